This is an optimization exercise on Yosys and OpenROAD, whose aim is small area, a short achievable clock period and few clock cycles per item, not a production implementation. Where RTL was checked, it was by simulation tests only, not by an equivalence proof against the original. The runs stand in the order in which they began. Some may have run side by side, so a run need not build on the results above it, and the first need not be the original design. The series may have gaps, and a smaller design here may also do less where the tests do not look. The RTL of runs 2, 3, 6 and 7 was laid out without a check of its function.

[design.v]
module enc_blockizer (
    input  wire       clk,
    input  wire       rst,
    input  wire       in_valid,
    input  wire [7:0] in_data,
    input  wire       in_eos,
    output wire       in_ready,
    output reg        x_valid,
    output reg  [7:0] x_data,
    output wire       x_eos,
    input  wire       x_ready
);
    localparam S_FILL     = 3'd0;
    localparam S_SEARCH   = 3'd1;
    localparam S_EMIT_HDR = 3'd2;
    localparam S_EMIT_REF = 3'd3;
    localparam S_EMIT_RUN = 3'd4;
    localparam S_END      = 3'd5;
    reg [2:0] state;
    reg [7:0] win [0:31];    
    reg [5:0] cnt;           
    reg       eos_seen;      
    reg [5:0] idx;           
    reg [5:0] len;           
    reg [2:0] matched;       
    reg       best_valid;
    reg [5:0] best_len;
    reg [2:0] best_m;
    reg [7:0] blk_hdr;
    reg [5:0] rem;           
    function signed [15:0] score;
        input [5:0] l;
        input [2:0] m;
        begin
            score = $signed({13'd0, m}) * ($signed({10'd0, l}) - 16'sd1) - 16'sd8;
        end
    endfunction
    function [2:0] clb;
        input [7:0] p;
        input [7:0] b;
        input [2:0] cap;
        reg   [7:0] d;
        reg   [3:0] n;
        integer     i;
        reg         stop;
        begin
            d    = p ^ b;
            n    = 4'd0;
            stop = 1'b0;
            for (i = 7; i >= 0; i = i - 1) begin
                if (!stop && !d[i])
                    n = n + 4'd1;
                else
                    stop = 1'b1;
            end
            clb = (n < {1'b0, cap}) ? n[2:0] : cap;
        end
    endfunction
    wire [7:0] p_byte  = win[0];
    wire [7:0] b_byte  = win[idx[4:0]];
    wire [2:0] new_m   = clb(p_byte, b_byte, matched);
    wire signed [15:0] cur_score  = score(len, matched);
    wire signed [15:0] new_score  = score(len + 6'd1, new_m);
    wire signed [15:0] best_score = score(best_len, best_m);
    wire decline = new_score < cur_score;
    wire [5:0] res_len = best_valid ? best_len : len;
    wire [2:0] res_m   = (res_len == 6'd1) ? 3'd0 : (best_valid ? best_m : matched);
    assign in_ready = (state == S_FILL) && (cnt != 6'd32) && !eos_seen;
    assign x_eos    = (state == S_END);
    always @(*) begin
        x_valid = 1'b0;
        x_data  = 8'd0;
        case (state)
            S_EMIT_HDR: begin x_valid = 1'b1; x_data = blk_hdr; end
            S_EMIT_REF: begin x_valid = 1'b1; x_data = win[0];  end
            S_EMIT_RUN: begin x_valid = 1'b1; x_data = win[0];  end
            default: ;
        endcase
    end
    integer k;
    always @(posedge clk) begin
        if (rst) begin
            state      <= S_FILL;
            cnt        <= 6'd0;
            eos_seen   <= 1'b0;
            idx        <= 6'd0;
            len        <= 6'd0;
            matched    <= 3'd0;
            best_valid <= 1'b0;
            best_len   <= 6'd0;
            best_m     <= 3'd0;
            blk_hdr    <= 8'd0;
            rem        <= 6'd0;
        end else begin
            case (state)
                S_FILL: begin
                    if (cnt == 6'd32 || eos_seen) begin
                        if (cnt == 6'd0) begin
                            state <= S_END;
                        end else begin
                            state      <= S_SEARCH;
                            idx        <= 6'd1;
                            len        <= 6'd1;
                            matched    <= 3'd7;
                            best_valid <= 1'b0;
                        end
                    end else if (in_valid) begin
                        win[cnt[4:0]] <= in_data;
                        cnt           <= cnt + 6'd1;
                    end else if (in_eos) begin
                        eos_seen <= 1'b1;
                    end
                end
                S_SEARCH: begin
                    if (idx == cnt) begin
                        blk_hdr <= {res_m, res_len[4:0] - 5'd1};
                        rem     <= res_len;
                        state   <= S_EMIT_HDR;
                    end else begin
                        if (decline && (!best_valid || cur_score > best_score)) begin
                            best_valid <= 1'b1;
                            best_len   <= len;
                            best_m     <= matched;
                        end
                        len     <= len + 6'd1;
                        matched <= new_m;
                        idx     <= idx + 6'd1;
                    end
                end
                S_EMIT_HDR: if (x_ready) state <= S_EMIT_REF;
                S_EMIT_REF: if (x_ready) state <= S_EMIT_RUN;
                S_EMIT_RUN: begin
                    if (x_ready) begin
                        for (k = 0; k < 31; k = k + 1)
                            win[k] <= win[k + 1];
                        cnt <= cnt - 6'd1;
                        rem <= rem - 6'd1;
                        if (rem == 6'd1)
                            state <= S_FILL;
                    end
                end
                default: state <= S_END;
            endcase
        end
    end
endmodule
module enc_packer (
    input  wire       clk,
    input  wire       rst,
    input  wire       x_valid,
    input  wire [7:0] x_data,
    input  wire       x_eos,
    output wire       x_ready,
    output reg        out_valid,
    output reg  [7:0] out_data,
    output wire       out_eos,
    input  wire       out_ready
);
    localparam P_HDR  = 2'd0;
    localparam P_REF  = 2'd1;
    localparam P_RES  = 2'd2;
    localparam P_DONE = 2'd3;
    reg [1:0] phase;
    reg [2:0] m;             
    reg [5:0] remaining;     
    reg [7:0] acc_byte;      
    reg [2:0] acc_bits;      
    wire can_step = !out_valid || out_ready;
    assign x_ready = can_step && (phase != P_DONE);
    assign out_eos = (phase == P_DONE) && !out_valid;
    reg [7:0] push_val;
    reg [3:0] push_w;
    always @(*) begin
        case (phase)
            P_HDR:   begin push_val = x_data;                        push_w = 4'd8; end
            P_REF:   begin push_val = x_data >> (4'd8 - {1'b0, m});  push_w = {1'b0, m}; end
            P_RES:   begin push_val = x_data & (8'hFF >> m);         push_w = 4'd8 - {1'b0, m}; end
            default: begin push_val = 8'd0;                          push_w = 4'd0; end
        endcase
    end
    wire [3:0]  total    = {1'b0, acc_bits} + push_w;
    wire [15:0] combined = {acc_byte, 8'd0} | ({8'd0, push_val} << (5'd16 - {1'b0, total}));
    wire        full     = total >= 4'd8;
    always @(posedge clk) begin
        if (rst) begin
            phase     <= P_HDR;
            m         <= 3'd0;
            remaining <= 6'd0;
            acc_byte  <= 8'd0;
            acc_bits  <= 3'd0;
            out_valid <= 1'b0;
            out_data  <= 8'd0;
        end else begin
            if (out_ready)
                out_valid <= 1'b0;
            if (can_step && phase != P_DONE) begin
                if (x_valid) begin
                    if (full) begin
                        out_valid <= 1'b1;
                        out_data  <= combined[15:8];
                        acc_byte  <= combined[7:0];
                        acc_bits  <= total[2:0];
                    end else begin
                        acc_byte  <= combined[15:8];
                        acc_bits  <= total[2:0];
                    end
                    case (phase)
                        P_HDR: begin
                            m         <= x_data[7:5];
                            remaining <= {1'b0, x_data[4:0]} + 6'd1;
                            phase     <= P_REF;
                        end
                        P_REF: phase <= P_RES;
                        default: begin
                            remaining <= remaining - 6'd1;
                            if (remaining == 6'd1)
                                phase <= P_HDR;
                        end
                    endcase
                end else if (x_eos && phase == P_HDR) begin
                    if (acc_bits != 3'd0) begin
                        out_valid <= 1'b1;
                        out_data  <= acc_byte;
                    end
                    acc_byte <= 8'd0;
                    acc_bits <= 3'd0;
                    phase    <= P_DONE;
                end
            end
        end
    end
endmodule
module bitpack_enc (
    input  wire       clk,
    input  wire       rst,
    input  wire       in_valid,
    input  wire [7:0] in_data,
    input  wire       in_eos,
    output wire       in_ready,
    output wire       out_valid,
    output wire [7:0] out_data,
    output wire       out_eos,
    input  wire       out_ready
);
    wire       x_valid;
    wire [7:0] x_data;
    wire       x_eos;
    wire       x_ready;
    enc_blockizer u_blk (
        .clk(clk), .rst(rst),
        .in_valid(in_valid), .in_data(in_data), .in_eos(in_eos), .in_ready(in_ready),
        .x_valid(x_valid), .x_data(x_data), .x_eos(x_eos), .x_ready(x_ready)
    );
    enc_packer u_pack (
        .clk(clk), .rst(rst),
        .x_valid(x_valid), .x_data(x_data), .x_eos(x_eos), .x_ready(x_ready),
        .out_valid(out_valid), .out_data(out_data), .out_eos(out_eos), .out_ready(out_ready)
    );
endmodule
[run.sh]
#!/bin/bash
# synth_recipe.tcl (not shown) runs the flow's synth.tcl, then flattens the netlist and writes it again
# the make line also repeats each setting of config.mk as NAME=value (left out here)
make -C /OpenROAD-flow-scripts/flow DESIGN_CONFIG=/design/flow/config.mk WORK_HOME=/design/flow/orfs CLKGATE_MAP_FILE= SYNTH_SCRIPT=/design/flow/synth_recipe.tcl finish
[config.mk]
export PLATFORM = sky130hd
export DESIGN_NAME = bitpack_enc
export DESIGN_NICKNAME = bitpack_enc
export VERILOG_FILES = /design/flow/design.v
export SDC_FILE = /design/flow/constraint.sdc
export NUM_CORES = 4
export LEC_CHECK = 0
export CAP_MARGIN = 20
export CORE_MARGIN = 2
export CORE_UTILIZATION = 40
export PLACE_DENSITY = 0.6
export SLEW_MARGIN = 20
[constraint.sdc]
create_clock -name core_clock -period 13.0 [get_ports {clk}]
set_input_delay 2.6000 -clock core_clock [delete_from_list [all_inputs] [get_ports {clk}]]
set_output_delay 2.6000 -clock core_clock [all_outputs]
set_load 0.01 [all_outputs]
==> reports/metrics.cfg, run 1 <==
[floorplanning]
design.die.area_um2 = 57300
fp.coreArea_um2 = 55000
placementRows = 86
design.portCount = 24
floorplan.initialDensity_pct = 40.3
die-height_um = 239
die_width_um = 239

[cts]
total_cts_buffers = 37
clkLatencyLatePin_ps = 560
cts_tree = built
cts_root_buffer = sky130_fd_sc_hd__clkbuf_16
ctsHoldBuffers = 0
cts_num_sinks = 341
h-tree-depth = 2
clock_slew_at_the_register_clock_pins_of_the_worst_setup_and_hold_paths_ps = 60
cts_max_path_buffers = 3

[synth]
yosys_warnings = 2
netlist_instances = 2394
synth_simple_gate_area_share_pct = 19.0
synth_seq_area_share_pct = 42.4
ys_async_sr_fraction_pct = 0
main_flop_type_after_synthesis = sky130_fd_sc_hd__edfxtp_1
synth_compound_gate_area_share_pct = 12.3
syn-num-nets = 2547
synth-xor-area-share_pct = 3.35
postSynthRegisterBits = 341
synth_edf_count = 256
syn-cell-area_um2 = 22200
cell_variety_after_synth = 85
yosys.area_share.adder_pct = 9.29
synth_comb_area_leader = simple AND/OR/NAND/NOR gates
avgSynthCellArea_um2 = 9.26
synth_mux_area_share_pct = 8.41

[critical_path]
crit_top_cell = sky130_fd_sc_hd__nor2_1
cell_with_the_biggest_individual_delay_on_the_critical_path = sky130_fd_sc_hd__nor4_1
cp_max_fo = 21
worst_setup_path_start_kind = flip-flop
reg2reg_to = u_blk.best_len[3]$_SDFFE_PP0P_
timing.critical_path.to_type = flip-flop
timing.critical_path.required_ps = 13390
critical-path-max-stage-delay_ps = 680
crit_path_arrival_time_ps = 12180
reg2reg_setup_slack_ps = 1220
setup.worst_path.class = flip-flop to flip-flop
r2r.worst_path.cells = 52

[timing]
final_period_minus_worst_setup_slack_ps = 11780
timing_worst_slew_pin_value_ps = 1160
layout_worst_path_cycle_share_pct = 90.7
accumulated_negative_setup_slack_ps = 0
max_slew_margin_pct = 22.3
maxClockFrequency_mhz = 84.9
clock_skew_ps = 27.2
rsz0062_at_grt = false
setup_violations = 0
timing_hold_violations_final = 0
slew_violations = 0

[grt]
grt_max_degree = 249
grt_pass1_wl_um = 94600
grt_remaining_overflow = 0
track_usage_pct = 21.1
first_global_vias = 16600
antenna_found_initial = 1

[place]
dp_hpwl_um = 43600
globalplace.congestion = 0.866
portBuffers = 23

[route]
detailroute.via_count = 17200
totalWireLength_um = 61200
ant_nets = 0
wl_per_cell_um = 19.6
remaining_drc_errors = 0
drt_first_iter_violations = 1698
first_pass_iters = 6
routed_via_density = 5.49

[flow_run]
max-cap-violations = 0

[hold_path]
worst_hold_path_type = flip-flop to flip-flop
min_delay_startpoint = u_pack.acc_byte[3]$_SDFFE_PP0P_
worstHoldEndpoint = u_pack.acc_byte[3]$_SDFFE_PP0P_
min_path_cells = 2

[final_layout]
synthToLayoutAreaGrowth_pct = 9.29
drive_above_1_share_pct = 6.68
num-nets-final = 2506

[run_status]
run_status = finished clean

==> sequential cells by signal, summed over array words and instances, names as in the netlist, 6 cells and up, named ones only <==
register and flops:
u_blk.win 256, u_blk.rem 6, u_blk.blk_hdr 8, u_pack.remaining 6, u_blk.best_len 6, u_blk.cnt 6, u_blk.len 6, u_blk.idx 6
u_pack.out_data 8, u_pack.acc_byte 8
==> Yosys cell counts (all sizes together) (6+ instances only) <==
master	count	area, µm²
nand2	615	2320
edfxtp	256	7690
mux2i	148	1480
nor2	144	541
inv	130	488
a21oi	120	608
clkbuf	112	422
ha	99	1240
dfxtp	85	1700
o21ai	84	420
a22oi	61	458
xnor2	52	463
fa	41	821
nand3	33	165
xor2	32	280
nor2b	31	194
buf	28	248
nor3	27	150
a21o	24	180
nand2b	23	151
a211oi	21	158
and2	20	125
nand4	16	100
or3	14	87.6
mux2	12	135
a22o	11	96.3
mux4	11	248
and3	10	62.6
o21bai	10	75.1
o22ai	10	62.6
a31oi	9	71.3
nand3b	9	67.6
o21a	9	67.6
nor4	8	108
a221oi	7	61.3
nor3b	7	52.6
or2	7	43.8
o31ai	6	45.0
==> cells by family after synthesis <==
family          count (synthesis)
simple gates                  969
compound gates                415
flops                         341
buf+inv                       274
mux                           171
fa+ha+maj                     140
xor+xnor                       84
==> worst max-delay path, delay by kind of cell, from the launching register on <==
kind                       cells  cell delay (ps)
buffers and inverters          7             1090
and+or+nand+nor               15             2960
xor gates and xnor gates       3              890
muxes                          2              310
adders and majority gates      8             2540
DFF                            1              610
AOI/OAI and AO/OA             17             3210
==> repair_timing <==
item	in CTS	in global routing
gates resized for setup	0	5
setup buffers	0	2
setup endpoints to repair	0	10
==> area by class of cell <==
| class | count | area (µm²) |
|---|---|---|
| tap | 748 | 936 |
| inverter | 134 | 508 |
| clock inverter | 22 | 168 |
| sequential | 341 | 9400 |
| timing repair buffer | 60 | 568 |
| clock buffer | 46 | 1000 |
| multi-input combinational | 1779 | 11700 |
| fill | 5310 | 30800 |
| antenna | 1 | 2.50 |
==> layout by cell type, fill, tap and decap left out, types with 7 or more instances in the layout <==
cell type | synthesis | layout
sky130_fd_sc_hd__a211oi_1 | 21 | 21
sky130_fd_sc_hd__a21o_1 | 24 | 24
sky130_fd_sc_hd__a21oi_1 | 118 | 118
sky130_fd_sc_hd__a221oi_1 | 7 | 7
sky130_fd_sc_hd__a22o_1 | 11 | 11
sky130_fd_sc_hd__a22oi_1 | 61 | 61
sky130_fd_sc_hd__a31oi_1 | 8 | 8
sky130_fd_sc_hd__and2_1 | 20 | 20
sky130_fd_sc_hd__and3_1 | 10 | 10
sky130_fd_sc_hd__buf_4 | 3 | 32
sky130_fd_sc_hd__clkbuf_16 | 0 | 38
sky130_fd_sc_hd__clkdlybuf4s50_1 | 0 | 22
sky130_fd_sc_hd__clkinv_1 | 3 | 10
sky130_fd_sc_hd__dfxtp_1 | 85 | 82
sky130_fd_sc_hd__edfxtp_1 | 256 | 256
sky130_fd_sc_hd__fa_1 | 41 | 41
sky130_fd_sc_hd__ha_1 | 99 | 99
sky130_fd_sc_hd__inv_1 | 129 | 129
sky130_fd_sc_hd__mux2_2 | 12 | 12
sky130_fd_sc_hd__mux2i_1 | 148 | 147
sky130_fd_sc_hd__mux4_2 | 11 | 11
sky130_fd_sc_hd__nand2_1 | 614 | 613
sky130_fd_sc_hd__nand2b_1 | 22 | 22
sky130_fd_sc_hd__nand3_1 | 33 | 33
sky130_fd_sc_hd__nand3b_1 | 9 | 9
sky130_fd_sc_hd__nand4_1 | 16 | 16
sky130_fd_sc_hd__nor2_1 | 144 | 142
sky130_fd_sc_hd__nor2b_1 | 31 | 29
sky130_fd_sc_hd__nor3_1 | 24 | 24
sky130_fd_sc_hd__nor3b_1 | 7 | 7
sky130_fd_sc_hd__o21a_1 | 9 | 9
sky130_fd_sc_hd__o21ai_0 | 81 | 60
sky130_fd_sc_hd__o21ai_1 | 3 | 22
sky130_fd_sc_hd__o21bai_1 | 10 | 10
sky130_fd_sc_hd__o22ai_1 | 10 | 10
sky130_fd_sc_hd__or3_1 | 14 | 14
sky130_fd_sc_hd__xnor2_1 | 51 | 51
sky130_fd_sc_hd__xor2_1 | 32 | 32
==> through the flow <==
step / utilization, % / cell area, µm² / std cells / setup WS [ps] / hold slack, ps
after floorplan: - / 22200 / 2394 / 2710 / 432
after detailed placement: 41.7 / 23000 / 3058 / 602 / 463
after global routing: 44.1 / 24200 / 3130 / 110 / 495
after CTS: 43.9 / 24100 / 3126 / 559 / 477
after global placement: 41.7 / 22900 / 3058 / 946 / 446
final: 44.1 / 24200 / 3131 / 1220 / 471
==> worst max path at each step <==
stage / startpoint / endpoint / slack (ps) / cells past startpoint
floorplan: flip-flop / u_blk.best_len[5]$_SDFFE_PP0P_ / 2710 / 59
global placement: flip-flop / u_blk.best_m[2]$_SDFFE_PP0P_ / 950 / 54
detailed placement: flip-flop / u_blk.best_len[3]$_SDFFE_PP0P_ / 600 / 55
CTS: flip-flop / u_blk.best_len[3]$_SDFFE_PP0P_ / 560 / 55
global route: flip-flop / u_blk.best_len[3]$_SDFFE_PP0P_ / 110 / 55
finish: flip-flop / u_blk.best_len[3]$_SDFFE_PP0P_ / 1220 / 52
==> routing by layer <==
layer  up-vias  wire (µm)  global-route usage, %
met2       511      28200                   34.0
met3       106       3180                   2.43
li1       8258          -                      -
met1      8315      27800                   29.2
met5         -          0                      0
met4         0       2040                   7.41
Testbench counts, summed over its fixed seeds: cycles 127,801, items 31,210.
Power of run 1 is not shown: the default activity estimate is doubtful for this run.
==> run 2: changes to the inputs <==
==> design.v (replaced) <==
module enc_blockizer (
    input  wire       clk,
    input  wire       rst,
    input  wire       in_valid,
    input  wire [7:0] in_data,
    input  wire       in_eos,
    output wire       in_ready,
    output wire       s0_valid,
    output wire [7:0] s0_data,
    output reg        s0_first,    
    output reg  [2:0] blk_m,       
    output reg  [4:0] blk_lm1,     
    input  wire       s0_take,     
    output wire       all_done     
);
    localparam N = 35;
    reg [7:0] f [0:N-1];
    reg [N-1:0] v;
    reg [4:0] rem;         
    reg       eos_seen;
    assign s0_valid = v[0];
    assign s0_data  = f[0];
    assign in_ready = !v[N-1];
    assign all_done = eos_seen && (v == {N{1'b0}});
    reg [31:1] e [0:7];
    reg [4:0]  r [0:7];
    integer t, j;
    always @(*) begin
        for (j = 1; j < 32; j = j + 1) begin
            e[0][j] = v[j + 1];
            for (t = 1; t < 8; t = t + 1)
                e[t][j] = e[t - 1][j] & ~(f[j][8 - t] ^ f[j + 1][8 - t]);
        end
        for (t = 0; t < 8; t = t + 1) begin
            r[t] = 5'd31;
            for (j = 31; j >= 1; j = j - 1)
                if (!e[t][j]) r[t] = j - 1;
        end
    end
    reg        dec [1:7];
    reg  [7:0] sc  [1:7];
    reg  [2:0] b;
    integer a, u;
    always @(*) begin
        for (a = 1; a < 8; a = a + 1) begin
            b = 3'd0;
            for (u = 1; u < a; u = u + 1)
                if (r[u] > r[a]) b = b + 3'd1;
            sc[a]  = a * r[a];
            dec[a] = ((a == 7) || (r[a + (a < 7 ? 1 : 0)] < r[a])) && (r[a] < r[0]) &&
                     ((r[a] >= 5'd7) || ({3'd0, b} * ({3'd0, r[a][2:0]} + 6'd1) < a * r[a][2:0]));
        end
    end
    reg       bv;
    reg [2:0] ba;
    reg [7:0] bs;
    reg [2:0] fm;
    reg [4:0] res_lm1;
    reg [2:0] res_m;
    always @(*) begin
        bv = 1'b0; ba = 3'd0; bs = 8'd0;
        for (a = 7; a >= 1; a = a - 1)
            if (dec[a] && (!bv || sc[a] > bs)) begin
                bv = 1'b1; ba = a; bs = sc[a];
            end
        fm = 3'd0;
        for (a = 1; a < 8; a = a + 1)
            if (r[a] == r[0]) fm = a;
        if (bv) begin
            res_lm1 = r[ba];
            res_m   = ba;
        end else begin
            res_lm1 = r[0];
            res_m   = (r[0] == 5'd0) ? 3'd0 : fm;
        end
    end
    wire s0_free = !v[0] || s0_take;
    wire compact = &(~v[N-1:2] | v[N-2:1]);
    wire win_ok  = (&v[32:1]) || (eos_seen && compact && v[1]);
    wire capture = (rem == 5'd0) && win_ok && s0_free;
    wire take1   = v[1] && s0_free && ((rem != 5'd0) || capture);
    reg [N-1:1] mv;
    reg         hole;
    integer k;
    always @(*) begin
        mv[1] = take1;
        hole  = !v[1];
        for (k = 2; k < N; k = k + 1) begin
            mv[k] = v[k] && (take1 || hole);
            hole  = hole || !v[k];
        end
    end
    wire in_acc   = in_valid && !v[N-1];
    wire free_n2  = !v[N-2] || mv[N-2];
    wire to_n2    = in_acc && free_n2;
    always @(posedge clk) begin
        for (k = 0; k < N - 2; k = k + 1)
            if (mv[k + 1]) f[k] <= f[k + 1];
        if (mv[N-1])    f[N-2] <= f[N-1];
        else if (to_n2) f[N-2] <= in_data;
        if (in_acc && !free_n2) f[N-1] <= in_data;
        if (capture) begin
            blk_m   <= res_m;
            blk_lm1 <= res_lm1;
        end
        if (take1)
            s0_first <= (rem == 5'd0);
    end
    always @(posedge clk) begin
        if (rst) begin
            v        <= {N{1'b0}};
            rem      <= 5'd0;
            eos_seen <= 1'b0;
        end else begin
            v[0] <= take1 || (v[0] && !s0_take);
            for (k = 1; k < N - 2; k = k + 1)
                v[k] <= mv[k + 1] || (v[k] && !mv[k]);
            v[N-2] <= mv[N-1] || to_n2 || (v[N-2] && !mv[N-2]);
            v[N-1] <= (in_acc && !free_n2) || (v[N-1] && !mv[N-1]);
            if (capture)
                rem <= res_lm1;
            else if (take1)
                rem <= rem - 5'd1;
            if (in_eos)
                eos_seen <= 1'b1;
        end
    end
endmodule
module enc_packer #(
    parameter CAP = 23
) (
    input  wire       clk,
    input  wire       rst,
    input  wire       s0_valid,
    input  wire [7:0] s0_data,
    input  wire       s0_first,
    input  wire [2:0] blk_m,
    input  wire [4:0] blk_lm1,
    output wire       s0_take,
    input  wire       all_done,
    output reg        out_valid,
    output reg  [7:0] out_data,
    output reg        out_eos,
    input  wire       out_ready
);
    reg [CAP-1:0] acc;     
    reg [4:0]     cnt;     
    wire [4:0]  w     = s0_first ? 5'd16 : (5'd8 - {2'd0, blk_m});
    wire [15:0] pushl = s0_first ? {blk_m, blk_lm1, s0_data} : {s0_data << blk_m, 8'd0};
    wire        fits  = ({1'b0, cnt} + {1'b0, w}) <= CAP;
    assign s0_take = s0_valid && fits;
    wire [CAP+15:0] sh   = {pushl, {CAP{1'b0}}} >> cnt;
    wire [CAP-1:0]  comb = acc | (s0_take ? sh[CAP+15:16] : {CAP{1'b0}});
    wire [5:0]      cc   = {1'b0, cnt} + (s0_take ? {1'b0, w} : 6'd0);
    wire out_free = !out_valid || out_ready;
    wire full     = cc >= 6'd8;
    wire emit     = out_free && (full || (all_done && cnt != 5'd0));
    always @(posedge clk) begin
        if (rst) begin
            acc       <= {CAP{1'b0}};
            cnt       <= 5'd0;
            out_valid <= 1'b0;
            out_eos   <= 1'b0;
        end else begin
            if (emit) begin
                acc <= {comb[CAP-9:0], 8'd0};
                cnt <= full ? cc[4:0] - 5'd8 : 5'd0;
            end else begin
                acc <= comb;
                cnt <= cc[4:0];
            end
            out_valid <= emit || (out_valid && !out_ready);
            out_eos   <= all_done && cnt == 5'd0 && !out_valid;
        end
    end
    always @(posedge clk)
        if (emit)
            out_data <= comb[CAP-1:CAP-8];
endmodule
module bitpack_enc (
    input  wire       clk,
    input  wire       rst,
    input  wire       in_valid,
    input  wire [7:0] in_data,
    input  wire       in_eos,
    output wire       in_ready,
    output wire       out_valid,
    output wire [7:0] out_data,
    output wire       out_eos,
    input  wire       out_ready
);
    wire       s0_valid;
    wire [7:0] s0_data;
    wire       s0_first;
    wire [2:0] blk_m;
    wire [4:0] blk_lm1;
    wire       s0_take;
    wire       all_done;
    enc_blockizer u_blk (
        .clk(clk), .rst(rst),
        .in_valid(in_valid), .in_data(in_data), .in_eos(in_eos), .in_ready(in_ready),
        .s0_valid(s0_valid), .s0_data(s0_data), .s0_first(s0_first),
        .blk_m(blk_m), .blk_lm1(blk_lm1), .s0_take(s0_take), .all_done(all_done)
    );
    enc_packer u_pack (
        .clk(clk), .rst(rst),
        .s0_valid(s0_valid), .s0_data(s0_data), .s0_first(s0_first),
        .blk_m(blk_m), .blk_lm1(blk_lm1), .s0_take(s0_take), .all_done(all_done),
        .out_valid(out_valid), .out_data(out_data), .out_eos(out_eos), .out_ready(out_ready)
    );
endmodule
==> reports/metrics.cfg, run 2 <==
[run_status]
run_status = failed layout checks  ; was finished clean
checkFailReasons = negative setup slack

[place]
portBuffers = 23  ; unchanged
dp_hpwl_um = 89400  ; was 43600 µm
placed_cell_area_um2 = 39100  ; was 23000 µm²
dpl.cell_count = 5191  ; was 3058
globalplace.congestion = 0.980  ; was 0.866

[cts]
h-tree-depth = 2  ; unchanged
cts_tree = built  ; unchanged
cts_root_buffer = sky130_fd_sc_hd__clkbuf_16  ; unchanged
clock_slew_at_the_register_clock_pins_of_the_worst_setup_and_hold_paths_ps = 60  ; about the same
cts_num_sinks = 368  ; was 341
cts_max_path_buffers = 3  ; unchanged
clkLatencyLatePin_ps = 600  ; was 560 ps
total_cts_buffers = 41  ; was 37

[floorplanning]
design.portCount = 24  ; unchanged
placementRows = 100  ; was 86
die-height_um = 277  ; was 239 µm
floorplan.initialDensity_pct = 40.2  ; was 40.3%
design.die.area_um2 = 76800  ; was 57300 µm²
fp.coreArea_um2 = 74200  ; was 55000 µm²
die_width_um = 277  ; was 239 µm

[final_layout]
synthToLayoutAreaGrowth_pct = 38.8  ; was 9.29%
biggestRegsByFlops = u_blk.f: 280 flops, u_blk.v: 35 flops, u_pack.acc: 23 flops
end_of_flow_core_utilization_pct = 55.8  ; was 44.1%
max_ffs_per_register = 280  ; was 256
largest_register = u_blk.f  ; was u_blk.win
num-nets-final = 4642  ; was 2506
n_antenna_cell = 0  ; was 1
fin_cells = 5315  ; was 3131
design_area_um2 = 41400  ; was 24200 µm²
drive_above_1_share_pct = 32.1  ; was 6.68%
final.fill_count = 6770  ; was 5310
final_cell_mix = 1085 x sky130_fd_sc_hd__buf_4, 297 x sky130_fd_sc_hd__edfxtp_1, 280 x sky130_fd_sc_hd__nor2_1  ; was 613 x sky130_fd_sc_hd__nand2_1, 256 x sky130_fd_sc_hd__edfxtp_1, 147 x sky130_fd_sc_hd__mux2i_1
final_common_cell = sky130_fd_sc_hd__buf_4  ; was sky130_fd_sc_hd__nand2_1

[route]
wl_per_cell_um = 20.4  ; was 19.6 µm
first_pass_iters = 5  ; was 6
totalWireLength_um = 109000  ; was 61200 µm
detailroute.via_count = 29000  ; was 17200
drt_first_iter_violations = 2149  ; was 1698
remaining_drc_errors = 0  ; unchanged
routed_via_density = 5.46  ; was 5.49
ant_nets = 0  ; unchanged

[grt]
grt_max_degree = 59  ; was 249
first_global_vias = 29000  ; was 16600
antenna_found_initial = 0  ; was 1
track_usage_pct = 27.9  ; was 21.1%
grt_pass1_wl_um = 166000  ; was 94600 µm
grt_remaining_overflow = 0  ; unchanged

[critical_path]
timing.critical_path.to_type = flip-flop  ; unchanged
cell_with_the_biggest_individual_delay_on_the_critical_path = sky130_fd_sc_hd__edfxtp_1  ; was sky130_fd_sc_hd__nor4_1
critical-path-max-stage-delay_ps = 560  ; was 680 ps
cp_max_fo = 7  ; was 21
setup.worst_path.class = flip-flop to flip-flop  ; unchanged
crit_path_arrival_time_ps = 19990  ; was 12180 ps
worst_setup_path_start_kind = flip-flop  ; unchanged
timing.critical_path.required_ps = 13480  ; was 13390 ps
crit_top_cell = sky130_fd_sc_hd__a21oi_2  ; was sky130_fd_sc_hd__nor2_1
reg2reg_setup_slack_ps = -6520  ; was 1220 ps

[synth]
cell_variety_after_synth = 109  ; was 85
yosys.area.top_type_share_pct = 29.9  ; was 34.7%
synth_seq_area_share_pct = 34.6  ; was 42.4%
yosys_warnings = 7  ; was 2
synth.top_cells.by_area = sky130_fd_sc_hd__edfxtp_1 30%, sky130_fd_sc_hd__ha_1 12%, sky130_fd_sc_hd__xnor2_1 5.8%  ; was sky130_fd_sc_hd__edfxtp_1 35%, sky130_fd_sc_hd__nand2_1 10%, sky130_fd_sc_hd__dfxtp_1 7.7%
synth_common_cells = 297 x sky130_fd_sc_hd__edfxtp_1, 289 x sky130_fd_sc_hd__ha_1, 287 x sky130_fd_sc_hd__nor2_1  ; was 614 x sky130_fd_sc_hd__nand2_1, 256 x sky130_fd_sc_hd__edfxtp_1, 148 x sky130_fd_sc_hd__mux2i_1
main_flop_type_after_synthesis = sky130_fd_sc_hd__edfxtp_1  ; unchanged
netlist_instances = 3261  ; was 2394
ys_async_sr_fraction_pct = 0  ; unchanged
synth_edf_count = 297  ; was 256
avgSynthCellArea_um2 = 9.16  ; was 9.26 µm²
syn-cell-area_um2 = 29900  ; was 22200 µm²
syn-num-nets = 3588  ; was 2547
synth_most_common_cell = sky130_fd_sc_hd__edfxtp_1  ; was sky130_fd_sc_hd__nand2_1
synth_area_leader_cell = sky130_fd_sc_hd__edfxtp_1  ; unchanged
postSynthRegisterBits = 368  ; was 341

[timing]
accumulated_negative_setup_slack_ps = -83680  ; was 0 ps
slew_violations = 0  ; unchanged
timing_hold_violations_final = 0  ; unchanged
setup_violations = 13  ; was 0
rsz0062_at_grt = true  ; was false
final_period_minus_worst_setup_slack_ps = 19520  ; was 11780 ps
layout_worst_path_cycle_share_pct = 150  ; was 90.7%
worst_slack_ps = -6520  ; was 1220 ps
max_slew_margin_pct = 28.3  ; was 22.3%
clock_skew_ps = 51.2  ; was 27.2 ps
maxClockFrequency_mhz = 51.2  ; was 84.9 MHz
timing_worst_slew_pin_value_ps = 1080  ; was 1160 ps

[hold_path]
worst_hold_path_type = flip-flop to flip-flop  ; unchanged

[flow_run]
max-cap-violations = 0  ; unchanged

run 2: cell count changes in the layout (fill, tap and decap cells not counted), moves of 51 or more:
cell                      before   now
sky130_fd_sc_hd__buf_4        32  1085
sky130_fd_sc_hd__nand2_1     613   234
sky130_fd_sc_hd__mux2i_1     147    32
sky130_fd_sc_hd__nor3_1       24    88
sky130_fd_sc_hd__xor2_1       32    83
sky130_fd_sc_hd__xnor2_1      51   182
sky130_fd_sc_hd__a21oi_1     118   178
sky130_fd_sc_hd__o21ai_0      60   134
sky130_fd_sc_hd__a22oi_1      61     7
sky130_fd_sc_hd__nor2_1      142   280
sky130_fd_sc_hd__nand3_1      33   141
sky130_fd_sc_hd__ha_1         99   274
run 2: critical path, delay by kind of cell, from the launching register on:
| kind | cells | cell delay, ps |
|---|---|---|
| xor+xnor | 2 | 360 |
| simple gates | 29 | 4240 |
| buf+inv | 8 | 1060 |
| compound gates | 50 | 7910 |
| mux | 7 | 1870 |
| fa+ha+maj | 12 | 3350 |
| flops | 1 | 560 |
run 2: what timing repair did:
action | 4_1_cts | 5_1_grt
pin swaps | 46 | 34
hold buffers | 0 | 0
setup buffers | 31 | 19
setup endpoints to repair | 13 | 13
gates resized for setup | 60 | 59
run 2: final cells by class:
class	instances	area [µm²]	share of cell area (%)
Clock buffer	54	1090	2.64
Tap cell	969	1210	2.93
Multi-Input combinational cell	2621	19400	46.9
Sequential cell	368	10300	25.0
Inverter	167	629	1.52
Clock inverter	20	241	0.583
Timing Repair Buffer	1116	8460	20.4
run 2: through the flow:
stage	hold WS [ps]	setup slack (ps)
floorplan	400	-6140
global placement	402	-6810
detailed placement	405	-7230
CTS	411	-6430
global route	417	-7480
finish	406	-6520
run 2: logic make-up (layout without fill, tap and decap cells):
kind of cell             Yosys count  in the layout  share of synthesized area, %
AO/OA/AOI/OAI                    726            726                          16.1
XOR/XNOR                         286            286                          8.44
adder cells (fa/ha/maj)          314            314                          13.8
buffers and inverters            272           1357                          3.53
flip-flops                       368            368                          34.6
multiplexers                      69             69                          2.58
AND/OR/NAND/NOR                 1226           1226                          21.0
run 2: per-layer routing:
layer	routed length (µm)	GRT usage [%]	share of wire (%)	up-vias
met5	0	0	0	-
met4	4750	11.0	4.4	0
met3	5630	3.12	5.2	234
met2	53400	49.9	49	810
met1	44800	34.1	41	13900
li1	-	-	-	14100
run 2: final timing paths:
kind	end	cells past startpoint	startpoint
worst min register to register	u_blk.f[4][0]$_DFFE_PP_	0	u_blk.f[5][0]$_DFFE_PP_
worst max-delay path	u_blk.rem[2]$_SDFFE_PP0P_	108	u_blk.f[26][7]$_DFFE_PP_
worst min-delay path	u_blk.f[4][0]$_DFFE_PP_	0	u_blk.f[5][0]$_DFFE_PP_
worst max register to register	u_blk.rem[2]$_SDFFE_PP0P_	108	u_blk.f[26][7]$_DFFE_PP_
Power of run 2 is not shown: the default activity estimate is doubtful for this run.
==> run 3: changes to the inputs <==
--- a/design.v
+++ b/design.v
@@ -16,6 +16,8 @@
     localparam N = 35;
-    reg [7:0] f [0:N-1];
+    reg [7:0]   f [0:N-1];
     reg [N-1:0] v;
-    reg [4:0] rem;         
-    reg       eos_seen;
+    reg [4:0]   rem;       
+    reg         rv;        
+    reg [4:0]   r [0:7];   
+    reg         eos_seen;
     assign s0_valid = v[0];
@@ -25,3 +27,3 @@
     reg [31:1] e [0:7];
-    reg [4:0]  r [0:7];
+    reg [4:0]  ra [0:7];
     integer t, j;
@@ -29,44 +31,56 @@
         for (j = 1; j < 32; j = j + 1) begin
-            e[0][j] = v[j + 1];
+            e[0][j] = v[j + 2];
             for (t = 1; t < 8; t = t + 1)
-                e[t][j] = e[t - 1][j] & ~(f[j][8 - t] ^ f[j + 1][8 - t]);
+                e[t][j] = e[t - 1][j] & ~(f[j + 1][8 - t] ^ f[j + 2][8 - t]);
         end
         for (t = 0; t < 8; t = t + 1) begin
-            r[t] = 5'd31;
+            ra[t] = 5'd31;
             for (j = 31; j >= 1; j = j - 1)
-                if (!e[t][j]) r[t] = j - 1;
-        end
-    end
-    reg        dec [1:7];
-    reg  [7:0] sc  [1:7];
-    reg  [2:0] b;
+                if (!e[t][j]) ra[t] = j - 1;
+        end
+    end
+    reg [6:1] ne;
+    reg [7:1] nz, dec, win;
+    reg [7:0] sc [1:7];
+    reg [2:0] b  [1:7];
+    reg [2:0] rl;
     integer a, u;
     always @(*) begin
+        for (a = 1; a < 7; a = a + 1)
+            ne[a] = (r[a + 1] != r[a]);
+        for (a = 1; a < 8; a = a + 1)
+            nz[a] = (r[a] != r[0]);
         for (a = 1; a < 8; a = a + 1) begin
-            b = 3'd0;
+            b[a] = 3'd0;
             for (u = 1; u < a; u = u + 1)
-                if (r[u] > r[a]) b = b + 3'd1;
-            sc[a]  = a * r[a];
-            dec[a] = ((a == 7) || (r[a + (a < 7 ? 1 : 0)] < r[a])) && (r[a] < r[0]) &&
-                     ((r[a] >= 5'd7) || ({3'd0, b} * ({3'd0, r[a][2:0]} + 6'd1) < a * r[a][2:0]));
-        end
-    end
-    reg       bv;
-    reg [2:0] ba;
-    reg [7:0] bs;
-    reg [2:0] fm;
+                if (ne[u]) b[a] = u;
+            rl = r[a][2:0];
+            sc[a] = a * r[a];
+            dec[a] = ((a == 7) || ne[a]) && nz[a] &&
+                     ((r[a][4:3] != 2'd0) || (rl == 3'd7) ||
+                      ({3'd0, b[a]} * ({3'd0, rl} + 6'd1) < a * rl));
+        end
+        for (a = 1; a < 8; a = a + 1) begin
+            win[a] = dec[a];
+            for (u = 1; u < 8; u = u + 1) begin
+                if (u > a && dec[u] && sc[u] >= sc[a]) win[a] = 1'b0;
+                if (u < a && dec[u] && sc[u] >  sc[a]) win[a] = 1'b0;
+            end
+        end
+    end
     reg [4:0] res_lm1;
     reg [2:0] res_m;
-    always @(*) begin
-        bv = 1'b0; ba = 3'd0; bs = 8'd0;
-        for (a = 7; a >= 1; a = a - 1)
-            if (dec[a] && (!bv || sc[a] > bs)) begin
-                bv = 1'b1; ba = a; bs = sc[a];
-            end
+    reg [2:0] fm;
+    always @(*) begin
         fm = 3'd0;
         for (a = 1; a < 8; a = a + 1)
-            if (r[a] == r[0]) fm = a;
-        if (bv) begin
-            res_lm1 = r[ba];
-            res_m   = ba;
+            if (!nz[a]) fm = a;
+        if (dec != 7'd0) begin
+            res_lm1 = 5'd0;
+            res_m   = 3'd0;
+            for (a = 1; a < 8; a = a + 1)
+                if (win[a]) begin
+                    res_lm1 = res_lm1 | r[a];
+                    res_m   = res_m | a;
+                end
         end else begin
@@ -76,7 +90,11 @@
     end
-    wire s0_free = !v[0] || s0_take;
-    wire compact = &(~v[N-1:2] | v[N-2:1]);
-    wire win_ok  = (&v[32:1]) || (eos_seen && compact && v[1]);
-    wire capture = (rem == 5'd0) && win_ok && s0_free;
-    wire take1   = v[1] && s0_free && ((rem != 5'd0) || capture);
+    wire s0_free  = !v[0] || s0_take;
+    wire capture  = rv && s0_free;
+    wire take1    = v[1] && s0_free && ((rem != 5'd0) || capture);
+    wire s1_free  = !v[1] || take1;
+    wire dec2     = v[1] ? (rem >= 5'd2) : (rem != 5'd0);
+    wire compact2 = &(~v[N-1:3] | v[N-2:2]);
+    wire win2_ok  = (&v[33:2]) || (eos_seen && compact2 && v[2]);
+    wire arm      = win2_ok && !dec2 && s1_free &&
+                    (capture || (rem == 5'd1) || ((rem == 5'd0) && !v[1]));
     reg [N-1:1] mv;
@@ -86,5 +104,6 @@
         mv[1] = take1;
-        hole  = !v[1];
-        for (k = 2; k < N; k = k + 1) begin
-            mv[k] = v[k] && (take1 || hole);
+        mv[2] = v[2] && s1_free && (dec2 || arm);
+        hole  = !v[2];
+        for (k = 3; k < N; k = k + 1) begin
+            mv[k] = v[k] && (mv[2] || hole);
             hole  = hole || !v[k];
@@ -92,5 +111,5 @@
     end
-    wire in_acc   = in_valid && !v[N-1];
-    wire free_n2  = !v[N-2] || mv[N-2];
-    wire to_n2    = in_acc && free_n2;
+    wire in_acc  = in_valid && !v[N-1];
+    wire free_n2 = !v[N-2] || mv[N-2];
+    wire to_n2   = in_acc && free_n2;
     always @(posedge clk) begin
@@ -106,3 +125,6 @@
         if (take1)
-            s0_first <= (rem == 5'd0);
+            s0_first <= capture;
+        if (arm)
+            for (t = 0; t < 8; t = t + 1)
+                r[t] <= ra[t];
     end
@@ -112,2 +134,3 @@
             rem      <= 5'd0;
+            rv       <= 1'b0;
             eos_seen <= 1'b0;
@@ -123,2 +146,3 @@
                 rem <= rem - 5'd1;
+            rv <= (rv && !capture) || (arm && !(capture && res_lm1 != 5'd0));
             if (in_eos)
==> reports/metrics.cfg, run 3 <==
[place]
globalplace.congestion = 0.911  ; was 0.980
portBuffers = 23  ; unchanged
placed_cell_area_um2 = 29700  ; was 39100 µm²
dp_hpwl_um = 66800  ; was 89400 µm

[timing]
setup_violations = 0  ; was 13
timing_worst_slew_pin_value_ps = 1150  ; was 1080 ps
accumulated_negative_setup_slack_ps = 0  ; was -83680 ps
timing_hold_violations_final = 0  ; unchanged
rsz0062_at_grt = false  ; was true
maxClockFrequency_mhz = 135  ; was 51.2 MHz
slew_violations = 0  ; unchanged
clock_skew_ps = 24.5  ; was 51.2 ps
max_slew_margin_pct = 23.6  ; was 28.3%
layout_worst_path_cycle_share_pct = 57.1  ; was 150%
whs_ps = 415  ; was 406 ps
final_period_minus_worst_setup_slack_ps = 7420  ; was 19520 ps

[synth]
postSynthRegisterBits = 409  ; was 368
synth_area_leader_cell = sky130_fd_sc_hd__edfxtp_1  ; unchanged
main_flop_type_after_synthesis = sky130_fd_sc_hd__edfxtp_1  ; unchanged
yosys.area.top_type_share_pct = 35.4  ; was 29.9%
synth_compound_gate_area_share_pct = 15.1  ; was 16.1%
synth_edf_count = 337  ; was 297
synth_comb_area_leader = simple AND/OR/NAND/NOR gates  ; unchanged
syn-cell-area_um2 = 28600  ; was 29900 µm²
synth_simple_gate_area_share_pct = 18.7  ; was 21.0%
syn-num-nets = 3251  ; was 3588
ys_async_sr_fraction_pct = 0  ; unchanged
synth_mux_area_share_pct = 1.86  ; was 2.58%
yosys.area_share.adder_pct = 11.1  ; was 13.8%
avgSynthCellArea_um2 = 9.54  ; was 9.16 µm²
yosys_warnings = 9  ; was 7
synth_common_cells = 337 x sky130_fd_sc_hd__edfxtp_1, 242 x sky130_fd_sc_hd__nor2_1, 226 x sky130_fd_sc_hd__nand2_1  ; was 297 x sky130_fd_sc_hd__edfxtp_1, 289 x sky130_fd_sc_hd__ha_1, 287 x sky130_fd_sc_hd__nor2_1
cell_variety_after_synth = 89  ; was 109
synth_seq_area_share_pct = 40.4  ; was 34.6%
synth-xor-area-share_pct = 9.09  ; was 8.44%
synth.top_cells.by_area = sky130_fd_sc_hd__edfxtp_1 35%, sky130_fd_sc_hd__ha_1 9.5%, sky130_fd_sc_hd__xnor2_1 5.8%  ; was sky130_fd_sc_hd__edfxtp_1 30%, sky130_fd_sc_hd__ha_1 12%, sky130_fd_sc_hd__xnor2_1 5.8%
synth_most_common_cell = sky130_fd_sc_hd__edfxtp_1  ; unchanged
netlist_instances = 2997  ; was 3261

[route]
ant_nets = 0  ; unchanged
drt_first_iter_violations = 1665  ; was 2149
first_pass_iters = 5  ; unchanged
remaining_drc_errors = 0  ; unchanged
wl_per_cell_um = 21.6  ; was 20.4 µm
detailroute.via_count = 22900  ; was 29000
totalWireLength_um = 85500  ; was 109000 µm
routed_via_density = 5.78  ; was 5.46

[grt]
first_global_vias = 22000  ; was 29000
grt_pass1_wl_um = 131000  ; was 166000 µm
grt_max_degree = 62  ; was 59
grt_remaining_overflow = 0  ; unchanged
track_usage_pct = 22.7  ; was 27.9%
antenna_found_initial = 1  ; was 0

[floorplanning]
die-height_um = 271  ; was 277 µm
fp.coreArea_um2 = 71100  ; was 74200 µm²
floorplan.initialDensity_pct = 40.2  ; about the same
design.portCount = 24  ; unchanged
design.die.area_um2 = 73700  ; was 76800 µm²
die_width_um = 271  ; was 277 µm
placementRows = 98  ; was 100

[cts]
total_cts_buffers = 44  ; was 41
ctsHoldBuffers = 0  ; unchanged
cts_num_sinks = 409  ; was 368
ctsResizeCount = 0  ; was 60
cts_max_path_buffers = 3  ; unchanged
post_cts_buffers = 0  ; was 31
cts_root_buffer = sky130_fd_sc_hd__clkbuf_16  ; unchanged
h-tree-depth = 2  ; unchanged
clkLatencyLatePin_ps = 590  ; was 600 ps
cts_tree = built  ; unchanged
clock_slew_at_the_register_clock_pins_of_the_worst_setup_and_hold_paths_ps = 70  ; was 60 ps

[final_layout]
n_antenna_cell = 0  ; unchanged
final.fill_count = 6898  ; was 6770
final_common_cell = sky130_fd_sc_hd__edfxtp_1  ; was sky130_fd_sc_hd__buf_4
design_area_um2 = 31200  ; was 41400 µm²
final_cell_mix = 337 x sky130_fd_sc_hd__edfxtp_1, 242 x sky130_fd_sc_hd__nor2_1, 226 x sky130_fd_sc_hd__nand2_1  ; was 1085 x sky130_fd_sc_hd__buf_4, 297 x sky130_fd_sc_hd__edfxtp_1, 280 x sky130_fd_sc_hd__nor2_1
num-nets-final = 3224  ; was 4642
drive_above_1_share_pct = 5.19  ; was 32.1%
max_ffs_per_register = 280  ; unchanged
largest_register = u_blk.f  ; unchanged
biggestRegsByFlops = u_blk.f: 280 flops, u_blk.r: 40 flops, u_blk.v: 35 flops  ; was u_blk.f: 280 flops, u_blk.v: 35 flops, u_pack.acc: 23 flops
multiInputGateArea_um2 = 16000  ; was 19400 µm²
synthToLayoutAreaGrowth_pct = 8.98  ; was 38.8%
regArea_um2 = 11600  ; was 10300 µm²

[hold_path]
min_delay_startpoint = u_blk.f[12][0]$_DFFE_PP_  ; was u_blk.f[5][0]$_DFFE_PP_
worst_hold_path_type = flip-flop to flip-flop  ; unchanged

[critical_path]
crit_path_start = u_blk.r[2][0]$_SDFFCE_PN0P_  ; was u_blk.f[26][7]$_DFFE_PP_
setup.worst_path.class = flip-flop to flip-flop  ; unchanged
crit_path_arrival_time_ps = 7900  ; was 19990 ps
critical_path.reg2reg.startpoint = u_blk.r[2][0]$_SDFFCE_PN0P_  ; was u_blk.f[26][7]$_DFFE_PP_
cp_max_fo = 14  ; was 7
worst_setup_path_start_kind = flip-flop  ; unchanged
timing.critical_path.to_type = flip-flop  ; unchanged
timing.critical_path.required_ps = 13480  ; about the same

[flow_run]
max-cap-violations = 0  ; unchanged

[run_status]
run_status = finished clean  ; was failed layout checks

[run 3: cell count changes after synthesis, moves of 17 or more]
cell / previous run / this run
sky130_fd_sc_hd__nand2b_1: 50 / 31
sky130_fd_sc_hd__nor2b_1: 65 / 46
sky130_fd_sc_hd__xor2_1: 86 / 104
sky130_fd_sc_hd__nand4_1: 64 / 46
sky130_fd_sc_hd__ha_1: 289 / 218
sky130_fd_sc_hd__nor2_1: 287 / 242
sky130_fd_sc_hd__a211oi_1: 23 / 40
sky130_fd_sc_hd__o21ai_0: 158 / 136
sky130_fd_sc_hd__o21a_1: 48 / 13
sky130_fd_sc_hd__buf_2: 5 / 23
sky130_fd_sc_hd__edfxtp_1: 297 / 337
sky130_fd_sc_hd__nor4_1: 52 / 34
sky130_fd_sc_hd__clkbuf_1: 92 / 75
[run 3: per-layer routing]
metal | vias up | track usage, % | share of wire, %
met1 | 11300 | 30.8 | 45
met4 | 0 | 5.54 | 2.2
li1 | 11000 | - | -
met3 | 117 | 2.62 | 4.2
met2 | 517 | 38.6 | 48
met5 | - | 0 | 0
[run 3: stage by stage]
| step | setup WS, ps | instances | util, % |
|---|---|---|---|
| 3_3_place_gp | 5480 | 3874 | 41.7 |
| 6_report | 5580 | 3955 | 43.8 |
| 3_5_place_dp | 5750 | 3874 | 41.7 |
| 2_1_floorplan | 7270 | 2997 | - |
| 4_1_cts | 5660 | 3955 | 43.8 |
| 5_1_grt | 5230 | 3955 | 43.8 |
[run 3: kinds of logic after synthesis]
group	count (synthesis)
AO/OA/AOI/OAI	668
XOR/XNOR	295
adder cells (fa/ha/maj)	241
buffers and inverters	266
flip-flops	409
multiplexers	46
AND/OR/NAND/NOR	1072
[run 3: final cells by class]
type,instances,share of cell area [%]
clock buffers,55,3.93
clock inverters,26,0.827
inverters,155,1.87
multi-input cells,2322,51.4
flip-flops and latches,409,37.1
well taps,950,3.81
repair buffers,38,1.08
[run 3: final timing paths]
check / to / slack (ps) / cells after the start
worst max-delay path: u_blk.rem[4]$_SDFFE_PP0P_ / 5580 / 24
worst min-delay path: u_blk.f[11][0]$_DFFE_PP_ / 410 / 0
worst max register to register: u_blk.rem[4]$_SDFFE_PP0P_ / 5580 / 24
worst min register to register: u_blk.f[11][0]$_DFFE_PP_ / 410 / 0
[run 3: worst max-delay path: stages (launching register included)]
cell                       delay, ps
sky130_fd_sc_hd__edfxtp_1        820
sky130_fd_sc_hd__xnor2_1         190
sky130_fd_sc_hd__nand2_1          90
sky130_fd_sc_hd__or2_2           360
sky130_fd_sc_hd__nor2b_1         200
sky130_fd_sc_hd__nor2_1          540
sky130_fd_sc_hd__o21ai_0         330
sky130_fd_sc_hd__and2_1          260
sky130_fd_sc_hd__nand3_1         100
sky130_fd_sc_hd__fa_1            480
sky130_fd_sc_hd__inv_1           100
sky130_fd_sc_hd__ha_1            240
sky130_fd_sc_hd__a21o_1          190
sky130_fd_sc_hd__a21oi_1         170
sky130_fd_sc_hd__xnor2_1          90
sky130_fd_sc_hd__ha_1            280
sky130_fd_sc_hd__nor3_1           50
sky130_fd_sc_hd__a211o_1         300
sky130_fd_sc_hd__o21ai_0         730
sky130_fd_sc_hd__o32ai_1         210
sky130_fd_sc_hd__nor4_2          770
sky130_fd_sc_hd__a22o_1          260
sky130_fd_sc_hd__a221oi_1         60
sky130_fd_sc_hd__a41o_1          300
sky130_fd_sc_hd__a211oi_1        230
Power of run 3 is not shown: the default activity estimate is doubtful for this run.
==> run 4: changes to the inputs <==
--- a/design.v
+++ b/design.v
@@ -41,7 +41,39 @@
     end
+    function gt8;                
+        input [7:0] x;
+        input [7:0] y;
+        integer i;
+        begin
+            gt8 = 1'b0;
+            for (i = 0; i < 8; i = i + 1)
+                gt8 = (x[i] & ~y[i]) | (~(x[i] ^ y[i]) & gt8);
+        end
+    endfunction
+    function [7:0] mulc;         
+        input [2:0] c;
+        input [4:0] x;
+        integer i;
+        begin
+            mulc = 8'd0;
+            for (i = 0; i < 32; i = i + 1)
+                if (x == i) mulc = c * i;
+        end
+    endfunction
+    function decl_small;         
+        input [2:0] c;
+        input [2:0] x;
+        input [2:0] bb;
+        integer i, q;
+        begin
+            decl_small = 1'b0;
+            for (i = 1; i < 7; i = i + 1)
+                for (q = 0; q < 7; q = q + 1)
+                    if (x == i && bb == q)
+                        decl_small = (q * (i + 1) < c * i);
+        end
+    endfunction
     reg [6:1] ne;
-    reg [7:1] nz, dec, win;
+    reg [7:1] nz, dec;
     reg [7:0] sc [1:7];
     reg [2:0] b  [1:7];
-    reg [2:0] rl;
     integer a, u;
@@ -56,8 +88,13 @@
                 if (ne[u]) b[a] = u;
-            rl = r[a][2:0];
-            sc[a] = a * r[a];
-            dec[a] = ((a == 7) || ne[a]) && nz[a] &&
-                     ((r[a][4:3] != 2'd0) || (rl == 3'd7) ||
-                      ({3'd0, b[a]} * ({3'd0, rl} + 6'd1) < a * rl));
-        end
+            sc[a]  = mulc(a, r[a]);
+            dec[a] = ((a == 7) || ne[a]) && nz[a] && (r[a] != 5'd0) &&
+                     ((r[a][4:3] != 2'd0) || (r[a][2:0] == 3'd7) ||
+                      decl_small(a, r[a][2:0], b[a]));
+        end
+    end
+    reg [7:1] win;
+    reg [4:0] res_lm1;
+    reg [2:0] res_m;
+    reg [2:0] fm;
+    always @(*) begin
         for (a = 1; a < 8; a = a + 1) begin
@@ -65,11 +102,6 @@
             for (u = 1; u < 8; u = u + 1) begin
-                if (u > a && dec[u] && sc[u] >= sc[a]) win[a] = 1'b0;
-                if (u < a && dec[u] && sc[u] >  sc[a]) win[a] = 1'b0;
+                if (u > a && dec[u] && !gt8(sc[a], sc[u])) win[a] = 1'b0;
+                if (u < a && dec[u] &&  gt8(sc[u], sc[a])) win[a] = 1'b0;
             end
         end
-    end
-    reg [4:0] res_lm1;
-    reg [2:0] res_m;
-    reg [2:0] fm;
-    always @(*) begin
         fm = 3'd0;
@@ -94,3 +126,3 @@
     wire s1_free  = !v[1] || take1;
-    wire dec2     = v[1] ? (rem >= 5'd2) : (rem != 5'd0);
+    wire dec2     = v[1] ? (rem[4:1] != 4'd0) : (rem != 5'd0);
     wire compact2 = &(~v[N-1:3] | v[N-2:2]);
@@ -152,5 +184,3 @@
 endmodule
-module enc_packer #(
-    parameter CAP = 23
-) (
+module enc_packer (
     input  wire       clk,
@@ -169,18 +199,20 @@
 );
-    reg [CAP-1:0] acc;     
-    reg [4:0]     cnt;     
+    reg [31:0] acc;     
+    reg [5:0]  cnt;
+    wire le16 = !cnt[5] && (!cnt[4] || cnt[3:0] == 4'd0);
+    wire le24 = !cnt[5] && (!cnt[4] || !cnt[3] || cnt[2:0] == 3'd0);
+    wire ge8  = cnt[5:3] != 3'd0;
+    wire fits = s0_first ? le16 : le24;
+    assign s0_take = s0_valid && fits;
     wire [4:0]  w     = s0_first ? 5'd16 : (5'd8 - {2'd0, blk_m});
     wire [15:0] pushl = s0_first ? {blk_m, blk_lm1, s0_data} : {s0_data << blk_m, 8'd0};
-    wire        fits  = ({1'b0, cnt} + {1'b0, w}) <= CAP;
-    assign s0_take = s0_valid && fits;
-    wire [CAP+15:0] sh   = {pushl, {CAP{1'b0}}} >> cnt;
-    wire [CAP-1:0]  comb = acc | (s0_take ? sh[CAP+15:16] : {CAP{1'b0}});
-    wire [5:0]      cc   = {1'b0, cnt} + (s0_take ? {1'b0, w} : 6'd0);
+    wire [47:0] sh    = {pushl, 32'd0} >> cnt;
+    wire [31:0] comb  = acc | (s0_take ? sh[47:16] : 32'd0);
+    wire [5:0]  cc    = cnt + (s0_take ? {1'b0, w} : 6'd0);
     wire out_free = !out_valid || out_ready;
-    wire full     = cc >= 6'd8;
-    wire emit     = out_free && (full || (all_done && cnt != 5'd0));
+    wire emit     = out_free && (ge8 || (all_done && cnt != 6'd0));
     always @(posedge clk) begin
         if (rst) begin
-            acc       <= {CAP{1'b0}};
-            cnt       <= 5'd0;
+            acc       <= 32'd0;
+            cnt       <= 6'd0;
             out_valid <= 1'b0;
@@ -189,10 +221,10 @@
             if (emit) begin
-                acc <= {comb[CAP-9:0], 8'd0};
-                cnt <= full ? cc[4:0] - 5'd8 : 5'd0;
+                acc <= {comb[23:0], 8'd0};
+                cnt <= ge8 ? cc - 6'd8 : 6'd0;
             end else begin
                 acc <= comb;
-                cnt <= cc[4:0];
+                cnt <= cc;
             end
             out_valid <= emit || (out_valid && !out_ready);
-            out_eos   <= all_done && cnt == 5'd0 && !out_valid;
+            out_eos   <= all_done && cnt == 6'd0 && !out_valid;
         end
@@ -201,3 +233,3 @@
         if (emit)
-            out_data <= comb[CAP-1:CAP-8];
+            out_data <= acc[31:24];
 endmodule
==> reports/metrics.cfg, run 4 <==
[cts]
cts_tree = built  ; unchanged
total_cts_buffers = 46  ; was 44
clock_slew_at_the_register_clock_pins_of_the_worst_setup_and_hold_paths_ps = 60  ; was 70 ps
h-tree-depth = 2  ; unchanged
cts_num_sinks = 419  ; was 409
ctsResizeCount = 0  ; unchanged
clkLatencyLatePin_ps = 590  ; about the same
ctsHoldBuffers = 0  ; unchanged
cts_max_path_buffers = 3  ; unchanged
post_cts_buffers = 0  ; unchanged
cts_root_buffer = sky130_fd_sc_hd__clkbuf_16  ; unchanged

[place]
dp_hpwl_um = 56900  ; was 66800 µm
portBuffers = 23  ; unchanged
globalplace.congestion = 0.917  ; was 0.911

[final_layout]
final.fill_count = 6313  ; was 6898
biggestRegsByFlops = u_blk.f: 280 flops, u_blk.r: 40 flops, u_blk.v: 35 flops  ; unchanged
regArea_um2 = 11800  ; was 11600 µm²
multiInputGateArea_um2 = 13800  ; was 16000 µm²
n_antenna_cell = 0  ; unchanged
max_ffs_per_register = 280  ; unchanged
largest_register = u_blk.f  ; unchanged
synthToLayoutAreaGrowth_pct = 8.29  ; was 8.98%
final_cell_mix = 337 x sky130_fd_sc_hd__edfxtp_1, 267 x sky130_fd_sc_hd__nor2_1, 221 x sky130_fd_sc_hd__nand2_1  ; was 337 x sky130_fd_sc_hd__edfxtp_1, 242 x sky130_fd_sc_hd__nor2_1, 226 x sky130_fd_sc_hd__nand2_1
final_common_cell = sky130_fd_sc_hd__edfxtp_1  ; unchanged
drive_above_1_share_pct = 5.69  ; was 5.19%
num-nets-final = 2849  ; was 3224

[floorplanning]
fp.coreArea_um2 = 65900  ; was 71100 µm²
die_width_um = 262  ; was 271 µm
die-height_um = 262  ; was 271 µm
design.portCount = 24  ; unchanged
floorplan.initialDensity_pct = 40.5  ; was 40.2%
placementRows = 94  ; was 98
design.die.area_um2 = 68700  ; was 73700 µm²

[critical_path]
timing.critical_path.to_type = flip-flop  ; unchanged
cp_max_fo = 16  ; was 14
timing.critical_path.required_ps = 13210  ; was 13480 ps
setup.worst_path.class = flip-flop to flip-flop  ; unchanged
crit_path_arrival_time_ps = 4920  ; was 7900 ps
worst_setup_path_start_kind = flip-flop  ; unchanged

[timing]
slew_violations = 0  ; unchanged
layout_worst_path_cycle_share_pct = 36.3  ; was 57.1%
maxClockFrequency_mhz = 212  ; was 135 MHz
clock_skew_ps = 36.6  ; was 24.5 ps
setup_violations = 0  ; unchanged
max_slew_margin_pct = 20.9  ; was 23.6%
timing_hold_violations_final = 0  ; unchanged
accumulated_negative_setup_slack_ps = 0  ; unchanged
rsz0062_at_grt = false  ; unchanged
timing_worst_slew_pin_value_ps = 1190  ; was 1150 ps
final_period_minus_worst_setup_slack_ps = 4710  ; was 7420 ps

[synth]
main_flop_type_after_synthesis = sky130_fd_sc_hd__edfxtp_1  ; unchanged
syn-cell-area_um2 = 26600  ; was 28600 µm²
avgSynthCellArea_um2 = 9.53  ; was 9.54 µm²
synth_area_leader_cell = sky130_fd_sc_hd__edfxtp_1  ; unchanged
synth_most_common_cell = sky130_fd_sc_hd__edfxtp_1  ; unchanged
postSynthRegisterBits = 419  ; was 409
synth_seq_area_share_pct = 44.1  ; was 40.4%
synth.top_cells.by_area = sky130_fd_sc_hd__edfxtp_1 38%, sky130_fd_sc_hd__dfxtp_1 6.2%, sky130_fd_sc_hd__xnor2_1 5.4%  ; was sky130_fd_sc_hd__edfxtp_1 35%, sky130_fd_sc_hd__ha_1 9.5%, sky130_fd_sc_hd__xnor2_1 5.8%
netlist_instances = 2796  ; was 2997
syn-num-nets = 2918  ; was 3251
cell_variety_after_synth = 95  ; was 89
yosys.area.top_type_share_pct = 38.0  ; was 35.4%
synth_edf_count = 337  ; unchanged
yosys_warnings = 9  ; unchanged
ys_async_sr_fraction_pct = 0  ; unchanged
synth_common_cells = 337 x sky130_fd_sc_hd__edfxtp_1, 267 x sky130_fd_sc_hd__nor2_1, 221 x sky130_fd_sc_hd__nand2_1  ; was 337 x sky130_fd_sc_hd__edfxtp_1, 242 x sky130_fd_sc_hd__nor2_1, 226 x sky130_fd_sc_hd__nand2_1

[run_status]
run_status = finished clean  ; unchanged

[route]
remaining_drc_errors = 0  ; unchanged
wl_per_cell_um = 20.6  ; was 21.6 µm
drt_first_iter_violations = 1963  ; was 1665
first_pass_iters = 6  ; was 5
detailroute.via_count = 21100  ; was 22900
totalWireLength_um = 74800  ; was 85500 µm
routed_via_density = 5.83  ; was 5.78
ant_nets = 0  ; unchanged

[grt]
met2_usage_pct = 37.1  ; was 38.6%
global_route.peak_usage_layer = met2  ; unchanged
track_usage_pct = 21.6  ; was 22.7%
grt_max_degree = 76  ; was 62
grtUsageMet3_pct = 2.19  ; was 2.62%
first_global_vias = 20200  ; was 22000
use_met1_pct = 28.7  ; was 30.8%
antenna_found_initial = 0  ; was 1
grt_pass1_wl_um = 117000  ; was 131000 µm
grt_remaining_overflow = 0  ; unchanged

[hold_path]
worst_hold_path_type = flip-flop to flip-flop  ; unchanged

[flow_run]
max-cap-violations = 0  ; unchanged

[run 4: cell types whose count changed in the layout (fill, tap and decap cells not counted), sizes merged, moves of 24 or more]
cell   previous run  this run
nor2            243       267
a21o             50        25
inv             154        96
ha              218       108
xnor2           190       163
nand3           155       113
[run 4: path summary, 6_finish.rpt]
| path | startpoint | slack (ps) | cells after the start | end |
|---|---|---|---|---|
| setup / recovery | u_pack.cnt[4]$_SDFF_PP0_ | 8290 | 10 | u_blk.f[21][2]$_DFFE_PP_ |
| hold / removal | u_blk.f[2][0]$_DFFE_PP_ | 410 | 0 | u_blk.f[1][0]$_DFFE_PP_ |
| hold reg to reg | u_blk.f[2][0]$_DFFE_PP_ | 410 | 0 | u_blk.f[1][0]$_DFFE_PP_ |
| setup reg to reg | u_pack.cnt[4]$_SDFF_PP0_ | 8290 | 10 | u_blk.f[21][2]$_DFFE_PP_ |
[run 4: through the flow]
stage	instances	setup WS [ps]	hold slack, ps	cell area, µm²	utilization (%)
after global routing	3625	7920	407	28900	43.8
after global placement	3542	7990	402	27400	41.5
after CTS	3624	8320	406	28800	43.8
after detailed placement	3542	7940	406	27400	41.5
after floorplan	2796	8210	400	26600	-
final	3625	8290	410	28900	43.8
[run 4: layer usage]
metal  up-vias  share of wire (%)  wire, µm
met1     10300                 43     32500
met3       120                5.0      3760
met4         0                2.8      2060
met2       615                 49     36500
met5         -                  0         0
li1      10100                  -         -
[run 4: logic make-up (layout without fill, tap and decap cells)]
family,Yosys count,in the layout,share of synthesized area (%)
DFF,419,419,44.1
muxes,52,52,2.35
AOI/OAI and AO/OA,646,646,15.8
xor gates and xnor gates,289,289,9.50
and+or+nand+nor,1031,1031,19.1
buffers and inverters,250,215,3.96
adders and majority gates,109,109,5.15
[run 4: final cells by class]
cell class	count	area share, %
Sequential cell	419	40.8
Multi-Input combinational cell	2127	48.0
Inverter	95	1.24
Clock buffer	72	4.79
Clock inverter	10	0.343
Timing Repair Buffer	38	1.17
Tap cell	864	3.75
[run 4: critical path: stages, from the launching register on]
cell and delay (ps):
sky130_fd_sc_hd__dfxtp_1 680, sky130_fd_sc_hd__clkinv_1 470, sky130_fd_sc_hd__a21oi_1 280, sky130_fd_sc_hd__o21ai_0 200
sky130_fd_sc_hd__a21oi_1 290, sky130_fd_sc_hd__o21ai_1 110, sky130_fd_sc_hd__a21boi_1 510, sky130_fd_sc_hd__nor2b_1 570
sky130_fd_sc_hd__and2_1 500, sky130_fd_sc_hd__nor2b_1 330, sky130_fd_sc_hd__a21oi_1 380
Testbench counts for the RTL of run 4, summed over its fixed seeds: cycles 34,909, items 31,210.
Power of run 4 is not shown: the default activity estimate is doubtful for this run.
==> run 5: changes to the inputs <==
--- a/config.mk
+++ b/config.mk
@@ -9,4 +9,4 @@
 export CORE_MARGIN = 2
-export CORE_UTILIZATION = 40
-export PLACE_DENSITY = 0.6
+export CORE_UTILIZATION = 65
+export PLACE_DENSITY = 0.85
 export SLEW_MARGIN = 20
==> reports/metrics.cfg, run 5 <==
[run_status]
run_status = finished clean  ; unchanged

[grt]
grt_pass1_wl_um = 114000  ; was 117000 µm
antenna_found_initial = 0  ; unchanged
first_global_vias = 21100  ; was 20200
track_usage_pct = 34.2  ; was 21.6%
grt_remaining_overflow = 0  ; unchanged
grt_max_degree = 76  ; unchanged

[critical_path]
kind_of_cell_with_the_highest_combined_delay_on_the_critical_path = buffers and inverters  ; was compound AO/OA/AOI/OAI gates
worst_setup_path_start_kind = input port  ; was flip-flop
cp_max_fo = 28  ; was 16
setup.worst_path.class = input port to flip-flop  ; was flip-flop to flip-flop
critical-path-max-stage-delay_ps = 480  ; was 680 ps
timing.critical_path.to_type = flip-flop  ; unchanged
timing.critical_path.required_ps = 13490  ; was 13210 ps
crit_chain = clkdlybuf4s50_1, nand2b_1, nand2_1, inv_1, buf_4, or2_2, o21ai_0  ; was clkinv_1, a21oi_1, o21ai_0, a21oi_1, o21ai_1, a21boi_1, nor2b_1, and2_1, nor2b_1, a21oi_1
timing.critical_path.buf_inv = 3  ; was 1
cell_with_the_biggest_individual_delay_on_the_critical_path = sky130_fd_sc_hd__nand2_1  ; was sky130_fd_sc_hd__dfxtp_1
crit_path_arrival_time_ps = 5010  ; was 4920 ps

[route]
wl_per_cell_um = 22.0  ; was 20.6 µm
routed_via_density = 6.74  ; was 5.83
drt_first_iter_violations = 2482  ; was 1963
remaining_drc_errors = 0  ; unchanged
first_pass_iters = 7  ; was 6
ant_nets = 0  ; unchanged
detailroute.via_count = 22100  ; was 21100
totalWireLength_um = 72200  ; was 74800 µm

[timing]
maxClockFrequency_mhz = 221  ; was 212 MHz
accumulated_negative_setup_slack_ps = 0  ; unchanged
rsz0062_at_grt = false  ; unchanged
max_slew_margin_pct = 23.5  ; was 20.9%
clock_skew_ps = 30.4  ; was 36.6 ps
timing_worst_slew_pin_value_ps = 1140  ; was 1190 ps
final_period_minus_worst_setup_slack_ps = 4520  ; was 4710 ps
timing_hold_violations_final = 0  ; unchanged
setup_violations = 0  ; unchanged
layout_worst_path_cycle_share_pct = 34.7  ; was 36.3%
slew_violations = 0  ; unchanged
worst_slack_ps = 8480  ; was 8290 ps

[synth]
ys_async_sr_fraction_pct = 0  ; unchanged
netlist_instances = 2796  ; unchanged
syn-num-nets = 2918  ; unchanged
synth_seq_area_share_pct = 44.1  ; unchanged
synth_edf_count = 337  ; unchanged
yosys.area.top_type_share_pct = 38.0  ; unchanged
yosys_warnings = 9  ; unchanged
synth.top_cells.by_area = sky130_fd_sc_hd__edfxtp_1 38%, sky130_fd_sc_hd__dfxtp_1 6.2%, sky130_fd_sc_hd__xnor2_1 5.4%  ; unchanged
synth_most_common_cell = sky130_fd_sc_hd__edfxtp_1  ; unchanged
main_flop_type_after_synthesis = sky130_fd_sc_hd__edfxtp_1  ; unchanged
postSynthRegisterBits = 419  ; unchanged
syn-cell-area_um2 = 26600  ; unchanged
avgSynthCellArea_um2 = 9.53  ; unchanged
cell_variety_after_synth = 95  ; unchanged
synth_common_cells = 337 x sky130_fd_sc_hd__edfxtp_1, 267 x sky130_fd_sc_hd__nor2_1, 221 x sky130_fd_sc_hd__nand2_1  ; unchanged
synth_area_leader_cell = sky130_fd_sc_hd__edfxtp_1  ; unchanged

[cts]
cts_num_sinks = 419  ; unchanged
h-tree-depth = 2  ; unchanged
cts_root_buffer = sky130_fd_sc_hd__clkbuf_16  ; unchanged
clkLatencyLatePin_ps = 590  ; about the same
cts_max_path_buffers = 3  ; unchanged
post_cts_buffers = 0  ; unchanged
ctsHoldBuffers = 0  ; unchanged
ctsResizeCount = 0  ; unchanged
cts_tree = built  ; unchanged
total_cts_buffers = 43  ; was 46
clock_slew_at_the_register_clock_pins_of_the_worst_setup_and_hold_paths_ps = 60  ; about the same

[place]
dpl.cell_count = 3206  ; was 3542
globalplace.congestion = 0.989  ; was 0.917
preCtsSetupSlack_ps = 7980  ; was 7940 ps
portBuffers = 23  ; unchanged
dp_hpwl_um = 53000  ; was 56900 µm

[final_layout]
synthToLayoutAreaGrowth_pct = 6.11  ; was 8.29%
num-nets-final = 2842  ; was 2849
drive_above_1_share_pct = 5.24  ; was 5.69%
final_common_cell = sky130_fd_sc_hd__edfxtp_1  ; unchanged
n_antenna_cell = 0  ; unchanged
biggestRegsByFlops = u_blk.f: 280 flops, u_blk.r: 40 flops, u_blk.v: 35 flops  ; unchanged
fin_cells = 3281  ; was 3625
end_of_flow_core_utilization_pct = 69.6  ; was 43.8%
largest_register = u_blk.f  ; unchanged
max_ffs_per_register = 280  ; unchanged
final_cell_mix = 337 x sky130_fd_sc_hd__edfxtp_1, 267 x sky130_fd_sc_hd__nor2_1, 221 x sky130_fd_sc_hd__nand2_1  ; unchanged

[floorplanning]
design.die.area_um2 = 42600  ; was 68700 µm²
die_width_um = 206  ; was 262 µm
placementRows = 74  ; was 94
design.portCount = 24  ; unchanged
die-height_um = 206  ; was 262 µm
fp.coreArea_um2 = 40600  ; was 65900 µm²
floorplan.initialDensity_pct = 65.6  ; was 40.5%

[flow_run]
max-cap-violations = 0  ; unchanged

[hold_path]
worst_hold_path_type = flip-flop to flip-flop  ; unchanged

-- run 5: cell types whose count changed in the layout (fill, tap and decap cells not counted), moves of 2 or more --
cell / before / now
sky130_fd_sc_hd__bufinv_16: 1 / 4
sky130_fd_sc_hd__clkinv_1: 4 / 10
sky130_fd_sc_hd__a21boi_1: 6 / 8
sky130_fd_sc_hd__clkbuf_8: 7 / 2
sky130_fd_sc_hd__clkbuf_1: 16 / 11
sky130_fd_sc_hd__buf_4: 14 / 10
sky130_fd_sc_hd__clkbuf_16: 49 / 43
-- run 5: per-stage QoR --
stage / area, µm² / hold slack (ps)
detailed placement: 26900 / 406
global route: 28300 / 429
floorplan: 26600 / 400
global placement: 26900 / 403
CTS: 28300 / 416
finish: 28300 / 416
-- run 5: cell families after synthesis --
logic type	Yosys count	share of synthesized area, %
AO/OA/AOI/OAI	646	15.8
flip-flops	419	44.1
buffers and inverters	250	3.96
AND/OR/NAND/NOR	1031	19.1
adder cells (fa/ha/maj)	109	5.15
multiplexers	52	2.35
XOR/XNOR	289	9.50
-- run 5: path summary, 6_finish.rpt --
kind                                 start                         to  slack [ps]  depth (start not counted)
setup / recovery                 out_ready  u_pack.acc[22]$_SDFF_PP0_        8480                          7
hold / removal    u_blk.f[11][0]$_DFFE_PP_   u_blk.f[10][0]$_DFFE_PP_         420                          0
setup reg to reg  u_blk.s0_first$_DFFE_PP_   u_blk.f[21][0]$_DFFE_PP_        8490                         10
hold reg to reg   u_blk.f[11][0]$_DFFE_PP_   u_blk.f[10][0]$_DFFE_PP_         420                          0
-- run 5: layer usage --
metal	wire (µm)	track usage, %	vias to the layer above
li1	-	-	10100
met1	28400	43.6	10500
met2	34700	57.5	1197
met3	5700	5.28	264
met4	3390	15.1	0
met5	0	0	-
-- run 5: area by class of cell --
type	count	area (µm²)
multi-input cells	2127	13800
inverters	95	357
flip-flops and latches	419	11800
well taps	532	666
fillers	2966	12400
clock buffers	56	1140
clock inverters	18	200
repair buffers	34	308
-- run 5: worst register-to-register path, stage by stage, from the launching register on --
cell                       delay, ps
sky130_fd_sc_hd__edfxtp_1       1000
sky130_fd_sc_hd__o41ai_1         210
sky130_fd_sc_hd__a21oi_1         220
sky130_fd_sc_hd__o21ai_0         190
sky130_fd_sc_hd__a21oi_1         280
sky130_fd_sc_hd__o21ai_1         110
sky130_fd_sc_hd__a21boi_1        460
sky130_fd_sc_hd__nor2b_1         510
sky130_fd_sc_hd__and2_1          440
sky130_fd_sc_hd__nor2b_1         330
sky130_fd_sc_hd__a21oi_1         380
Power of run 5 is not shown: the default activity estimate is doubtful for this run.
==> run 6: changes to the inputs <==
--- a/design.v
+++ b/design.v
@@ -12,4 +12,4 @@
     output reg  [4:0] blk_lm1,     
-    input  wire       s0_take,     
-    output wire       all_done     
+    input  wire       s0_fits,     
+    output reg        all_done     
 );
@@ -25,3 +25,2 @@
     assign in_ready = !v[N-1];
-    assign all_done = eos_seen && (v == {N{1'b0}});
     reg [31:1] e [0:7];
@@ -122,11 +121,12 @@
     end
-    wire s0_free  = !v[0] || s0_take;
-    wire capture  = rv && s0_free;
-    wire take1    = v[1] && s0_free && ((rem != 5'd0) || capture);
-    wire s1_free  = !v[1] || take1;
-    wire dec2     = v[1] ? (rem[4:1] != 4'd0) : (rem != 5'd0);
+    wire remnz   = (rem != 5'd0);
+    wire rem_ge2 = (rem[4:1] != 4'd0);
+    wire rem_eq1 = (rem == 5'd1);
+    wire r0nz    = (r[0] != 5'd0);
+    wire s0_free = !v[0] || s0_fits;
+    wire capture = rv && s0_free;
+    wire take1   = v[1] && s0_free && (remnz || rv);
+    wire dec2     = v[1] ? rem_ge2 : remnz;
     wire compact2 = &(~v[N-1:3] | v[N-2:2]);
     wire win2_ok  = (&v[33:2]) || (eos_seen && compact2 && v[2]);
-    wire arm      = win2_ok && !dec2 && s1_free &&
-                    (capture || (rem == 5'd1) || ((rem == 5'd0) && !v[1]));
     reg [N-1:1] mv;
@@ -136,3 +136,4 @@
         mv[1] = take1;
-        mv[2] = v[2] && s1_free && (dec2 || arm);
+        mv[2] = v[2] && (v[1] ? (s0_free && (rv ? win2_ok : (rem_ge2 || (rem_eq1 && win2_ok))))
+                              : (remnz || win2_ok));
         hole  = !v[2];
@@ -143,2 +144,3 @@
     end
+    wire arm = mv[2] && !dec2;
     wire in_acc  = in_valid && !v[N-1];
@@ -147,3 +149,4 @@
     always @(posedge clk) begin
-        for (k = 0; k < N - 2; k = k + 1)
+        if (mv[1]) f[0] <= rv ? f[1] : (f[1] << blk_m);
+        for (k = 1; k < N - 2; k = k + 1)
             if (mv[k + 1]) f[k] <= f[k + 1];
@@ -157,3 +160,3 @@
         if (take1)
-            s0_first <= capture;
+            s0_first <= rv;
         if (arm)
@@ -168,4 +171,5 @@
             eos_seen <= 1'b0;
+            all_done <= 1'b0;
         end else begin
-            v[0] <= take1 || (v[0] && !s0_take);
+            v[0] <= take1 || (v[0] && !s0_fits);
             for (k = 1; k < N - 2; k = k + 1)
@@ -178,5 +182,6 @@
                 rem <= rem - 5'd1;
-            rv <= (rv && !capture) || (arm && !(capture && res_lm1 != 5'd0));
+            rv <= (rv && !capture) || (arm && !(capture && r0nz));
             if (in_eos)
                 eos_seen <= 1'b1;
+            all_done <= eos_seen && (v == {N{1'b0}});
         end
@@ -192,3 +197,3 @@
     input  wire [4:0] blk_lm1,
-    output wire       s0_take,
+    output wire       s0_fits,
     input  wire       all_done,
@@ -200,13 +205,21 @@
     reg [31:0] acc;     
-    reg [5:0]  cnt;
-    wire le16 = !cnt[5] && (!cnt[4] || cnt[3:0] == 4'd0);
-    wire le24 = !cnt[5] && (!cnt[4] || !cnt[3] || cnt[2:0] == 3'd0);
-    wire ge8  = cnt[5:3] != 3'd0;
-    wire fits = s0_first ? le16 : le24;
-    assign s0_take = s0_valid && fits;
+    reg [5:0]  cnt;     
+    reg        le16;    
+    reg        le24;    
+    function [1:0] room;    
+        input [5:0] c;
+        begin
+            room = {!c[5] && (!c[4] || c[3:0] == 4'd0),
+                    !c[5] && (!c[4] || !c[3] || c[2:0] == 3'd0)};
+        end
+    endfunction
+    assign s0_fits = s0_first ? le16 : le24;
+    wire take = s0_valid && s0_fits;
+    wire        ge8   = cnt[5:3] != 3'd0;
     wire [4:0]  w     = s0_first ? 5'd16 : (5'd8 - {2'd0, blk_m});
-    wire [15:0] pushl = s0_first ? {blk_m, blk_lm1, s0_data} : {s0_data << blk_m, 8'd0};
+    wire [15:0] pushl = s0_first ? {blk_m, blk_lm1, s0_data} : {s0_data, 8'd0};
     wire [47:0] sh    = {pushl, 32'd0} >> cnt;
-    wire [31:0] comb  = acc | (s0_take ? sh[47:16] : 32'd0);
-    wire [5:0]  cc    = cnt + (s0_take ? {1'b0, w} : 6'd0);
+    wire [31:0] comb  = acc | (take ? sh[47:16] : 32'd0);
+    wire [5:0]  cc    = cnt + (take ? {1'b0, w} : 6'd0);
+    wire [5:0]  cce   = ge8 ? cc - 6'd8 : 6'd0;
     wire out_free = !out_valid || out_ready;
@@ -217,2 +230,4 @@
             cnt       <= 6'd0;
+            le16      <= 1'b1;
+            le24      <= 1'b1;
             out_valid <= 1'b0;
@@ -221,7 +236,9 @@
             if (emit) begin
-                acc <= {comb[23:0], 8'd0};
-                cnt <= ge8 ? cc - 6'd8 : 6'd0;
+                acc          <= {comb[23:0], 8'd0};
+                cnt          <= cce;
+                {le16, le24} <= room(cce);
             end else begin
-                acc <= comb;
-                cnt <= cc;
+                acc          <= comb;
+                cnt          <= cc;
+                {le16, le24} <= room(cc);
             end
@@ -252,3 +269,3 @@
     wire [4:0] blk_lm1;
-    wire       s0_take;
+    wire       s0_fits;
     wire       all_done;
@@ -258,3 +275,3 @@
         .s0_valid(s0_valid), .s0_data(s0_data), .s0_first(s0_first),
-        .blk_m(blk_m), .blk_lm1(blk_lm1), .s0_take(s0_take), .all_done(all_done)
+        .blk_m(blk_m), .blk_lm1(blk_lm1), .s0_fits(s0_fits), .all_done(all_done)
     );
@@ -263,3 +280,3 @@
         .s0_valid(s0_valid), .s0_data(s0_data), .s0_first(s0_first),
-        .blk_m(blk_m), .blk_lm1(blk_lm1), .s0_take(s0_take), .all_done(all_done),
+        .blk_m(blk_m), .blk_lm1(blk_lm1), .s0_fits(s0_fits), .all_done(all_done),
         .out_valid(out_valid), .out_data(out_data), .out_eos(out_eos), .out_ready(out_ready)
==> reports/metrics.cfg, run 6 <==
[timing]
maxClockFrequency_mhz = 206  ; was 221 MHz
timing_hold_violations_final = 0  ; unchanged
rsz0062_at_grt = false  ; unchanged
slew_violations = 0  ; unchanged
max_slew_margin_pct = 20.8  ; was 23.5%
setup_violations = 0  ; unchanged
accumulated_negative_setup_slack_ps = 0  ; unchanged
final_period_minus_worst_setup_slack_ps = 4860  ; was 4520 ps
clock_skew_ps = 35.5  ; was 30.4 ps
timing_worst_slew_pin_value_ps = 1180  ; was 1140 ps
layout_worst_path_cycle_share_pct = 37.4  ; was 34.7%

[critical_path]
path_depth = 10  ; was 7
kind_of_cell_with_the_highest_combined_delay_on_the_critical_path = simple AND/OR/NAND/NOR gates  ; was buffers and inverters
cp_max_fo = 13  ; was 28
reg2reg_to = u_blk.f[17][5]$_DFFE_PP_  ; was u_blk.f[21][0]$_DFFE_PP_
critical-path-max-stage-delay_ps = 1020  ; was 480 ps
timing.critical_path.to_type = flip-flop  ; unchanged
setup.worst_path.class = flip-flop to flip-flop  ; was input port to flip-flop
crit_chain = nand2_1, nor4_2, nand4b_1, nor2_1, o21ai_0, a32oi_1, nand2_1, inv_1, nor3_1, a31oi_1  ; was clkdlybuf4s50_1, nand2b_1, nand2_1, inv_1, buf_4, or2_2, o21ai_0
reg2reg_setup_slack_ps = 8140  ; was 8490 ps
critical_path.reg2reg.startpoint = u_blk.v[19]$_SDFF_PP0_  ; was u_blk.s0_first$_DFFE_PP_
cell_with_the_biggest_individual_delay_on_the_critical_path = sky130_fd_sc_hd__nor4_2  ; was sky130_fd_sc_hd__nand2_1
crit_path_arrival_time_ps = 5070  ; was 5010 ps
r2r.worst_path.cells = 10  ; unchanged
worst_setup_ep = u_blk.f[17][5]$_DFFE_PP_  ; was u_pack.acc[22]$_SDFF_PP0_
timing.critical_path.required_ps = 13210  ; was 13490 ps
worst_setup_path_start_kind = flip-flop  ; was input port
crit_path_start = u_blk.v[19]$_SDFF_PP0_  ; was out_ready
crit_top_cell = sky130_fd_sc_hd__nand2_1
timing.critical_path.buf_inv = 1  ; was 3

[final_layout]
synthToLayoutAreaGrowth_pct = 6.68  ; was 6.11%
drive_above_1_share_pct = 5.66  ; was 5.24%
n_antenna_cell = 0  ; unchanged
final_cell_mix = 337 x sky130_fd_sc_hd__edfxtp_1, 253 x sky130_fd_sc_hd__nor2_1, 229 x sky130_fd_sc_hd__nand2_1  ; was 337 x sky130_fd_sc_hd__edfxtp_1, 267 x sky130_fd_sc_hd__nor2_1, 221 x sky130_fd_sc_hd__nand2_1
max_ffs_per_register = 280  ; unchanged
biggestRegsByFlops = u_blk.f: 280 flops, u_blk.r: 40 flops, u_blk.v: 35 flops  ; unchanged
largest_register = u_blk.f  ; unchanged
num-nets-final = 2844  ; was 2842
design_area_um2 = 28500  ; was 28300 µm²
final_common_cell = sky130_fd_sc_hd__edfxtp_1  ; unchanged

[floorplanning]
fp.coreArea_um2 = 40700  ; was 40600 µm²
design.die.area_um2 = 42700  ; was 42600 µm²
die_width_um = 207  ; was 206 µm
floorplan.initialDensity_pct = 65.6  ; about the same
design.portCount = 24  ; unchanged
die-height_um = 207  ; was 206 µm
placementRows = 74  ; unchanged

[synth]
synth_common_cells = 337 x sky130_fd_sc_hd__edfxtp_1, 253 x sky130_fd_sc_hd__nor2_1, 229 x sky130_fd_sc_hd__nand2_1  ; was 337 x sky130_fd_sc_hd__edfxtp_1, 267 x sky130_fd_sc_hd__nor2_1, 221 x sky130_fd_sc_hd__nand2_1
synth_edf_count = 337  ; unchanged
syn-cell-area_um2 = 26700  ; was 26600 µm²
syn-num-nets = 2918  ; unchanged
cell_variety_after_synth = 99  ; was 95
synth_seq_area_share_pct = 44.3  ; was 44.1%
yosys_warnings = 9  ; unchanged
main_flop_type_after_synthesis = sky130_fd_sc_hd__edfxtp_1  ; unchanged
yosys.area.top_type_share_pct = 37.9  ; was 38.0%
netlist_instances = 2795  ; was 2796
synth.top_cells.by_area = sky130_fd_sc_hd__edfxtp_1 38%, sky130_fd_sc_hd__dfxtp_1 6.4%, sky130_fd_sc_hd__xnor2_1 5.1%  ; was sky130_fd_sc_hd__edfxtp_1 38%, sky130_fd_sc_hd__dfxtp_1 6.2%, sky130_fd_sc_hd__xnor2_1 5.4%
synth_area_leader_cell = sky130_fd_sc_hd__edfxtp_1  ; unchanged
synth_most_common_cell = sky130_fd_sc_hd__edfxtp_1  ; unchanged
postSynthRegisterBits = 422  ; was 419
avgSynthCellArea_um2 = 9.56  ; was 9.53 µm²
ys_async_sr_fraction_pct = 0  ; unchanged

[route]
drt_first_iter_violations = 2686  ; was 2482
totalWireLength_um = 73300  ; was 72200 µm
detailroute.via_count = 22000  ; was 22100
ant_nets = 0  ; unchanged
routed_via_density = 6.69  ; was 6.74
wl_per_cell_um = 22.3  ; was 22.0 µm
remaining_drc_errors = 0  ; unchanged
first_pass_iters = 6  ; was 7

[grt]
grt_remaining_overflow = 0  ; unchanged
grt_max_degree = 84  ; was 76
grt_pass1_wl_um = 114000  ; about the same
first_global_vias = 20800  ; was 21100
antenna_found_initial = 1  ; was 0
track_usage_pct = 34.3  ; was 34.2%

[cts]
cts_tree = built  ; unchanged
ctsResizeCount = 0  ; unchanged
h-tree-depth = 2  ; unchanged
cts_root_buffer = sky130_fd_sc_hd__clkbuf_16  ; unchanged
total_cts_buffers = 45  ; was 43
cts_max_path_buffers = 3  ; unchanged
clock_slew_at_the_register_clock_pins_of_the_worst_setup_and_hold_paths_ps = 60  ; about the same
ctsHoldBuffers = 0  ; unchanged
post_cts_buffers = 0  ; unchanged
clkLatencyLatePin_ps = 600  ; was 590 ps
cts_num_sinks = 422  ; was 419

[place]
dp_hpwl_um = 54000  ; was 53000 µm
globalplace.congestion = 0.953  ; was 0.989
portBuffers = 23  ; unchanged
placed_cell_area_um2 = 27000  ; was 26900 µm²

[flow_run]
max-cap-violations = 0  ; unchanged

[run_status]
run_status = finished clean  ; unchanged

[hold_path]
worst_hold_path_type = flip-flop to flip-flop  ; unchanged

[run 6: cell types whose count changed after synthesis, moves of 8 or more]
cell / before / now
sky130_fd_sc_hd__a21boi_0: 25 / 13
sky130_fd_sc_hd__a21oi_1: 199 / 183
sky130_fd_sc_hd__a31oi_1: 29 / 39
sky130_fd_sc_hd__and3_1: 52 / 42
sky130_fd_sc_hd__buf_2: 40 / 31
sky130_fd_sc_hd__clkbuf_1: 87 / 102
sky130_fd_sc_hd__nand2_1: 221 / 229
sky130_fd_sc_hd__nor2_1: 267 / 253
sky130_fd_sc_hd__nor2b_1: 40 / 26
sky130_fd_sc_hd__nor3_1: 96 / 116
sky130_fd_sc_hd__nor4_1: 37 / 29
sky130_fd_sc_hd__xor2_1: 126 / 144
[run 6: cell families (layout without fill, tap and decap cells)]
family                   Yosys count  after routing  synth area share, %
AO/OA/AOI/OAI                    650            650                 15.9
XOR/XNOR                         301            301                 9.90
adder cells (fa/ha/maj)          110            110                 5.18
buffers and inverters            242            203                 3.77
flip-flops                       422            422                 44.3
multiplexers                      50             50                 2.11
AND/OR/NAND/NOR                 1020           1020                 18.9
[run 6: worst min path at each step]
stage | from | to | slack (ps) | depth (start not counted)
detailed placement | u_blk.f[7][0]$_DFFE_PP_ | u_blk.f[6][0]$_DFFE_PP_ | 400 | 0
finish | u_blk.f[7][0]$_DFFE_PP_ | u_blk.f[6][0]$_DFFE_PP_ | 420 | 0
floorplan | u_blk.f[11][0]$_DFFE_PP_ | u_blk.f[10][0]$_DFFE_PP_ | 400 | 0
global route | u_blk.f[7][0]$_DFFE_PP_ | u_blk.f[6][0]$_DFFE_PP_ | 420 | 0
global placement | u_blk.f[13][0]$_DFFE_PP_ | u_blk.f[12][0]$_DFFE_PP_ | 400 | 0
CTS | u_blk.f[7][0]$_DFFE_PP_ | u_blk.f[6][0]$_DFFE_PP_ | 420 | 0
[run 6: final cells by class]
| type | instances | area, µm² |
|---|---|---|
| inverters | 88 | 330 |
| clock inverters | 29 | 307 |
| fillers | 2949 | 12200 |
| repair buffers | 33 | 300 |
| clock buffers | 53 | 1160 |
| flip-flops and latches | 422 | 11800 |
| multi-input cells | 2131 | 13900 |
| well taps | 532 | 666 |
[run 6: stage by stage]
stage | hold slack, ps | setup WS [ps] | instances | utilization [%]
after global placement | 402 | 7970 | 3206 | 66.3
after CTS | 418 | 8360 | 3288 | 69.9
after floorplan | 400 | 7910 | 2795 | -
after detailed placement | 405 | 7850 | 3206 | 66.3
after global routing | 420 | 7900 | 3288 | 70.0
final | 417 | 8140 | 3288 | 70.0
[run 6: layer usage]
metal | vias to the layer above | GRT usage (%) | part of all wire (%)
met2 | 1112 | 56.5 | 47
met5 | - | 0 | 0.018
met3 | 235 | 4.38 | 7.7
met1 | 10500 | 45.0 | 40
li1 | 10100 | - | -
met4 | 2 | 16.9 | 5.3
Power of run 6 is not shown: the default activity estimate is doubtful for this run.
==> run 7: changes to the inputs <==
--- a/config.mk
+++ b/config.mk
@@ -7,3 +7,3 @@
 export LEC_CHECK = 0
-export CAP_MARGIN = 20
+export CAP_MARGIN = 60
 export CORE_MARGIN = 2
@@ -11,2 +11,2 @@
 export PLACE_DENSITY = 0.85
-export SLEW_MARGIN = 20
+export SLEW_MARGIN = 80
==> reports/metrics.cfg, run 7 <==
[synth]
synth.top_cells.by_area = sky130_fd_sc_hd__edfxtp_1 38%, sky130_fd_sc_hd__dfxtp_1 6.4%, sky130_fd_sc_hd__xnor2_1 5.1%  ; unchanged
synth_area_leader_cell = sky130_fd_sc_hd__edfxtp_1  ; unchanged
synth_edf_count = 337  ; unchanged
netlist_instances = 2795  ; unchanged
syn-num-nets = 2918  ; unchanged
yosys.area.top_type_share_pct = 37.9  ; unchanged
avgSynthCellArea_um2 = 9.56  ; unchanged
postSynthRegisterBits = 422  ; unchanged
syn-cell-area_um2 = 26700  ; unchanged
main_flop_type_after_synthesis = sky130_fd_sc_hd__edfxtp_1  ; unchanged
ys_async_sr_fraction_pct = 0  ; unchanged
synth_seq_area_share_pct = 44.3  ; unchanged
synth_common_cells = 337 x sky130_fd_sc_hd__edfxtp_1, 253 x sky130_fd_sc_hd__nor2_1, 229 x sky130_fd_sc_hd__nand2_1  ; unchanged
synth_most_common_cell = sky130_fd_sc_hd__edfxtp_1  ; unchanged
yosys_warnings = 9  ; unchanged
cell_variety_after_synth = 99  ; unchanged

[place]
dp_hpwl_um = 61000  ; was 54000 µm
portBuffers = 23  ; unchanged
globalplace.congestion = 0.953  ; unchanged

[floorplanning]
fp.coreArea_um2 = 40700  ; unchanged
design.die.area_um2 = 42700  ; unchanged
design.portCount = 24  ; unchanged
placementRows = 74  ; unchanged
die-height_um = 207  ; unchanged
die_width_um = 207  ; unchanged
floorplan.initialDensity_pct = 65.6  ; unchanged

[critical_path]
critical_path.reg2reg.startpoint = u_blk.r[7][0]$_SDFFCE_PN0P_  ; was u_blk.v[19]$_SDFF_PP0_
reg2reg_setup_slack_ps = 7210  ; was 8140 ps
worst_setup_ep = u_blk.rem[3]$_SDFFE_PP0P_  ; was u_blk.f[17][5]$_DFFE_PP_
timing.critical_path.required_ps = 13520  ; was 13210 ps
worst_setup_path_start_kind = flip-flop  ; unchanged
reg2reg_to = u_blk.rem[3]$_SDFFE_PP0P_  ; was u_blk.f[17][5]$_DFFE_PP_
setup.worst_path.class = flip-flop to flip-flop  ; unchanged
r2r.worst_path.cells = 20  ; was 10
crit_path_start = u_blk.r[7][0]$_SDFFCE_PN0P_  ; was u_blk.v[19]$_SDFF_PP0_
cp_max_fo = 5  ; was 13
crit_path_arrival_time_ps = 6310  ; was 5070 ps
timing.critical_path.to_type = flip-flop  ; unchanged

[timing]
max_slew_margin_pct = 56.5  ; was 20.8%
layout_worst_path_cycle_share_pct = 44.5  ; was 37.4%
setup_violations = 0  ; unchanged
clock_skew_ps = 18.8  ; was 35.5 ps
maxClockFrequency_mhz = 173  ; was 206 MHz
accumulated_negative_setup_slack_ps = 0  ; unchanged
final_period_minus_worst_setup_slack_ps = 5790  ; was 4860 ps
timing_worst_slew_pin_value_ps = 649  ; was 1180 ps
slew_violations = 0  ; unchanged
rsz0062_at_grt = false  ; unchanged
timing_hold_violations_final = 0  ; unchanged

[cts]
cts_tree = built  ; unchanged
h-tree-depth = 2  ; unchanged
cts_max_path_buffers = 3  ; unchanged
clock_slew_at_the_register_clock_pins_of_the_worst_setup_and_hold_paths_ps = 70  ; was 60 ps
cts_root_buffer = sky130_fd_sc_hd__clkbuf_16  ; unchanged
ctsHoldBuffers = 0  ; unchanged
ctsResizeCount = 0  ; unchanged
total_cts_buffers = 44  ; was 45
clkLatencyLatePin_ps = 590  ; was 600 ps
cts_num_sinks = 422  ; unchanged
post_cts_buffers = 0  ; unchanged

[final_layout]
drive_above_1_share_pct = 24.2  ; was 5.66%
num-nets-final = 3174  ; was 2844
synthToLayoutAreaGrowth_pct = 23.5  ; was 6.68%
final_cell_mix = 337 x sky130_fd_sc_hd__edfxtp_1, 224 x sky130_fd_sc_hd__nand2_1, 224 x sky130_fd_sc_hd__nor2_1  ; was 337 x sky130_fd_sc_hd__edfxtp_1, 253 x sky130_fd_sc_hd__nor2_1, 229 x sky130_fd_sc_hd__nand2_1
largest_register = u_blk.f  ; unchanged
final_common_cell = sky130_fd_sc_hd__edfxtp_1  ; unchanged
n_antenna_cell = 0  ; unchanged
biggestRegsByFlops = u_blk.f: 280 flops, u_blk.r: 40 flops, u_blk.v: 35 flops  ; unchanged
max_ffs_per_register = 280  ; unchanged

[route]
wl_per_cell_um = 25.1  ; was 22.3 µm
routed_via_density = 7.02  ; was 6.69
ant_nets = 0  ; unchanged
first_pass_iters = 7  ; was 6
totalWireLength_um = 90800  ; was 73300 µm
detailroute.via_count = 25400  ; was 22000
remaining_drc_errors = 0  ; unchanged
drt_first_iter_violations = 3737  ; was 2686

[run_status]
run_status = finished clean  ; unchanged

[grt]
antenna_found_initial = 1  ; unchanged
grt_max_degree = 46  ; was 84
met2_usage_pct = 62.9  ; was 56.5%
track_usage_pct = 38.2  ; was 34.3%
grt_remaining_overflow = 0  ; unchanged
use_met1_pct = 48.2  ; was 45.0%
global_route.peak_usage_layer = met2  ; unchanged
first_global_vias = 23400  ; was 20800
grtUsageMet3_pct = 5.42  ; was 4.38%
grt_pass1_wl_um = 128000  ; was 114000 µm

[hold_path]
worst_hold_path_type = flip-flop to flip-flop  ; unchanged
min_path_cells = 0  ; unchanged

[flow_run]
max-cap-violations = 0  ; unchanged

[run 7: cell counts after synthesis]
Identical to the previous run, type by type.
[run 7: how the worst min path moves through the flow]
stage                                   startpoint                        to  slack, ps
after floorplan           u_blk.f[11][0]$_DFFE_PP_  u_blk.f[10][0]$_DFFE_PP_        400
after global placement    u_blk.f[13][0]$_DFFE_PP_  u_blk.f[12][0]$_DFFE_PP_        400
after detailed placement   u_blk.f[7][0]$_DFFE_PP_   u_blk.f[6][0]$_DFFE_PP_        400
after CTS                  u_blk.f[7][0]$_DFFE_PP_   u_blk.f[6][0]$_DFFE_PP_        420
after global routing       u_blk.f[7][0]$_DFFE_PP_   u_blk.f[6][0]$_DFFE_PP_        420
final                      u_blk.f[7][0]$_DFFE_PP_   u_blk.f[6][0]$_DFFE_PP_        420
[run 7: through the flow]
step	utilization, %	instances	area, µm²	hold slack, ps	worst slack [ps]
3_5_place_dp	74.3	3470	30300	405	7210
5_1_grt	81.0	3617	33000	420	6950
4_1_cts	77.9	3550	31700	418	7190
3_3_place_gp	66.3	3206	27000	402	7970
6_report	81.0	3617	33000	417	7210
2_1_floorplan	-	2795	26700	400	7910
[run 7: cell type report]
| type | count | area (µm²) |
|---|---|---|
| clock buffer | 52 | 1150 |
| clock inverter | 28 | 312 |
| fill | 2165 | 7740 |
| inverter | 88 | 332 |
| multi-input combinational | 2131 | 16100 |
| sequential | 422 | 11900 |
| tap | 532 | 666 |
| timing repair buffer | 364 | 2530 |
[run 7: kinds of logic (layout without fill, tap and decap cells)]
kind of cell | Yosys count | after routing | share of synthesized area (%)
XOR/XNOR | 301 | 301 | 9.90
buffers and inverters | 242 | 532 | 3.77
flip-flops | 422 | 422 | 44.3
adder cells (fa/ha/maj) | 110 | 110 | 5.18
AND/OR/NAND/NOR | 1020 | 1020 | 18.9
multiplexers | 50 | 50 | 2.11
AO/OA/AOI/OAI | 650 | 650 | 15.9
[run 7: routing by layer]
| layer | up-vias | wire, µm | share of wire, % |
|---|---|---|---|
| li1 | 10800 | - | - |
| met1 | 12000 | 32400 | 36 |
| met2 | 2003 | 41600 | 46 |
| met3 | 576 | 8980 | 9.9 |
| met4 | 0 | 7790 | 8.6 |
| met5 | - | 0 | 0 |
[run 7: critical path, cell delays in order (launching register included)]
cell,delay (ps)
sky130_fd_sc_hd__edfxtp_1,420
sky130_fd_sc_hd__clkdlybuf4s15_2,270
sky130_fd_sc_hd__clkdlybuf4s18_2,270
sky130_fd_sc_hd__buf_2,180
sky130_fd_sc_hd__clkdlybuf4s18_2,290
sky130_fd_sc_hd__xnor2_1,220
sky130_fd_sc_hd__nand3_1,130
sky130_fd_sc_hd__nor3_2,300
sky130_fd_sc_hd__buf_1,220
sky130_fd_sc_hd__nor2_1,80
sky130_fd_sc_hd__a21o_1,290
sky130_fd_sc_hd__a2111oi_4,320
sky130_fd_sc_hd__clkdlybuf4s25_1,360
sky130_fd_sc_hd__clkdlybuf4s50_1,530
sky130_fd_sc_hd__clkdlybuf4s50_1,530
sky130_fd_sc_hd__clkdlybuf4s50_1,510
sky130_fd_sc_hd__clkdlybuf4s25_1,270
sky130_fd_sc_hd__nand2_1,50
sky130_fd_sc_hd__and4_1,200
sky130_fd_sc_hd__a21oi_2,140
sky130_fd_sc_hd__o21a_1,140
Power of run 7 is not shown: the default activity estimate is doubtful for this run.
==> run 8: changes to the inputs <==
--- a/design.v
+++ b/design.v
@@ -204,30 +204,29 @@
 );
-    reg [31:0] acc;     
-    reg [5:0]  cnt;     
-    reg        le16;    
-    reg        le24;    
+    reg [23:0] acc;     
+    reg [4:0]  cnt;     
+    reg        le7;     
+    reg        le15;    
     function [1:0] room;    
-        input [5:0] c;
-        begin
-            room = {!c[5] && (!c[4] || c[3:0] == 4'd0),
-                    !c[5] && (!c[4] || !c[3] || c[2:0] == 3'd0)};
-        end
-    endfunction
-    assign s0_fits = s0_first ? le16 : le24;
+        input [4:0] c;
+        begin
+            room = {c[4:3] == 2'd0, !c[4]};
+        end
+    endfunction
+    assign s0_fits = s0_first ? le7 : le15;
     wire take = s0_valid && s0_fits;
-    wire        ge8   = cnt[5:3] != 3'd0;
     wire [4:0]  w     = s0_first ? 5'd16 : (5'd8 - {2'd0, blk_m});
     wire [15:0] pushl = s0_first ? {blk_m, blk_lm1, s0_data} : {s0_data, 8'd0};
-    wire [47:0] sh    = {pushl, 32'd0} >> cnt;
-    wire [31:0] comb  = acc | (take ? sh[47:16] : 32'd0);
-    wire [5:0]  cc    = cnt + (take ? {1'b0, w} : 6'd0);
-    wire [5:0]  cce   = ge8 ? cc - 6'd8 : 6'd0;
+    wire [39:0] sh    = {pushl, 24'd0} >> cnt;
+    wire [23:0] comb  = acc | (take ? sh[39:16] : 24'd0);
+    wire [4:0]  cc    = cnt + (take ? w : 5'd0);
+    wire        full  = cc[4:3] != 2'd0;
+    wire [4:0]  cce   = full ? cc - 5'd8 : 5'd0;
     wire out_free = !out_valid || out_ready;
-    wire emit     = out_free && (ge8 || (all_done && cnt != 6'd0));
+    wire emit     = out_free && (full || (all_done && cnt != 5'd0));
     always @(posedge clk) begin
         if (rst) begin
-            acc       <= 32'd0;
-            cnt       <= 6'd0;
-            le16      <= 1'b1;
-            le24      <= 1'b1;
+            acc       <= 24'd0;
+            cnt       <= 5'd0;
+            le7       <= 1'b1;
+            le15      <= 1'b1;
             out_valid <= 1'b0;
@@ -236,12 +235,12 @@
             if (emit) begin
-                acc          <= {comb[23:0], 8'd0};
-                cnt          <= cce;
-                {le16, le24} <= room(cce);
+                acc         <= {comb[15:0], 8'd0};
+                cnt         <= cce;
+                {le7, le15} <= room(cce);
             end else begin
-                acc          <= comb;
-                cnt          <= cc;
-                {le16, le24} <= room(cc);
+                acc         <= comb;
+                cnt         <= cc;
+                {le7, le15} <= room(cc);
             end
             out_valid <= emit || (out_valid && !out_ready);
-            out_eos   <= all_done && cnt == 6'd0 && !out_valid;
+            out_eos   <= all_done && cnt == 5'd0 && !out_valid;
         end
@@ -250,3 +249,3 @@
         if (emit)
-            out_data <= acc[31:24];
+            out_data <= comb[23:16];
 endmodule
==> flow/run.sh (new file) <==
#!/bin/bash
# Standard layout (standard.sh: standard synthesis and ORFS steps),
# with timing repair aiming for extra setup slack. Full make output goes to
# flow.log in this folder; ORFS writes each step's log under orfs/logs.
set -euo pipefail
bash standard.sh SETUP_SLACK_MARGIN=8 finish > flow.log 2>&1
==> standard.sh (new file) <==
#!/bin/bash
# synth_recipe.tcl (not shown) runs the flow's synth.tcl, then flattens the netlist and writes it again
# the make line also repeats each setting of config.mk as NAME=value (left out here)
make -C /OpenROAD-flow-scripts/flow DESIGN_CONFIG=/design/flow/config.mk WORK_HOME=/design/flow/orfs CLKGATE_MAP_FILE= SYNTH_SCRIPT=/design/flow/synth_recipe.tcl "${@:-finish}"
--- a/config.mk
+++ b/config.mk
@@ -7,3 +7,3 @@
 export LEC_CHECK = 0
-export CAP_MARGIN = 60
+export CAP_MARGIN = 20
 export CORE_MARGIN = 2
@@ -11,2 +11,2 @@
 export PLACE_DENSITY = 0.85
-export SLEW_MARGIN = 80
+export SLEW_MARGIN = 20
removed: run.sh
==> reports/metrics.cfg, run 8 <==
[run_status]
run_status = finished clean  ; unchanged

[grt]
first_global_vias = 20900  ; was 23400
antenna_found_initial = 0  ; was 1
grt_max_degree = 68  ; was 46
track_usage_pct = 35.3  ; was 38.2%
grt_pass1_wl_um = 115000  ; was 128000 µm
grt_remaining_overflow = 0  ; unchanged

[synth]
synth-xor-area-share_pct = 9.92  ; was 9.90%
synth_simple_gate_area_share_pct = 18.5  ; was 18.9%
synth_comb_area_leader = simple AND/OR/NAND/NOR gates  ; unchanged
synth.top_cells.by_area = sky130_fd_sc_hd__edfxtp_1 38%, sky130_fd_sc_hd__dfxtp_1 5.8%, sky130_fd_sc_hd__xnor2_1 5.6%  ; was sky130_fd_sc_hd__edfxtp_1 38%, sky130_fd_sc_hd__dfxtp_1 6.4%, sky130_fd_sc_hd__xnor2_1 5.1%
synth_edf_count = 337  ; unchanged
syn-cell-area_um2 = 26300  ; was 26700 µm²
syn-num-nets = 2851  ; was 2918
synth_area_leader_cell = sky130_fd_sc_hd__edfxtp_1  ; unchanged
synth_seq_area_share_pct = 44.3  ; about the same
yosys_warnings = 9  ; unchanged
synth_common_cells = 337 x sky130_fd_sc_hd__edfxtp_1, 252 x sky130_fd_sc_hd__nor2_1, 206 x sky130_fd_sc_hd__nand2_1  ; was 337 x sky130_fd_sc_hd__edfxtp_1, 253 x sky130_fd_sc_hd__nor2_1, 229 x sky130_fd_sc_hd__nand2_1
yosys.area.top_type_share_pct = 38.5  ; was 37.9%
ys_async_sr_fraction_pct = 0  ; unchanged
cell_variety_after_synth = 101  ; was 99
synth_compound_gate_area_share_pct = 15.7  ; was 15.9%
avgSynthCellArea_um2 = 9.63  ; was 9.56 µm²
postSynthRegisterBits = 413  ; was 422
synth_mux_area_share_pct = 2.55  ; was 2.11%
yosys.area_share.adder_pct = 5.12  ; was 5.18%
main_flop_type_after_synthesis = sky130_fd_sc_hd__edfxtp_1  ; unchanged
synth_most_common_cell = sky130_fd_sc_hd__edfxtp_1  ; unchanged
netlist_instances = 2731  ; was 2795

[final_layout]
final.fill_count = 2850  ; was 2165
regArea_um2 = 11600  ; was 11900 µm²
num-nets-final = 2782  ; was 3174
drive_above_1_share_pct = 6.19  ; was 24.2%
max_ffs_per_register = 280  ; unchanged
final_cell_mix = 337 x sky130_fd_sc_hd__edfxtp_1, 252 x sky130_fd_sc_hd__nor2_1, 206 x sky130_fd_sc_hd__nand2_1  ; was 337 x sky130_fd_sc_hd__edfxtp_1, 224 x sky130_fd_sc_hd__nand2_1, 224 x sky130_fd_sc_hd__nor2_1
fin_cells = 3224  ; was 3617
synthToLayoutAreaGrowth_pct = 7.44  ; was 23.5%
biggestRegsByFlops = u_blk.f: 280 flops, u_blk.r: 40 flops, u_blk.v: 35 flops  ; unchanged
multiInputGateArea_um2 = 13700  ; was 16100 µm²
final_common_cell = sky130_fd_sc_hd__edfxtp_1  ; unchanged
largest_register = u_blk.f  ; unchanged

[timing]
final_period_minus_worst_setup_slack_ps = 4460  ; was 5790 ps
setup_violations = 0  ; unchanged
accumulated_negative_setup_slack_ps = 0  ; unchanged
timing_worst_slew_pin_value_ps = 1180  ; was 649 ps
whs_ps = 417  ; about the same
maxClockFrequency_mhz = 224  ; was 173 MHz
slew_violations = 0  ; unchanged
layout_worst_path_cycle_share_pct = 34.3  ; was 44.5%
timing_hold_violations_final = 0  ; unchanged
clock_skew_ps = 39.1  ; was 18.8 ps
max_slew_margin_pct = 21.5  ; was 56.5%
rsz0062_at_grt = false  ; unchanged

[critical_path]
timing.critical_path.buf_inv = 0  ; was 10
crit_chain = nor2b_1, o21ai_0, o21ai_0, xnor2_1, ha_1, a21oi_1, nor2b_1, o31a_1, o21ai_1, o22ai_1, nor4_4, a22oi_1, nand4_1, o22a_2, nor2_1, a211oi_1  ; was clkdlybuf4s15_2, clkdlybuf4s18_2, buf_2, clkdlybuf4s18_2, xnor2_1, nand3_1, nor3_2, buf_1, nor2_1, a21o_1, a2111oi_4, clkdlybuf4s25_1, clkdlybuf4s50_1, clkdlybuf4s50_1, clkdlybuf4s50_1, clkdlybuf4s25_1, nand2_1, and4_1, a21oi_2, o21a_1
timing.critical_path.required_ps = 13470  ; was 13520 ps
worst_setup_path_start_kind = flip-flop  ; unchanged
cell_with_the_biggest_individual_delay_on_the_critical_path = sky130_fd_sc_hd__edfxtp_1  ; was sky130_fd_sc_hd__clkdlybuf4s50_1
cp_max_fo = 13  ; was 5
crit_path_arrival_time_ps = 4930  ; was 6310 ps
critical-path-max-stage-delay_ps = 620  ; was 530 ps
path_depth = 16  ; was 20
timing.critical_path.to_type = flip-flop  ; unchanged
setup.worst_path.class = flip-flop to flip-flop  ; unchanged
r2r.worst_path.cells = 16  ; was 20
kind_of_cell_with_the_highest_combined_delay_on_the_critical_path = compound AO/OA/AOI/OAI gates  ; was buffers and inverters

[route]
route.met3.wl_um = 6430  ; was 8980 µm
remaining_drc_errors = 0  ; unchanged
routed-wl-met2_um = 34700  ; was 41600 µm
wirelength_met1_um = 28900  ; was 32400 µm
route.top_layer_used = met4  ; unchanged
drt_first_iter_violations = 2481  ; was 3737
detailroute.via_count = 21700  ; was 25400
wl_per_cell_um = 22.9  ; was 25.1 µm
first_pass_iters = 6  ; was 7
totalWireLength_um = 73900  ; was 90800 µm
ant_nets = 0  ; unchanged
routed_via_density = 6.73  ; was 7.02

[place]
dpl.cell_count = 3140  ; was 3470
portBuffers = 23  ; unchanged
dp_hpwl_um = 54000  ; was 61000 µm
globalplace.congestion = 0.969  ; was 0.953

[cts]
cts_max_path_buffers = 3  ; unchanged
h-tree-depth = 2  ; unchanged
ctsResizeCount = 0  ; unchanged
post_cts_buffers = 0  ; unchanged
clock_slew_at_the_register_clock_pins_of_the_worst_setup_and_hold_paths_ps = 60  ; was 70 ps
cts_tree = built  ; unchanged
total_cts_buffers = 44  ; unchanged
ctsHoldBuffers = 0  ; unchanged
cts_root_buffer = sky130_fd_sc_hd__clkbuf_16  ; unchanged
clkLatencyLatePin_ps = 600  ; was 590 ps
cts_num_sinks = 413  ; was 422

[floorplanning]
floorplan.initialDensity_pct = 66.0  ; was 65.6%
die_width_um = 205  ; was 207 µm
fp.coreArea_um2 = 39800  ; was 40700 µm²
design.die.area_um2 = 42100  ; was 42700 µm²
design.portCount = 24  ; unchanged
placementRows = 73  ; was 74
die-height_um = 205  ; was 207 µm

[hold_path]
min_path_cells = 0  ; unchanged
worst_hold_path_type = flip-flop to flip-flop  ; unchanged

[flow_run]
max-cap-violations = 0  ; unchanged

## run 8: cell count changes after synthesis, sizes merged, moves of 12 or more
| cell | before | now |
|---|---|---|
| o21ai | 137 | 120 |
| nor3 | 119 | 96 |
| a21oi | 186 | 203 |
| xor2 | 144 | 130 |
| inv | 87 | 102 |
| and3 | 43 | 55 |
| a211oi | 51 | 29 |
| o31ai | 21 | 9 |
| clkbuf | 103 | 88 |
| nand2 | 229 | 207 |
## run 8: cells by family after synthesis
| family | after synthesis |
|---|---|
| and+or+nand+nor | 969 |
| xor gates and xnor gates | 297 |
| adders and majority gates | 107 |
| DFF | 413 |
| muxes | 61 |
| buffers and inverters | 251 |
| AOI/OAI and AO/OA | 633 |
## run 8: worst paths after layout
path,start,endpoint,slack [ps]
worst max-delay path,u_blk.r[7][2]$_SDFFCE_PN0P_,u_blk.rem[3]$_SDFFE_PP0P_,8540
worst min-delay path,u_blk.f[4][0]$_DFFE_PP_,u_blk.f[3][0]$_DFFE_PP_,420
worst max register to register,u_blk.r[7][2]$_SDFFCE_PN0P_,u_blk.rem[3]$_SDFFE_PP0P_,8540
worst min register to register,u_blk.f[4][0]$_DFFE_PP_,u_blk.f[3][0]$_DFFE_PP_,420
## run 8: per-stage QoR
| stage | util (%) | cell area [µm²] | setup slack (ps) |
|---|---|---|---|
| floorplan | - | 26300 | 8910 |
| global placement | 66.8 | 26600 | 8670 |
| detailed placement | 66.8 | 26600 | 8570 |
| CTS | 70.8 | 28200 | 8630 |
| global route | 70.9 | 28200 | 8270 |
| finish | 70.9 | 28200 | 8540 |
## run 8: layout make-up
type	count	area share (%)
clock inverter	29	1.40
timing repair buffer	33	1.06
multi-input combinational	2067	48.3
clock buffer	53	4.27
inverter	103	1.37
sequential	413	41.2
antenna	1	0.00886
tap	525	2.33
## run 8: routing by layer
layer / up-vias / global-route usage, %
li1: 9893 / -
met1: 10300 / 45.5
met2: 1218 / 58.1
met3: 253 / 5.03
met4: 0 / 18.2
met5: - / 0
Testbench counts for the RTL of run 8, summed over its fixed seeds: cycles 34,920, items 31,210.
Power of run 8 is not shown: the default activity estimate is doubtful for this run.
==> run 9: changes to the inputs <==
==> run.sh (new file) <==
#!/bin/bash
# synth_recipe.tcl (not shown) runs the flow's synth.tcl, then flattens the netlist and writes it again
# the make line also repeats each setting of config.mk as NAME=value (left out here)
make -C /OpenROAD-flow-scripts/flow DESIGN_CONFIG=/design/flow/config.mk WORK_HOME=/design/flow/orfs CLKGATE_MAP_FILE= SYNTH_SCRIPT=/design/flow/synth_recipe.tcl finish
removed: flow/run.sh
removed: standard.sh
==> reports/metrics.cfg, run 9 <==
[run_status]
run_status = finished clean  ; unchanged

[floorplanning]
design.die.area_um2 = 42100  ; unchanged
fp.coreArea_um2 = 39800  ; unchanged
placementRows = 73  ; unchanged
floorplan.initialDensity_pct = 66.0  ; unchanged
die_width_um = 205  ; unchanged
design.portCount = 24  ; unchanged
die-height_um = 205  ; unchanged

[flow_run]
max-cap-violations = 0  ; unchanged

[cts]
cts_num_sinks = 413  ; unchanged
total_cts_buffers = 43  ; was 44
clkLatencyLatePin_ps = 600  ; about the same
post_cts_buffers = 0  ; unchanged
cts_max_path_buffers = 3  ; unchanged
clock_slew_at_the_register_clock_pins_of_the_worst_setup_and_hold_paths_ps = 60  ; about the same
cts_root_buffer = sky130_fd_sc_hd__clkbuf_16  ; unchanged
ctsHoldBuffers = 0  ; unchanged
ctsResizeCount = 0  ; unchanged
cts_tree = built  ; unchanged
h-tree-depth = 2  ; unchanged

[critical_path]
crit_path_start = u_blk.r[7][0]$_SDFFCE_PN0P_  ; was u_blk.r[7][2]$_SDFFCE_PN0P_
timing.critical_path.required_ps = 13500  ; was 13470 ps
timing.critical_path.to_type = flip-flop  ; unchanged
crit_path_arrival_time_ps = 4910  ; was 4930 ps
cp_max_fo = 15  ; was 13
reg2reg_to = u_blk.rem[4]$_SDFFE_PP0P_  ; was u_blk.rem[3]$_SDFFE_PP0P_
setup.worst_path.class = flip-flop to flip-flop  ; unchanged
reg2reg_setup_slack_ps = 8600  ; was 8540 ps
worst_setup_path_start_kind = flip-flop  ; unchanged
worst_setup_ep = u_blk.rem[4]$_SDFFE_PP0P_  ; was u_blk.rem[3]$_SDFFE_PP0P_
critical_path.reg2reg.startpoint = u_blk.r[7][0]$_SDFFCE_PN0P_  ; was u_blk.r[7][2]$_SDFFCE_PN0P_
r2r.worst_path.cells = 16  ; unchanged

[final_layout]
largest_register = u_blk.f  ; unchanged
max_ffs_per_register = 280  ; unchanged
design_area_um2 = 28100  ; was 28200 µm²
drive_above_1_share_pct = 5.89  ; was 6.19%
num-nets-final = 2783  ; was 2782
final_common_cell = sky130_fd_sc_hd__edfxtp_1  ; unchanged
final_cell_mix = 337 x sky130_fd_sc_hd__edfxtp_1, 252 x sky130_fd_sc_hd__nor2_1, 206 x sky130_fd_sc_hd__nand2_1  ; unchanged
n_antenna_cell = 0  ; was 1
synthToLayoutAreaGrowth_pct = 6.74  ; was 7.44%
biggestRegsByFlops = u_blk.f: 280 flops, u_blk.r: 40 flops, u_blk.v: 35 flops  ; unchanged

[synth]
main_flop_type_after_synthesis = sky130_fd_sc_hd__edfxtp_1  ; unchanged
synth_edf_count = 337  ; unchanged
synth_simple_gate_area_share_pct = 18.5  ; unchanged
yosys.area.top_type_share_pct = 38.5  ; unchanged
synth_mux_area_share_pct = 2.55  ; unchanged
cell_variety_after_synth = 101  ; unchanged
synth-xor-area-share_pct = 9.92  ; unchanged
postSynthRegisterBits = 413  ; unchanged
synth_area_leader_cell = sky130_fd_sc_hd__edfxtp_1  ; unchanged
syn-num-nets = 2851  ; unchanged
synth_comb_area_leader = simple AND/OR/NAND/NOR gates  ; unchanged
synth_common_cells = 337 x sky130_fd_sc_hd__edfxtp_1, 252 x sky130_fd_sc_hd__nor2_1, 206 x sky130_fd_sc_hd__nand2_1  ; unchanged
netlist_instances = 2731  ; unchanged
yosys.area_share.adder_pct = 5.12  ; unchanged
synth_compound_gate_area_share_pct = 15.7  ; unchanged
avgSynthCellArea_um2 = 9.63  ; unchanged
syn-cell-area_um2 = 26300  ; unchanged
synth_seq_area_share_pct = 44.3  ; unchanged
synth.top_cells.by_area = sky130_fd_sc_hd__edfxtp_1 38%, sky130_fd_sc_hd__dfxtp_1 5.8%, sky130_fd_sc_hd__xnor2_1 5.6%  ; unchanged
synth_most_common_cell = sky130_fd_sc_hd__edfxtp_1  ; unchanged
ys_async_sr_fraction_pct = 0  ; unchanged
yosys_warnings = 9  ; unchanged

[route]
detailroute.via_count = 21500  ; was 21700
drt_first_iter_violations = 2373  ; was 2481
ant_nets = 0  ; unchanged
remaining_drc_errors = 0  ; unchanged
wl_per_cell_um = 22.4  ; was 22.9 µm
routed_via_density = 6.66  ; was 6.73
totalWireLength_um = 72300  ; was 73900 µm
first_pass_iters = 6  ; unchanged

[grt]
antenna_found_initial = 0  ; unchanged
grt_remaining_overflow = 0  ; unchanged
grt_pass1_wl_um = 113000  ; was 115000 µm
first_global_vias = 20700  ; was 20900
grt_max_degree = 68  ; unchanged
track_usage_pct = 34.6  ; was 35.3%

[timing]
slew_violations = 0  ; unchanged
layout_worst_path_cycle_share_pct = 33.9  ; was 34.3%
timing_hold_violations_final = 0  ; unchanged
maxClockFrequency_mhz = 227  ; was 224 MHz
clock_skew_ps = 27.5  ; was 39.1 ps
max_slew_margin_pct = 20.1  ; was 21.5%
setup_violations = 0  ; unchanged
rsz0062_at_grt = false  ; unchanged
accumulated_negative_setup_slack_ps = 0  ; unchanged
final_period_minus_worst_setup_slack_ps = 4400  ; was 4460 ps
timing_worst_slew_pin_value_ps = 1190  ; was 1180 ps

[hold_path]
min_path_cells = 0  ; unchanged
worst_hold_path_type = flip-flop to flip-flop  ; unchanged

[place]
placed_cell_area_um2 = 26600  ; about the same
globalplace.congestion = 0.957  ; was 0.969
portBuffers = 23  ; unchanged
dp_hpwl_um = 53300  ; was 54000 µm

-- run 9: cell count changes in the layout (fill, tap and decap cells not counted), moves of 3 or more --
cell                        delta
sky130_fd_sc_hd__inv_6         +3
sky130_fd_sc_hd__clkbuf_1      +5
sky130_fd_sc_hd__a31oi_1       +3
sky130_fd_sc_hd__bufinv_16     -3
sky130_fd_sc_hd__a31oi_2       -3
-- run 9: critical path, cell delays in order (launching register included) --
cell and delay, ps:
sky130_fd_sc_hd__edfxtp_1 760, sky130_fd_sc_hd__nor2b_1 110, sky130_fd_sc_hd__o21ai_0 160, sky130_fd_sc_hd__o21ai_0 120, sky130_fd_sc_hd__xnor2_1 550, sky130_fd_sc_hd__ha_1 370
sky130_fd_sc_hd__a21oi_1 150, sky130_fd_sc_hd__nor2b_1 60, sky130_fd_sc_hd__o31a_1 270, sky130_fd_sc_hd__o21ai_1 340, sky130_fd_sc_hd__o22ai_1 200, sky130_fd_sc_hd__nor4_4 550
sky130_fd_sc_hd__a22oi_1 140, sky130_fd_sc_hd__nand4_1 150, sky130_fd_sc_hd__o22a_2 150, sky130_fd_sc_hd__nor2_1 40, sky130_fd_sc_hd__a211oi_1 210
-- run 9: how the worst min path moves through the flow --
| stage | from | endpoint |
|---|---|---|
| final | u_blk.f[4][0]$_DFFE_PP_ | u_blk.f[3][0]$_DFFE_PP_ |
| after global routing | u_blk.f[4][0]$_DFFE_PP_ | u_blk.f[3][0]$_DFFE_PP_ |
| after CTS | u_blk.f[4][0]$_DFFE_PP_ | u_blk.f[3][0]$_DFFE_PP_ |
| after detailed placement | u_blk.f[4][0]$_DFFE_PP_ | u_blk.f[3][0]$_DFFE_PP_ |
| after global placement | u_blk.f[8][0]$_DFFE_PP_ | u_blk.f[7][0]$_DFFE_PP_ |
| after floorplan | u_blk.f[11][0]$_DFFE_PP_ | u_blk.f[10][0]$_DFFE_PP_ |
-- run 9: final cells by class --
class	count	area, µm²
Clock buffer	55	1160
Clock inverter	25	273
Fill cell	2882	11800
Inverter	103	387
Multi-Input combinational cell	2067	13600
Sequential cell	413	11600
Tap cell	525	657
Timing Repair Buffer	35	313
-- run 9: cells by family after synthesis --
logic type,Yosys count
simple gates,969
compound gates,633
flops,413
xor+xnor,297
buf+inv,251
fa+ha+maj,107
mux,61
-- run 9: stage by stage --
step	hold WS (ps)	setup slack (ps)	util [%]	std cells
finish	418	8600	70.5	3223
global route	431	8330	70.5	3223
CTS	418	8680	70.4	3222
detailed placement	405	8520	66.8	3142
global placement	404	8690	66.8	3142
floorplan	400	7470	-	2731
-- run 9: layer usage --
| metal | wire (µm) | up-vias | GRT usage (%) |
|---|---|---|---|
| li1 | - | 9880 | - |
| met1 | 28600 | 10300 | 44.2 |
| met2 | 34400 | 1099 | 57.2 |
| met3 | 5840 | 218 | 6.22 |
| met4 | 3540 | 0 | 16.2 |
| met5 | 0 | - | 0 |
Power of run 9 is not shown: the default activity estimate is doubtful for this run.
==> run 10: changes to the inputs <==
==> flow/run.sh (new file) <==
#!/bin/bash
# Standard layout (standard.sh: standard synthesis and ORFS steps),
# with timing repair aiming for extra setup slack. Full make output goes to
# flow.log in this folder; ORFS writes each step's log under orfs/logs.
set -euo pipefail
bash standard.sh SETUP_SLACK_MARGIN=9 finish > flow.log 2>&1
==> standard.sh (new file) <==
#!/bin/bash
# synth_recipe.tcl (not shown) runs the flow's synth.tcl, then flattens the netlist and writes it again
# the make line also repeats each setting of config.mk as NAME=value (left out here)
make -C /OpenROAD-flow-scripts/flow DESIGN_CONFIG=/design/flow/config.mk WORK_HOME=/design/flow/orfs CLKGATE_MAP_FILE= SYNTH_SCRIPT=/design/flow/synth_recipe.tcl "${@:-finish}"
--- a/config.mk
+++ b/config.mk
@@ -9,4 +9,4 @@
 export CORE_MARGIN = 2
-export CORE_UTILIZATION = 65
-export PLACE_DENSITY = 0.85
+export CORE_UTILIZATION = 55
+export PLACE_DENSITY = 0.8
 export SLEW_MARGIN = 20
removed: run.sh
==> reports/metrics.cfg, run 10 <==
[route]
wl_per_cell_um = 21.7  ; was 22.4 µm
ant_nets = 0  ; unchanged
drt_first_iter_violations = 1895  ; was 2373
routed_via_density = 6.35  ; was 6.66
first_pass_iters = 6  ; unchanged
totalWireLength_um = 73400  ; was 72300 µm
detailroute.via_count = 21500  ; about the same
remaining_drc_errors = 0  ; unchanged

[final_layout]
multiInputGateArea_um2 = 13900  ; was 13600 µm²
final.fill_count = 3827  ; was 2882
biggestRegsByFlops = u_blk.f: 280 flops, u_blk.r: 40 flops, u_blk.v: 35 flops  ; unchanged
num-nets-final = 2862  ; was 2783
n_antenna_cell = 0  ; unchanged
drive_above_1_share_pct = 9.67  ; was 5.89%
final_common_cell = sky130_fd_sc_hd__edfxtp_1  ; unchanged
max_ffs_per_register = 280  ; unchanged
final_cell_mix = 337 x sky130_fd_sc_hd__edfxtp_1, 250 x sky130_fd_sc_hd__nor2_1, 205 x sky130_fd_sc_hd__nand2_1  ; was 337 x sky130_fd_sc_hd__edfxtp_1, 252 x sky130_fd_sc_hd__nor2_1, 206 x sky130_fd_sc_hd__nand2_1
synthToLayoutAreaGrowth_pct = 10.1  ; was 6.74%
largest_register = u_blk.f  ; unchanged
fin_cells = 3387  ; was 3223
regArea_um2 = 11600  ; about the same

[synth]
syn-num-nets = 2851  ; unchanged
synth_most_common_cell = sky130_fd_sc_hd__edfxtp_1  ; unchanged
ys_async_sr_fraction_pct = 0  ; unchanged
synth-xor-area-share_pct = 9.92  ; unchanged
cell_variety_after_synth = 101  ; unchanged
synth.top_cells.by_area = sky130_fd_sc_hd__edfxtp_1 38%, sky130_fd_sc_hd__dfxtp_1 5.8%, sky130_fd_sc_hd__xnor2_1 5.6%  ; unchanged
synth_mux_area_share_pct = 2.55  ; unchanged
yosys.area.top_type_share_pct = 38.5  ; unchanged
avgSynthCellArea_um2 = 9.63  ; unchanged
synth_simple_gate_area_share_pct = 18.5  ; unchanged
synth_edf_count = 337  ; unchanged
postSynthRegisterBits = 413  ; unchanged
netlist_instances = 2731  ; unchanged
main_flop_type_after_synthesis = sky130_fd_sc_hd__edfxtp_1  ; unchanged
synth_common_cells = 337 x sky130_fd_sc_hd__edfxtp_1, 252 x sky130_fd_sc_hd__nor2_1, 206 x sky130_fd_sc_hd__nand2_1  ; unchanged
synth_seq_area_share_pct = 44.3  ; unchanged
yosys_warnings = 9  ; unchanged
yosys.area_share.adder_pct = 5.12  ; unchanged
synth_compound_gate_area_share_pct = 15.7  ; unchanged
synth_area_leader_cell = sky130_fd_sc_hd__edfxtp_1  ; unchanged
synth_comb_area_leader = simple AND/OR/NAND/NOR gates  ; unchanged
syn-cell-area_um2 = 26300  ; unchanged

[timing]
timing_worst_slew_pin_value_ps = 1060  ; was 1190 ps
maxClockFrequency_mhz = 251  ; was 227 MHz
rsz0062_at_grt = false  ; unchanged
final_period_minus_worst_setup_slack_ps = 3990  ; was 4400 ps
worst_slack_ps = 9010  ; was 8600 ps
clock_skew_ps = 38.3  ; was 27.5 ps
setup_violations = 0  ; unchanged
layout_worst_path_cycle_share_pct = 30.7  ; was 33.9%
accumulated_negative_setup_slack_ps = 0  ; unchanged
max_slew_margin_pct = 29.3  ; was 20.1%
timing_hold_violations_final = 0  ; unchanged
slew_violations = 0  ; unchanged

[cts]
cts_root_buffer = sky130_fd_sc_hd__clkbuf_16  ; unchanged
clock_slew_at_the_register_clock_pins_of_the_worst_setup_and_hold_paths_ps = 60  ; about the same
cts_num_sinks = 413  ; unchanged
cts_max_path_buffers = 3  ; unchanged
total_cts_buffers = 43  ; unchanged
ctsHoldBuffers = 0  ; unchanged
clkLatencyLatePin_ps = 600  ; about the same
h-tree-depth = 2  ; unchanged
cts_tree = built  ; unchanged

[grt]
grt_pass1_wl_um = 113000  ; about the same
antenna_found_initial = 0  ; unchanged
grt_remaining_overflow = 0  ; unchanged
use_met1_pct = 34.9  ; was 44.2%
met2_usage_pct = 51.3  ; was 57.2%
grtUsageMet3_pct = 3.99  ; was 6.22%
global_route.peak_usage_layer = met2  ; unchanged
first_global_vias = 20700  ; unchanged
track_usage_pct = 28.8  ; was 34.6%
grt_max_degree = 68  ; unchanged

[critical_path]
timing.critical_path.to_type = output pin  ; was flip-flop
cell_with_the_biggest_individual_delay_on_the_critical_path = sky130_fd_sc_hd__dfxtp_2  ; was sky130_fd_sc_hd__edfxtp_1
worst_setup_path_start_kind = flip-flop  ; unchanged
crit_chain = inv_1, dlygate4sd2_1  ; was nor2b_1, o21ai_0, o21ai_0, xnor2_1, ha_1, a21oi_1, nor2b_1, o31a_1, o21ai_1, o22ai_1, nor4_4, a22oi_1, nand4_1, o22a_2, nor2_1, a211oi_1
cp_max_fo = 4  ; was 15
timing.critical_path.buf_inv = 2  ; was 0
kind_of_cell_with_the_highest_combined_delay_on_the_critical_path = buffers and inverters  ; was compound AO/OA/AOI/OAI gates
crit_path_arrival_time_ps = 1390  ; was 4910 ps
timing.critical_path.required_ps = 10400  ; was 13500 ps
setup.worst_path.class = flip-flop to output pin  ; was flip-flop to flip-flop
reg2reg_setup_slack_ps = 9070  ; was 8600 ps
critical-path-max-stage-delay_ps = 340  ; was 760 ps

[place]
portBuffers = 23  ; unchanged
dpl.cell_count = 3234  ; was 3142
globalplace.congestion = 0.938  ; was 0.957
preCtsSetupSlack_ps = 8510  ; was 8520 ps
dp_hpwl_um = 54500  ; was 53300 µm

[floorplanning]
design.die.area_um2 = 49600  ; was 42100 µm²
die-height_um = 223  ; was 205 µm
die_width_um = 223  ; was 205 µm
design.portCount = 24  ; unchanged
floorplan.initialDensity_pct = 55.4  ; was 66.0%
fp.coreArea_um2 = 47400  ; was 39800 µm²
placementRows = 80  ; was 73

[flow_run]
max-cap-violations = 0  ; unchanged

[hold_path]
worst_hold_path_type = flip-flop to flip-flop  ; unchanged

[run_status]
run_status = finished clean  ; unchanged

-- run 10: per-layer routing --
metal,share of wire [%],routed length [µm],up-vias
met5,0,0,-
met4,4.6,3380,0
met3,6.1,4480,232
met2,50,36600,844
met1,39,29000,10400
li1,-,-,10100
-- run 10: area by class of cell --
type | count | area share, %
Clock buffer | 56 | 3.96
Clock inverter | 19 | 0.705
Inverter | 103 | 1.34
Multi-Input combinational cell | 2067 | 47.9
Sequential cell | 413 | 40.2
Tap cell | 615 | 2.66
Timing Repair Buffer | 114 | 3.19
-- run 10: timing repair --
action	4_1_cts	5_1_grt
pin swaps	1	10
resized for setup	28	34
setup buffers	27	51
setup endpoints to repair	119	298
gates cloned	0	0
-- run 10: final timing paths --
kind                          startpoint                  endpoint  depth (start not counted)
max               u_blk.v[34]$_SDFF_PP0_                  in_ready                          2
min             u_blk.f[20][0]$_DFFE_PP_  u_blk.f[19][0]$_DFFE_PP_                          0
max reg2reg  u_blk.r[1][2]$_SDFFCE_PN0P_  u_blk.blk_m[0]$_DFFE_PP_                          9
min reg2reg     u_blk.f[20][0]$_DFFE_PP_  u_blk.f[19][0]$_DFFE_PP_                          0
-- run 10: per-stage QoR --
| step | util [%] | hold slack, ps | instance area, µm² |
|---|---|---|---|
| global placement | 56.4 | 400 | 26700 |
| CTS | 59.8 | 419 | 28400 |
| detailed placement | 56.4 | 405 | 26800 |
| finish | 61.0 | 418 | 28900 |
| global route | 61.0 | 418 | 28900 |
| floorplan | - | 400 | 26300 |
-- run 10: cells by family (layout without fill, tap and decap cells) --
kind of cell | Yosys count | in the layout
flops | 413 | 413
fa+ha+maj | 107 | 107
xor+xnor | 297 | 297
simple gates | 969 | 969
mux | 61 | 61
compound gates | 633 | 633
buf+inv | 251 | 292
Power of run 10 is not shown: the default activity estimate is doubtful for this run.
==> run 11: changes to the inputs <==
--- a/flow/run.sh
+++ b/flow/run.sh
@@ -5,2 +5,2 @@
 set -euo pipefail
-bash standard.sh SETUP_SLACK_MARGIN=9 finish > flow.log 2>&1
+bash standard.sh SETUP_SLACK_MARGIN=9.6 finish > flow.log 2>&1
==> reports/metrics.cfg, run 11 <==
[run_status]
run_status = finished clean  ; unchanged

[synth]
netlist_instances = 2731  ; unchanged
ys_async_sr_fraction_pct = 0  ; unchanged
synth_seq_area_share_pct = 44.3  ; unchanged
cell_variety_after_synth = 101  ; unchanged
synth_edf_count = 337  ; unchanged
main_flop_type_after_synthesis = sky130_fd_sc_hd__edfxtp_1  ; unchanged
synth_compound_gate_area_share_pct = 15.7  ; unchanged
synth_comb_area_leader = simple AND/OR/NAND/NOR gates  ; unchanged
yosys.area.top_type_share_pct = 38.5  ; unchanged
synth-xor-area-share_pct = 9.92  ; unchanged
synth_most_common_cell = sky130_fd_sc_hd__edfxtp_1  ; unchanged
syn-cell-area_um2 = 26300  ; unchanged
synth_common_cells = 337 x sky130_fd_sc_hd__edfxtp_1, 252 x sky130_fd_sc_hd__nor2_1, 206 x sky130_fd_sc_hd__nand2_1  ; unchanged
avgSynthCellArea_um2 = 9.63  ; unchanged
syn-num-nets = 2851  ; unchanged
yosys.area_share.adder_pct = 5.12  ; unchanged
synth_mux_area_share_pct = 2.55  ; unchanged
synth.top_cells.by_area = sky130_fd_sc_hd__edfxtp_1 38%, sky130_fd_sc_hd__dfxtp_1 5.8%, sky130_fd_sc_hd__xnor2_1 5.6%  ; unchanged
synth_area_leader_cell = sky130_fd_sc_hd__edfxtp_1  ; unchanged
postSynthRegisterBits = 413  ; unchanged
yosys_warnings = 9  ; unchanged
synth_simple_gate_area_share_pct = 18.5  ; unchanged

[final_layout]
synthToLayoutAreaGrowth_pct = 18.9  ; was 10.1%
biggestRegsByFlops = u_blk.f: 280 flops, u_blk.r: 40 flops, u_blk.v: 35 flops  ; unchanged
max_ffs_per_register = 280  ; unchanged
num-nets-final = 2977  ; was 2862
final_common_cell = sky130_fd_sc_hd__edfxtp_1  ; unchanged
final_cell_mix = 337 x sky130_fd_sc_hd__edfxtp_1, 234 x sky130_fd_sc_hd__nor2_1, 198 x sky130_fd_sc_hd__nand2_1  ; was 337 x sky130_fd_sc_hd__edfxtp_1, 250 x sky130_fd_sc_hd__nor2_1, 205 x sky130_fd_sc_hd__nand2_1
drive_above_1_share_pct = 19.9  ; was 9.67%
largest_register = u_blk.f  ; unchanged
final.fill_count = 3404  ; was 3827

[route]
wl_per_cell_um = 22.5  ; was 21.7 µm
ant_nets = 0  ; unchanged
remaining_drc_errors = 0  ; unchanged
totalWireLength_um = 79000  ; was 73400 µm
routed_via_density = 6.52  ; was 6.35
drt_first_iter_violations = 2465  ; was 1895
detailroute.via_count = 22900  ; was 21500
first_pass_iters = 8  ; was 6

[critical_path]
timing.critical_path.required_ps = 10400  ; about the same
crit_path_arrival_time_ps = 1120  ; was 1390 ps
timing.critical_path.buf_inv = 1  ; was 2
critical-path-max-stage-delay_ps = 390  ; was 340 ps
cell_with_the_biggest_individual_delay_on_the_critical_path = sky130_fd_sc_hd__edfxtp_1  ; was sky130_fd_sc_hd__dfxtp_2
cp_max_fo = 1  ; was 4
kind_of_cell_with_the_highest_combined_delay_on_the_critical_path = flip-flops  ; was buffers and inverters
timing.critical_path.to_type = output pin  ; unchanged
crit_chain = buf_2  ; was inv_1, dlygate4sd2_1
worst_setup_path_start_kind = flip-flop  ; unchanged
setup.worst_path.class = flip-flop to output pin  ; unchanged

[grt]
grt_remaining_overflow = 0  ; unchanged
global_route.peak_usage_layer = met2  ; unchanged
grtUsageMet3_pct = 5.37  ; was 3.99%
met2_usage_pct = 51.0  ; was 51.3%
first_global_vias = 22000  ; was 20700
track_usage_pct = 30.1  ; was 28.8%
use_met1_pct = 36.1  ; was 34.9%
antenna_found_initial = 1  ; was 0
grt_pass1_wl_um = 118000  ; was 113000 µm
grt_max_degree = 68  ; unchanged

[timing]
timing_hold_violations_final = 0  ; unchanged
layout_worst_path_cycle_share_pct = 28.6  ; was 30.7%
timing_worst_slew_pin_value_ps = 961  ; was 1060 ps
setup_violations = 0  ; unchanged
slew_violations = 0  ; unchanged
max_slew_margin_pct = 35.7  ; was 29.3%
accumulated_negative_setup_slack_ps = 0  ; unchanged
maxClockFrequency_mhz = 269  ; was 251 MHz
final_period_minus_worst_setup_slack_ps = 3720  ; was 3990 ps
rsz0062_at_grt = true  ; was false
clock_skew_ps = 44.7  ; was 38.3 ps

[floorplanning]
design.die.area_um2 = 49600  ; unchanged
floorplan.initialDensity_pct = 55.4  ; unchanged
die_width_um = 223  ; unchanged
die-height_um = 223  ; unchanged
design.portCount = 24  ; unchanged
fp.coreArea_um2 = 47400  ; unchanged
placementRows = 80  ; unchanged

[place]
globalplace.congestion = 0.959  ; was 0.938
portBuffers = 23  ; unchanged
dp_hpwl_um = 53100  ; was 54500 µm

[cts]
total_cts_buffers = 43  ; unchanged
ctsHoldBuffers = 0  ; unchanged
cts_num_sinks = 413  ; unchanged
cts_max_path_buffers = 3  ; unchanged
cts_tree = built  ; unchanged
clkLatencyLatePin_ps = 600  ; about the same
clock_slew_at_the_register_clock_pins_of_the_worst_setup_and_hold_paths_ps = 60  ; about the same
cts_root_buffer = sky130_fd_sc_hd__clkbuf_16  ; unchanged
h-tree-depth = 2  ; unchanged

[hold_path]
worst_hold_path_type = flip-flop to flip-flop  ; unchanged

[flow_run]
max-cap-violations = 0  ; unchanged

-- run 11: cell counts after synthesis --
Identical to the previous run, type by type.
-- run 11: metal layers --
| metal | up-vias | part of all wire (%) |
|---|---|---|
| li1 | 10300 | - |
| met1 | 11000 | 37 |
| met2 | 1244 | 48 |
| met3 | 359 | 8.1 |
| met4 | 0 | 6.1 |
| met5 | - | 0 |
-- run 11: timing repair --
| action | in CTS | in global routing |
|---|---|---|
| cloned | 2 | 0 |
| setup endpoints to repair | 387 | 310 |
| setup buffers | 137 | 59 |
| pin swaps | 60 | 90 |
| resized for setup | 224 | 168 |
| hold endpoints to repair | 0 | 0 |
-- run 11: cells by family after synthesis --
group,count (synthesis)
compound gates,633
flops,413
buf+inv,251
xor+xnor,297
simple gates,969
fa+ha+maj,107
mux,61
-- run 11: worst paths after layout --
path | start | end | slack [ps] | cells past startpoint
setup reg to reg | u_blk.r[6][2]$_SDFFCE_PN0P_ | u_blk.rem[0]$_SDFFE_PP0P_ | 9280 | 17
setup / recovery | u_pack.out_data[0]$_DFFE_PP_ | out_data[0] | 9280 | 1
hold / removal | u_blk.f[11][0]$_DFFE_PP_ | u_blk.f[10][0]$_DFFE_PP_ | 420 | 0
hold reg to reg | u_blk.f[11][0]$_DFFE_PP_ | u_blk.f[10][0]$_DFFE_PP_ | 420 | 0
-- run 11: per-stage QoR --
| stage | util (%) | hold WS [ps] | setup WS [ps] | instance area [µm²] | cells |
|---|---|---|---|---|---|
| 6_report | 65.9 | 419 | 9280 | 31300 | 3507 |
| 5_1_grt | 65.9 | 424 | 9200 | 31300 | 3506 |
| 4_1_cts | 63.2 | 418 | 9260 | 30000 | 3447 |
| 3_5_place_dp | 56.4 | 405 | 8370 | 26800 | 3229 |
| 3_3_place_gp | 56.4 | 401 | 8450 | 26800 | 3229 |
| 2_1_floorplan | - | 400 | 9510 | 26400 | 2731 |
-- run 11: area by class of cell --
cell class                 instances  area (µm²)  area share [%]
multi-input combinational       2068       15000            48.1
sequential                       413       11700            37.4
timing repair buffer             228        2050            6.57
clock buffer                      50        1100            3.53
tap                              615         769            2.46
inverter                         103         390            1.25
clock inverter                    29         224           0.717
antenna                            1        2.50         0.00801
Power of run 11 is not shown: the default activity estimate is doubtful for this run.
==> run 12: changes to the inputs <==
--- a/design.v
+++ b/design.v
@@ -88,3 +88,3 @@
             sc[a]  = mulc(a, r[a]);
-            dec[a] = ((a == 7) || ne[a]) && nz[a] && (r[a] != 5'd0) &&
+            dec[a] = ((a == 7) || ne[a]) && nz[a] &&
                      ((r[a][4:3] != 2'd0) || (r[a][2:0] == 3'd7) ||
@@ -185,3 +185,3 @@
                 eos_seen <= 1'b1;
-            all_done <= eos_seen && (v == {N{1'b0}});
+            all_done <= eos_seen && (v[N-1:1] == {(N-1){1'b0}}) && (!v[0] || s0_fits);
         end
@@ -244,3 +244,3 @@
             out_valid <= emit || (out_valid && !out_ready);
-            out_eos   <= all_done && cnt == 5'd0 && !out_valid;
+            out_eos   <= all_done && cnt == 5'd0 && (!out_valid || out_ready);
         end
--- a/flow/run.sh
+++ b/flow/run.sh
@@ -5,2 +5,2 @@
 set -euo pipefail
-bash standard.sh SETUP_SLACK_MARGIN=9.6 finish > flow.log 2>&1
+bash standard.sh SETUP_SLACK_MARGIN=9 finish > flow.log 2>&1
==> reports/metrics.cfg, run 12 <==
[run_status]
run_status = finished clean  ; unchanged

[final_layout]
n_antenna_cell = 0  ; was 1
largest_register = u_blk.f  ; unchanged
synthToLayoutAreaGrowth_pct = 10.0  ; was 18.9%
max_ffs_per_register = 280  ; unchanged
biggestRegsByFlops = u_blk.f: 280 flops, u_blk.r: 40 flops, u_blk.v: 35 flops  ; unchanged
regArea_um2 = 11600  ; was 11700 µm²
final_common_cell = sky130_fd_sc_hd__edfxtp_1  ; unchanged
num-nets-final = 2914  ; was 2977
final_cell_mix = 337 x sky130_fd_sc_hd__edfxtp_1, 231 x sky130_fd_sc_hd__nand2_1, 206 x sky130_fd_sc_hd__nor2_1  ; was 337 x sky130_fd_sc_hd__edfxtp_1, 234 x sky130_fd_sc_hd__nor2_1, 198 x sky130_fd_sc_hd__nand2_1
drive_above_1_share_pct = 9.05  ; was 19.9%
multiInputGateArea_um2 = 14200  ; was 15000 µm²
final.fill_count = 3884  ; was 3404

[synth]
synth.top_cells.by_area = sky130_fd_sc_hd__edfxtp_1 38%, sky130_fd_sc_hd__xnor2_1 5.7%, sky130_fd_sc_hd__dfxtp_1 5.7%  ; was sky130_fd_sc_hd__edfxtp_1 38%, sky130_fd_sc_hd__dfxtp_1 5.8%, sky130_fd_sc_hd__xnor2_1 5.6%
cell_variety_after_synth = 98  ; was 101
yosys.area.top_type_share_pct = 38.0  ; was 38.5%
synth_area_leader_cell = sky130_fd_sc_hd__edfxtp_1  ; unchanged
postSynthRegisterBits = 413  ; unchanged
synth_edf_count = 337  ; unchanged
synth_most_common_cell = sky130_fd_sc_hd__edfxtp_1  ; unchanged
netlist_instances = 2800  ; was 2731
main_flop_type_after_synthesis = sky130_fd_sc_hd__edfxtp_1  ; unchanged
synth_common_cells = 337 x sky130_fd_sc_hd__edfxtp_1, 231 x sky130_fd_sc_hd__nand2_1, 211 x sky130_fd_sc_hd__nor2_1  ; was 337 x sky130_fd_sc_hd__edfxtp_1, 252 x sky130_fd_sc_hd__nor2_1, 206 x sky130_fd_sc_hd__nand2_1
synth_seq_area_share_pct = 43.7  ; was 44.3%
avgSynthCellArea_um2 = 9.51  ; was 9.63 µm²
yosys_warnings = 9  ; unchanged
syn-num-nets = 2920  ; was 2851
ys_async_sr_fraction_pct = 0  ; unchanged
syn-cell-area_um2 = 26600  ; was 26300 µm²

[critical_path]
timing.critical_path.required_ps = 10400  ; about the same
timing.critical_path.to_type = output pin  ; unchanged
cp_max_fo = 4  ; was 1
kind_of_cell_with_the_highest_combined_delay_on_the_critical_path = flip-flops  ; unchanged
crit_chain = inv_2, dlygate4sd2_1  ; was buf_2
crit_path_arrival_time_ps = 1360  ; was 1120 ps
critical-path-max-stage-delay_ps = 390  ; about the same
timing.critical_path.buf_inv = 2  ; was 1
cell_with_the_biggest_individual_delay_on_the_critical_path = sky130_fd_sc_hd__dfxtp_2  ; was sky130_fd_sc_hd__edfxtp_1
worst_setup_path_start_kind = flip-flop  ; unchanged
setup.worst_path.class = flip-flop to output pin  ; unchanged

[floorplanning]
design.die.area_um2 = 50200  ; was 49600 µm²
die_width_um = 224  ; was 223 µm
die-height_um = 224  ; was 223 µm
placementRows = 80  ; unchanged
floorplan.initialDensity_pct = 55.8  ; was 55.4%
design.portCount = 24  ; unchanged
fp.coreArea_um2 = 47700  ; was 47400 µm²

[timing]
clock_skew_ps = 32.1  ; was 44.7 ps
slew_violations = 0  ; unchanged
maxClockFrequency_mhz = 252  ; was 269 MHz
accumulated_negative_setup_slack_ps = 0  ; unchanged
timing_hold_violations_final = 0  ; unchanged
rsz0062_at_grt = false  ; was true
max_slew_margin_pct = 28.7  ; was 35.7%
setup_violations = 0  ; unchanged
layout_worst_path_cycle_share_pct = 30.5  ; was 28.6%
timing_worst_slew_pin_value_ps = 1060  ; was 961 ps
final_period_minus_worst_setup_slack_ps = 3960  ; was 3720 ps

[cts]
cts_num_sinks = 413  ; unchanged
cts_tree = built  ; unchanged
h-tree-depth = 2  ; unchanged
cts_max_path_buffers = 3  ; unchanged
clock_slew_at_the_register_clock_pins_of_the_worst_setup_and_hold_paths_ps = 60  ; about the same
cts_root_buffer = sky130_fd_sc_hd__clkbuf_16  ; unchanged
clkLatencyLatePin_ps = 590  ; was 600 ps
total_cts_buffers = 44  ; was 43

[route]
first_pass_iters = 7  ; was 8
totalWireLength_um = 78500  ; was 79000 µm
routed_via_density = 6.56  ; was 6.52
ant_nets = 0  ; unchanged
wl_per_cell_um = 22.8  ; was 22.5 µm
remaining_drc_errors = 0  ; unchanged
drt_first_iter_violations = 2560  ; was 2465
detailroute.via_count = 22600  ; was 22900

[grt]
grt_max_degree = 63  ; was 68
track_usage_pct = 31.0  ; was 30.1%
use_met1_pct = 40.1  ; was 36.1%
global_route.peak_usage_layer = met2  ; unchanged
grt_remaining_overflow = 0  ; unchanged
met2_usage_pct = 51.5  ; was 51.0%
grt_pass1_wl_um = 123000  ; was 118000 µm
first_global_vias = 21500  ; was 22000
antenna_found_initial = 1  ; unchanged
grtUsageMet3_pct = 5.05  ; was 5.37%

[place]
dp_hpwl_um = 58600  ; was 53100 µm
portBuffers = 23  ; unchanged
globalplace.congestion = 0.999  ; was 0.959

[flow_run]
max-cap-violations = 0  ; unchanged

[hold_path]
worst_hold_path_type = flip-flop to flip-flop  ; unchanged

[run 12: cell types whose count changed after synthesis, moves of 10 or more]
cell / previous run / this run
sky130_fd_sc_hd__nand3_1: 112 / 155
sky130_fd_sc_hd__clkbuf_1: 88 / 98
sky130_fd_sc_hd__xor2_1: 129 / 115
sky130_fd_sc_hd__and3_1: 55 / 40
sky130_fd_sc_hd__nor2_1: 252 / 211
sky130_fd_sc_hd__o221ai_1: 2 / 13
sky130_fd_sc_hd__and4_1: 0 / 12
sky130_fd_sc_hd__nand2_1: 206 / 231
sky130_fd_sc_hd__inv_1: 100 / 116
[run 12: cells by family (layout without fill, tap and decap cells)]
family,count (synthesis),count (layout),synth area share [%]
DFF,413,413,43.7
muxes,47,47,2.05
xor gates and xnor gates,290,290,9.57
buffers and inverters,266,296,4.07
and+or+nand+nor,1019,1019,19.3
adders and majority gates,107,107,5.06
AOI/OAI and AO/OA,658,658,16.2
[run 12: cell type report]
| type | instances | area share, % |
|---|---|---|
| clock buffers | 64 | 4.37 |
| clock inverters | 18 | 0.812 |
| inverters | 118 | 1.52 |
| multi-input cells | 2121 | 48.3 |
| flip-flops and latches | 413 | 39.8 |
| well taps | 615 | 2.63 |
| repair buffers | 96 | 2.59 |
[run 12: what timing repair did]
item / 4_1_cts / 5_1_grt
resized for setup: 36 / 25
setup buffers: 12 / 47
hold buffers: 0 / 0
pin swaps: 0 / 4
setup endpoints to repair: 134 / 177
endpoints found under the hold margin: 0 / 0
[run 12: final timing paths]
check                           slack (ps)  depth (start not counted)                        to               startpoint
worst max register to register        9100                          9  u_blk.f[32][2]$_DFFE_PP_   u_blk.v[13]$_SDFF_PP0_
worst min register to register         420                          0   u_blk.f[8][0]$_DFFE_PP_  u_blk.f[9][0]$_DFFE_PP_
worst min-delay path                   420                          0   u_blk.f[8][0]$_DFFE_PP_  u_blk.f[9][0]$_DFFE_PP_
worst max-delay path                  9040                          2                  in_ready   u_blk.v[34]$_SDFF_PP0_
[run 12: worst register-to-register path: stages, from the launching register on]
cell                       delay, ps
sky130_fd_sc_hd__dfxtp_1         620
sky130_fd_sc_hd__nand4_1         230
sky130_fd_sc_hd__or2_1           410
sky130_fd_sc_hd__or4_4           500
sky130_fd_sc_hd__o32ai_2         280
sky130_fd_sc_hd__a21oi_1         240
sky130_fd_sc_hd__o211ai_4        420
sky130_fd_sc_hd__nor3_2          260
sky130_fd_sc_hd__nand2_1         200
sky130_fd_sc_hd__o21a_1          400
[run 12: through the flow]
step           hold WS (ps)  setup slack, ps  area, µm²  instances  utilization, %
2_1_floorplan           400             9200      26600       2800               -
3_3_place_gp            401             8660      27100       3303            56.7
3_5_place_dp            405             8500      27100       3303            56.8
4_1_cts                 419             8950      28800       3397            60.3
5_1_grt                 425             8990      29300       3445            61.3
6_report                418             9040      29300       3445            61.3
[run 12: routing by layer]
metal / share of wire [%] / wire length [µm] / vias to the layer above
li1: - / - / 10400
met1: 40 / 31600 / 10800
met2: 47 / 37200 / 1156
met3: 7.9 / 6220 / 231
met4: 4.4 / 3450 / 2
met5: 0.017 / 13 / -
Testbench counts for the RTL of run 12, summed over its fixed seeds: cycles 34,806, items 31,210.
Power of run 12 is not shown: the default activity estimate is doubtful for this run.
==> run 13: changes to the inputs <==
--- a/config.mk
+++ b/config.mk
@@ -10,2 +10,3 @@
 export CORE_UTILIZATION = 55
+export CTS_BUF_LIST = sky130_fd_sc_hd__clkbuf_8
 export PLACE_DENSITY = 0.8
==> reports/metrics.cfg, run 13 <==
[cts]
cts_num_sinks = 413  ; unchanged
cts_max_path_buffers = 3  ; unchanged
h-tree-depth = 3  ; was 2
clock_slew_at_the_register_clock_pins_of_the_worst_setup_and_hold_paths_ps = 60  ; about the same
total_cts_buffers = 72  ; was 44
cts_tree = built  ; unchanged
cts_root_buffer = sky130_fd_sc_hd__clkbuf_8  ; was sky130_fd_sc_hd__clkbuf_16
ctsHoldBuffers = 0  ; unchanged
clkLatencyLatePin_ps = 690  ; was 590 ps

[timing]
timing_hold_violations_final = 0  ; unchanged
timing_worst_slew_pin_value_ps = 1070  ; was 1060 ps
rsz0062_at_grt = false  ; unchanged
clock_skew_ps = 53.4  ; was 32.1 ps
accumulated_negative_setup_slack_ps = 0  ; unchanged
setup_violations = 0  ; unchanged
layout_worst_path_cycle_share_pct = 30.6  ; was 30.5%
max_slew_margin_pct = 28.2  ; was 28.7%
maxClockFrequency_mhz = 252  ; about the same
final_period_minus_worst_setup_slack_ps = 3970  ; was 3960 ps
slew_violations = 0  ; unchanged

[final_layout]
multiInputGateArea_um2 = 14200  ; about the same
final.fill_count = 3927  ; was 3884
synthToLayoutAreaGrowth_pct = 8.95  ; was 10.0%
biggestRegsByFlops = u_blk.f: 280 flops, u_blk.r: 40 flops, u_blk.v: 35 flops  ; unchanged
final_common_cell = sky130_fd_sc_hd__edfxtp_1  ; unchanged
fin_cells = 3480  ; was 3445
regArea_um2 = 11600  ; about the same
n_antenna_cell = 0  ; unchanged
drive_above_1_share_pct = 9.49  ; was 9.05%
num-nets-final = 2936  ; was 2914
largest_register = u_blk.f  ; unchanged
end_of_flow_core_utilization_pct = 60.7  ; was 61.3%
max_ffs_per_register = 280  ; unchanged
final_cell_mix = 337 x sky130_fd_sc_hd__edfxtp_1, 231 x sky130_fd_sc_hd__nand2_1, 206 x sky130_fd_sc_hd__nor2_1  ; unchanged

[floorplanning]
floorplan.initialDensity_pct = 55.8  ; unchanged
design.die.area_um2 = 50200  ; unchanged
die-height_um = 224  ; unchanged
fp.coreArea_um2 = 47700  ; unchanged
die_width_um = 224  ; unchanged
design.portCount = 24  ; unchanged
placementRows = 80  ; unchanged

[place]
dp_hpwl_um = 58600  ; unchanged
dpl.cell_count = 3303  ; unchanged
portBuffers = 23  ; unchanged
globalplace.congestion = 0.999  ; unchanged

[critical_path]
critical-path-max-stage-delay_ps = 370  ; was 390 ps
cp_max_fo = 4  ; unchanged
setup.worst_path.class = flip-flop to output pin  ; unchanged
timing.critical_path.required_ps = 10400  ; about the same
worst_setup_path_start_kind = flip-flop  ; unchanged
crit_chain = inv_4, clkdlybuf4s15_2  ; was inv_2, dlygate4sd2_1
crit_path_arrival_time_ps = 1370  ; was 1360 ps
timing.critical_path.to_type = output pin  ; unchanged
cell_with_the_biggest_individual_delay_on_the_critical_path = sky130_fd_sc_hd__dfxtp_4  ; was sky130_fd_sc_hd__dfxtp_2

[route]
totalWireLength_um = 78900  ; was 78500 µm
detailroute.via_count = 22800  ; was 22600
routed_via_density = 6.54  ; was 6.56
wl_per_cell_um = 22.7  ; was 22.8 µm
remaining_drc_errors = 0  ; unchanged
first_pass_iters = 6  ; was 7
drt_first_iter_violations = 2635  ; was 2560
ant_nets = 0  ; unchanged

[synth]
syn-cell-area_um2 = 26600  ; unchanged
synth_seq_area_share_pct = 43.7  ; unchanged
synth_edf_count = 337  ; unchanged
synth.top_cells.by_area = sky130_fd_sc_hd__edfxtp_1 38%, sky130_fd_sc_hd__xnor2_1 5.7%, sky130_fd_sc_hd__dfxtp_1 5.7%  ; unchanged
yosys.area.top_type_share_pct = 38.0  ; unchanged
cell_variety_after_synth = 98  ; unchanged
netlist_instances = 2800  ; unchanged
ys_async_sr_fraction_pct = 0  ; unchanged
syn-num-nets = 2920  ; unchanged
yosys_warnings = 9  ; unchanged
synth_most_common_cell = sky130_fd_sc_hd__edfxtp_1  ; unchanged
avgSynthCellArea_um2 = 9.51  ; unchanged
synth_common_cells = 337 x sky130_fd_sc_hd__edfxtp_1, 231 x sky130_fd_sc_hd__nand2_1, 211 x sky130_fd_sc_hd__nor2_1  ; unchanged
synth_area_leader_cell = sky130_fd_sc_hd__edfxtp_1  ; unchanged
postSynthRegisterBits = 413  ; unchanged
main_flop_type_after_synthesis = sky130_fd_sc_hd__edfxtp_1  ; unchanged

[grt]
first_global_vias = 21900  ; was 21500
antenna_found_initial = 0  ; was 1
grtUsageMet3_pct = 5.40  ; was 5.05%
global_route.peak_usage_layer = met2  ; unchanged
grt_pass1_wl_um = 123000  ; about the same
met2_usage_pct = 51.3  ; was 51.5%
grt_max_degree = 63  ; unchanged
use_met1_pct = 40.0  ; was 40.1%
track_usage_pct = 31.2  ; was 31.0%
grt_remaining_overflow = 0  ; unchanged

[hold_path]
worst_hold_path_type = flip-flop to flip-flop  ; unchanged

[flow_run]
max-cap-violations = 0  ; unchanged

[run_status]
run_status = finished clean  ; unchanged

[run 13: through the flow]
stage | hold WS, ps | area [µm²] | setup WS (ps)
6_report | 405 | 29000 | 9030
5_1_grt | 423 | 29000 | 8950
3_3_place_gp | 401 | 27100 | 8660
3_5_place_dp | 405 | 27100 | 8500
2_1_floorplan | 400 | 26600 | 9200
4_1_cts | 407 | 28600 | 8960
[run 13: worst paths after layout]
path,endpoint,cells past startpoint,start,slack (ps)
setup / recovery,in_ready,2,u_blk.v[34]$_SDFF_PP0_,9030
hold reg to reg,u_blk.f[12][0]$_DFFE_PP_,0,u_blk.f[13][0]$_DFFE_PP_,400
hold / removal,u_blk.f[12][0]$_DFFE_PP_,0,u_blk.f[13][0]$_DFFE_PP_,400
setup reg to reg,u_blk.f[32][2]$_DFFE_PP_,9,u_blk.v[14]$_SDFF_PP0_,9080
[run 13: what timing repair did]
item                                    4_1_cts  5_1_grt
endpoints found under the setup margin      142      227
pin swaps                                     0        4
gates cloned                                  0        0
setup buffers                                14       40
hold endpoints to repair                      0        0
gates resized for setup                      41       28
[run 13: final cells by class]
cell class / count / area share, %
well taps: 615 / 2.65
clock buffers: 75 / 3.56
repair buffers: 90 / 2.47
inverters: 118 / 1.54
multi-input cells: 2121 / 48.8
clock inverters: 48 / 0.815
flip-flops and latches: 413 / 40.2
[run 13: metal layers]
layer | vias up | wire, µm
met5 | - | 0
met1 | 11000 | 31600
met4 | 0 | 3800
met3 | 251 | 6150
li1 | 10400 | -
met2 | 1106 | 37300
[run 13: worst max-delay path: cells and delay by family (launching register included)]
kind                   cells  cell delay [ps]
buffers and inverters      2              320
flip-flops                 1              370
[run 13: logic make-up (layout without fill, tap and decap cells)]
family / after synthesis / after routing / synth area share [%]
AO/OA/AOI/OAI: 658 / 658 / 16.2
XOR/XNOR: 290 / 290 / 9.57
adder cells (fa/ha/maj): 107 / 107 / 5.06
buffers and inverters: 266 / 331 / 4.07
flip-flops: 413 / 413 / 43.7
multiplexers: 47 / 47 / 2.05
AND/OR/NAND/NOR: 1019 / 1019 / 19.3
Power of run 13 is not shown: the default activity estimate is doubtful for this run.
==> run 14: changes to the inputs <==
--- a/config.mk
+++ b/config.mk
@@ -10,3 +10,4 @@
 export CORE_UTILIZATION = 55
-export CTS_BUF_LIST = sky130_fd_sc_hd__clkbuf_8
+export CTS_CLUSTER_DIAMETER = 70
+export CTS_CLUSTER_SIZE = 22
 export PLACE_DENSITY = 0.8
==> reports/metrics.cfg, run 14 <==
[hold_path]
worst_hold_path_type = flip-flop to flip-flop  ; unchanged

[floorplanning]
design.die.area_um2 = 50200  ; unchanged
die-height_um = 224  ; unchanged
floorplan.initialDensity_pct = 55.8  ; unchanged
placementRows = 80  ; unchanged
die_width_um = 224  ; unchanged
design.portCount = 24  ; unchanged
fp.coreArea_um2 = 47700  ; unchanged

[critical_path]
timing.critical_path.to_type = output pin  ; unchanged
setup.worst_path.class = flip-flop to output pin  ; unchanged
crit_path_arrival_time_ps = 1360  ; was 1370 ps
timing.critical_path.required_ps = 10400  ; about the same
worst_setup_path_start_kind = flip-flop  ; unchanged
cp_max_fo = 4  ; unchanged

[timing]
layout_worst_path_cycle_share_pct = 30.4  ; was 30.6%
slew_violations = 0  ; unchanged
max_slew_margin_pct = 29.0  ; was 28.2%
timing_hold_violations_final = 0  ; unchanged
timing_worst_slew_pin_value_ps = 1060  ; was 1070 ps
setup_violations = 0  ; unchanged
final_period_minus_worst_setup_slack_ps = 3960  ; was 3970 ps
maxClockFrequency_mhz = 253  ; was 252 MHz
rsz0062_at_grt = false  ; unchanged
worst_slack_ps = 9040  ; was 9030 ps
accumulated_negative_setup_slack_ps = 0  ; unchanged
clock_skew_ps = 37.0  ; was 53.4 ps

[cts]
cts_root_buffer = sky130_fd_sc_hd__clkbuf_16  ; was sky130_fd_sc_hd__clkbuf_8
cts_max_path_buffers = 3  ; unchanged
ctsHoldBuffers = 0  ; unchanged
h-tree-depth = 1  ; was 3
clock_slew_at_the_register_clock_pins_of_the_worst_setup_and_hold_paths_ps = 90  ; was 60 ps
total_cts_buffers = 27  ; was 72
clkLatencyLatePin_ps = 600  ; was 690 ps
cts_num_sinks = 413  ; unchanged
cts_tree = built  ; unchanged

[route]
routed_via_density = 6.56  ; was 6.54
first_pass_iters = 6  ; unchanged
detailroute.via_count = 22400  ; was 22800
drt_first_iter_violations = 2484  ; was 2635
totalWireLength_um = 77500  ; was 78900 µm
wl_per_cell_um = 22.7  ; about the same
ant_nets = 0  ; unchanged
remaining_drc_errors = 0  ; unchanged

[synth]
postSynthRegisterBits = 413  ; unchanged
synth_area_leader_cell = sky130_fd_sc_hd__edfxtp_1  ; unchanged
synth_edf_count = 337  ; unchanged
syn-num-nets = 2920  ; unchanged
synth_seq_area_share_pct = 43.7  ; unchanged
ys_async_sr_fraction_pct = 0  ; unchanged
avgSynthCellArea_um2 = 9.51  ; unchanged
synth_common_cells = 337 x sky130_fd_sc_hd__edfxtp_1, 231 x sky130_fd_sc_hd__nand2_1, 211 x sky130_fd_sc_hd__nor2_1  ; unchanged
cell_variety_after_synth = 98  ; unchanged
netlist_instances = 2800  ; unchanged
syn-cell-area_um2 = 26600  ; unchanged
yosys.area.top_type_share_pct = 38.0  ; unchanged
yosys_warnings = 9  ; unchanged
synth_most_common_cell = sky130_fd_sc_hd__edfxtp_1  ; unchanged
main_flop_type_after_synthesis = sky130_fd_sc_hd__edfxtp_1  ; unchanged
synth.top_cells.by_area = sky130_fd_sc_hd__edfxtp_1 38%, sky130_fd_sc_hd__xnor2_1 5.7%, sky130_fd_sc_hd__dfxtp_1 5.7%  ; unchanged

[final_layout]
synthToLayoutAreaGrowth_pct = 7.65  ; was 8.95%
drive_above_1_share_pct = 8.30  ; was 9.49%
final_cell_mix = 337 x sky130_fd_sc_hd__edfxtp_1, 231 x sky130_fd_sc_hd__nand2_1, 206 x sky130_fd_sc_hd__nor2_1  ; unchanged
largest_register = u_blk.f  ; unchanged
final_common_cell = sky130_fd_sc_hd__edfxtp_1  ; unchanged
num-nets-final = 2894  ; was 2936
max_ffs_per_register = 280  ; unchanged
biggestRegsByFlops = u_blk.f: 280 flops, u_blk.r: 40 flops, u_blk.v: 35 flops  ; unchanged
final.fill_count = 3973  ; was 3927
n_antenna_cell = 0  ; unchanged

[place]
globalplace.congestion = 0.999  ; unchanged
portBuffers = 23  ; unchanged
preCtsSetupSlack_ps = 8500  ; unchanged
dp_hpwl_um = 58600  ; unchanged

[grt]
grt_remaining_overflow = 0  ; unchanged
first_global_vias = 21500  ; was 21900
track_usage_pct = 30.5  ; was 31.2%
grt_pass1_wl_um = 122000  ; was 123000 µm
grt_max_degree = 63  ; unchanged
antenna_found_initial = 0  ; unchanged

[run_status]
run_status = finished clean  ; unchanged

[flow_run]
max-cap-violations = 0  ; unchanged

==> run 14: cell counts after synthesis <==
No cell type changed its count.
==> run 14: layer usage <==
layer	vias up	part of all wire, %	track usage [%]
li1	10300	-	-
met1	10800	41	39.8
met2	1036	48	51.4
met3	224	7.2	4.18
met4	0	4.5	12.4
met5	-	0	0
==> run 14: path summary, 6_finish.rpt <==
| path | start | to | slack (ps) | cells after the start |
|---|---|---|---|---|
| worst min-delay path | u_blk.f[32][0]$_DFFE_PP_ | u_blk.f[31][0]$_DFFE_PP_ | 420 | 0 |
| worst max-delay path | u_blk.v[34]$_SDFF_PP0_ | in_ready | 9040 | 2 |
| worst min register to register | u_blk.f[32][0]$_DFFE_PP_ | u_blk.f[31][0]$_DFFE_PP_ | 420 | 0 |
| worst max register to register | u_blk.r[3][1]$_SDFFCE_PN0P_ | u_blk.rem[4]$_SDFFE_PP0P_ | 9130 | 16 |
==> run 14: layout make-up <==
cell class              instances  area (µm²)  area share (%)
multi-input cells            2121       14100            49.4
flip-flops and latches        413       11600            40.7
well taps                     615         769            2.69
repair buffers                 93         738            2.58
clock buffers                  31         722            2.52
inverters                     118         444            1.55
clock inverters                19         186           0.651
==> run 14: cell families (layout without fill, tap and decap cells) <==
logic type / count (synthesis) / count (layout) / synth area share, %
xor+xnor: 290 / 290 / 9.57
flops: 413 / 413 / 43.7
buf+inv: 266 / 261 / 4.07
compound gates: 658 / 658 / 16.2
mux: 47 / 47 / 2.05
simple gates: 1019 / 1019 / 19.3
fa+ha+maj: 107 / 107 / 5.06
==> run 14: critical path: stages (launching register included) <==
cell and delay, ps:
sky130_fd_sc_hd__dfxtp_4 380, sky130_fd_sc_hd__inv_2 120, sky130_fd_sc_hd__clkdlybuf4s15_1 260
==> run 14: repair_timing <==
action / 4_1_cts / 5_1_grt
cloned: 0 / 0
resized for setup: 38 / 28
endpoints found under the setup margin: 142 / 235
setup buffers: 15 / 42
pin swaps: 0 / 6
==> run 14: per-stage QoR <==
step	cells	hold slack [ps]	cell area, µm²	utilization (%)
finish	3410	419	28700	60.0
CTS	3368	425	28200	59.1
floorplan	2800	400	26600	-
global placement	3303	401	27100	56.7
global route	3410	432	28700	60.0
detailed placement	3303	405	27100	56.8
Power of run 14 is not shown: the default activity estimate is doubtful for this run.
==> run 15: changes to the inputs <==
--- a/config.mk
+++ b/config.mk
@@ -9,5 +9,5 @@
 export CORE_MARGIN = 2
-export CORE_UTILIZATION = 55
+export CORE_UTILIZATION = 60
 export CTS_CLUSTER_DIAMETER = 70
-export CTS_CLUSTER_SIZE = 22
+export CTS_CLUSTER_SIZE = 26
 export PLACE_DENSITY = 0.8
==> reports/metrics.cfg, run 15 <==
[timing]
rsz0062_at_grt = false  ; unchanged
timing_hold_violations_final = 0  ; unchanged
max_slew_margin_pct = 29.5  ; was 29.0%
maxClockFrequency_mhz = 252  ; was 253 MHz
setup_violations = 0  ; unchanged
timing_worst_slew_pin_value_ps = 1050  ; was 1060 ps
clock_skew_ps = 54.4  ; was 37.0 ps
slew_violations = 0  ; unchanged
final_period_minus_worst_setup_slack_ps = 3960  ; about the same
whs_ps = 424  ; was 419 ps
layout_worst_path_cycle_share_pct = 30.5  ; was 30.4%
accumulated_negative_setup_slack_ps = 0  ; unchanged

[synth]
synth.top_cells.by_area = sky130_fd_sc_hd__edfxtp_1 38%, sky130_fd_sc_hd__xnor2_1 5.7%, sky130_fd_sc_hd__dfxtp_1 5.7%  ; unchanged
netlist_instances = 2800  ; unchanged
synth_area_leader_cell = sky130_fd_sc_hd__edfxtp_1  ; unchanged
avgSynthCellArea_um2 = 9.51  ; unchanged
synth_edf_count = 337  ; unchanged
synth_common_cells = 337 x sky130_fd_sc_hd__edfxtp_1, 231 x sky130_fd_sc_hd__nand2_1, 211 x sky130_fd_sc_hd__nor2_1  ; unchanged
syn-num-nets = 2920  ; unchanged
main_flop_type_after_synthesis = sky130_fd_sc_hd__edfxtp_1  ; unchanged
cell_variety_after_synth = 98  ; unchanged
ys_async_sr_fraction_pct = 0  ; unchanged
yosys_warnings = 9  ; unchanged
postSynthRegisterBits = 413  ; unchanged
synth_most_common_cell = sky130_fd_sc_hd__edfxtp_1  ; unchanged
synth_seq_area_share_pct = 43.7  ; unchanged
yosys.area.top_type_share_pct = 38.0  ; unchanged
syn-cell-area_um2 = 26600  ; unchanged

[grt]
grt_pass1_wl_um = 119000  ; was 122000 µm
first_global_vias = 21300  ; was 21500
grt_remaining_overflow = 0  ; unchanged
use_met1_pct = 42.4  ; was 39.8%
antenna_found_initial = 0  ; unchanged
met2_usage_pct = 53.5  ; was 51.4%
grt_max_degree = 63  ; unchanged
track_usage_pct = 32.2  ; was 30.5%
global_route.peak_usage_layer = met2  ; unchanged
grtUsageMet3_pct = 3.38  ; was 4.18%

[place]
globalplace.congestion = 0.972  ; was 0.999
dpl.cell_count = 3284  ; was 3303
portBuffers = 23  ; unchanged
dp_hpwl_um = 57700  ; was 58600 µm

[critical_path]
worst_setup_path_start_kind = flip-flop  ; unchanged
critical-path-max-stage-delay_ps = 560  ; was 380 ps
crit_path_arrival_time_ps = 4340  ; was 1360 ps
crit_chain = buf_4, or3_1, nand2_1, ha_1, and4b_1, o21ai_0, a21oi_1, o41ai_1, and2b_2, nand4b_1, o221ai_1, o31ai_1, inv_1  ; was inv_2, clkdlybuf4s15_1
kind_of_cell_with_the_highest_combined_delay_on_the_critical_path = compound AO/OA/AOI/OAI gates  ; was flip-flops
r2r.worst_path.cells = 13  ; was 16
timing.critical_path.to_type = flip-flop  ; was output pin
timing.critical_path.required_ps = 13380  ; was 10400 ps
cp_max_fo = 6  ; was 4
setup.worst_path.class = flip-flop to flip-flop  ; was flip-flop to output pin
path_depth = 13  ; was 2
cell_with_the_biggest_individual_delay_on_the_critical_path = sky130_fd_sc_hd__o41ai_1  ; was sky130_fd_sc_hd__dfxtp_4
timing.critical_path.buf_inv = 2  ; unchanged

[cts]
cts_num_sinks = 413  ; unchanged
clkLatencyLatePin_ps = 620  ; was 600 ps
cts_root_buffer = sky130_fd_sc_hd__clkbuf_16  ; unchanged
cts_tree = built  ; unchanged
total_cts_buffers = 26  ; was 27
cts_max_path_buffers = 3  ; unchanged
clock_slew_at_the_register_clock_pins_of_the_worst_setup_and_hold_paths_ps = 100  ; was 90 ps
h-tree-depth = 1  ; unchanged

[final_layout]
num-nets-final = 2894  ; unchanged
synthToLayoutAreaGrowth_pct = 7.39  ; was 7.65%
final_cell_mix = 337 x sky130_fd_sc_hd__edfxtp_1, 231 x sky130_fd_sc_hd__nand2_1, 206 x sky130_fd_sc_hd__nor2_1  ; unchanged
biggestRegsByFlops = u_blk.f: 280 flops, u_blk.r: 40 flops, u_blk.v: 35 flops  ; unchanged
multiInputGateArea_um2 = 14100  ; about the same
largest_register = u_blk.f  ; unchanged
regArea_um2 = 11600  ; about the same
fin_cells = 3385  ; was 3410
n_antenna_cell = 0  ; unchanged
end_of_flow_core_utilization_pct = 64.9  ; was 60.0%
drive_above_1_share_pct = 7.91  ; was 8.30%
max_ffs_per_register = 280  ; unchanged
final.fill_count = 3562  ; was 3973
final_common_cell = sky130_fd_sc_hd__edfxtp_1  ; unchanged

[route]
wl_per_cell_um = 22.4  ; was 22.7 µm
detailroute.via_count = 22300  ; was 22400
remaining_drc_errors = 0  ; unchanged
routed_via_density = 6.58  ; was 6.56
drt_first_iter_violations = 2794  ; was 2484
totalWireLength_um = 75900  ; was 77500 µm
ant_nets = 0  ; unchanged
first_pass_iters = 8  ; was 6

[floorplanning]
die_width_um = 215  ; was 224 µm
die-height_um = 215  ; was 224 µm
placementRows = 77  ; was 80
fp.coreArea_um2 = 44000  ; was 47700 µm²
design.portCount = 24  ; unchanged
design.die.area_um2 = 46100  ; was 50200 µm²
floorplan.initialDensity_pct = 60.5  ; was 55.8%

[hold_path]
min_path_cells = 0  ; unchanged
worst_hold_path_type = flip-flop to flip-flop  ; unchanged

[run_status]
run_status = finished clean  ; unchanged

[flow_run]
max-cap-violations = 0  ; unchanged

## run 15: cell counts after synthesis
No cell type changed its count.
## run 15: kinds of logic after synthesis
family          Yosys count  synth area share [%]
simple gates           1019                  19.3
compound gates          658                  16.2
flops                   413                  43.7
xor+xnor                290                  9.57
buf+inv                 266                  4.07
fa+ha+maj               107                  5.06
mux                      47                  2.05
## run 15: what timing repair did
| item | CTS | global route |
|---|---|---|
| hold buffers | 0 | 0 |
| setup buffers | 8 | 46 |
| endpoints found under the setup margin | 120 | 145 |
| pin swaps | 0 | 3 |
| gates cloned | 0 | 0 |
| gates resized for setup | 29 | 23 |
## run 15: worst paths after layout
| kind | end | startpoint | slack [ps] |
|---|---|---|---|
| setup reg to reg | u_blk.blk_lm1[3]$_DFFE_PP_ | u_blk.r[7][0]$_SDFFCE_PN0P_ | 9040 |
| hold reg to reg | u_blk.f[8][0]$_DFFE_PP_ | u_blk.f[9][0]$_DFFE_PP_ | 420 |
| setup / recovery | u_blk.blk_lm1[3]$_DFFE_PP_ | u_blk.r[7][0]$_SDFFCE_PN0P_ | 9040 |
| hold / removal | u_blk.f[8][0]$_DFFE_PP_ | u_blk.f[9][0]$_DFFE_PP_ | 420 |
## run 15: metal layers
metal,vias up,wire (µm)
met5,-,0
met3,229,5440
met4,0,3920
li1,10300,-
met1,10700,30800
met2,1064,35700
## run 15: final cells by class
class / instances / area share [%]
Inverter: 118 / 1.55
Clock buffer: 27 / 2.36
Tap cell: 592 / 2.59
Multi-Input combinational cell: 2121 / 49.3
Sequential cell: 413 / 40.7
Timing Repair Buffer: 94 / 2.60
Clock inverter: 20 / 0.871
## run 15: metrics by stage
step	setup WS, ps	cell area [µm²]
5_1_grt	8930	28600
4_1_cts	8790	28100
3_3_place_gp	8760	27100
6_report	9040	28600
2_1_floorplan	9200	26600
3_5_place_dp	8640	27100
Power of run 15 is not shown: the default activity estimate is doubtful for this run.
==> run 16: changes to the inputs <==
--- a/config.mk
+++ b/config.mk
@@ -9,5 +9,5 @@
 export CORE_MARGIN = 2
-export CORE_UTILIZATION = 60
-export CTS_CLUSTER_DIAMETER = 70
-export CTS_CLUSTER_SIZE = 26
+export CORE_UTILIZATION = 55
+export CTS_CLUSTER_DIAMETER = 80
+export CTS_CLUSTER_SIZE = 30
 export PLACE_DENSITY = 0.8
==> reports/metrics.cfg, run 16 <==
[final_layout]
final.fill_count = 3956  ; was 3562
largest_register = u_blk.f  ; unchanged
n_antenna_cell = 0  ; unchanged
final_cell_mix = 337 x sky130_fd_sc_hd__edfxtp_1, 231 x sky130_fd_sc_hd__nand2_1, 206 x sky130_fd_sc_hd__nor2_1  ; unchanged
biggestRegsByFlops = u_blk.f: 280 flops, u_blk.r: 40 flops, u_blk.v: 35 flops  ; unchanged
final_common_cell = sky130_fd_sc_hd__edfxtp_1  ; unchanged
drive_above_1_share_pct = 8.31  ; was 7.91%
num-nets-final = 2895  ; was 2894
synthToLayoutAreaGrowth_pct = 7.54  ; was 7.39%
max_ffs_per_register = 280  ; unchanged

[place]
globalplace.congestion = 0.999  ; was 0.972
portBuffers = 23  ; unchanged
dp_hpwl_um = 58600  ; was 57700 µm

[floorplanning]
design.portCount = 24  ; unchanged
design.die.area_um2 = 50200  ; was 46100 µm²
die-height_um = 224  ; was 215 µm
placementRows = 80  ; was 77
fp.coreArea_um2 = 47700  ; was 44000 µm²
die_width_um = 224  ; was 215 µm
floorplan.initialDensity_pct = 55.8  ; was 60.5%

[cts]
clkLatencyLatePin_ps = 600  ; was 620 ps
cts_root_buffer = sky130_fd_sc_hd__clkbuf_16  ; unchanged
cts_tree = built  ; unchanged
clock_slew_at_the_register_clock_pins_of_the_worst_setup_and_hold_paths_ps = 100  ; about the same
cts_num_sinks = 413  ; unchanged
total_cts_buffers = 23  ; was 26
cts_max_path_buffers = 3  ; unchanged
h-tree-depth = 1  ; unchanged

[run_status]
run_status = finished clean  ; unchanged

[route]
drt_first_iter_violations = 2598  ; was 2794
wl_per_cell_um = 22.8  ; was 22.4 µm
totalWireLength_um = 77600  ; was 75900 µm
ant_nets = 0  ; unchanged
routed_via_density = 6.57  ; was 6.58
remaining_drc_errors = 0  ; unchanged
first_pass_iters = 5  ; was 8
detailroute.via_count = 22400  ; was 22300

[timing]
slew_violations = 0  ; unchanged
timing_worst_slew_pin_value_ps = 995  ; was 1050 ps
timing_hold_violations_final = 0  ; unchanged
setup_violations = 0  ; unchanged
max_slew_margin_pct = 33.2  ; was 29.5%
layout_worst_path_cycle_share_pct = 30.5  ; about the same
accumulated_negative_setup_slack_ps = 0  ; unchanged
final_period_minus_worst_setup_slack_ps = 3960  ; about the same
maxClockFrequency_mhz = 253  ; was 252 MHz
whs_ps = 419  ; was 424 ps
rsz0062_at_grt = true  ; was false
clock_skew_ps = 45.8  ; was 54.4 ps

[grt]
first_global_vias = 21400  ; was 21300
antenna_found_initial = 1  ; was 0
grt_remaining_overflow = 0  ; unchanged
grt_pass1_wl_um = 121000  ; was 119000 µm
grt_max_degree = 63  ; unchanged
track_usage_pct = 30.4  ; was 32.2%

[synth]
postSynthRegisterBits = 413  ; unchanged
cell_variety_after_synth = 98  ; unchanged
syn-cell-area_um2 = 26600  ; unchanged
synth_area_leader_cell = sky130_fd_sc_hd__edfxtp_1  ; unchanged
ys_async_sr_fraction_pct = 0  ; unchanged
synth_edf_count = 337  ; unchanged
yosys_warnings = 9  ; unchanged
synth_common_cells = 337 x sky130_fd_sc_hd__edfxtp_1, 231 x sky130_fd_sc_hd__nand2_1, 211 x sky130_fd_sc_hd__nor2_1  ; unchanged
synth_most_common_cell = sky130_fd_sc_hd__edfxtp_1  ; unchanged
avgSynthCellArea_um2 = 9.51  ; unchanged
syn-num-nets = 2920  ; unchanged
synth.top_cells.by_area = sky130_fd_sc_hd__edfxtp_1 38%, sky130_fd_sc_hd__xnor2_1 5.7%, sky130_fd_sc_hd__dfxtp_1 5.7%  ; unchanged
netlist_instances = 2800  ; unchanged
yosys.area.top_type_share_pct = 38.0  ; unchanged
main_flop_type_after_synthesis = sky130_fd_sc_hd__edfxtp_1  ; unchanged
synth_seq_area_share_pct = 43.7  ; unchanged

[critical_path]
cell_with_the_biggest_individual_delay_on_the_critical_path = sky130_fd_sc_hd__dfxtp_4  ; was sky130_fd_sc_hd__o41ai_1
critical-path-max-stage-delay_ps = 380  ; was 560 ps
timing.critical_path.required_ps = 10400  ; was 13380 ps
crit_chain = inv_2, clkdlybuf4s15_1  ; was buf_4, or3_1, nand2_1, ha_1, and4b_1, o21ai_0, a21oi_1, o41ai_1, and2b_2, nand4b_1, o221ai_1, o31ai_1, inv_1
worst_setup_path_start_kind = flip-flop  ; unchanged
crit_path_arrival_time_ps = 1360  ; was 4340 ps
cp_max_fo = 4  ; was 6
setup.worst_path.class = flip-flop to output pin  ; was flip-flop to flip-flop
timing.critical_path.to_type = output pin  ; was flip-flop

[hold_path]
worst_hold_path_type = flip-flop to flip-flop  ; unchanged

[flow_run]
max-cap-violations = 0  ; unchanged

run 16: cell counts after synthesis:
No cell type changed its count.
run 16: metal layers:
layer | up-vias | global-route usage, % | share of wire (%)
met5 | - | 0 | 0.017
met4 | 2 | 12.3 | 4.3
met3 | 218 | 4.01 | 7.2
met2 | 1066 | 51.2 | 48
met1 | 10800 | 39.8 | 41
li1 | 10300 | - | -
run 16: kinds of logic after synthesis:
logic type      count (synthesis)  share of synthesized area (%)
buf+inv                       266                           4.07
compound gates                658                           16.2
flops                         413                           43.7
xor+xnor                      290                           9.57
mux                            47                           2.05
fa+ha+maj                     107                           5.06
simple gates                 1019                           19.3
run 16: metrics by stage:
step | cell area (µm²) | worst slack [ps] | cells | util (%)
finish | 28600 | 9040 | 3407 | 60.0
global route | 28600 | 8920 | 3407 | 60.0
CTS | 28100 | 8970 | 3359 | 58.9
detailed placement | 27100 | 8500 | 3303 | 56.8
global placement | 27100 | 8660 | 3303 | 56.7
floorplan | 26600 | 9200 | 2800 | -
run 16: what timing repair did:
action / CTS / global route
hold buffers: 0 / 0
endpoints found under the setup margin: 131 / 185
setup buffers: 14 / 48
pin swaps: 0 / 5
resized for setup: 34 / 29
run 16: worst paths after layout:
path	startpoint	endpoint	slack, ps	depth (start not counted)
hold reg to reg	u_blk.f[11][0]$_DFFE_PP_	u_blk.f[10][0]$_DFFE_PP_	420	0
setup reg to reg	u_blk.r[5][3]$_SDFFCE_PN0P_	u_blk.rem[4]$_SDFFE_PP0P_	9110	15
setup / recovery	u_blk.v[34]$_SDFF_PP0_	in_ready	9040	2
hold / removal	u_blk.f[11][0]$_DFFE_PP_	u_blk.f[10][0]$_DFFE_PP_	420	0
run 16: critical path: cells and delay by family (launching register included):
family,cells,cell delay (ps)
buf+inv,2,380
flops,1,380
run 16: final cells by class:
class                           count  area (µm²)  area share (%)
Inverter                          118         447            1.56
Tap cell                          615         769            2.69
Sequential cell                   413       11600            40.7
Timing Repair Buffer               98         779            2.72
Clock inverter                     17         234           0.817
Clock buffer                       25         604            2.11
Multi-Input combinational cell   2121       14100            49.4
Power of run 16 is not shown: the default activity estimate is doubtful for this run.

[separate check: timing with driven ports]
The results above use ideal ports. As a check the final layouts listed here were re-extracted and re-timed, cells and wires unchanged.
Step 1 assumes that a clkbuf_16 drives the clock port and a buf_2 every other input.
Step 2 times the ports against the registers' clock, not the clock port: input delays grow and output delays shrink by t, the midpoint of the rising clock arrivals with the driver on.
Three values: ideal, step 1, step 2; two values: the first two.
| run | t (ns) | slack for setup (ns) | worst hold slack (ns) | worst setup path at the end | pins driven straight from the clock port |
|---|---|---|---|---|---|
| run 1 | 0.598 | 1.215 / 1.215 / 1.215 | 0.471 / 0.471 / 0.471 | register to register | 1 |
| run 2 | 0.643 | -6.516 / -6.516 / -6.516 | 0.406 / 0.406 / 0.406 | register to register | 1 |
| run 3 | 0.637 | 5.577 / 5.577 / 5.577 | 0.415 / 0.415 / 0.415 | register to register | 1 |
| run 4 | 0.633 | 8.286 / 8.286 / 7.901 | 0.410 / 0.410 / 0.410 | input to register | 1 |
| run 5 | 0.627 | 8.483 / 8.487 / 7.885 | 0.416 / 0.416 / 0.416 | input to register | 1 |
| run 6 | 0.635 | 8.142 / 8.142 / 8.069 | 0.417 / 0.417 / 0.417 | input to register | 1 |
| run 7 | 0.636 | 7.213 / 7.213 / 7.213 | 0.417 / 0.417 / 0.417 | register to register | 1 |
| run 8 | 0.632 | 8.541 / 8.541 / 8.541 | 0.417 / 0.417 / 0.417 | register to register | 1 |
| run 9 | 0.640 | 8.598 / 8.598 / 8.598 | 0.418 / 0.418 / 0.418 | register to register | 1 |
| run 10 | 0.639 | 9.012 / 8.957 / 8.637 | 0.418 / 0.418 / 0.418 | input to register | 1 |
| run 11 | 0.632 | 9.285 / 9.231 / 9.064 | 0.419 / 0.419 / 0.419 | input to register | 1 |
| run 12 | 0.632 | 9.036 / 8.981 / 8.568 | 0.418 / 0.418 / 0.418 | input to register | 1 |
| run 13 | 0.712 | 9.027 / 8.975 / 8.571 | 0.405 / 0.405 / 0.405 | input to register | 1 |
| run 14 | 0.639 | 9.044 / 8.989 / 8.583 | 0.419 / 0.419 / 0.419 | input to register | 1 |
| run 15 | 0.653 | 9.037 / 8.991 / 8.690 | 0.424 / 0.424 / 0.424 | input to register | 1 |
| run 16 | 0.637 | 9.040 / 8.983 / 8.587 | 0.419 / 0.419 / 0.419 | input to register | 1 |
For run 5, which loses most, drivers alone change the setup slack by +0.004 ns; drivers and shift together by -0.598 ns.
